Source: an optimization exercise on an open RTL-to-GDS flow (aim: small area). Production flows keep margins and buffers that such runs may drop.
Where RTL was checked, it was by simulation tests only, not by an equivalence proof against the original.
The runs stand in the order in which they began. Some may have run side by side, so a run need not build on the results above it, and the first need not be the original design.
The series may have gaps, and a smaller design here may also do less where the tests do not look.
The RTL of run 14 was laid out without a check of its function.

===== design/flow/design.v =====
module pwroff_engine (
    input  wire        clk,
    input  wire        rst_n,         
    input  wire [31:0] base,
    input  wire [31:0] tick_rate,
    input  wire        trig_valid,
    input  wire [7:0]  trig_reason,
    output wire        ret_valid,
    output wire        ret_handled,
    input  wire        ret_ready,
    output wire        bus_valid,
    output wire        bus_write,
    output wire [31:0] bus_addr,
    output wire [7:0]  bus_wdata,
    input  wire        bus_ready,
    input  wire [7:0]  bus_rdata,
    output wire        slp_valid,
    output wire [6:0]  slp_units,
    input  wire        slp_ready,
    output wire        diag_valid,
    output wire [7:0]  diag_code,
    output wire [31:0] diag_data,
    input  wire        diag_ready,
    output wire [31:0] status
);
    localparam [3:0] RETRY_LIMIT     = 4'd3;
    localparam [5:0] RESP_CAP        = 6'd40;
    localparam [3:0] READ_POLL_LIMIT = 4'd10;
    localparam [6:0] POLL_INTERVAL   = 7'd1;
    localparam [6:0] FLUSH_SETTLE    = 7'd100;
    localparam [6:0] POST_CMD_DELAY  = 7'd10;
    localparam [7:0] FLUSH_BYTE      = 8'hFF;
    localparam [7:0] LCR_FORMAT     = 8'h1B;
    localparam [7:0] LCR_DLAB_ENTRY = 8'h83;
    localparam [7:0] IER_INIT       = 8'h00;
    localparam [7:0] FCR_INIT       = 8'h07;
    localparam [7:0] MCR_INIT       = 8'h00;
    localparam [32:0] HALF_STEP = 33'd307200;    
    localparam [32:0] BAUD_DIV  = 33'd614400;    
    localparam [2:0] R_DATA = 3'd0;
    localparam [2:0] R_IER  = 3'd1;
    localparam [2:0] R_FCR  = 3'd2;
    localparam [2:0] R_LCR  = 3'd3;
    localparam [2:0] R_MCR  = 3'd4;
    localparam [2:0] R_LSR  = 3'd5;
    localparam [2:0] R_DLL  = 3'd0;
    localparam [2:0] R_DLM  = 3'd1;
    localparam LSR_DR_BIT   = 0;
    localparam LSR_THRE_BIT = 5;
    localparam [7:0] P0_0 = 8'h01, P0_1 = 8'h35, P0_2 = 8'h00;
    localparam [7:0] P1_0 = 8'h00, P1_1 = 8'h0C;
    localparam [7:0] P2_0 = 8'h00, P2_1 = 8'h06;
    localparam [7:0] C0   = 8'h00 - (P0_0 + P0_1 + P0_2);
    localparam [7:0] C1   = 8'h00 - (P1_0 + P1_1);
    localparam [7:0] C2   = 8'h00 - (P2_0 + P2_1);
    localparam [7:0] D_RX_SHORT  = 8'h01;
    localparam [7:0] D_CSUM_ERR  = 8'h02;
    localparam [7:0] D_NAK       = 8'h03;
    localparam [7:0] D_EXHAUSTED = 8'h04;
    localparam [7:0] F_REENTRANT_TRIGGER = 8'h81;
    localparam [7:0] REASON_SHUTDOWN = 8'h01;
    localparam [7:0] REASON_HALT     = 8'h02;
    localparam [1:0] RES_NONE = 2'd0;
    localparam [1:0] RES_OK   = 2'd1;
    localparam [1:0] RES_FAIL = 2'd2;
    localparam [3:0] S_IDLE         = 4'd0;
    localparam [3:0] S_CFG          = 4'd1;
    localparam [3:0] S_TX_POLL      = 4'd2;
    localparam [3:0] S_TX_WRITE     = 4'd3;
    localparam [3:0] S_RX_POLL      = 4'd4;
    localparam [3:0] S_RX_SLEEP     = 4'd5;
    localparam [3:0] S_RX_DATA      = 4'd6;
    localparam [3:0] S_DIAG_SHORT   = 4'd7;
    localparam [3:0] S_SETTLE_FLUSH = 4'd8;
    localparam [3:0] S_DIAG_CSUM    = 4'd9;
    localparam [3:0] S_DIAG_NAK     = 4'd10;
    localparam [3:0] S_POST_OK      = 4'd11;
    localparam [3:0] S_DIAG_EXH     = 4'd12;
    localparam [3:0] S_EXH_SLEEP    = 4'd13;
    localparam [3:0] S_RETURN       = 4'd14;
    localparam [3:0] S_DONE         = 4'd15;
    localparam TXB_FRAME = 1'b0;
    localparam TXB_FLUSH = 1'b1;
    localparam RXP_RESP  = 1'b0;
    localparam RXP_DRAIN = 1'b1;
    reg  [3:0]  st;
    reg  [2:0]  cfg_j;
    reg  [1:0]  cmd_idx;
    reg  [3:0]  attempt;
    reg  [5:0]  rcount;
    reg  [3:0]  k;
    reg         txb;
    reg  [5:0]  txi;
    reg         rxp;
    reg  [15:0] divisor;
    reg  [7:0]  rbuf [0:3];
    reg  [1:0]  cmd_result [0:2];
    reg  [7:0]  fault;
    reg         nh_pending;      
    /*verilator lint_off UNUSEDSIGNAL*/
    wire [11:0] tick_low = tick_rate[11:0];
    wire [20:0] div_sum  = {1'b0, tick_rate[31:12]} + HALF_STEP[32:12];
    wire [20:0] div_q    = div_sum / BAUD_DIV[32:12];    
    /*verilator lint_on UNUSEDSIGNAL*/
    reg [7:0] frame_byte;
    reg [5:0] frame_len;
    reg [7:0] ack1;
    always @(*) begin
        frame_byte = 8'h00;
        case (cmd_idx)
            2'd0: begin
                frame_len = 6'd4;
                ack1      = P0_1;
                case (txi[1:0])
                    2'd0: frame_byte = P0_0;
                    2'd1: frame_byte = P0_1;
                    2'd2: frame_byte = P0_2;
                    default: frame_byte = C0;
                endcase
            end
            2'd1: begin
                frame_len = 6'd3;
                ack1      = P1_1;
                case (txi[1:0])
                    2'd0: frame_byte = P1_0;
                    2'd1: frame_byte = P1_1;
                    default: frame_byte = C1;
                endcase
            end
            default: begin
                frame_len = 6'd3;
                ack1      = P2_1;
                case (txi[1:0])
                    2'd0: frame_byte = P2_0;
                    2'd1: frame_byte = P2_1;
                    default: frame_byte = C2;
                endcase
            end
        endcase
    end
    wire [7:0] tx_byte = (txb == TXB_FLUSH) ? FLUSH_BYTE : frame_byte;
    wire [5:0] tx_len  = (txb == TXB_FLUSH) ? RESP_CAP : frame_len;
    wire [7:0] rsum      = rbuf[0] + rbuf[1] + rbuf[2] + rbuf[3];
    wire       resp_short = (rcount <= 6'd3);
    wire       csum_ok   = (rsum == 8'h00);
    wire       ack_ok    = (rbuf[0] == 8'h01) && (rbuf[1] == ack1) && (rbuf[2] == 8'h00);
    reg        bus_valid_r;
    reg        bus_write_r;
    reg [2:0]  bus_reg;
    reg [7:0]  bus_wdata_r;
    reg        slp_valid_r;
    reg [6:0]  slp_units_r;
    reg        diag_valid_r;
    reg [7:0]  diag_code_r;
    reg [31:0] diag_data_r;
    always @(*) begin
        bus_valid_r  = 1'b0;
        bus_write_r  = 1'b0;
        bus_reg      = R_LSR;
        bus_wdata_r  = 8'h00;
        slp_valid_r  = 1'b0;
        slp_units_r  = 7'd0;
        diag_valid_r = 1'b0;
        diag_code_r  = 8'h00;
        diag_data_r  = 32'h0;
        case (st)
            S_CFG: begin
                bus_valid_r = 1'b1;
                bus_write_r = 1'b1;
                case (cfg_j)
                    3'd0: begin bus_reg = R_LCR; bus_wdata_r = LCR_DLAB_ENTRY; end
                    3'd1: begin bus_reg = R_DLL; bus_wdata_r = divisor[7:0];   end
                    3'd2: begin bus_reg = R_DLM; bus_wdata_r = divisor[15:8];  end
                    3'd3: begin bus_reg = R_LCR; bus_wdata_r = LCR_FORMAT;     end
                    3'd4: begin bus_reg = R_IER; bus_wdata_r = IER_INIT;       end
                    3'd5: begin bus_reg = R_FCR; bus_wdata_r = FCR_INIT;       end
                    default: begin bus_reg = R_MCR; bus_wdata_r = MCR_INIT;    end
                endcase
            end
            S_TX_POLL, S_RX_POLL: begin
                bus_valid_r = 1'b1;
                bus_reg     = R_LSR;
            end
            S_TX_WRITE: begin
                bus_valid_r = 1'b1;
                bus_write_r = 1'b1;
                bus_reg     = R_DATA;
                bus_wdata_r = tx_byte;
            end
            S_RX_DATA: begin
                bus_valid_r = 1'b1;
                bus_reg     = R_DATA;
            end
            S_RX_SLEEP: begin
                slp_valid_r = 1'b1;
                slp_units_r = POLL_INTERVAL;
            end
            S_SETTLE_FLUSH: begin
                slp_valid_r = 1'b1;
                slp_units_r = FLUSH_SETTLE;
            end
            S_POST_OK, S_EXH_SLEEP: begin
                slp_valid_r = 1'b1;
                slp_units_r = POST_CMD_DELAY;
            end
            S_DIAG_SHORT: begin
                diag_valid_r = 1'b1;
                diag_code_r  = D_RX_SHORT;
                diag_data_r  = {24'h0, 2'b00, rcount};
            end
            S_DIAG_CSUM: begin
                diag_valid_r = 1'b1;
                diag_code_r  = D_CSUM_ERR;
                diag_data_r  = {rbuf[3], rbuf[2], rbuf[1], rbuf[0]};
            end
            S_DIAG_NAK: begin
                diag_valid_r = 1'b1;
                diag_code_r  = D_NAK;
            end
            S_DIAG_EXH: begin
                diag_valid_r = 1'b1;
                diag_code_r  = D_EXHAUSTED;
                diag_data_r  = {24'h0, 6'd0, cmd_idx};
            end
            default: ;
        endcase
    end
    assign bus_valid   = bus_valid_r;
    assign bus_write   = bus_write_r;
    assign bus_addr    = base + {27'd0, bus_reg, 2'b00};
    assign bus_wdata   = bus_wdata_r;
    assign slp_valid   = slp_valid_r;
    assign slp_units   = slp_units_r;
    assign diag_valid  = diag_valid_r;
    assign diag_code   = diag_code_r;
    assign diag_data   = diag_data_r;
    assign ret_valid   = (st == S_RETURN) || nh_pending;
    assign ret_handled = (st == S_RETURN);
    assign status = {fault, 4'b0000, cmd_result[2], cmd_result[1], cmd_result[0],
                     attempt, cmd_idx, 1'b0, cfg_j, st};
    wire step = (bus_valid && bus_ready) || (slp_valid && slp_ready) ||
                (diag_valid && diag_ready) || ((st == S_RETURN) && ret_ready);
    wire reason_ok = (trig_reason == REASON_SHUTDOWN) || (trig_reason == REASON_HALT);
    integer i;
    always @(posedge clk) begin
        if (!rst_n) begin
            st         <= S_IDLE;
            cfg_j      <= 3'd0;
            cmd_idx    <= 2'd0;
            attempt    <= 4'd0;
            rcount     <= 6'd0;
            k          <= 4'd0;
            txb        <= TXB_FRAME;
            txi        <= 6'd0;
            rxp        <= RXP_RESP;
            fault      <= 8'h00;
            nh_pending <= 1'b0;
            for (i = 0; i < 3; i = i + 1)
                cmd_result[i] <= RES_NONE;
        end else begin
            if (nh_pending && ret_ready)
                nh_pending <= 1'b0;
            if ((st == S_IDLE || st == S_DONE) && trig_valid && fault == 8'h00) begin
                if (!reason_ok) begin
                    nh_pending <= 1'b1;
                end else if (st != S_IDLE) begin
                    fault <= F_REENTRANT_TRIGGER;
                end else begin
                    divisor <= div_q[15:0];
                    cfg_j   <= 3'd0;
                    st      <= S_CFG;
                end
            end
            if (step) begin
                case (st)
                    S_CFG: begin
                        cfg_j <= cfg_j + 3'd1;
                        if (cfg_j == 3'd6) begin
                            cmd_idx <= 2'd0;
                            attempt <= 4'd1;
                            txb     <= TXB_FRAME;
                            txi     <= 6'd0;
                            st      <= S_TX_POLL;
                        end
                    end
                    S_TX_POLL: begin
                        if (bus_rdata[LSR_THRE_BIT])
                            st <= S_TX_WRITE;
                    end
                    S_TX_WRITE: begin
                        txi <= txi + 6'd1;
                        if (txi + 6'd1 == tx_len) begin
                            if (txb == TXB_FRAME) begin
                                rxp    <= RXP_RESP;
                                rcount <= 6'd0;
                                k      <= 4'd1;
                                st     <= S_RX_POLL;
                            end else begin
                                st <= S_SETTLE_FLUSH;
                            end
                        end else begin
                            st <= S_TX_POLL;
                        end
                    end
                    S_RX_POLL: begin
                        if (bus_rdata[LSR_DR_BIT])
                            st <= S_RX_DATA;
                        else if (k != READ_POLL_LIMIT)
                            st <= S_RX_SLEEP;
                    end
                    S_RX_SLEEP: begin
                        k  <= k + 4'd1;
                        st <= S_RX_POLL;
                    end
                    S_RX_DATA: begin
                        if (rcount < 6'd4)
                            rbuf[rcount[1:0]] <= bus_rdata;
                        rcount <= rcount + 6'd1;
                        if (rcount + 6'd1 != RESP_CAP) begin
                            k  <= 4'd1;
                            st <= S_RX_POLL;
                        end
                    end
                    S_DIAG_SHORT: begin
                        txb <= TXB_FLUSH;
                        txi <= 6'd0;
                        st  <= S_TX_POLL;
                    end
                    S_SETTLE_FLUSH: begin
                        rxp    <= RXP_DRAIN;
                        rcount <= 6'd0;
                        k      <= 4'd1;
                        st     <= S_RX_POLL;
                    end
                    S_DIAG_CSUM: st <= S_DIAG_NAK;
                    S_DIAG_NAK: begin
                        if (attempt < RETRY_LIMIT) begin
                            attempt <= attempt + 4'd1;
                            txb     <= TXB_FRAME;
                            txi     <= 6'd0;
                            st      <= S_TX_POLL;
                        end else begin
                            st <= S_DIAG_EXH;
                        end
                    end
                    S_POST_OK, S_EXH_SLEEP: begin
                        cmd_result[cmd_idx] <= (st == S_POST_OK) ? RES_OK : RES_FAIL;
                        if (cmd_idx < 2'd2) begin
                            cmd_idx <= cmd_idx + 2'd1;
                            attempt <= 4'd1;
                            txb     <= TXB_FRAME;
                            txi     <= 6'd0;
                            st      <= S_TX_POLL;
                        end else begin
                            st <= S_RETURN;
                        end
                    end
                    S_DIAG_EXH: st <= S_EXH_SLEEP;
                    S_RETURN: st <= S_DONE;
                    default: ;
                endcase
                if ((st == S_RX_POLL && !bus_rdata[LSR_DR_BIT] && k == READ_POLL_LIMIT) ||
                    (st == S_RX_DATA && rcount + 6'd1 == RESP_CAP)) begin
                    if (rxp == RXP_DRAIN) begin
                        if (attempt < RETRY_LIMIT) begin
                            attempt <= attempt + 4'd1;
                            txb     <= TXB_FRAME;
                            txi     <= 6'd0;
                            st      <= S_TX_POLL;
                        end else begin
                            st <= S_DIAG_EXH;
                        end
                    end else if (resp_short) begin
                        st <= S_DIAG_SHORT;
                    end else if (!csum_ok) begin
                        st <= S_DIAG_CSUM;
                    end else if (ack_ok) begin
                        st <= S_POST_OK;
                    end else begin
                        st <= S_DIAG_NAK;
                    end
                end
            end
        end
    end
endmodule

===== design/flow/run.sh =====
#!/bin/bash
# synth_recipe.tcl (not shown) runs the flow's synth.tcl, then flattens the netlist and writes it again
# the make line also repeats each setting of config.mk as NAME=value (left out here)
make -C /OpenROAD-flow-scripts/flow DESIGN_CONFIG=/design/flow/config.mk WORK_HOME=/design/flow/orfs CLKGATE_MAP_FILE= SYNTH_SCRIPT=/design/flow/synth_recipe.tcl finish

===== design/flow/config.mk =====
export PLATFORM = sky130hd
export DESIGN_NAME = pwroff_engine
export DESIGN_NICKNAME = pwroff_engine
export VERILOG_FILES = /design/flow/design.v
export SDC_FILE = /design/flow/constraint.sdc
export NUM_CORES = 4
export LEC_CHECK = 0
export CAP_MARGIN = 20
export CORE_MARGIN = 2
export CORE_UTILIZATION = 40
export SLEW_MARGIN = 20

===== design/flow/constraint.sdc =====
create_clock -name core_clock -period 20.0 [get_ports {clk}]
set_input_delay 4.0000 -clock core_clock [delete_from_list [all_inputs] [get_ports {clk}]]
set_output_delay 4.0000 -clock core_clock [all_outputs]
set_load 0.01 [all_outputs]

==> results of run 1 <==
-- per-stage QoR --
stage               instances   util  instance area [sq um]  setup WS (ns)
floorplan                1374      -                  10800           6.40
global placement         1827  0.475                  12700           3.93
detailed placement       1827  0.475                  12700           3.79
CTS                      1843  0.485                  13000           4.17
global route             1843  0.486                  13000           3.09
finish                   1843  0.486                  13000           4.11
-- cells by family after synthesis --
kind of cell	Yosys count	synth area share
flops	85	0.206
compound gates	404	0.279
fa+ha+maj	51	0.0690
other cells	1	0.000348
xor+xnor	108	0.0906
mux	28	0.0274
simple gates	565	0.274
buf+inv	116	0.0522
-- metal layers --
layer,up-vias,wire [microns],track usage
met5,-,0,0
met3,41,1400,0.0221
met4,0,614,0.0558
met2,315,15300,0.376
li1,5378,-,-
met1,5125,14800,0.301
-- Yosys cell counts (12+ instances only) --
master / count
sky130_fd_sc_hd__nor2_1: 126
sky130_fd_sc_hd__nand2_1: 125
sky130_fd_sc_hd__a21oi_1: 95
sky130_fd_sc_hd__xnor2_1: 78
sky130_fd_sc_hd__o21ai_0: 67
sky130_fd_sc_hd__nand3_1: 59
sky130_fd_sc_hd__edfxtp_1: 52
sky130_fd_sc_hd__nor3_1: 51
sky130_fd_sc_hd__and3_1: 48
sky130_fd_sc_hd__inv_1: 39
sky130_fd_sc_hd__dfxtp_1: 33
sky130_fd_sc_hd__ha_1: 33
sky130_fd_sc_hd__clkbuf_1: 32
sky130_fd_sc_hd__buf_4: 26
sky130_fd_sc_hd__xor2_1: 26
sky130_fd_sc_hd__nand4_1: 23
sky130_fd_sc_hd__o211ai_1: 23
sky130_fd_sc_hd__mux2i_1: 19
sky130_fd_sc_hd__and2_1: 18
sky130_fd_sc_hd__nor4_1: 17
sky130_fd_sc_hd__a31oi_1: 16
sky130_fd_sc_hd__a21o_1: 15
sky130_fd_sc_hd__fa_1: 15
sky130_fd_sc_hd__or3_1: 15
sky130_fd_sc_hd__a211oi_1: 13
sky130_fd_sc_hd__buf_2: 13
sky130_fd_sc_hd__nor2b_1: 13
sky130_fd_sc_hd__o22ai_1: 12
-- worst min-delay path: stages, from the launching register on --
cell and delay [ns]:
sky130_fd_sc_hd__dfxtp_1 0.32, sky130_fd_sc_hd__o21ai_0 0.07, sky130_fd_sc_hd__a21oi_1 0.06
-- flip-flops by register name, indices dropped and copies added, names as in the netlist, 2 cells and up --
name	flops
rcount	6
cfg_j	3
st	4
divisor	14
attempt	4
rbuf	32
cmd_idx	2
cmd_result	6
k	4
txi	6
-- layout make-up --
| type | count | area (sq um) |
|---|---|---|
| Clock buffer | 14 | 265 |
| Sequential cell | 85 | 2220 |
| Timing Repair Buffer | 185 | 1830 |
| Clock inverter | 2 | 10.0 |
| Tap cell | 341 | 427 |
| Inverter | 43 | 166 |
| Fill cell | 2682 | 13700 |
| Multi-Input combinational cell | 1173 | 8050 |
-- worst min path at each step --
| stage | slack (ns) | cells after the start | from | to |
|---|---|---|---|---|
| final | 0.49 | 2 | k[3] | k[3] |
| after global routing | 0.53 | 1 | attempt[3] | attempt[3] |
| after CTS | 0.49 | 2 | attempt[1] | attempt[1] |
| after detailed placement | 0.48 | 2 | attempt[1] | attempt[1] |
| after global placement | 0.47 | 2 | attempt[1] | attempt[1] |
| after floorplan | 0.46 | 2 | k[3] | k[3] |
==> insert_results.sql, run 1 <==
INSERT INTO impl_metrics (metric_group, metric, value, unit) VALUES
('clock_network', 'maximum_level_of_the_cts_h_tree', '3', ''),
('clock_network', 'cts.sink_count', '85', ''),
('timing', 'timing.fmax', '62.9', 'MHz'),
('route', 'detail-route-antenna-nets', '0', ''),
('timing', 'setup_repair_after_global_routing_missed_its_margin', 'no', ''),
('floorplanning', 'start_util', '0.403', ''),
('placed_design', 'last_weighted_congestion_value_of_the_routability_driven_placer', '0.926', ''),
('yosys', 'ys_types', '121', ''),
('worst_setup_path', 'cp_slowest_stage_delay', '0.59', 'ns'),
('worst_setup_path', 'worstSetupPathDepth', '42', ''),
('timing', 'setup_viol_count_final', '0', ''),
('final_layout', 'share_of_post_route_cells_with_drive_strength_above_1', '0.0759', ''),
('timing', 'final.setup_skew', '0.00938', 'ns'),
('route', 'route.detailed.vias_per_inst', '5.89', ''),
('yosys', 'synth_top_area_frac', '0.145', ''),
('worst_setup_path', 'crit_path_start', 'tick_rate[12]', ''),
('global_route', 'global_route.usage.total', '0.221', ''),
('yosys', 'synth-seq-area-share', '0.206', ''),
('worst_setup_path', 'timing.critical_path.arrival', '15.96', 'ns'),
('timing', 'slew-limit-headroom', '0.330', ''),
('worst_hold_path', 'hold_path_class', 'flop to flop', ''),
('timing', 'finalCritPeriodShare', '0.795', ''),
('floorplanning', 'std_cell_rows', '60', ''),
('floorplanning', 'die_height', '168', 'microns'),
('worst_setup_path', 'worstSetupStartpointType', 'input port', ''),
('yosys', 'yosys_warnings', '1', ''),
('status', 'run_status', 'finished clean', ''),
('clock_network', 'clk_transition_reported_paths', '0.06', 'ns'),
('placed_design', 'hpwl', '25.2', 'mm'),
('floorplanning', 'floorplan.io_pins', '212', ''),
('global_route', 'grt_pass1_vias', '9946', ''),
('yosys', 'number_of_instances_in_the_synthesized_netlist', '1358', ''),
('worst_setup_path', 'reg2reg_from', 'st[1]', ''),
('final_layout', 'layout_commonest_cell', 'sky130_fd_sc_hd__clkdlybuf4s50_1', ''),
('worst_setup_path', 'worstSetupEndpoint', 'divisor[0]', ''),
('worst_setup_path', 'timing.critical_path.slowest_stage_cell', 'sky130_fd_sc_hd__clkdlybuf4s50_1', ''),
('worst_setup_path', 'critPathCaptureType', 'flop', ''),
('yosys', 'synth_enable_flop_cells', '52', ''),
('clock_network', 'cts_max_path_buffers', '2', ''),
('worst_setup_path', 'worstPathBufferInverterCount', '5', ''),
('job', 'number_of_max_capacitance_violations_reported', '0', ''),
('floorplanning', 'die_area', '28200', 'sq um'),
('clock_network', 'tritoncts_clock_tree', 'done', ''),
('route', 'iter_0_drt_violations', '752', ''),
('yosys', 'synth_area_leaders', 'sky130_fd_sc_hd__edfxtp_1, sky130_fd_sc_hd__xnor2_1, sky130_fd_sc_hd__dfxtp_1, sky130_fd_sc_hd__a21oi_1, sky130_fd_sc_hd__nor2_1', ''),
('route', 'routed_wl', '32.2', 'mm'),
('route', 'route.detailed.drc', '0', ''),
('worst_setup_path', 'timing.critical_path.required', '20.07', 'ns'),
('floorplanning', 'die_w', '168', 'microns'),
('global_route', 'initial_antenna_violation_count', '0', ''),
('timing', 'final.setup.tns', '0', 'ns'),
('global_route', 'grt_pass1_wl', '51.9', 'mm'),
('timing', 'finalHoldWorstSlack', '0.492', 'ns'),
('yosys', 'synthesis.area_per_instance', '7.93', 'sq um'),
('clock_network', 'post_cts_hold_buffer_count', '0', ''),
('clock_network', 'worst_skew_pair.late_latency', '0.34', 'ns'),
('timing', 'slew_of_the_pin_with_the_lowest_slew_margin', '1.00', 'ns'),
('yosys', 'synth.ff_latch_count', '85', ''),
('final_layout', 'most-common-layout-cells', 'sky130_fd_sc_hd__clkdlybuf4s50_1, sky130_fd_sc_hd__nand2_1, sky130_fd_sc_hd__nor2_1', ''),
('clock_network', 'tritoncts.num_buffers', '9', ''),
('worst_setup_path', 'rr_worst_depth', '11', ''),
('route', 'detailroute.via_count', '10900', ''),
('global_route', 'grt_max_degree', '30', ''),
('yosys', 'synth_area', '10800', 'sq um'),
('global_route', 'grt_overflow', '0', ''),
('yosys', 'postSynth.topFlopCell', 'sky130_fd_sc_hd__edfxtp_1', ''),
('worst_setup_path', 'critPathTopFamily', 'compound AO/OA/AOI/OAI gates', ''),
('worst_setup_path', 'endpoint_of_the_worst_slack_reg_to_reg_timing_path', 'rbuf[3][7]', ''),
('worst_setup_path', 'reg2reg_slack', '15.93', 'ns'),
('timing', 'timing.final.max_slew_violations', '0', ''),
('floorplanning', 'core_box_area', '26700', 'sq um');
Power of run 1 is left out: the tool's default activity adds up to more than one toggle a clock period on the data nets, which glitch-free logic cannot reach.
==> run 2: changes to the inputs <==
==> design/flow/design.v (replaced) <==
module pwroff_engine (
    input  wire        clk,
    input  wire        rst_n,         
    input  wire [31:0] base,
    input  wire [31:0] tick_rate,
    input  wire        trig_valid,
    input  wire [7:0]  trig_reason,
    output wire        ret_valid,
    output wire        ret_handled,
    input  wire        ret_ready,
    output wire        bus_valid,
    output wire        bus_write,
    output wire [31:0] bus_addr,
    output wire [7:0]  bus_wdata,
    input  wire        bus_ready,
    input  wire [7:0]  bus_rdata,
    output wire        slp_valid,
    output wire [6:0]  slp_units,
    input  wire        slp_ready,
    output wire        diag_valid,
    output wire [7:0]  diag_code,
    output wire [31:0] diag_data,
    input  wire        diag_ready,
    output wire [31:0] status
);
    localparam [3:0] S_IDLE         = 4'd0;
    localparam [3:0] S_CFG          = 4'd1;
    localparam [3:0] S_TX_POLL      = 4'd2;
    localparam [3:0] S_TX_WRITE     = 4'd3;
    localparam [3:0] S_RX_POLL      = 4'd4;
    localparam [3:0] S_RX_SLEEP     = 4'd5;
    localparam [3:0] S_RX_DATA      = 4'd6;
    localparam [3:0] S_DIAG_SHORT   = 4'd7;
    localparam [3:0] S_SETTLE_FLUSH = 4'd8;
    localparam [3:0] S_DIAG_CSUM    = 4'd9;
    localparam [3:0] S_DIAG_NAK     = 4'd10;
    localparam [3:0] S_POST_OK      = 4'd11;
    localparam [3:0] S_DIAG_EXH     = 4'd12;
    localparam [3:0] S_EXH_SLEEP    = 4'd13;
    localparam [3:0] S_RETURN       = 4'd14;
    localparam [3:0] S_DONE         = 4'd15;
    reg  [3:0]  st;
    reg         busy;       
    reg  [5:0]  n;          
    reg  [3:0]  k;          
    reg  [1:0]  cmd;
    reg  [1:0]  att;
    reg  [2:0]  fail;       
    reg         fault;
    reg         nh;         
    reg         fl;         
    reg  [31:0] rb;         
    wire [7:0] r0 = rb[7:0];
    wire [7:0] r1 = rb[15:8];
    wire [7:0] r2 = rb[23:16];
    wire [7:0] r3 = rb[31:24];
    wire s_cfg   = (st == S_CFG);
    wire s_short = (st == S_DIAG_SHORT);
    wire s_nak   = (st == S_DIAG_NAK);
    wire s_ret   = (st == S_RETURN);
    wire bus_st  = s_cfg || (st == S_TX_POLL) || (st == S_TX_WRITE) ||
                   (st == S_RX_POLL) || (st == S_RX_DATA);
    wire slp_st  = (st == S_RX_SLEEP) || (st == S_SETTLE_FLUSH) ||
                   (st == S_POST_OK) || (st == S_EXH_SLEEP);
    wire diag_st = s_short || (st == S_DIAG_CSUM) || s_nak || (st == S_DIAG_EXH);
    assign bus_valid  = bus_st && !(s_cfg && busy);
    assign slp_valid  = slp_st;
    assign diag_valid = diag_st && !((s_short || s_nak) && busy);
    assign ret_valid  = s_ret || nh;
    assign ret_handled = !nh;
    assign bus_write = st[0];
    reg [2:0] ridx;
    always @(*) begin
        case (st)
            S_CFG:
                case (n[2:0])
                    3'd0: ridx = 3'd3;    
                    3'd1: ridx = 3'd0;    
                    3'd2: ridx = 3'd1;    
                    3'd3: ridx = 3'd3;    
                    3'd4: ridx = 3'd1;    
                    3'd5: ridx = 3'd2;    
                    default: ridx = 3'd4;  
                endcase
            S_TX_POLL, S_RX_POLL: ridx = 3'd5;    
            default: ridx = 3'd0;                 
        endcase
    end
    assign bus_addr = {base[31:2] + {27'd0, ridx}, 2'b00};
    wire [8:0] dinc = {1'b0, r0} + {8'd0, fl};
    reg [7:0] wd;
    always @(*) begin
        wd = 8'h00;
        if (s_cfg) begin
            case (n[2:0])
                3'd0: wd = 8'h83;
                3'd1, 3'd2: wd = dinc[7:0];
                3'd3: wd = 8'h1B;
                3'd5: wd = 8'h07;
                default: wd = 8'h00;
            endcase
        end else if (fl) begin
            wd = 8'hFF;
        end else begin
            case (cmd)
                2'd0:
                    case (n[1:0])
                        2'd0: wd = 8'h01;
                        2'd1: wd = 8'h35;
                        2'd2: wd = 8'h00;
                        default: wd = 8'hCA;
                    endcase
                2'd1:
                    case (n[1:0])
                        2'd0: wd = 8'h00;
                        2'd1: wd = 8'h0C;
                        default: wd = 8'hF4;
                    endcase
                default:
                    case (n[1:0])
                        2'd0: wd = 8'h00;
                        2'd1: wd = 8'h06;
                        default: wd = 8'hFA;
                    endcase
            endcase
        end
    end
    assign bus_wdata = wd;
    wire u1   = !st[3];
    wire u100 = !st[0];
    wire u10  = st[3] && st[0];
    assign slp_units = {u100, u100, 1'b0, u10, u100, u10, u1};
    assign diag_code = {5'd0, st[3] && st[2], st[3] && !st[2],
                        !st[3] || (st[1] && !st[0])};
    assign diag_data = {rb[31:2],
                        rb[1:0] | (st[3] ? 2'b00 : n[1:0]) | ((st[3] && st[2]) ? cmd : 2'b00)};
    wire ended2 = st[3] && st[2] && st[1];
    wire ended1 = cmd[1] || ended2;
    wire ended0 = cmd[1] || cmd[0] || ended2;
    wire [1:0] res0 = ended0 ? {fail[0], !fail[0]} : 2'b00;
    wire [1:0] res1 = ended1 ? {fail[1], !fail[1]} : 2'b00;
    wire [1:0] res2 = ended2 ? {fail[2], !fail[2]} : 2'b00;
    wire [2:0] cfg_j = (st == S_IDLE) ? 3'd0 : s_cfg ? n[2:0] : 3'd7;
    assign status = {fault, 6'd0, fault, 4'd0, res2, res1, res0,
                     2'b00, att, cmd, 1'b0, cfg_j, st};
    wire step = (bus_valid && bus_ready) || (slp_valid && slp_ready) ||
                (diag_valid && diag_ready) || (s_ret && ret_ready);
    wire       ge   = r2 >= 8'd75;
    wire [6:0] rsub = r2[6:0] - 7'd75;
    reg xb;
    always @(*) begin
        case (n[4:0])
            5'd2:  xb = tick_rate[31];
            5'd3:  xb = tick_rate[30];
            5'd4:  xb = tick_rate[29];
            5'd5:  xb = tick_rate[28];
            5'd6:  xb = tick_rate[27];
            5'd7:  xb = tick_rate[26];
            5'd8:  xb = tick_rate[25];
            5'd9:  xb = tick_rate[24];
            5'd10: xb = tick_rate[23];
            5'd11: xb = tick_rate[22];
            5'd12: xb = tick_rate[21];
            5'd13: xb = tick_rate[20];
            5'd14: xb = tick_rate[19];
            5'd15: xb = tick_rate[18];
            5'd16: xb = tick_rate[17];
            5'd17: xb = tick_rate[16];
            5'd18: xb = tick_rate[15];
            5'd19: xb = tick_rate[14];
            5'd20: xb = tick_rate[13];
            default: xb = tick_rate[12];
        endcase
    end
    wire [7:0] rsum   = r0 + r1 + r2 + r3;
    wire [7:0] ack1   = cmd[1] ? 8'h06 : cmd[0] ? 8'h0C : 8'h35;
    wire       csum_ok = (rsum == 8'h00);
    wire       ack_ok  = (r0 == 8'h01) && (r1 == ack1) && (r2 == 8'h00);
    wire reason_ok = (trig_reason == 8'h01) || (trig_reason == 8'h02);
    wire tx_last = fl ? (n == 6'd39) : (cmd == 2'd0) ? (n[1:0] == 2'd3) : (n[1:0] == 2'd2);
    wire rx_done = step && (((st == S_RX_POLL) && !bus_rdata[0] && k == 4'd10) ||
                            ((st == S_RX_DATA) && n == 6'd39));
    wire div_run = busy && s_cfg && n[5:1] != 5'd0 && n != 6'd22;    
    wire clr_run = busy && !s_cfg;                   
    wire rx_load = step && (st == S_RX_DATA) && !fl && !n[5] && !n[4] && !n[3] && !n[2];
    wire bsh = rx_load || clr_run || (busy && s_cfg && n[5:1] == 5'd0) ||
               (step && s_cfg && n[2:0] == 3'd1);
    wire [7:0] din = (st == S_RX_DATA) ? bus_rdata : 8'h00;
    always @(posedge clk) begin
        if (bsh) begin
            rb <= {din, rb[31:8]};
        end else if (div_run) begin
            rb[23:16] <= {ge ? rsub : r2[6:0], xb};
            rb[15:0]  <= {rb[14:0], ge};
        end
    end
    always @(posedge clk) begin
        if (!rst_n) begin
            st    <= S_IDLE;
            cmd   <= 2'd0;
            att   <= 2'd0;
            fault <= 1'b0;
            nh    <= 1'b0;
        end else begin
            if (nh && ret_ready)
                nh <= 1'b0;
            if (busy) begin
                if (s_cfg) begin
                    n <= n + 6'd1;
                    if (n == 6'd22) begin
                        fl   <= ge;           
                        busy <= 1'b0;
                        n    <= 6'd0;
                    end
                end else begin
                    k <= k + 4'd1;
                    if (k == 4'd3)
                        busy <= 1'b0;
                end
            end
            if ((st == S_IDLE || st == S_DONE) && trig_valid && !fault) begin
                if (!reason_ok) begin
                    nh <= 1'b1;
                end else if (st == S_DONE) begin
                    fault <= 1'b1;
                end else begin
                    st   <= S_CFG;
                    busy <= 1'b1;
                    n    <= 6'd0;
                end
            end
            if (step) begin
                case (st)
                    S_CFG: begin
                        n <= n + 6'd1;
                        if (n[2:0] == 3'd1)
                            fl <= dinc[8];
                        if (n[2:0] == 3'd6) begin
                            cmd <= 2'd0;
                            att <= 2'd1;
                            fl  <= 1'b0;
                            n   <= 6'd0;
                            st  <= S_TX_POLL;
                        end
                    end
                    S_TX_POLL:
                        if (bus_rdata[5])
                            st <= S_TX_WRITE;
                    S_TX_WRITE: begin
                        n <= n + 6'd1;
                        if (tx_last) begin
                            if (!fl) begin
                                n  <= 6'd0;
                                k  <= 4'd1;
                                st <= S_RX_POLL;
                            end else begin
                                st <= S_SETTLE_FLUSH;
                            end
                        end else begin
                            st <= S_TX_POLL;
                        end
                    end
                    S_RX_POLL:
                        if (bus_rdata[0])
                            st <= S_RX_DATA;
                        else if (k != 4'd10)
                            st <= S_RX_SLEEP;
                    S_RX_SLEEP: begin
                        k  <= k + 4'd1;
                        st <= S_RX_POLL;
                    end
                    S_RX_DATA: begin
                        n  <= n + 6'd1;
                        k  <= 4'd1;
                        st <= S_RX_POLL;
                    end
                    S_DIAG_SHORT: begin
                        fl <= 1'b1;
                        n  <= 6'd0;
                        st <= S_TX_POLL;
                    end
                    S_SETTLE_FLUSH: begin
                        n  <= 6'd0;
                        k  <= 4'd1;
                        st <= S_RX_POLL;
                    end
                    S_DIAG_CSUM: begin
                        busy <= 1'b1;
                        k    <= 4'd0;
                        st   <= S_DIAG_NAK;
                    end
                    S_DIAG_NAK: begin
                        if (att != 2'd3) begin
                            att <= att + 2'd1;
                            fl  <= 1'b0;
                            n   <= 6'd0;
                            st  <= S_TX_POLL;
                        end else begin
                            st <= S_DIAG_EXH;
                        end
                    end
                    S_POST_OK, S_EXH_SLEEP: begin
                        fail[cmd] <= st[2];
                        if (cmd != 2'd2) begin
                            cmd <= cmd + 2'd1;
                            att <= 2'd1;
                            fl  <= 1'b0;
                            n   <= 6'd0;
                            st  <= S_TX_POLL;
                        end else begin
                            st <= S_RETURN;
                        end
                    end
                    S_DIAG_EXH: st <= S_EXH_SLEEP;
                    S_RETURN: st <= S_DONE;
                    default: ;
                endcase
                if (rx_done) begin
                    if (fl) begin
                        if (att != 2'd3) begin
                            att <= att + 2'd1;
                            fl  <= 1'b0;
                            n   <= 6'd0;
                            st  <= S_TX_POLL;
                        end else begin
                            st <= S_DIAG_EXH;
                        end
                    end else if (n[5:2] == 4'd0) begin
                        busy <= 1'b1;
                        k    <= 4'd0;
                        st   <= S_DIAG_SHORT;
                    end else if (!csum_ok) begin
                        st <= S_DIAG_CSUM;
                    end else if (ack_ok) begin
                        st <= S_POST_OK;
                    end else begin
                        busy <= 1'b1;
                        k    <= 4'd0;
                        st   <= S_DIAG_NAK;
                    end
                end
            end
        end
    end
endmodule
==> run 2 against run 1 <==
  * Synthesized cell count fell by 44%
  * Worst hold slack gained 0.030 ns
  * Highest routed layer unchanged
  * Via count decreased by 40%
  * Cell count decreased by 39%
  * Die area is 39% lower
  * Sequential share of layout area rose by 1.7 points
==> insert_results.sql, run 2 <==
INSERT INTO impl_metrics (metric_group, metric, value, unit) VALUES
('status', 'run_status', 'finished clean', ''),
('placed_design', 'hpwl', '16.6', 'mm'),
('yosys', 'synthesis.area_per_instance', '8.50', 'sq um'),
('global_route', 'initial_antenna_violation_count', '0', ''),
('final_layout', 'antennaDiodeCount', '0', ''),
('route', 'post_drt_wl_per_cell', '19.6', 'microns'),
('worst_setup_path', 'critical_path_peak_fanout', '5', ''),
('clock_network', 'cts.sink_count', '57', ''),
('worst_setup_path', 'worstSetupEndpoint', 'bus_addr[30]', ''),
('yosys', 'yosys.cell_count.top_type', 'sky130_fd_sc_hd__nand2_1', ''),
('global_route', 'grt_max_degree', '44', ''),
('placed_design', 'last_weighted_congestion_value_of_the_routability_driven_placer', '0.999', ''),
('route', 'route.detailed.vias_per_inst', '5.75', ''),
('final_layout', 'layout_commonest_cell', 'sky130_fd_sc_hd__clkdlybuf4s50_1', ''),
('timing', 'hold_violations', '0', ''),
('route', 'route.detailed.drc', '0', ''),
('clock_network', 'tritoncts.num_buffers', '9', ''),
('placed_design', 'portBuffers', '176', ''),
('worst_setup_path', 'worstSetupStartpointType', 'input port', ''),
('worst_setup_path', 'crit_path_start', 'base[2]', ''),
('worst_setup_path', 'critPathCaptureType', 'output pin', ''),
('yosys', 'synth-seq-area-share', '0.248', ''),
('timing', 'timing.fmax', '90.3', 'MHz'),
('yosys', 'synth_enable_flop_cells', '47', ''),
('worst_setup_path', 'endpoint_of_the_worst_slack_reg_to_reg_timing_path', 'k[2]', ''),
('yosys', 'postSynth.topFlopCell', 'sky130_fd_sc_hd__edfxtp_1', ''),
('clock_network', 'maximum_level_of_the_cts_h_tree', '3', ''),
('worst_setup_path', 'timing.critical_path.slowest_stage_cell', 'sky130_fd_sc_hd__clkdlybuf4s50_1', ''),
('final_layout', 'area.growth.synth_to_final', '32.1', '%'),
('route', 'detailroute.via_count', '6502', ''),
('global_route', 'grt_pass1_wl', '34.9', 'mm'),
('yosys', 'yosys_warnings', '1', ''),
('route', 'iter_0_drt_violations', '447', ''),
('floorplanning', 'die_area', '17300', 'sq um'),
('global_route', 'grt_overflow', '0', ''),
('final_layout', 'finalNetCount', '1042', ''),
('clock_network', 'post_cts_hold_buffer_count', '0', ''),
('yosys', 'synth_area', '6490', 'sq um'),
('yosys', 'synth.ff_latch_count', '57', ''),
('timing', 'slew-limit-headroom', '0.405', ''),
('clock_network', 'clk_transition_reported_paths', '0.06', 'ns'),
('yosys', 'synth.largest_area_cell', 'sky130_fd_sc_hd__edfxtp_1', ''),
('timing', 'setup_viol_count_final', '0', ''),
('global_route', 'grt_pass1_vias', '6375', ''),
('worst_setup_path', 'cp_slowest_stage_delay', '0.57', 'ns'),
('floorplanning', 'die_height', '131', 'microns'),
('floorplanning', 'floorplan.io_pins', '212', ''),
('worst_setup_path', 'rr_worst_depth', '10', ''),
('worst_hold_path', 'hold_path_class', 'flop to flop', ''),
('route', 'detail-route-antenna-nets', '0', ''),
('route', 'routed_wl', '22.1', 'mm'),
('worst_setup_path', 'crit_path_cell_trace', 'clkdlybuf4s50_1 -> ha_1 -> inv_1 -> fa_1 -> inv_1 -> a21o_1 -> nor3b_1 -> and3_1 -> nand4_1 -> xnor2_1 -> clkdlybuf4s50_1', ''),
('floorplanning', 'std_cell_rows', '46', ''),
('timing', 'finalCritPeriodShare', '0.554', ''),
('worst_setup_path', 'reg2reg_from', 'rb[17]', ''),
('floorplanning', 'core_box_area', '15900', 'sq um'),
('clock_network', 'postCtsSetupRepairBufs', '0', ''),
('global_route', 'global_route.usage.total', '0.252', ''),
('final_layout', 'largest_register_ffs', '32', ''),
('timing', 'slew_of_the_pin_with_the_lowest_slew_margin', '0.885', 'ns'),
('clock_network', 'cts_resized', '0', ''),
('final_layout', 'most-common-layout-cells', 'sky130_fd_sc_hd__clkdlybuf4s50_1, sky130_fd_sc_hd__nand2_1, sky130_fd_sc_hd__nor2_1', ''),
('timing', 'final.setup_skew', '0.00637', 'ns'),
('clock_network', 'tritoncts_clock_tree', 'done', ''),
('yosys', 'ys_async_sr_fraction', '0', ''),
('yosys', 'list_of_most_frequent_post_synthesis_cells', 'sky130_fd_sc_hd__nand2_1, sky130_fd_sc_hd__nor2_1, sky130_fd_sc_hd__edfxtp_1', ''),
('worst_setup_path', 'timing.critical_path.arrival', '7.07', 'ns'),
('clock_network', 'cts_max_path_buffers', '2', ''),
('timing', 'timing.final.max_slew_violations', '0', ''),
('route', 'detailedRoute.firstPassIterationCount', '5', ''),
('yosys', 'synth_top_area_frac', '0.217', ''),
('yosys', 'ys_types', '83', ''),
('clock_network', 'cts.root.buffer_cell', 'sky130_fd_sc_hd__clkbuf_16', ''),
('clock_network', 'worst_skew_pair.late_latency', '0.35', 'ns'),
('yosys', 'synth_area_leaders', 'sky130_fd_sc_hd__edfxtp_1, sky130_fd_sc_hd__ha_1, sky130_fd_sc_hd__xnor2_1, sky130_fd_sc_hd__fa_1, sky130_fd_sc_hd__buf_4', ''),
('worst_setup_path', 'worst-setup-path-type', 'input port to output pin', ''),
('timing', 'final.setup.tns', '0', 'ns'),
('floorplanning', 'die_w', '131', 'microns'),
('yosys', 'number_of_instances_in_the_synthesized_netlist', '764', ''),
('final_layout', 'share_of_post_route_cells_with_drive_strength_above_1', '0.0613', ''),
('worst_setup_path', 'reg2reg_slack', '16.03', 'ns'),
('job', 'number_of_max_capacitance_violations_reported', '0', ''),
('timing', 'setup_repair_after_global_routing_missed_its_margin', 'no', ''),
('timing', 'layout_min_cycle_time', '11.07', 'ns'),
('worst_setup_path', 'timing.critical_path.required', '16.00', 'ns'),
('floorplanning', 'start_util', '0.409', '');
==> run 2: changes by cell type after synthesis, moves of 36 or more <==
cell                      before  now
sky130_fd_sc_hd__nor2_1      126   58
sky130_fd_sc_hd__nand2_1     125   59
sky130_fd_sc_hd__a21oi_1      95   45
sky130_fd_sc_hd__nor3_1       51   10
sky130_fd_sc_hd__xnor2_1      78   38
sky130_fd_sc_hd__and3_1       48   10
sky130_fd_sc_hd__o21ai_0      67   31
==> run 2: cell families (layout without fill, tap and decap cells) <==
logic type | after synthesis | in the layout | share of synthesized area
fa+ha+maj | 46 | 46 | 0.106
buf+inv | 118 | 248 | 0.0971
xor+xnor | 57 | 57 | 0.0790
compound gates | 187 | 187 | 0.200
mux | 31 | 31 | 0.0526
flops | 57 | 57 | 0.248
simple gates | 267 | 267 | 0.217
other cells | 1 | 21 | 0.000577
==> run 2: worst min-delay path by stage <==
stage                 from     end  cells past startpoint
floorplan            fault   fault                      2
global placement    att[1]  att[1]                      2
detailed placement  att[1]  att[1]                      2
CTS                 att[1]  att[1]                      2
global route        att[1]  att[1]                      2
finish              att[1]  att[1]                      2
==> run 2: metal layers <==
metal / wire length [microns] / share of wire / vias up / global-route usage
met5: 0 / 0 / - / 0
met3: 2070 / 0.093 / 33 / 0.0795
met4: 414 / 0.019 / 0 / 0.0833
met1: 9730 / 0.44 / 3128 / 0.329
li1: - / - / 3026 / -
met2: 9910 / 0.45 / 315 / 0.396
==> run 2: per-stage QoR <==
step | setup WS, ns | util | hold WS [ns] | cells | area [sq um]
after floorplan | 10.11 | - | 0.505 | 784 | 6570
after global routing | 8.73 | 0.540 | 0.532 | 1130 | 8580
after detailed placement | 8.93 | 0.518 | 0.502 | 1113 | 8220
final | 8.93 | 0.540 | 0.522 | 1130 | 8580
after global placement | 8.92 | 0.518 | 0.505 | 1113 | 8220
after CTS | 8.90 | 0.538 | 0.521 | 1129 | 8550
==> run 2: layout make-up <==
class,instances,area [sq um]
clock buffer,9,225
clock inverter,7,103
sequential,57,1610
multi-input combinational,609,4330
inverter,44,165
fill,1519,7310
timing repair buffer,188,1870
tap,216,270
==> run 2: critical path, delay by kind of cell <==
kind	cells	cell delay (ns)
buf+inv	4	1.15
simple gates	3	0.99
fa+ha+maj	2	0.55
compound gates	1	0.20
xor+xnor	1	0.17
Power of run 2 is not shown: the default activity estimate is doubtful for this run.
==> run 3: changes to the inputs <==
==> design/flow/flow/run.sh (new file) <==
#!/bin/bash
# Standard ORFS layout, with the port buffers made from the smallest buffer cell.
set -euo pipefail
export BUFFER_PORTS_ARGS="-buffer_cell sky130_fd_sc_hd__buf_1"
bash standard.sh > make_finish.log 2>&1
==> design/flow/standard.sh (new file) <==
#!/bin/bash
# synth_recipe.tcl (not shown) runs the flow's synth.tcl, then flattens the netlist and writes it again
# the make line also repeats each setting of config.mk as NAME=value (left out here)
make -C /OpenROAD-flow-scripts/flow DESIGN_CONFIG=/design/flow/config.mk WORK_HOME=/design/flow/orfs CLKGATE_MAP_FILE= SYNTH_SCRIPT=/design/flow/synth_recipe.tcl "${@:-finish}"
removed: design/flow/run.sh
==> run 3 against run 2 <==
  * Still clean on timing, DRC and antenna
  * Worst hold slack worse by 0.0098 ns
  * Cell count down 0.35%
  * Maximum frequency up 7.2%
  * Worst setup slack better by 0.74 ns
  * Die area unchanged
  * Clock skew about the same
  * Critical endpoint unchanged
  * Largest cell class unchanged
==> insert_results.sql, run 3 <==
INSERT INTO impl_metrics (metric_group, metric, value, unit) VALUES
('floorplanning', 'start_util', '0.409', ''),
('clock_network', 'cts_max_path_buffers', '2', ''),
('final_layout', 'largest_register_ffs', '32', ''),
('timing', 'finalCritPeriodShare', '0.517', ''),
('clock_network', 'post_cts_hold_buffer_count', '0', ''),
('yosys', 'synth_enable_flop_cells', '47', ''),
('route', 'detailroute.via_count', '6257', ''),
('yosys', 'synth_area', '6490', 'sq um'),
('clock_network', 'cts_resized', '0', ''),
('timing', 'slew_of_the_pin_with_the_lowest_slew_margin', '1.04', 'ns'),
('yosys', 'postSynth.topFlopCell', 'sky130_fd_sc_hd__edfxtp_1', ''),
('final_layout', 'most-common-layout-cells', 'sky130_fd_sc_hd__buf_1, sky130_fd_sc_hd__nand2_1, sky130_fd_sc_hd__nor2_1', ''),
('global_route', 'grt_max_degree', '44', ''),
('yosys', 'synth.ff_latch_count', '57', ''),
('clock_network', 'maximum_level_of_the_cts_h_tree', '3', ''),
('worst_setup_path', 'critPathCaptureType', 'output pin', ''),
('timing', 'timing.fmax', '96.8', 'MHz'),
('global_route', 'initial_antenna_violation_count', '0', ''),
('global_route', 'grt_pass1_vias', '5875', ''),
('route', 'detailedRoute.firstPassIterationCount', '5', ''),
('worst_setup_path', 'critical_path_peak_fanout', '5', ''),
('yosys', 'list_of_most_frequent_post_synthesis_cells', 'sky130_fd_sc_hd__nand2_1, sky130_fd_sc_hd__nor2_1, sky130_fd_sc_hd__edfxtp_1', ''),
('floorplanning', 'die_area', '17300', 'sq um'),
('yosys', 'yosys_warnings', '1', ''),
('floorplanning', 'floorplan.io_pins', '212', ''),
('route', 'route.detailed.vias_per_inst', '5.56', ''),
('global_route', 'global_route.usage.total', '0.228', ''),
('timing', 'setup_viol_count_final', '0', ''),
('yosys', 'synth_area_leaders', 'sky130_fd_sc_hd__edfxtp_1, sky130_fd_sc_hd__ha_1, sky130_fd_sc_hd__xnor2_1, sky130_fd_sc_hd__fa_1, sky130_fd_sc_hd__buf_4', ''),
('clock_network', 'tritoncts_clock_tree', 'done', ''),
('yosys', 'ys_types', '83', ''),
('clock_network', 'worst_skew_pair.late_latency', '0.34', 'ns'),
('final_layout', 'layout.filler_cells', '1637', ''),
('yosys', 'yosys.cell_count.top_type', 'sky130_fd_sc_hd__nand2_1', ''),
('floorplanning', 'die_height', '131', 'microns'),
('timing', 'hold_violations', '0', ''),
('route', 'iter_0_drt_violations', '610', ''),
('yosys', 'synth_top_area_frac', '0.217', ''),
('final_layout', 'layout_commonest_cell', 'sky130_fd_sc_hd__buf_1', ''),
('timing', 'slew-limit-headroom', '0.302', ''),
('clock_network', 'clk_transition_reported_paths', '0.05', 'ns'),
('route', 'routed_wl', '19.8', 'mm'),
('worst_setup_path', 'timing.critical_path.required', '16.00', 'ns'),
('clock_network', 'cts.root.buffer_cell', 'sky130_fd_sc_hd__clkbuf_16', ''),
('timing', 'final.setup_skew', '0.00663', 'ns'),
('route', 'detail-route-antenna-nets', '0', ''),
('global_route', 'grt_pass1_wl', '32.0', 'mm'),
('clock_network', 'cts.sink_count', '57', ''),
('clock_network', 'postCtsSetupRepairBufs', '0', ''),
('route', 'route.detailed.drc', '0', ''),
('yosys', 'number_of_instances_in_the_synthesized_netlist', '764', ''),
('placed_design', 'portBuffers', '176', ''),
('worst_setup_path', 'timing.critical_path.arrival', '6.33', 'ns'),
('floorplanning', 'core_box_area', '15900', 'sq um'),
('yosys', 'synth.largest_area_cell', 'sky130_fd_sc_hd__edfxtp_1', ''),
('worst_setup_path', 'worst-setup-path-type', 'input port to output pin', ''),
('floorplanning', 'die_w', '131', 'microns'),
('yosys', 'synthesis.area_per_instance', '8.50', 'sq um'),
('worst_setup_path', 'worstSetupStartpointType', 'input port', ''),
('placed_design', 'last_weighted_congestion_value_of_the_routability_driven_placer', '0.942', ''),
('final_layout', 'share_of_post_route_cells_with_drive_strength_above_1', '0.0571', ''),
('final_layout', 'area.growth.synth_to_final', '13.9', '%'),
('global_route', 'grt_overflow', '0', ''),
('job', 'number_of_max_capacitance_violations_reported', '0', ''),
('timing', 'setup_repair_after_global_routing_missed_its_margin', 'no', ''),
('final_layout', 'finalNetCount', '1038', ''),
('timing', 'layout_min_cycle_time', '10.33', 'ns'),
('placed_design', 'hpwl', '14.9', 'mm'),
('final_layout', 'antennaDiodeCount', '0', ''),
('route', 'post_drt_wl_per_cell', '17.6', 'microns'),
('timing', 'final.setup.tns', '0', 'ns'),
('yosys', 'ys_async_sr_fraction', '0', ''),
('yosys', 'synth-seq-area-share', '0.248', ''),
('floorplanning', 'std_cell_rows', '46', ''),
('timing', 'timing.final.max_slew_violations', '0', ''),
('clock_network', 'tritoncts.num_buffers', '9', ''),
('worst_hold_path', 'hold_path_class', 'flop to flop', ''),
('status', 'run_status', 'finished clean', '');
==> run 3: cell counts after synthesis <==
No cell type changed its count.
==> run 3: logic make-up (layout without fill, tap and decap cells) <==
logic type,Yosys count,in the layout,share of synthesized area
adder cells (fa/ha/maj),46,46,0.106
other,1,21,0.000577
AO/OA/AOI/OAI,187,187,0.200
XOR/XNOR,57,57,0.0790
multiplexers,31,31,0.0526
buffers and inverters,118,244,0.0971
flip-flops,57,57,0.248
AND/OR/NAND/NOR,267,267,0.217
==> run 3: per-stage QoR <==
| stage | util | hold slack [ns] | setup WS [ns] | instances | instance area (sq um) |
|---|---|---|---|---|---|
| after floorplan | - | 0.505 | 10.11 | 784 | 6570 |
| after global placement | 0.447 | 0.491 | 9.70 | 1110 | 7100 |
| after detailed placement | 0.447 | 0.501 | 9.68 | 1110 | 7100 |
| after CTS | 0.466 | 0.514 | 9.66 | 1126 | 7390 |
| after global routing | 0.466 | 0.575 | 9.45 | 1126 | 7390 |
| final | 0.466 | 0.512 | 9.67 | 1126 | 7390 |
==> run 3: routing by layer <==
| layer | share of wire | global-route usage | up-vias |
|---|---|---|---|
| met3 | 0.085 | 0.0436 | 16 |
| met4 | 0.011 | 0.0471 | 0 |
| met1 | 0.46 | 0.327 | 2915 |
| met2 | 0.44 | 0.358 | 304 |
| li1 | - | - | 3022 |
| met5 | 0 | 0 | - |
==> run 3: critical path, cell delays in order <==
cell                      delay (ns)
sky130_fd_sc_hd__buf_1          0.07
sky130_fd_sc_hd__ha_1           0.16
sky130_fd_sc_hd__inv_1          0.05
sky130_fd_sc_hd__fa_1           0.40
sky130_fd_sc_hd__inv_1          0.07
sky130_fd_sc_hd__a21o_1         0.19
sky130_fd_sc_hd__nor3b_1        0.54
sky130_fd_sc_hd__and3_1         0.36
sky130_fd_sc_hd__nand4_1        0.15
sky130_fd_sc_hd__xnor2_1        0.17
sky130_fd_sc_hd__buf_1          0.16
==> run 3: final timing paths <==
path / from / to / slack, ns / cells after the start
hold / removal: att[1] / att[1] / 0.51 / 2
hold reg to reg: att[1] / att[1] / 0.51 / 2
setup reg to reg: st[0] / rb[14] / 16.01 / 8
setup / recovery: base[2] / bus_addr[30] / 9.67 / 11
==> run 3: final cells by class <==
| cell class | instances | area (sq um) | share of cell area |
|---|---|---|---|
| well taps | 216 | 270 | 0.0365 |
| repair buffers | 184 | 721 | 0.0975 |
| clock inverters | 7 | 71.3 | 0.00964 |
| flip-flops and latches | 57 | 1610 | 0.218 |
| multi-input cells | 609 | 4330 | 0.586 |
| clock buffers | 9 | 225 | 0.0305 |
| inverters | 44 | 165 | 0.0223 |
Power of run 3 is not shown: the default activity estimate is doubtful for this run.
==> run 4: changes to the inputs <==
==> design/flow/flow/run.sh (replaced) <==
#!/bin/bash
# Standard ORFS layout, with the port buffers made from the smallest buffer cell
# and a clock tree of small clock buffers without dummy loads.
set -euo pipefail
export BUFFER_PORTS_ARGS="-buffer_cell sky130_fd_sc_hd__buf_1"
export CTS_ARGS="-sink_clustering_enable -repair_clock_nets -buf_list sky130_fd_sc_hd__clkbuf_4 -root_buf sky130_fd_sc_hd__clkbuf_4 -dont_use_dummy_load"
bash standard.sh > make_finish.log 2>&1
==> run 4 against run 3 <==
  * Worst setup slack did not move
  * Area after synthesis did not move
  * Still clean on timing, DRC and antenna
  * Clock skew rose by 0.028 ns
  * Routed wire length rose by 0.71%
  * First-iteration DRC count rose by 9.0%
  * Sequential cell count did not move
  * Count of clock-buffer cells in the layout did not move
  * Cell area fell by 3.1%
  * Die area did not move
  * Sequential share of layout area rose by 0.69 points
  * Non-clock buffer count did not move
==> insert_results.sql, run 4 <==
INSERT INTO impl_metrics (metric_group, metric, value, unit) VALUES
('status', 'run_status', 'finished clean', ''),
('final_layout', 'largest_register_ffs', '32', ''),
('worst_setup_path', 'worstSetupStartpointType', 'input port', ''),
('global_route', 'grt_overflow', '0', ''),
('clock_network', 'worst_skew_pair.late_latency', '0.44', 'ns'),
('final_layout', 'share_of_post_route_cells_with_drive_strength_above_1', '0.0498', ''),
('clock_network', 'tritoncts_clock_tree', 'done', ''),
('final_layout', 'most-common-layout-cells', 'sky130_fd_sc_hd__buf_1, sky130_fd_sc_hd__nand2_1, sky130_fd_sc_hd__nor2_1', ''),
('global_route', 'grt_pass1_wl', '31.9', 'mm'),
('worst_setup_path', 'cp_slowest_stage_delay', '0.54', 'ns'),
('clock_network', 'tritoncts.num_buffers', '9', ''),
('timing', 'slew-limit-headroom', '0.305', ''),
('yosys', 'synth_area_leaders', 'sky130_fd_sc_hd__edfxtp_1, sky130_fd_sc_hd__ha_1, sky130_fd_sc_hd__xnor2_1, sky130_fd_sc_hd__fa_1, sky130_fd_sc_hd__buf_4', ''),
('floorplanning', 'std_cell_rows', '46', ''),
('global_route', 'initial_antenna_violation_count', '1', ''),
('yosys', 'yosys_warnings', '1', ''),
('timing', 'timing.final.max_slew_violations', '0', ''),
('floorplanning', 'floorplan.io_pins', '212', ''),
('worst_setup_path', 'timing.critical_path.slowest_stage_cell', 'sky130_fd_sc_hd__nor3b_1', ''),
('floorplanning', 'start_util', '0.409', ''),
('placed_design', 'last_weighted_congestion_value_of_the_routability_driven_placer', '0.942', ''),
('floorplanning', 'core_box_area', '15900', 'sq um'),
('route', 'routed_wl', '20.0', 'mm'),
('job', 'number_of_max_capacitance_violations_reported', '0', ''),
('clock_network', 'cts_resized', '0', ''),
('global_route', 'grt_pass1_vias', '5854', ''),
('worst_setup_path', 'worst-setup-path-type', 'input port to output pin', ''),
('clock_network', 'cts.sink_count', '57', ''),
('placed_design', 'hpwl', '14.9', 'mm'),
('yosys', 'yosys.cell_count.top_type', 'sky130_fd_sc_hd__nand2_1', ''),
('yosys', 'synth.ff_latch_count', '57', ''),
('worst_setup_path', 'critical_path_peak_fanout', '5', ''),
('clock_network', 'maximum_level_of_the_cts_h_tree', '3', ''),
('timing', 'timing.fmax', '96.8', 'MHz'),
('route', 'detail-route-antenna-nets', '0', ''),
('worst_setup_path', 'timing.critical_path.required', '16.00', 'ns'),
('timing', 'final.setup_skew', '0.0342', 'ns'),
('global_route', 'global_route.usage.total', '0.228', ''),
('yosys', 'synth_area', '6490', 'sq um'),
('yosys', 'synth.largest_area_cell', 'sky130_fd_sc_hd__edfxtp_1', ''),
('route', 'route.detailed.vias_per_inst', '5.60', ''),
('timing', 'finalCritPeriodShare', '0.517', ''),
('route', 'route.detailed.drc', '0', ''),
('timing', 'final.setup.tns', '0', 'ns'),
('clock_network', 'clk_transition_reported_paths', '0.09', 'ns'),
('floorplanning', 'die_area', '17300', 'sq um'),
('floorplanning', 'die_height', '131', 'microns'),
('floorplanning', 'die_w', '131', 'microns'),
('final_layout', 'finalNetCount', '1038', ''),
('final_layout', 'layout_commonest_cell', 'sky130_fd_sc_hd__buf_1', ''),
('route', 'iter_0_drt_violations', '665', ''),
('route', 'detailedRoute.firstPassIterationCount', '5', ''),
('clock_network', 'post_cts_hold_buffer_count', '0', ''),
('yosys', 'ys_types', '83', ''),
('timing', 'layout_min_cycle_time', '10.33', 'ns'),
('yosys', 'synth_enable_flop_cells', '47', ''),
('route', 'detailroute.via_count', '6267', ''),
('clock_network', 'postCtsSetupRepairBufs', '0', ''),
('placed_design', 'portBuffers', '176', ''),
('worst_setup_path', 'timing.critical_path.arrival', '6.33', 'ns'),
('yosys', 'synth_top_area_frac', '0.217', ''),
('timing', 'hold_violations', '0', ''),
('route', 'post_drt_wl_per_cell', '17.8', 'microns'),
('timing', 'setup_viol_count_final', '0', ''),
('timing', 'setup_repair_after_global_routing_missed_its_margin', 'no', ''),
('clock_network', 'cts_max_path_buffers', '2', ''),
('yosys', 'synthesis.area_per_instance', '8.50', 'sq um'),
('yosys', 'ys_async_sr_fraction', '0', ''),
('timing', 'slew_of_the_pin_with_the_lowest_slew_margin', '1.04', 'ns'),
('worst_hold_path', 'hold_path_class', 'flop to flop', ''),
('worst_setup_path', 'crit_path_cell_trace', 'buf_1 -> ha_1 -> inv_1 -> fa_1 -> inv_1 -> a21o_1 -> nor3b_1 -> and3_1 -> nand4_1 -> xnor2_1 -> buf_1', ''),
('clock_network', 'cts.root.buffer_cell', 'sky130_fd_sc_hd__clkbuf_4', ''),
('yosys', 'list_of_most_frequent_post_synthesis_cells', 'sky130_fd_sc_hd__nand2_1, sky130_fd_sc_hd__nor2_1, sky130_fd_sc_hd__edfxtp_1', ''),
('timing', 'finalHoldWorstSlack', '0.521', 'ns'),
('yosys', 'number_of_instances_in_the_synthesized_netlist', '764', ''),
('global_route', 'grt_max_degree', '44', ''),
('yosys', 'postSynth.topFlopCell', 'sky130_fd_sc_hd__edfxtp_1', ''),
('yosys', 'synth-seq-area-share', '0.248', ''),
('final_layout', 'area.growth.synth_to_final', '10.4', '%'),
('worst_setup_path', 'critPathCaptureType', 'output pin', '');
run 4: cell type report:
type,instances,area [sq um]
antenna,1,2.50
tap,216,270
fill,1665,8720
clock buffer,9,67.6
timing repair buffer,184,721
inverter,44,165
multi-input combinational,609,4330
sequential,57,1610
run 4: worst max-delay path: cells and delay by family:
family / cells / cell delay, ns
compound gates: 1 / 0.19
xor+xnor: 1 / 0.17
fa+ha+maj: 2 / 0.56
buf+inv: 4 / 0.35
simple gates: 3 / 1.05
run 4: logic make-up after synthesis:
group	Yosys count	share of synthesized area
buffers and inverters	118	0.0971
xor gates and xnor gates	57	0.0790
DFF	57	0.248
muxes	31	0.0526
adders and majority gates	46	0.106
AOI/OAI and AO/OA	187	0.200
and+or+nand+nor	267	0.217
other	1	0.000577
run 4: through the flow:
| stage | cell area, sq um | cells | setup WS (ns) | util |
|---|---|---|---|---|
| 2_1_floorplan | 6570 | 784 | 10.11 | - |
| 3_3_place_gp | 7100 | 1110 | 9.70 | 0.447 |
| 3_5_place_dp | 7100 | 1110 | 9.68 | 0.447 |
| 4_1_cts | 7170 | 1119 | 9.66 | 0.451 |
| 5_1_grt | 7170 | 1120 | 9.45 | 0.451 |
| 6_report | 7170 | 1120 | 9.67 | 0.451 |
run 4: worst paths after layout:
check                             start            to  slack, ns  cells past startpoint
worst max-delay path            base[2]  bus_addr[30]       9.67                     11
worst min-delay path             att[1]        att[1]       0.52                      2
worst max register to register    st[0]         rb[7]      16.02                      8
worst min register to register   att[1]        att[1]       0.52                      2
run 4: metal layers:
metal,vias up,global-route usage,share of wire
met5,-,0,0
met1,2926,0.325,0.46
met2,307,0.358,0.44
met3,23,0.0409,0.084
li1,3011,-,-
met4,0,0.0519,0.013
Power of run 4 is not shown: the default activity estimate is doubtful for this run.
==> run 5: changes to the inputs <==
==> design/flow/flow/run.sh (replaced) <==
#!/bin/bash
# Standard ORFS layout with three changes:
#  - after the standard synthesis, the combinational logic between the (unchanged) registers
#    is mapped again by ABC with an area-oriented script (flow/abc_area.script);
#  - port buffers use the smallest buffer cell;
#  - the clock tree uses small clock buffers and no dummy loads.
set -euo pipefail
W=$PWD
R=$W/orfs/results/sky130hd/pwroff_engine/base
LIB=$FLOW_HOME/platforms/sky130hd/lib/sky130_fd_sc_hd__tt_025C_1v80.lib
export BUFFER_PORTS_ARGS="-buffer_cell sky130_fd_sc_hd__buf_1"
export CTS_ARGS="-sink_clustering_enable -repair_clock_nets -buf_list sky130_fd_sc_hd__clkbuf_4 -root_buf sky130_fd_sc_hd__clkbuf_4 -dont_use_dummy_load"

# 1. standard synthesis
bash standard.sh "$R/1_2_yosys.v" > make_synth.log 2>&1
cp "$R/1_2_yosys.v" "$R/1_2_yosys_std.v"

# 2. remap the combinational logic; registers and tie cells are kept as they are
DU=$(sed 's/^/-dont_use /' flow/dont_use.txt | tr '\n' ' ')
cat > resynth.ys <<EOS
read_liberty -ignore_miss_func $LIB
blackbox sky130_fd_sc_hd__*df* sky130_fd_sc_hd__conb_1
read_verilog $R/1_2_yosys_std.v
hierarchy -top $FLOW_TOP
flatten
delete t:\$scopeinfo
opt_clean
techmap
opt -fast
abc -liberty $LIB $DU -script $W/flow/abc_area.script
opt_clean -purge
read_liberty -lib -ignore_redef $LIB
check -assert
tee -o $W/resynth_stat.txt stat -liberty $LIB
write_verilog -noattr -noexpr -nohex -nodec $W/resynth.v
EOS
cat > equiv.ys <<EOS
read_liberty -ignore_miss_func $LIB
read_verilog $R/1_2_yosys_std.v
rename $FLOW_TOP gold
read_verilog $W/resynth.v
rename $FLOW_TOP gate
flatten
delete t:\$scopeinfo
opt_clean
equiv_make gold gate eq
hierarchy -top eq
equiv_simple -seq 2
equiv_induct
equiv_status -assert
EOS
# use the remapped netlist only if Yosys proves it equivalent to the standard one
if yosys -s resynth.ys > resynth.log 2>&1 && yosys -s equiv.ys > equiv.log 2>&1; then
  cp resynth.v "$R/1_2_yosys.v"
else
  echo "resynthesis not used" >> resynth.log
fi

# 3. the rest of the standard flow
bash standard.sh > make_finish.log 2>&1
==> design/flow/flow/abc_area.script (new file) <==
strash
&get -n
&deepsyn -T 20
&put
dch -f
amap
topo
==> design/flow/flow/dont_use.txt (new file) <==
sky130_fd_sc_hd__probe_p_8
sky130_fd_sc_hd__probec_p_8
sky130_fd_sc_hd__lpflow_bleeder_1
sky130_fd_sc_hd__lpflow_clkbufkapwr_1
sky130_fd_sc_hd__lpflow_clkbufkapwr_16
sky130_fd_sc_hd__lpflow_clkbufkapwr_2
sky130_fd_sc_hd__lpflow_clkbufkapwr_4
sky130_fd_sc_hd__lpflow_clkbufkapwr_8
sky130_fd_sc_hd__lpflow_clkinvkapwr_1
sky130_fd_sc_hd__lpflow_clkinvkapwr_16
sky130_fd_sc_hd__lpflow_clkinvkapwr_2
sky130_fd_sc_hd__lpflow_clkinvkapwr_4
sky130_fd_sc_hd__lpflow_clkinvkapwr_8
sky130_fd_sc_hd__lpflow_decapkapwr_12
sky130_fd_sc_hd__lpflow_decapkapwr_3
sky130_fd_sc_hd__lpflow_decapkapwr_4
sky130_fd_sc_hd__lpflow_decapkapwr_6
sky130_fd_sc_hd__lpflow_decapkapwr_8
sky130_fd_sc_hd__lpflow_inputiso0n_1
sky130_fd_sc_hd__lpflow_inputiso0p_1
sky130_fd_sc_hd__lpflow_inputiso1n_1
sky130_fd_sc_hd__lpflow_inputiso1p_1
sky130_fd_sc_hd__lpflow_inputisolatch_1
sky130_fd_sc_hd__lpflow_isobufsrc_1
sky130_fd_sc_hd__lpflow_isobufsrc_16
sky130_fd_sc_hd__lpflow_isobufsrc_2
sky130_fd_sc_hd__lpflow_isobufsrc_4
sky130_fd_sc_hd__lpflow_isobufsrc_8
sky130_fd_sc_hd__lpflow_isobufsrckapwr_16
sky130_fd_sc_hd__lpflow_lsbuf_lh_hl_isowell_tap_1
sky130_fd_sc_hd__lpflow_lsbuf_lh_hl_isowell_tap_2
sky130_fd_sc_hd__lpflow_lsbuf_lh_hl_isowell_tap_4
sky130_fd_sc_hd__lpflow_lsbuf_lh_isowell_4
sky130_fd_sc_hd__lpflow_lsbuf_lh_isowell_tap_1
sky130_fd_sc_hd__lpflow_lsbuf_lh_isowell_tap_2
sky130_fd_sc_hd__lpflow_lsbuf_lh_isowell_tap_4
sky130_fd_sc_hd__fill_1
sky130_fd_sc_hd__fill_2
sky130_fd_sc_hd__fill_4
sky130_fd_sc_hd__fill_8
==> run 5 against run 4 <==
  * Synthesized cell count down 13%
  * Cell area decreased by 21%
  * Sequential share of layout area rose by 6.1 points
  * Worst hold slack better by 0.0076 ns
  * Area after synthesis down 29%
  * Sequential cell count did not move
  * Global-route usage rose by 3.3 points
  * Non-clock buffer count fell by 6
  * Register-to-register slack worse by 1.7 ns
==> insert_results.sql, run 5 <==
INSERT INTO impl_metrics (metric_group, metric, value, unit) VALUES
('timing', 'finalCritPeriodShare', '0.586', ''),
('placed_design', 'portBuffers', '176', ''),
('timing', 'timing.fmax', '85.3', 'MHz'),
('worst_setup_path', 'critPathCaptureType', 'output pin', ''),
('global_route', 'initial_antenna_violation_count', '0', ''),
('route', 'route.detailed.drc', '0', ''),
('clock_network', 'cts_max_path_buffers', '2', ''),
('placed_design', 'placed_area', '5560', 'sq um'),
('floorplanning', 'core_box_area', '11400', 'sq um'),
('worst_setup_path', 'worst-setup-path-type', 'input port to output pin', ''),
('clock_network', 'clk_transition_reported_paths', '0.10', 'ns'),
('timing', 'final.setup_skew', '0.0284', 'ns'),
('timing', 'final.setup.tns', '0', 'ns'),
('yosys', 'yosys_warnings', '1', ''),
('floorplanning', 'std_cell_rows', '39', ''),
('route', 'detailedRoute.firstPassIterationCount', '7', ''),
('final_layout', 'most-common-layout-cells', 'sky130_fd_sc_hd__nor2_1, sky130_fd_sc_hd__buf_1, sky130_fd_sc_hd__clkinv_1', ''),
('floorplanning', 'die_w', '112', 'microns'),
('route', 'detailroute.via_count', '5772', ''),
('route', 'route.detailed.vias_per_inst', '5.68', ''),
('worst_setup_path', 'critical_path_peak_fanout', '4', ''),
('route', 'post_drt_wl_per_cell', '16.4', 'microns'),
('global_route', 'global_route.usage.total', '0.261', ''),
('clock_network', 'maximum_level_of_the_cts_h_tree', '3', ''),
('worst_setup_path', 'timing.critical_path.arrival', '7.73', 'ns'),
('yosys', 'synth_area', '4620', 'sq um'),
('timing', 'layout_min_cycle_time', '11.73', 'ns'),
('final_layout', 'layout_commonest_cell', 'sky130_fd_sc_hd__nor2_1', ''),
('worst_hold_path', 'hold_path_class', 'flop to flop', ''),
('worst_setup_path', 'timing.critical_path.required', '16.00', 'ns'),
('final_layout', 'share_of_post_route_cells_with_drive_strength_above_1', '0.0149', ''),
('timing', 'hold_violations', '0', ''),
('global_route', 'grt_max_degree', '33', ''),
('clock_network', 'tritoncts_clock_tree', 'done', ''),
('clock_network', 'tritoncts.num_buffers', '9', ''),
('final_layout', 'area.growth.synth_to_final', '21.8', '%'),
('status', 'run_status', 'finished clean', ''),
('timing', 'slew_of_the_pin_with_the_lowest_slew_margin', '0.943', 'ns'),
('timing', 'setup_repair_after_global_routing_missed_its_margin', 'no', ''),
('yosys', 'synthesis.area_per_instance', '6.93', 'sq um'),
('clock_network', 'worst_skew_pair.late_latency', '0.45', 'ns'),
('global_route', 'grt_overflow', '0', ''),
('yosys', 'number_of_instances_in_the_synthesized_netlist', '667', ''),
('worst_setup_path', 'worstSetupStartpointType', 'input port', ''),
('floorplanning', 'die_area', '12400', 'sq um'),
('timing', 'setup_viol_count_final', '0', ''),
('floorplanning', 'die_height', '112', 'microns'),
('timing', 'timing.final.max_slew_violations', '0', ''),
('floorplanning', 'start_util', '0.407', ''),
('route', 'detail-route-antenna-nets', '0', ''),
('job', 'number_of_max_capacitance_violations_reported', '0', ''),
('placed_design', 'hpwl', '13.0', 'mm'),
('timing', 'slew-limit-headroom', '0.372', ''),
('final_layout', 'largest_register_ffs', '32', ''),
('timing', 'worst_slack', '8.27', 'ns'),
('clock_network', 'postCtsSetupRepairBufs', '0', ''),
('final_layout', 'post-route-cell-area', '5630', 'sq um'),
('clock_network', 'cts.sink_count', '57', ''),
('final_layout', 'finalNetCount', '963', ''),
('placed_design', 'place_worst_setup_slack', '8.31', 'ns'),
('route', 'routed_wl', '16.7', 'mm'),
('clock_network', 'cts_resized', '0', ''),
('clock_network', 'cts.root.buffer_cell', 'sky130_fd_sc_hd__clkbuf_4', ''),
('floorplanning', 'floorplan.io_pins', '212', ''),
('final_layout', 'utilization', '0.495', ''),
('final_layout', 'antennaDiodeCount', '0', ''),
('global_route', 'grt_pass1_wl', '26.4', 'mm'),
('global_route', 'grt_pass1_vias', '5343', ''),
('placed_design', 'last_weighted_congestion_value_of_the_routability_driven_placer', '0.946', ''),
('clock_network', 'post_cts_hold_buffer_count', '0', ''),
('route', 'iter_0_drt_violations', '384', '');
run 5: final timing paths:
check | endpoint | cells after the start | slack, ns | from
max reg2reg | rb[6] | 16 | 14.34 | st[2]
max | bus_addr[31] | 22 | 8.27 | base[3]
min reg2reg | fault | 2 | 0.53 | fault
min | fault | 2 | 0.53 | fault
run 5: metal layers:
metal / GRT usage / wire [microns] / share of wire / up-vias
met2: 0.454 / 8250 / 0.49 / 231
met1: 0.326 / 7120 / 0.43 / 2706
li1: - / - / - / 2807
met3: 0.0544 / 1090 / 0.065 / 28
met4: 0.0782 / 273 / 0.016 / 0
met5: 0 / 0 / 0 / -
run 5: area by class of cell:
cell class	instances	area, sq um
fillers	1196	5740
inverters	86	323
repair buffers	178	676
well taps	143	179
multi-input cells	544	2780
clock buffers	9	67.6
flip-flops and latches	57	1610
run 5: critical path, stage by stage:
cell,delay (ns)
sky130_fd_sc_hd__buf_1,0.09
sky130_fd_sc_hd__nor2_1,0.11
sky130_fd_sc_hd__a21oi_1,0.06
sky130_fd_sc_hd__nand2_1,0.09
sky130_fd_sc_hd__o21ai_0,0.13
sky130_fd_sc_hd__o21ai_0,0.27
sky130_fd_sc_hd__and3_1,0.24
sky130_fd_sc_hd__and3_1,0.20
sky130_fd_sc_hd__and3_1,0.21
sky130_fd_sc_hd__and3_1,0.20
sky130_fd_sc_hd__and3_1,0.20
sky130_fd_sc_hd__and3_1,0.20
sky130_fd_sc_hd__and3_1,0.20
sky130_fd_sc_hd__and3_1,0.19
sky130_fd_sc_hd__and3_1,0.19
sky130_fd_sc_hd__and3_1,0.20
sky130_fd_sc_hd__and3_1,0.20
sky130_fd_sc_hd__and3_1,0.21
sky130_fd_sc_hd__and3_1,0.21
sky130_fd_sc_hd__nor2_1,0.05
sky130_fd_sc_hd__a21oi_1,0.11
sky130_fd_sc_hd__buf_1,0.16
run 5: stage by stage:
step,hold slack [ns],cells
global route,0.553,1017
finish,0.528,1017
CTS,0.536,1017
detailed placement,0.516,1008
floorplan,0.543,687
global placement,0.501,1008
Power of run 5 is not shown: the default activity estimate is doubtful for this run.
==> run 6: changes to the inputs <==
--- a/design/flow/design.v
+++ b/design/flow/design.v
@@ -51,3 +51,3 @@
     reg         fl;         
-    reg  [31:0] rb;         
+    reg  [31:0] rb;
     wire [7:0] r0 = rb[7:0];
@@ -57,13 +57,15 @@
     wire s_cfg   = (st == S_CFG);
+    wire s_rxp   = (st == S_RX_POLL);
+    wire s_rxd   = (st == S_RX_DATA);
     wire s_short = (st == S_DIAG_SHORT);
+    wire s_csum  = (st == S_DIAG_CSUM);
     wire s_nak   = (st == S_DIAG_NAK);
     wire s_ret   = (st == S_RETURN);
-    wire bus_st  = s_cfg || (st == S_TX_POLL) || (st == S_TX_WRITE) ||
-                   (st == S_RX_POLL) || (st == S_RX_DATA);
+    wire bus_st  = s_cfg || (st == S_TX_POLL) || (st == S_TX_WRITE) || s_rxp || s_rxd;
     wire slp_st  = (st == S_RX_SLEEP) || (st == S_SETTLE_FLUSH) ||
                    (st == S_POST_OK) || (st == S_EXH_SLEEP);
-    wire diag_st = s_short || (st == S_DIAG_CSUM) || s_nak || (st == S_DIAG_EXH);
-    assign bus_valid  = bus_st && !(s_cfg && busy);
+    wire diag_st = s_short || s_csum || s_nak || (st == S_DIAG_EXH);
+    assign bus_valid  = bus_st && !busy;
     assign slp_valid  = slp_st;
-    assign diag_valid = diag_st && !((s_short || s_nak) && busy);
+    assign diag_valid = diag_st && !busy;
     assign ret_valid  = s_ret || nh;
@@ -89,3 +91,5 @@
     assign bus_addr = {base[31:2] + {27'd0, ridx}, 2'b00};
-    wire [8:0] dinc = {1'b0, r0} + {8'd0, fl};
+    wire [7:0] qbyte = n[0] ? {r3[0], r3[1], r3[2], r3[3], r3[4], r3[5], r3[6], r3[7]}
+                            : {r2[0], r2[1], r2[2], r2[3], r2[4], r2[5], r2[6], r2[7]};
+    wire [8:0] dinc = {1'b0, qbyte} + {8'd0, fl};
     reg [7:0] wd;
@@ -135,3 +139,3 @@
     assign diag_data = {rb[31:2],
-                        rb[1:0] | (st[3] ? 2'b00 : n[1:0]) | ((st[3] && st[2]) ? cmd : 2'b00)};
+                        rb[1:0] | (st[3] ? 2'b00 : k[1:0]) | ((st[3] && st[2]) ? cmd : 2'b00)};
     wire ended2 = st[3] && st[2] && st[1];
@@ -147,49 +151,30 @@
                 (diag_valid && diag_ready) || (s_ret && ret_ready);
-    wire       ge   = r2 >= 8'd75;
-    wire [6:0] rsub = r2[6:0] - 7'd75;
-    reg xb;
-    always @(*) begin
-        case (n[4:0])
-            5'd2:  xb = tick_rate[31];
-            5'd3:  xb = tick_rate[30];
-            5'd4:  xb = tick_rate[29];
-            5'd5:  xb = tick_rate[28];
-            5'd6:  xb = tick_rate[27];
-            5'd7:  xb = tick_rate[26];
-            5'd8:  xb = tick_rate[25];
-            5'd9:  xb = tick_rate[24];
-            5'd10: xb = tick_rate[23];
-            5'd11: xb = tick_rate[22];
-            5'd12: xb = tick_rate[21];
-            5'd13: xb = tick_rate[20];
-            5'd14: xb = tick_rate[19];
-            5'd15: xb = tick_rate[18];
-            5'd16: xb = tick_rate[17];
-            5'd17: xb = tick_rate[16];
-            5'd18: xb = tick_rate[15];
-            5'd19: xb = tick_rate[14];
-            5'd20: xb = tick_rate[13];
-            default: xb = tick_rate[12];
-        endcase
-    end
-    wire [7:0] rsum   = r0 + r1 + r2 + r3;
+    wire       ge   = r0 >= 8'd75;
+    wire [6:0] rsub = r0[6:0] - 7'd75;
+    wire       xb   = tick_rate[5'd31 - n[4:0]];
+    wire [2:0] csum_s = {2'b00, rb[0]} + {2'b00, rb[8]} + {2'b00, rb[16]} + {2'b00, rb[24]} +
+                        {1'b0, k[1:0]};
     wire [7:0] ack1   = cmd[1] ? 8'h06 : cmd[0] ? 8'h0C : 8'h35;
-    wire       csum_ok = (rsum == 8'h00);
-    wire       ack_ok  = (r0 == 8'h01) && (r1 == ack1) && (r2 == 8'h00);
+    wire       ack_ok = (r3 == 8'h01) && (r0 == ack1) && (r1 == 8'h00);
     wire reason_ok = (trig_reason == 8'h01) || (trig_reason == 8'h02);
     wire tx_last = fl ? (n == 6'd39) : (cmd == 2'd0) ? (n[1:0] == 2'd3) : (n[1:0] == 2'd2);
-    wire rx_done = step && (((st == S_RX_POLL) && !bus_rdata[0] && k == 4'd10) ||
-                            ((st == S_RX_DATA) && n == 6'd39));
-    wire div_run = busy && s_cfg && n[5:1] != 5'd0 && n != 6'd22;    
-    wire clr_run = busy && !s_cfg;                   
-    wire rx_load = step && (st == S_RX_DATA) && !fl && !n[5] && !n[4] && !n[3] && !n[2];
-    wire bsh = rx_load || clr_run || (busy && s_cfg && n[5:1] == 5'd0) ||
-               (step && s_cfg && n[2:0] == 3'd1);
-    wire [7:0] din = (st == S_RX_DATA) ? bus_rdata : 8'h00;
+    wire rx_done = step && ((s_rxp && !bus_rdata[0] && k == 4'd10) ||
+                            (s_rxd && n == 6'd39));
+    wire div_run = busy && s_cfg && n[5] && (n[4:0] < 5'd20);    
+    wire chk_run = busy && s_csum && n[5:3] == 3'd0;             
+    wire rot_run = busy && s_csum && (n != 6'd8 || fl);          
+    wire clr_run = busy && (s_short || s_nak || (s_cfg && !n[5]) || s_rxp);   
+    wire rx_load = step && s_rxd && !fl && n[5:2] == 4'd0;
+    wire sh      = rot_run || clr_run;
+    wire sin     = div_run ? ge : rot_run ? rb[0] : 1'b0;
     always @(posedge clk) begin
-        if (bsh) begin
-            rb <= {din, rb[31:8]};
-        end else if (div_run) begin
-            rb[23:16] <= {ge ? rsub : r2[6:0], xb};
-            rb[15:0]  <= {rb[14:0], ge};
+        if (rx_load) begin
+            rb[31:24] <= bus_rdata;
+        end else if (sh || div_run) begin
+            rb[31:8] <= {sin, rb[31:9]};
+        end
+        if (div_run) begin
+            rb[7:0] <= {ge ? rsub : r0[6:0], xb};
+        end else if (sh) begin
+            rb[7:0] <= rb[8:1];
         end
@@ -207,14 +192,42 @@
             if (busy) begin
-                if (s_cfg) begin
-                    n <= n + 6'd1;
-                    if (n == 6'd22) begin
-                        fl   <= ge;           
-                        busy <= 1'b0;
-                        n    <= 6'd0;
+                case (st)
+                    S_CFG: begin
+                        n <= n + 6'd1;
+                        if (n == 6'd52) begin
+                            fl   <= ge;
+                            busy <= 1'b0;
+                            n    <= 6'd0;
+                        end
                     end
-                end else begin
-                    k <= k + 4'd1;
-                    if (k == 4'd3)
-                        busy <= 1'b0;
-                end
+                    S_RX_POLL: begin
+                        k <= k + 4'd1;
+                        if (k == 4'd7) begin
+                            busy <= 1'b0;
+                            k    <= 4'd1;
+                        end
+                    end
+                    S_DIAG_CSUM: begin
+                        n <= n + 6'd1;
+                        if (chk_run) begin
+                            k[1:0] <= csum_s[2:1];
+                            fl     <= fl | csum_s[0];
+                        end
+                        if (n == 6'd8 && !fl) begin
+                            n <= 6'd0;
+                            if (ack_ok) begin
+                                busy <= 1'b0;
+                                st   <= S_POST_OK;
+                            end else begin
+                                st   <= S_DIAG_NAK;
+                            end
+                        end
+                        if (n == 6'd31)
+                            busy <= 1'b0;
+                    end
+                    default: begin
+                        n <= n + 6'd1;
+                        if (n == 6'd31)
+                            busy <= 1'b0;
+                    end
+                endcase
             end
@@ -275,2 +288,6 @@
                         st <= S_RX_POLL;
+                        if (rx_load && n[1:0] != 2'd3) begin
+                            busy <= 1'b1;
+                            k    <= 4'd0;
+                        end
                     end
@@ -288,3 +305,3 @@
                         busy <= 1'b1;
-                        k    <= 4'd0;
+                        n    <= 6'd0;
                         st   <= S_DIAG_NAK;
@@ -329,8 +346,5 @@
                         busy <= 1'b1;
-                        k    <= 4'd0;
+                        k    <= {2'b00, n[1:0]};
+                        n    <= 6'd0;
                         st   <= S_DIAG_SHORT;
-                    end else if (!csum_ok) begin
-                        st <= S_DIAG_CSUM;
-                    end else if (ack_ok) begin
-                        st <= S_POST_OK;
                     end else begin
@@ -338,3 +352,4 @@
                         k    <= 4'd0;
-                        st   <= S_DIAG_NAK;
+                        n    <= 6'd0;
+                        st   <= S_DIAG_CSUM;
                     end
==> run 6 against run 5 <==
  * Largest cell class unchanged
  * Critical path type unchanged
  * Maximum frequency shrank 0.23%
  * Die area down 7.8%
  * Register-to-register slack better by 0.16 ns
  * Still clean on timing, DRC and antenna
  * Critical endpoint unchanged
  * First-iteration DRC count is 3.9% lower
==> insert_results.sql, run 6 <==
INSERT INTO impl_metrics (metric_group, metric, value, unit) VALUES
('status', 'run_status', 'finished clean', ''),
('worst_setup_path', 'worst-setup-path-type', 'input port to output pin', ''),
('clock_network', 'tritoncts.num_buffers', '9', ''),
('floorplanning', 'die_height', '107', 'microns'),
('route', 'route.detailed.drc', '0', ''),
('global_route', 'grt_pass1_vias', '4657', ''),
('final_layout', 'area.growth.synth_to_final', '23.4', '%'),
('timing', 'hold_violations', '0', ''),
('global_route', 'grt_max_degree', '26', ''),
('yosys', 'number_of_instances_in_the_synthesized_netlist', '582', ''),
('worst_setup_path', 'cp_slowest_stage_delay', '0.23', 'ns'),
('route', 'detailroute.via_count', '5276', ''),
('global_route', 'global_route.usage.total', '0.279', ''),
('worst_hold_path', 'worstHoldPathCells', '0', ''),
('yosys', 'synthesis.area_per_instance', '7.30', 'sq um'),
('clock_network', 'maximum_level_of_the_cts_h_tree', '3', ''),
('yosys', 'yosys_warnings', '1', ''),
('clock_network', 'cts_resized', '0', ''),
('global_route', 'grt_pass1_wl', '24.6', 'mm'),
('route', 'post_drt_wl_per_cell', '17.5', 'microns'),
('route', 'iter_0_drt_violations', '369', ''),
('timing', 'timing.fmax', '85.1', 'MHz'),
('final_layout', 'most-common-layout-cells', 'sky130_fd_sc_hd__buf_1, sky130_fd_sc_hd__nor2_1, sky130_fd_sc_hd__clkinv_1', ''),
('clock_network', 'worst_skew_pair.late_latency', '0.42', 'ns'),
('worst_hold_path', 'hold_path_sink', 'rb[14]', ''),
('final_layout', 'largest_register_ffs', '32', ''),
('timing', 'slew-limit-headroom', '0.442', ''),
('global_route', 'initial_antenna_violation_count', '0', ''),
('clock_network', 'tritoncts_clock_tree', 'done', ''),
('worst_hold_path', 'hp-start', 'rb[15]', ''),
('yosys', 'synth_area', '4250', 'sq um'),
('job', 'number_of_max_capacitance_violations_reported', '0', ''),
('final_layout', 'layout.filler_cells', '1122', ''),
('clock_network', 'cts.root.buffer_cell', 'sky130_fd_sc_hd__clkbuf_4', ''),
('worst_setup_path', 'crit_path_cell_trace', 'buf_1 -> nor2_1 -> a21oi_1 -> a21oi_1 -> nor2_1 -> a21oi_1 -> and3_1 -> and3_1 -> and3_1 -> and3_1 -> and3_1 -> and3_1 -> and3_1 -> and3_1 -> and3_1 -> and3_1 -> and3_1 -> and3_1 -> and3_1 -> nor2_1 -> a21oi_1 -> buf_1', ''),
('clock_network', 'clk_transition_reported_paths', '0.11', 'ns'),
('worst_setup_path', 'rr_worst_depth', '14', ''),
('route', 'detailedRoute.firstPassIterationCount', '5', ''),
('final_layout', 'finalNetCount', '878', ''),
('timing', 'finalCritPeriodShare', '0.588', ''),
('floorplanning', 'std_cell_rows', '37', ''),
('clock_network', 'cts_max_path_buffers', '2', ''),
('worst_setup_path', 'critPathMostFrequentCell', 'sky130_fd_sc_hd__and3_1', ''),
('clock_network', 'postCtsSetupRepairBufs', '0', ''),
('final_layout', 'share_of_post_route_cells_with_drive_strength_above_1', '0.0152', ''),
('worst_setup_path', 'worstSetupStartpointType', 'input port', ''),
('timing', 'setup_repair_after_global_routing_missed_its_margin', 'no', ''),
('clock_network', 'post_cts_hold_buffer_count', '0', ''),
('timing', 'slew_of_the_pin_with_the_lowest_slew_margin', '0.816', 'ns'),
('worst_setup_path', 'timing.critical_path.required', '16.00', 'ns'),
('timing', 'final.setup.tns', '0', 'ns'),
('route', 'detail-route-antenna-nets', '0', ''),
('worst_setup_path', 'critPathTopFamily', 'simple AND/OR/NAND/NOR gates', ''),
('placed_design', 'last_weighted_congestion_value_of_the_routability_driven_placer', '0.969', ''),
('timing', 'final.setup_skew', '0.0286', 'ns'),
('worst_setup_path', 'timing.critical_path.slowest_stage_cell', 'sky130_fd_sc_hd__and3_1', ''),
('worst_setup_path', 'worstPathBufferInverterCount', '2', ''),
('timing', 'timing.final.max_slew_violations', '0', ''),
('worst_setup_path', 'critPathCaptureType', 'output pin', ''),
('floorplanning', 'floorplan.io_pins', '212', ''),
('clock_network', 'cts.sink_count', '57', ''),
('worst_setup_path', 'endpoint_of_the_worst_slack_reg_to_reg_timing_path', 'n[5]', ''),
('worst_setup_path', 'reg2reg_from', 'n[0]', ''),
('route', 'routed_wl', '16.1', 'mm'),
('floorplanning', 'start_util', '0.412', ''),
('floorplanning', 'die_area', '11500', 'sq um'),
('global_route', 'grt_overflow', '0', ''),
('timing', 'layout_min_cycle_time', '11.76', 'ns'),
('worst_hold_path', 'hold_path_class', 'flop to flop', ''),
('worst_setup_path', 'reg2reg_slack', '14.50', 'ns'),
('placed_design', 'hpwl', '12.8', 'mm'),
('worst_setup_path', 'timing.critical_path.arrival', '7.76', 'ns'),
('floorplanning', 'die_w', '107', 'microns'),
('floorplanning', 'core_box_area', '10300', 'sq um'),
('final_layout', 'antennaDiodeCount', '0', ''),
('worst_setup_path', 'critical_path_peak_fanout', '4', ''),
('placed_design', 'portBuffers', '176', ''),
('timing', 'setup_viol_count_final', '0', ''),
('route', 'route.detailed.vias_per_inst', '5.70', ''),
('final_layout', 'layout_commonest_cell', 'sky130_fd_sc_hd__buf_1', '');
## run 6: layer usage
| metal | wire length (microns) | track usage |
|---|---|---|
| met4 | 500 | 0.115 |
| met3 | 1460 | 0.0444 |
| met2 | 7360 | 0.451 |
| met5 | 0 | 0 |
| met1 | 6820 | 0.372 |
## run 6: stage by stage
| step | utilization | setup slack, ns | std cells | instance area, sq um | hold WS (ns) |
|---|---|---|---|---|---|
| final | 0.508 | 8.24 | 925 | 5240 | 0.490 |
| after global routing | 0.508 | 7.80 | 925 | 5240 | 0.515 |
| after CTS | 0.508 | 8.24 | 925 | 5240 | 0.496 |
| after detailed placement | 0.501 | 8.23 | 916 | 5170 | 0.465 |
| after global placement | 0.501 | 8.40 | 916 | 5170 | 0.461 |
| after floorplan | - | 8.78 | 602 | 4320 | 0.512 |
## run 6: worst max path at each step
stage                 start      endpoint  slack (ns)  depth (start not counted)
floorplan           base[3]  bus_addr[31]        8.78                         20
global placement    base[3]  bus_addr[31]        8.40                         22
detailed placement  base[3]  bus_addr[31]        8.23                         22
CTS                 base[3]  bus_addr[31]        8.24                         22
global route        base[3]  bus_addr[31]        7.80                         22
finish              base[3]  bus_addr[31]        8.24                         22
## run 6: worst reg2reg max path: cells and delay by family, from the launching register on
family,cells,cell delay [ns]
AOI/OAI and AO/OA,5,1.50
buffers and inverters,4,1.18
DFF,1,0.64
and+or+nand+nor,5,1.97
## run 6: final cells by class
type / count / area, sq um / area share
flip-flops and latches: 57 / 1610 / 0.307
well taps: 136 / 170 / 0.0325
repair buffers: 178 / 676 / 0.129
clock buffers: 9 / 67.6 / 0.0129
multi-input cells: 471 / 2440 / 0.465
inverters: 74 / 278 / 0.0530
Power of run 6 is not shown: the default activity estimate is doubtful for this run.
==> run 7: changes to the inputs <==
--- a/design/flow/flow/run.sh
+++ b/design/flow/flow/run.sh
@@ -3,3 +3,5 @@
 #  - after the standard synthesis, the combinational logic between the (unchanged) registers
-#    is mapped again by ABC with an area-oriented script (flow/abc_area.script);
+#    is mapped again by ABC with an area-oriented script (flow/abc_area.script), tried with
+#    several random seeds; the smallest result that Yosys proves equivalent to the standard
+#    netlist replaces it;
 #  - port buffers use the smallest buffer cell;
@@ -19,3 +21,7 @@
 DU=$(sed 's/^/-dont_use /' flow/dont_use.txt | tr '\n' ' ')
-cat > resynth.ys <<EOS
+mkdir -p resynth
+remap() {
+  local s=$1
+  sed "s/@SEED@/$s/" flow/abc_area.script > resynth/abc_$s.script
+  cat > resynth/remap_$s.ys <<EOS
 read_liberty -ignore_miss_func $LIB
@@ -29,3 +35,3 @@
 opt -fast
-abc -liberty $LIB $DU -script $W/flow/abc_area.script
+abc -liberty $LIB $DU -script $W/resynth/abc_$s.script
 opt_clean -purge
@@ -33,6 +39,22 @@
 check -assert
-tee -o $W/resynth_stat.txt stat -liberty $LIB
-write_verilog -noattr -noexpr -nohex -nodec $W/resynth.v
+tee -o $W/resynth/stat_$s.txt stat -liberty $LIB
+write_verilog -noattr -noexpr -nohex -nodec $W/resynth/net_$s.v
 EOS
-cat > equiv.ys <<EOS
+  yosys -s resynth/remap_$s.ys > resynth/remap_$s.log 2>&1 || rm -f resynth/net_$s.v
+}
+for s in 1 2 3 4; do remap $s & done; wait
+for s in 5 6 7 8; do remap $s & done; wait
+
+# candidates, smallest first
+: > resynth/areas.txt
+for s in 1 2 3 4 5 6 7 8; do
+  if [[ -f resynth/net_$s.v ]]; then
+    a=$(awk '/Chip area/ {print $NF}' resynth/stat_$s.txt | tail -1)
+    echo "$a $s" >> resynth/areas.txt
+  fi
+done
+sort -g resynth/areas.txt -o resynth/areas.txt
+used=none
+while read -r a s; do
+  cat > resynth/equiv_$s.ys <<EOS
 read_liberty -ignore_miss_func $LIB
@@ -40,3 +62,3 @@
 rename $FLOW_TOP gold
-read_verilog $W/resynth.v
+read_verilog $W/resynth/net_$s.v
 rename $FLOW_TOP gate
@@ -51,8 +73,9 @@
 EOS
-# use the remapped netlist only if Yosys proves it equivalent to the standard one
-if yosys -s resynth.ys > resynth.log 2>&1 && yosys -s equiv.ys > equiv.log 2>&1; then
-  cp resynth.v "$R/1_2_yosys.v"
-else
-  echo "resynthesis not used" >> resynth.log
-fi
+  if yosys -s resynth/equiv_$s.ys > resynth/equiv_$s.log 2>&1; then
+    cp resynth/net_$s.v "$R/1_2_yosys.v"
+    used=$s
+    break
+  fi
+done < resynth/areas.txt
+echo "remapped netlist used: seed $used" > resynth/used.txt
 
==> design/flow/flow/abc_area.script (replaced) <==
strash
&get -n
&deepsyn -T 25 -S @SEED@
&put
dch -f
amap
topo
==> run 7 against run 6 <==
  * Still clean
  * Cell area is 1.9% lower
  * Routed wire length is 2.5% lower
  * Via count is 2.2% lower
  * Maximum frequency hardly changed
  * Critical path depth stayed put
  * Clock skew is 0.016 ns higher
  * Sequential cell count stayed put
  * Die area is 2.5% lower
  * Worst setup slack better by 0.0071 ns
  * Area after synthesis is 2.6% lower
  * Critical endpoint unchanged
  * Highest routed layer is now met5
==> insert_results.sql, run 7 <==
INSERT INTO impl_metrics (metric_group, metric, value, unit) VALUES
('timing', 'final.setup.tns', '0', 'ns'),
('status', 'run_status', 'finished clean', ''),
('timing', 'slew-limit-headroom', '0.300', ''),
('timing', 'finalCritPeriodShare', '0.587', ''),
('clock_network', 'maximum_level_of_the_cts_h_tree', '3', ''),
('global_route', 'global_route.usage.total', '0.273', ''),
('route', 'detailedRoute.firstPassIterationCount', '6', ''),
('global_route', 'grt_max_degree', '26', ''),
('placed_design', 'last_weighted_congestion_value_of_the_routability_driven_placer', '0.978', ''),
('worst_setup_path', 'critical_path_peak_fanout', '4', ''),
('clock_network', 'tritoncts_clock_tree', 'done', ''),
('timing', 'finalHoldWorstSlack', '0.492', 'ns'),
('global_route', 'grt_pass1_wl', '23.8', 'mm'),
('final_layout', 'antennaDiodeCount', '0', ''),
('clock_network', 'tritoncts.num_buffers', '9', ''),
('floorplanning', 'die_w', '106', 'microns'),
('worst_setup_path', 'worst-setup-path-type', 'input port to output pin', ''),
('worst_setup_path', 'timing.critical_path.arrival', '7.75', 'ns'),
('global_route', 'grt_overflow', '0', ''),
('final_layout', 'area.growth.synth_to_final', '24.2', '%'),
('clock_network', 'clk_transition_reported_paths', '0.11', 'ns'),
('yosys', 'number_of_instances_in_the_synthesized_netlist', '558', ''),
('worst_setup_path', 'critPathCaptureType', 'output pin', ''),
('placed_design', 'hpwl', '12.4', 'mm'),
('clock_network', 'cts.sink_count', '57', ''),
('timing', 'timing.final.max_slew_violations', '0', ''),
('global_route', 'grt_pass1_vias', '4693', ''),
('clock_network', 'cts_resized', '0', ''),
('route', 'route.detailed.drc', '0', ''),
('clock_network', 'cts.root.buffer_cell', 'sky130_fd_sc_hd__clkbuf_4', ''),
('timing', 'worst_slack', '8.25', 'ns'),
('floorplanning', 'die_area', '11200', 'sq um'),
('clock_network', 'cts_max_path_buffers', '2', ''),
('yosys', 'synthesis.area_per_instance', '7.42', 'sq um'),
('route', 'post_drt_wl_per_cell', '17.4', 'microns'),
('timing', 'hold_violations', '0', ''),
('yosys', 'yosys_warnings', '1', ''),
('worst_hold_path', 'hold_path_class', 'flop to flop', ''),
('placed_design', 'place_worst_setup_slack', '8.24', 'ns'),
('clock_network', 'postCtsSetupRepairBufs', '0', ''),
('timing', 'slew_of_the_pin_with_the_lowest_slew_margin', '1.05', 'ns'),
('placed_design', 'portBuffers', '176', ''),
('timing', 'final.setup_skew', '0.0442', 'ns'),
('worst_setup_path', 'cp_slowest_stage_delay', '0.26', 'ns'),
('timing', 'setup_repair_after_global_routing_missed_its_margin', 'no', ''),
('route', 'route.detailed.vias_per_inst', '5.71', ''),
('worst_setup_path', 'timing.critical_path.required', '16.00', 'ns'),
('route', 'detailroute.via_count', '5160', ''),
('floorplanning', 'die_height', '106', 'microns'),
('final_layout', 'largest_register_ffs', '32', ''),
('route', 'iter_0_drt_violations', '455', ''),
('worst_setup_path', 'crit_path_cell_trace', 'buf_1 -> nor2_1 -> a21oi_1 -> nand2_1 -> o21ai_0 -> o21ai_0 -> and3_1 -> and3_1 -> and3_1 -> and3_1 -> and3_1 -> and3_1 -> and3_1 -> and3_1 -> and3_1 -> and3_1 -> and3_1 -> and3_1 -> and3_1 -> nor2_1 -> a21oi_1 -> buf_1', ''),
('worst_setup_path', 'critPathMostFrequentCell', 'sky130_fd_sc_hd__and3_1', ''),
('final_layout', 'most-common-layout-cells', 'sky130_fd_sc_hd__buf_1, sky130_fd_sc_hd__nor2_1, sky130_fd_sc_hd__clkinv_1', ''),
('route', 'routed_wl', '15.7', 'mm'),
('floorplanning', 'floorplan.io_pins', '212', ''),
('final_layout', 'share_of_post_route_cells_with_drive_strength_above_1', '0.0169', ''),
('floorplanning', 'core_box_area', '10200', 'sq um'),
('floorplanning', 'start_util', '0.407', ''),
('clock_network', 'worst_skew_pair.late_latency', '0.42', 'ns'),
('final_layout', 'finalNetCount', '856', ''),
('timing', 'timing.fmax', '85.1', 'MHz'),
('global_route', 'initial_antenna_violation_count', '1', ''),
('route', 'detail-route-antenna-nets', '0', ''),
('clock_network', 'post_cts_hold_buffer_count', '0', ''),
('timing', 'layout_min_cycle_time', '11.75', 'ns'),
('timing', 'setup_viol_count_final', '0', ''),
('job', 'number_of_max_capacitance_violations_reported', '0', ''),
('final_layout', 'layout_commonest_cell', 'sky130_fd_sc_hd__buf_1', ''),
('floorplanning', 'std_cell_rows', '37', ''),
('yosys', 'synth_area', '4140', 'sq um'),
('worst_setup_path', 'worstSetupStartpointType', 'input port', ''),
('worst_setup_path', 'timing.critical_path.slowest_stage_cell', 'sky130_fd_sc_hd__o21ai_0', '');
## run 7: final cells by class
cell class | count | area (sq um)
Timing Repair Buffer | 180 | 691
Fill cell | 1091 | 5040
Tap cell | 136 | 170
Inverter | 69 | 259
Multi-Input combinational cell | 452 | 2340
Sequential cell | 57 | 1610
Clock buffer | 9 | 67.6
## run 7: critical path: cells and delay by family
| family | cells | cell delay, ns |
|---|---|---|
| compound gates | 4 | 0.55 |
| simple gates | 16 | 2.93 |
| buf+inv | 2 | 0.25 |
## run 7: worst paths after layout
| kind | startpoint | to | slack, ns | cells after the start |
|---|---|---|---|---|
| max | base[3] | bus_addr[31] | 8.25 | 22 |
| min | rb[23] | rb[22] | 0.49 | 0 |
| max reg2reg | st[3] | k[3] | 14.45 | 18 |
| min reg2reg | rb[23] | rb[22] | 0.49 | 0 |
## run 7: per-layer routing
| metal | share of wire | global-route usage | vias up |
|---|---|---|---|
| met5 | 0.00083 | 0 | - |
| met4 | 0.024 | 0.101 | 2 |
| met2 | 0.46 | 0.433 | 265 |
| met3 | 0.079 | 0.0501 | 36 |
| met1 | 0.44 | 0.372 | 2408 |
| li1 | - | - | 2449 |
## run 7: per-stage QoR
step,utilization,instances,area (sq um)
after floorplan,-,578,4220
after global placement,0.498,894,5080
after detailed placement,0.498,894,5080
after CTS,0.505,903,5140
after global routing,0.505,903,5140
final,0.505,903,5140
Power of run 7 is not shown: the default activity estimate is doubtful for this run.
==> run 8: changes to the inputs <==
--- a/design/flow/design.v
+++ b/design/flow/design.v
@@ -56,2 +56,24 @@
     wire [7:0] r3 = rb[31:24];
+    function [5:0] inc6(input [5:0] a);
+        integer i;
+        reg c;
+        begin
+            c = 1'b1;
+            for (i = 0; i < 6; i = i + 1) begin
+                inc6[i] = a[i] ^ c;
+                c = c & a[i];
+            end
+        end
+    endfunction
+    function [3:0] inc4(input [3:0] a);
+        integer i;
+        reg c;
+        begin
+            c = 1'b1;
+            for (i = 0; i < 4; i = i + 1) begin
+                inc4[i] = a[i] ^ c;
+                c = c & a[i];
+            end
+        end
+    endfunction
     wire s_cfg   = (st == S_CFG);
@@ -90,6 +112,28 @@
     end
-    assign bus_addr = {base[31:2] + {27'd0, ridx}, 2'b00};
+    reg [29:0] asum;
+    reg        ac;
+    integer ai;
+    always @(*) begin
+        ac = 1'b0;
+        for (ai = 0; ai < 3; ai = ai + 1) begin
+            asum[ai] = base[ai + 2] ^ ridx[ai] ^ ac;
+            ac = (base[ai + 2] & ridx[ai]) | (ac & (base[ai + 2] ^ ridx[ai]));
+        end
+        for (ai = 3; ai < 30; ai = ai + 1) begin
+            asum[ai] = base[ai + 2] ^ ac;
+            ac = ac & base[ai + 2];
+        end
+    end
+    assign bus_addr = {asum, 2'b00};
     wire [7:0] qbyte = n[0] ? {r3[0], r3[1], r3[2], r3[3], r3[4], r3[5], r3[6], r3[7]}
                             : {r2[0], r2[1], r2[2], r2[3], r2[4], r2[5], r2[6], r2[7]};
-    wire [8:0] dinc = {1'b0, qbyte} + {8'd0, fl};
+    reg [8:0] dinc;
+    integer di;
+    always @(*) begin
+        dinc[8] = fl;
+        for (di = 0; di < 8; di = di + 1) begin
+            dinc[di] = qbyte[di] ^ dinc[8];
+            dinc[8]  = dinc[8] & qbyte[di];
+        end
+    end
     reg [7:0] wd;
@@ -151,5 +195,14 @@
                 (diag_valid && diag_ready) || (s_ret && ret_ready);
-    wire       ge   = r0 >= 8'd75;
-    wire [6:0] rsub = r0[6:0] - 7'd75;
-    wire       xb   = tick_rate[5'd31 - n[4:0]];
+    wire       ge   = r0[7] | (r0[6] & (r0[5] | r0[4] | (r0[3] & (r0[2] | (r0[1] & r0[0])))));
+    reg  [6:0] rsub;
+    reg        rc;
+    integer ri;
+    always @(*) begin
+        rc = 1'b0;
+        for (ri = 0; ri < 7; ri = ri + 1) begin
+            rsub[ri] = r0[ri] ^ ((7'd53 >> ri) & 1'b1) ^ rc;
+            rc = (r0[ri] & ((7'd53 >> ri) & 1'b1)) | (rc & (r0[ri] ^ ((7'd53 >> ri) & 1'b1)));
+        end
+    end
+    wire       xb   = tick_rate[~n[4:0]];
     wire [2:0] csum_s = {2'b00, rb[0]} + {2'b00, rb[8]} + {2'b00, rb[16]} + {2'b00, rb[24]} +
@@ -194,3 +247,3 @@
                     S_CFG: begin
-                        n <= n + 6'd1;
+                        n <= inc6(n);
                         if (n == 6'd52) begin
@@ -202,3 +255,3 @@
                     S_RX_POLL: begin
-                        k <= k + 4'd1;
+                        k <= inc4(k);
                         if (k == 4'd7) begin
@@ -209,3 +262,3 @@
                     S_DIAG_CSUM: begin
-                        n <= n + 6'd1;
+                        n <= inc6(n);
                         if (chk_run) begin
@@ -227,3 +280,3 @@
                     default: begin
-                        n <= n + 6'd1;
+                        n <= inc6(n);
                         if (n == 6'd31)
@@ -247,3 +300,3 @@
                     S_CFG: begin
-                        n <= n + 6'd1;
+                        n <= inc6(n);
                         if (n[2:0] == 3'd1)
@@ -262,3 +315,3 @@
                     S_TX_WRITE: begin
-                        n <= n + 6'd1;
+                        n <= inc6(n);
                         if (tx_last) begin
@@ -281,3 +334,3 @@
                     S_RX_SLEEP: begin
-                        k  <= k + 4'd1;
+                        k  <= inc4(k);
                         st <= S_RX_POLL;
@@ -285,3 +338,3 @@
                     S_RX_DATA: begin
-                        n  <= n + 6'd1;
+                        n  <= inc6(n);
                         k  <= 4'd1;
@@ -310,3 +363,3 @@
                         if (att != 2'd3) begin
-                            att <= att + 2'd1;
+                            att <= {att[1] ^ att[0], !att[0]};
                             fl  <= 1'b0;
@@ -321,3 +374,3 @@
                         if (cmd != 2'd2) begin
-                            cmd <= cmd + 2'd1;
+                            cmd <= {cmd[0], !cmd[0]};
                             att <= 2'd1;
@@ -337,3 +390,3 @@
                         if (att != 2'd3) begin
-                            att <= att + 2'd1;
+                            att <= {att[1] ^ att[0], !att[0]};
                             fl  <= 1'b0;
--- a/design/flow/flow/run.sh
+++ b/design/flow/flow/run.sh
@@ -3,3 +3,3 @@
 #  - after the standard synthesis, the combinational logic between the (unchanged) registers
-#    is mapped again by ABC with an area-oriented script (flow/abc_area.script), tried with
+#    is mapped again by ABC (half adders of the address incrementer are kept) with an area-oriented script (flow/abc_area.script), tried with
 #    several random seeds; the smallest result that Yosys proves equivalent to the standard
@@ -29,3 +29,6 @@
 read_verilog $R/1_2_yosys_std.v
+read_verilog -lib $W/flow/ha_keep.v
 hierarchy -top $FLOW_TOP
+select -set hak w:base %co1:+[A,B] t:sky130_fd_sc_hd__ha_1 %i
+chtype -set ha_keep @hak
 flatten
@@ -37,2 +40,3 @@
 opt_clean -purge
+chtype -set sky130_fd_sc_hd__ha_1 t:ha_keep
 read_liberty -lib -ignore_redef $LIB
==> design/flow/flow/ha_keep.v (new file) <==
// stand-in for the half adders kept through remapping
(* blackbox *)
module ha_keep(input A, input B, output COUT, output SUM);
endmodule
==> run 8 against run 7 <==
  * Via count shrank 6.4%
  * Count of clock-buffer cells in the layout is the same
  * Non-clock buffer count shrank 4
  * Global-route usage shrank 0.30 points
  * Highest routed layer is now met4
  * Maximum frequency shrank 16%
  * Critical endpoint unchanged
  * Critical path type unchanged
==> insert_results.sql, run 8 <==
INSERT INTO impl_metrics (metric_group, metric, value, unit) VALUES
('worst_setup_path', 'timing.critical_path.slowest_stage_cell', 'sky130_fd_sc_hd__ha_1', ''),
('clock_network', 'cts_resized', '0', ''),
('worst_setup_path', 'timing.critical_path.arrival', '9.93', 'ns'),
('timing', 'finalCritPeriodShare', '0.696', ''),
('worst_setup_path', 'worst-setup-path-type', 'input port to output pin', ''),
('floorplanning', 'die_height', '106', 'microns'),
('worst_setup_path', 'critical_path_peak_fanout', '3', ''),
('timing', 'setup_viol_count_final', '0', ''),
('yosys', 'yosys_warnings', '1', ''),
('timing', 'final.setup.tns', '0', 'ns'),
('global_route', 'initial_antenna_violation_count', '0', ''),
('clock_network', 'maximum_level_of_the_cts_h_tree', '3', ''),
('floorplanning', 'core_box_area', '10200', 'sq um'),
('floorplanning', 'std_cell_rows', '37', ''),
('placed_design', 'hpwl', '12.3', 'mm'),
('placed_design', 'last_weighted_congestion_value_of_the_routability_driven_placer', '0.933', ''),
('route', 'route.detailed.vias_per_inst', '5.69', ''),
('global_route', 'grt_max_degree', '26', ''),
('final_layout', 'area_taken_by_multi_input_logic_gates', '2380', 'sq um'),
('worst_setup_path', 'critPathCaptureType', 'output pin', ''),
('global_route', 'grt_overflow', '0', ''),
('route', 'detailroute.via_count', '4829', ''),
('clock_network', 'clk_transition_reported_paths', '0.12', 'ns'),
('final_layout', 'antennaDiodeCount', '0', ''),
('route', 'post_drt_wl_per_cell', '18.1', 'microns'),
('worst_setup_path', 'critPathMostFrequentCell', 'sky130_fd_sc_hd__ha_1', ''),
('timing', 'slew-limit-headroom', '0.352', ''),
('final_layout', 'layout_commonest_cell', 'sky130_fd_sc_hd__buf_1', ''),
('timing', 'setup_repair_after_global_routing_missed_its_margin', 'no', ''),
('final_layout', 'layout.area.seq', '1610', 'sq um'),
('clock_network', 'tritoncts_clock_tree', 'done', ''),
('clock_network', 'tritoncts.num_buffers', '9', ''),
('final_layout', 'most-common-layout-cells', 'sky130_fd_sc_hd__buf_1, sky130_fd_sc_hd__nor2_1, sky130_fd_sc_hd__clkinv_1', ''),
('worst_setup_path', 'cp_slowest_stage_delay', '0.22', 'ns'),
('route', 'route.detailed.drc', '0', ''),
('yosys', 'number_of_instances_in_the_synthesized_netlist', '508', ''),
('timing', 'slew_of_the_pin_with_the_lowest_slew_margin', '0.972', 'ns'),
('status', 'run_status', 'finished clean', ''),
('route', 'iter_0_drt_violations', '435', ''),
('timing', 'timing.final.max_slew_violations', '0', ''),
('timing', 'final.setup_skew', '0.0358', 'ns'),
('worst_hold_path', 'hold_path_class', 'flop to flop', ''),
('route', 'routed_wl', '15.4', 'mm'),
('final_layout', 'share_of_post_route_cells_with_drive_strength_above_1', '0.0140', ''),
('global_route', 'grt_pass1_vias', '4391', ''),
('clock_network', 'cts_max_path_buffers', '2', ''),
('worst_setup_path', 'timing.critical_path.required', '16.00', 'ns'),
('placed_design', 'portBuffers', '176', ''),
('timing', 'hold_violations', '0', ''),
('floorplanning', 'die_area', '11100', 'sq um'),
('job', 'number_of_max_capacitance_violations_reported', '0', ''),
('yosys', 'synth_area', '4130', 'sq um'),
('floorplanning', 'floorplan.io_pins', '212', ''),
('timing', 'timing.fmax', '71.8', 'MHz'),
('clock_network', 'worst_skew_pair.late_latency', '0.45', 'ns'),
('final_layout', 'largest_register_ffs', '32', ''),
('floorplanning', 'start_util', '0.405', ''),
('yosys', 'synthesis.area_per_instance', '8.13', 'sq um'),
('clock_network', 'cts.root.buffer_cell', 'sky130_fd_sc_hd__clkbuf_4', ''),
('timing', 'layout_min_cycle_time', '13.93', 'ns'),
('final_layout', 'area.growth.synth_to_final', '23.6', '%'),
('clock_network', 'postCtsSetupRepairBufs', '0', ''),
('worst_setup_path', 'worstSetupStartpointType', 'input port', ''),
('global_route', 'grt_pass1_wl', '23.2', 'mm'),
('global_route', 'global_route.usage.total', '0.270', ''),
('clock_network', 'post_cts_hold_buffer_count', '0', ''),
('final_layout', 'finalNetCount', '829', ''),
('final_layout', 'layout.filler_cells', '1035', ''),
('clock_network', 'cts.sink_count', '57', ''),
('route', 'detailedRoute.firstPassIterationCount', '5', ''),
('floorplanning', 'die_w', '106', 'microns'),
('route', 'detail-route-antenna-nets', '0', '');
==> run 8: final timing paths <==
kind | cells after the start | slack, ns | startpoint | end
min reg2reg | 0 | 0.49 | rb[13] | rb[12]
max | 34 | 6.07 | base[2] | bus_addr[31]
max reg2reg | 11 | 15.27 | st[0] | rb[30]
min | 0 | 0.49 | rb[13] | rb[12]
==> run 8: cell type report <==
class	count	area share
multi-input cells	414	0.466
clock buffers	9	0.0132
repair buffers	176	0.129
inverters	57	0.0419
flip-flops and latches	57	0.316
well taps	136	0.0333
==> run 8: metal layers <==
layer,track usage,wire length (microns)
met5,0,0
met2,0.431,7080
met1,0.368,6780
met4,0.0930,400
met3,0.0507,1140
==> run 8: worst max-delay path: cells and delay by family <==
family                   cells  cell delay (ns)
AO/OA/AOI/OAI                4             0.62
adder cells (fa/ha/maj)     27             4.98
buffers and inverters        2             0.25
AND/OR/NAND/NOR              1             0.08
==> run 8: per-stage QoR <==
stage | util | setup WS [ns] | area [sq um] | instances | hold slack, ns
6_report | 0.501 | 6.07 | 5100 | 849 | 0.490
5_1_grt | 0.501 | 5.61 | 5100 | 849 | 0.503
4_1_cts | 0.501 | 6.05 | 5100 | 849 | 0.490
3_5_place_dp | 0.494 | 6.10 | 5030 | 840 | 0.456
3_3_place_gp | 0.494 | 6.20 | 5030 | 840 | 0.450
2_1_floorplan | - | 6.66 | 4200 | 528 | 0.512
Power of run 8 is not shown: the default activity estimate is doubtful for this run.
==> run 9: changes to the inputs <==
--- a/design/flow/flow/run.sh
+++ b/design/flow/flow/run.sh
@@ -13,3 +13,3 @@
 export BUFFER_PORTS_ARGS="-buffer_cell sky130_fd_sc_hd__buf_1"
-export CTS_ARGS="-sink_clustering_enable -repair_clock_nets -buf_list sky130_fd_sc_hd__clkbuf_4 -root_buf sky130_fd_sc_hd__clkbuf_4 -dont_use_dummy_load"
+export CTS_ARGS="-sink_clustering_enable -repair_clock_nets -buf_list sky130_fd_sc_hd__clkbuf_4 -root_buf sky130_fd_sc_hd__clkbuf_4 -dont_use_dummy_load -sink_clustering_size 20 -sink_clustering_max_diameter 80"
 
==> run 9 against run 8 <==
  * Still clean
  * First-iteration DRC count unchanged
  * Area after synthesis is the same
  * Maximum frequency did not move
  * Worst setup slack stayed put
  * Cell count did not move
  * Sequential share of layout area is the same
==> insert_results.sql, run 9 <==
INSERT INTO impl_metrics (metric_group, metric, value, unit) VALUES
('status', 'run_status', 'finished clean', ''),
('worst_setup_path', 'worst-setup-path-type', 'input port to output pin', ''),
('worst_setup_path', 'timing.critical_path.arrival', '9.93', 'ns'),
('worst_hold_path', 'hold_path_sink', 'rb[12]', ''),
('worst_setup_path', 'cp_slowest_stage_delay', '0.22', 'ns'),
('floorplanning', 'std_cell_rows', '37', ''),
('clock_network', 'cts_resized', '0', ''),
('route', 'route.detailed.drc', '0', ''),
('timing', 'hold_violations', '0', ''),
('worst_setup_path', 'worstSetupPathDepth', '34', ''),
('worst_setup_path', 'critPathMostFrequentCell', 'sky130_fd_sc_hd__ha_1', ''),
('timing', 'setup_repair_after_global_routing_missed_its_margin', 'no', ''),
('final_layout', 'layout_commonest_cell', 'sky130_fd_sc_hd__buf_1', ''),
('timing', 'final.setup_skew', '0.0358', 'ns'),
('timing', 'setup_viol_count_final', '0', ''),
('timing', 'layout_min_cycle_time', '13.93', 'ns'),
('worst_setup_path', 'endpoint_of_the_worst_slack_reg_to_reg_timing_path', 'rb[30]', ''),
('worst_setup_path', 'critPathTopFamily', 'adder cells', ''),
('route', 'routed_wl', '15.4', 'mm'),
('timing', 'slew-limit-headroom', '0.352', ''),
('clock_network', 'cts.root.buffer_cell', 'sky130_fd_sc_hd__clkbuf_4', ''),
('route', 'detailedRoute.firstPassIterationCount', '5', ''),
('worst_setup_path', 'rr_worst_depth', '11', ''),
('worst_setup_path', 'timing.critical_path.slowest_stage_cell', 'sky130_fd_sc_hd__ha_1', ''),
('global_route', 'grt_overflow', '0', ''),
('yosys', 'synthesis.area_per_instance', '8.13', 'sq um'),
('final_layout', 'share_of_post_route_cells_with_drive_strength_above_1', '0.0140', ''),
('route', 'detailroute.via_count', '4829', ''),
('placed_design', 'hpwl', '12.3', 'mm'),
('timing', 'timing.fmax', '71.8', 'MHz'),
('yosys', 'yosys_warnings', '1', ''),
('clock_network', 'cts_max_path_buffers', '2', ''),
('worst_setup_path', 'critPathCaptureType', 'output pin', ''),
('global_route', 'grt_util_met3', '0.0507', ''),
('global_route', 'global_route.usage.met1', '0.368', ''),
('global_route', 'grt_max_degree', '26', ''),
('global_route', 'global_route.usage.total', '0.270', ''),
('worst_hold_path', 'hp-start', 'rb[13]', ''),
('floorplanning', 'start_util', '0.405', ''),
('clock_network', 'tritoncts.num_buffers', '9', ''),
('global_route', 'grt_pass1_wl', '23.2', 'mm'),
('final_layout', 'area.growth.synth_to_final', '23.6', '%'),
('worst_setup_path', 'critical_path_peak_fanout', '3', ''),
('floorplanning', 'core_box_area', '10200', 'sq um'),
('timing', 'timing.final.max_slew_violations', '0', ''),
('route', 'post_drt_wl_per_cell', '18.1', 'microns'),
('worst_setup_path', 'reg2reg_from', 'st[0]', ''),
('worst_hold_path', 'hold_path_class', 'flop to flop', ''),
('placed_design', 'portBuffers', '176', ''),
('global_route', 'grt_pass1_vias', '4391', ''),
('floorplanning', 'die_w', '106', 'microns'),
('worst_hold_path', 'worstHoldPathCells', '0', ''),
('clock_network', 'post_cts_hold_buffer_count', '0', ''),
('yosys', 'synth_area', '4130', 'sq um'),
('global_route', 'initial_antenna_violation_count', '0', ''),
('job', 'number_of_max_capacitance_violations_reported', '0', ''),
('final_layout', 'most-common-layout-cells', 'sky130_fd_sc_hd__buf_1, sky130_fd_sc_hd__nor2_1, sky130_fd_sc_hd__clkinv_1', ''),
('clock_network', 'cts.sink_count', '57', ''),
('clock_network', 'worst_skew_pair.late_latency', '0.45', 'ns'),
('worst_setup_path', 'worstSetupStartpointType', 'input port', ''),
('floorplanning', 'die_height', '106', 'microns'),
('route', 'iter_0_drt_violations', '435', ''),
('yosys', 'number_of_instances_in_the_synthesized_netlist', '508', ''),
('timing', 'finalCritPeriodShare', '0.696', ''),
('global_route', 'globalRouteMet2Util', '0.431', ''),
('worst_setup_path', 'worstPathBufferInverterCount', '2', ''),
('timing', 'slew_of_the_pin_with_the_lowest_slew_margin', '0.972', 'ns'),
('final_layout', 'largest_register_ffs', '32', ''),
('clock_network', 'maximum_level_of_the_cts_h_tree', '3', ''),
('final_layout', 'antennaDiodeCount', '0', ''),
('clock_network', 'tritoncts_clock_tree', 'done', ''),
('clock_network', 'clk_transition_reported_paths', '0.12', 'ns'),
('worst_setup_path', 'reg2reg_slack', '15.27', 'ns'),
('route', 'detail-route-antenna-nets', '0', ''),
('floorplanning', 'floorplan.io_pins', '212', ''),
('global_route', 'grt.busiest_layer', 'met2', ''),
('worst_setup_path', 'timing.critical_path.required', '16.00', 'ns'),
('final_layout', 'utilization', '0.501', ''),
('final_layout', 'finalNetCount', '829', ''),
('route', 'route.detailed.vias_per_inst', '5.69', ''),
('timing', 'final.setup.tns', '0', 'ns'),
('floorplanning', 'die_area', '11100', 'sq um'),
('final_layout', 'layout.filler_cells', '1035', ''),
('clock_network', 'postCtsSetupRepairBufs', '0', ''),
('placed_design', 'last_weighted_congestion_value_of_the_routability_driven_placer', '0.933', '');
[run 9: cell counts in the layout (fill, tap and decap cells not counted)]
Identical to the previous run, type by type.
[run 9: cell type report]
type	count	area, sq um	area share
inverter	57	214	0.0419
timing repair buffer	176	661	0.129
multi-input combinational	414	2380	0.466
tap	136	170	0.0333
clock buffer	9	67.6	0.0132
sequential	57	1610	0.316
[run 9: worst reg2reg max path, stage by stage (launching register included)]
cell and delay, ns:
sky130_fd_sc_hd__dfxtp_1 0.69, sky130_fd_sc_hd__clkinv_1 0.54, sky130_fd_sc_hd__nor2_1 0.33, sky130_fd_sc_hd__clkinv_1 0.15, sky130_fd_sc_hd__nor2_1 0.34, sky130_fd_sc_hd__nor2_1 0.09, sky130_fd_sc_hd__a21oi_1 0.22, sky130_fd_sc_hd__a222oi_1 0.16
sky130_fd_sc_hd__nand2_1 0.26, sky130_fd_sc_hd__clkinv_1 0.32, sky130_fd_sc_hd__nor2_1 0.71, sky130_fd_sc_hd__or2_0 0.56
[run 9: metrics by stage]
stage	instances	worst slack [ns]	area (sq um)	hold slack [ns]
finish	849	6.07	5100	0.490
global route	849	5.61	5100	0.503
CTS	849	6.05	5100	0.490
detailed placement	840	6.10	5030	0.456
global placement	840	6.20	5030	0.450
floorplan	528	6.66	4200	0.512
[run 9: worst max path at each step]
stage,to,slack (ns),from
finish,bus_addr[31],6.07,base[2]
global route,bus_addr[31],5.61,base[2]
CTS,bus_addr[31],6.05,base[2]
detailed placement,bus_addr[31],6.10,base[2]
global placement,bus_addr[31],6.20,base[2]
floorplan,bus_addr[31],6.66,base[2]
[run 9: metal layers]
layer / routed length, microns / up-vias
li1: - / 2311
met1: 6780 / 2256
met2: 7080 / 239
met3: 1140 / 23
met4: 400 / 0
met5: 0 / -
Power of run 9 is not shown: the default activity estimate is doubtful for this run.
==> run 10: changes to the inputs <==
--- a/design/flow/flow/run.sh
+++ b/design/flow/flow/run.sh
@@ -13,3 +13,4 @@
 export BUFFER_PORTS_ARGS="-buffer_cell sky130_fd_sc_hd__buf_1"
-export CTS_ARGS="-sink_clustering_enable -repair_clock_nets -buf_list sky130_fd_sc_hd__clkbuf_4 -root_buf sky130_fd_sc_hd__clkbuf_4 -dont_use_dummy_load -sink_clustering_size 20 -sink_clustering_max_diameter 80"
+export SKIP_REPAIR_TIE_FANOUT=1
+export CTS_ARGS="-sink_clustering_enable -repair_clock_nets -buf_list sky130_fd_sc_hd__clkbuf_4 -root_buf sky130_fd_sc_hd__clkbuf_4 -dont_use_dummy_load"
 
==> run 10 against run 9 <==
  * Core utilization is 0.60 points lower
  * Cell area is 1.2% lower
  * Register-to-register slack worse by 0.05 ns
  * Worst setup slack worse by 0.049 ns
  * Synthesized cell count stayed put
  * Count of clock-buffer cells in the layout stayed put
  * First-iteration DRC count is 4.4% higher
  * Non-clock buffer count is 2 higher
  * Largest cell class unchanged
==> insert_results.sql, run 10 <==
INSERT INTO impl_metrics (metric_group, metric, value, unit) VALUES
('yosys', 'number_of_instances_in_the_synthesized_netlist', '508', ''),
('floorplanning', 'die_height', '106', 'microns'),
('final_layout', 'largest_register_ffs', '32', ''),
('worst_hold_path', 'hold_path_class', 'flop to flop', ''),
('worst_setup_path', 'critPathMostFrequentCell', 'sky130_fd_sc_hd__ha_1', ''),
('final_layout', 'finalNetCount', '811', ''),
('worst_setup_path', 'cp_slowest_stage_delay', '0.22', 'ns'),
('clock_network', 'cts.sink_count', '57', ''),
('route', 'detailroute.via_count', '4791', ''),
('final_layout', 'post-route-cell-area', '5040', 'sq um'),
('final_layout', 'antennaDiodeCount', '0', ''),
('final_layout', 'layout.area.seq', '1610', 'sq um'),
('global_route', 'global_route.usage.total', '0.278', ''),
('global_route', 'grt_pass1_vias', '4469', ''),
('route', 'iter_0_drt_violations', '454', ''),
('route', 'detail-route-antenna-nets', '0', ''),
('route', 'post_drt_wl_per_cell', '18.7', 'microns'),
('status', 'run_status', 'finished clean', ''),
('global_route', 'grt_overflow', '0', ''),
('timing', 'slew_of_the_pin_with_the_lowest_slew_margin', '0.923', 'ns'),
('worst_setup_path', 'critPathCaptureType', 'output pin', ''),
('floorplanning', 'die_area', '11100', 'sq um'),
('clock_network', 'postCtsSetupRepairBufs', '0', ''),
('timing', 'setup_repair_after_global_routing_missed_its_margin', 'no', ''),
('timing', 'worst_slack', '6.02', 'ns'),
('clock_network', 'cts_resized', '0', ''),
('global_route', 'grt_pass1_wl', '24.0', 'mm'),
('final_layout', 'most-common-layout-cells', 'sky130_fd_sc_hd__buf_1, sky130_fd_sc_hd__nor2_1, sky130_fd_sc_hd__clkinv_1', ''),
('timing', 'timing.final.max_slew_violations', '0', ''),
('clock_network', 'worst_skew_pair.late_latency', '0.43', 'ns'),
('worst_setup_path', 'timing.critical_path.arrival', '9.98', 'ns'),
('route', 'routed_wl', '15.5', 'mm'),
('floorplanning', 'start_util', '0.405', ''),
('placed_design', 'place_worst_setup_slack', '6.02', 'ns'),
('global_route', 'initial_antenna_violation_count', '0', ''),
('global_route', 'grt_max_degree', '26', ''),
('clock_network', 'clk_transition_reported_paths', '0.12', 'ns'),
('route', 'detailedRoute.firstPassIterationCount', '5', ''),
('floorplanning', 'std_cell_rows', '37', ''),
('timing', 'final.setup.tns', '0', 'ns'),
('final_layout', 'layout.filler_cells', '1054', ''),
('clock_network', 'maximum_level_of_the_cts_h_tree', '3', ''),
('yosys', 'synthesis.area_per_instance', '8.13', 'sq um'),
('worst_setup_path', 'reg2reg_slack', '15.22', 'ns'),
('placed_design', 'hpwl', '12.5', 'mm'),
('timing', 'hold_violations', '0', ''),
('floorplanning', 'core_box_area', '10200', 'sq um'),
('worst_setup_path', 'timing.critical_path.slowest_stage_cell', 'sky130_fd_sc_hd__ha_1', ''),
('placed_design', 'last_weighted_congestion_value_of_the_routability_driven_placer', '1.01', ''),
('clock_network', 'tritoncts.num_buffers', '9', ''),
('yosys', 'yosys_warnings', '1', ''),
('final_layout', 'utilization', '0.495', ''),
('job', 'number_of_max_capacitance_violations_reported', '0', ''),
('timing', 'timing.fmax', '71.5', 'MHz'),
('placed_design', 'placed_area', '4970', 'sq um'),
('worst_setup_path', 'worstSetupStartpointType', 'input port', ''),
('placed_design', 'portBuffers', '176', ''),
('worst_setup_path', 'worst-setup-path-type', 'input port to output pin', ''),
('final_layout', 'layout_commonest_cell', 'sky130_fd_sc_hd__buf_1', ''),
('timing', 'finalCritPeriodShare', '0.699', ''),
('timing', 'final.setup_skew', '0.0456', 'ns'),
('clock_network', 'cts.root.buffer_cell', 'sky130_fd_sc_hd__clkbuf_4', ''),
('clock_network', 'post_cts_hold_buffer_count', '0', ''),
('final_layout', 'area_taken_by_multi_input_logic_gates', '2300', 'sq um'),
('worst_setup_path', 'timing.critical_path.required', '16.00', 'ns'),
('yosys', 'synth_area', '4130', 'sq um'),
('timing', 'layout_min_cycle_time', '13.98', 'ns'),
('floorplanning', 'floorplan.io_pins', '212', ''),
('final_layout', 'area.growth.synth_to_final', '22.1', '%'),
('worst_setup_path', 'rr_worst_depth', '11', ''),
('route', 'route.detailed.drc', '0', ''),
('clock_network', 'cts_max_path_buffers', '2', ''),
('worst_hold_path', 'worstHoldPathCells', '0', ''),
('timing', 'slew-limit-headroom', '0.382', ''),
('clock_network', 'tritoncts_clock_tree', 'done', ''),
('final_layout', 'share_of_post_route_cells_with_drive_strength_above_1', '0.0158', ''),
('worst_setup_path', 'critical_path_peak_fanout', '3', ''),
('floorplanning', 'die_w', '106', 'microns'),
('route', 'route.detailed.vias_per_inst', '5.77', ''),
('timing', 'setup_viol_count_final', '0', '');
run 10: worst max-delay path, delay by kind of cell:
family                     cells  cell delay [ns]
and+or+nand+nor                1             0.08
AOI/OAI and AO/OA              4             0.56
adders and majority gates     27             5.10
buffers and inverters          2             0.24
run 10: final timing paths:
path         startpoint            to
max             base[2]  bus_addr[31]
min              rb[17]        rb[16]
max reg2reg       st[0]        rb[30]
min reg2reg      rb[17]        rb[16]
run 10: per-layer routing:
| layer | track usage | up-vias | wire, microns |
|---|---|---|---|
| li1 | - | 2292 | - |
| met1 | 0.368 | 2222 | 6580 |
| met2 | 0.468 | 252 | 7560 |
| met3 | 0.0507 | 25 | 1140 |
| met4 | 0.0752 | 0 | 248 |
| met5 | 0 | - | 0 |
run 10: area by class of cell:
type                            instances  share of cell area
Multi-Input combinational cell        394               0.457
Sequential cell                        57               0.320
Clock buffer                            9              0.0134
Timing Repair Buffer                  178               0.134
Tap cell                              136              0.0338
Inverter                               57              0.0424
run 10: per-stage QoR:
| step | hold WS [ns] | instances |
|---|---|---|
| after floorplan | 0.512 | 508 |
| after global placement | 0.448 | 822 |
| after detailed placement | 0.458 | 822 |
| after CTS | 0.467 | 831 |
| after global routing | 0.491 | 831 |
| final | 0.473 | 831 |
Power of run 10 is not shown: the default activity estimate is doubtful for this run.
==> run 11: changes to the inputs <==
--- a/design/flow/design.v
+++ b/design/flow/design.v
@@ -42,3 +42,2 @@
     reg  [3:0]  st;
-    reg         busy;       
     reg  [5:0]  n;          
@@ -89,5 +88,8 @@
     wire diag_st = s_short || s_csum || s_nak || (st == S_DIAG_EXH);
-    assign bus_valid  = bus_st && !busy;
+    wire cfg_rdy  = n[5] && n[4] && n[3];
+    wire busy_bus = (s_cfg && !cfg_rdy) || (s_rxd && !k[3]);
+    wire busy_dg  = (s_short || s_csum || s_nak) && !n[5];
+    assign bus_valid  = bus_st && !busy_bus;
     assign slp_valid  = slp_st;
-    assign diag_valid = diag_st && !busy;
+    assign diag_valid = diag_st && !busy_dg;
     assign ret_valid  = s_ret || nh;
@@ -127,4 +129,3 @@
     assign bus_addr = {asum, 2'b00};
-    wire [7:0] qbyte = n[0] ? {r3[0], r3[1], r3[2], r3[3], r3[4], r3[5], r3[6], r3[7]}
-                            : {r2[0], r2[1], r2[2], r2[3], r2[4], r2[5], r2[6], r2[7]};
+    wire [7:0] qbyte = {r3[0], r3[1], r3[2], r3[3], r3[4], r3[5], r3[6], r3[7]};
     reg [8:0] dinc;
@@ -215,6 +216,7 @@
                             (s_rxd && n == 6'd39));
-    wire div_run = busy && s_cfg && n[5] && (n[4:0] < 5'd20);    
-    wire chk_run = busy && s_csum && n[5:3] == 3'd0;             
-    wire rot_run = busy && s_csum && (n != 6'd8 || fl);          
-    wire clr_run = busy && (s_short || s_nak || (s_cfg && !n[5]) || s_rxp);   
+    wire div_run = s_cfg && n[5] && (!n[4] && (!n[3] || !n[2] || !k[0]) ||
+                                      n[4] && !n[3] && !n[2] && !k[0]);
+    wire chk_run = s_csum && n[5:3] == 3'd0;                         
+    wire rot_run = s_csum && !n[5] && (n != 6'd8 || fl);             
+    wire clr_run = ((s_short || s_nak || s_cfg) && !n[5]) || (s_rxd && !k[3]);   
     wire rx_load = step && s_rxd && !fl && n[5:2] == 4'd0;
@@ -222,13 +224,16 @@
     wire sin     = div_run ? ge : rot_run ? rb[0] : 1'b0;
+    wire       mv     = sh || div_run;
+    wire       r3_ld  = rx_load;
+    wire       r3_sh  = mv && !rx_load;
+    wire       r3_hd  = !mv && !rx_load;
+    wire       r0_dv  = div_run;
+    wire       r0_sh  = sh;
+    wire       r0_hd  = !mv;
+    wire [7:0] r3_nx  = ({8{r3_ld}} & bus_rdata) | ({8{r3_sh}} & {sin, rb[31:25]}) | ({8{r3_hd}} & r3);
+    wire [7:0] r0_nx  = ({8{r0_dv}} & {ge ? rsub : r0[6:0], xb}) | ({8{r0_sh}} & rb[8:1]) | ({8{r0_hd}} & r0);
     always @(posedge clk) begin
-        if (rx_load) begin
-            rb[31:24] <= bus_rdata;
-        end else if (sh || div_run) begin
-            rb[31:8] <= {sin, rb[31:9]};
-        end
-        if (div_run) begin
-            rb[7:0] <= {ge ? rsub : r0[6:0], xb};
-        end else if (sh) begin
-            rb[7:0] <= rb[8:1];
-        end
+        rb[31:24] <= r3_nx;
+        rb[7:0]   <= r0_nx;
+        if (mv)
+            rb[23:8] <= rb[24:9];
     end
@@ -244,20 +249,23 @@
                 nh <= 1'b0;
-            if (busy) begin
-                case (st)
-                    S_CFG: begin
+            case (st)
+                S_CFG:
+                    if (!cfg_rdy) begin
                         n <= inc6(n);
                         if (n == 6'd52) begin
-                            fl   <= ge;
-                            busy <= 1'b0;
-                            n    <= 6'd0;
+                            fl <= ge;
+                            n  <= 6'd56;
                         end
+                        if (k[0] && n == 6'd44)
+                            n <= 6'd58;
                     end
-                    S_RX_POLL: begin
+                S_RX_DATA:
+                    if (!k[3]) begin
                         k <= inc4(k);
                         if (k == 4'd7) begin
-                            busy <= 1'b0;
-                            k    <= 4'd1;
+                            k  <= 4'd1;
+                            st <= S_RX_POLL;
                         end
                     end
-                    S_DIAG_CSUM: begin
+                S_DIAG_CSUM:
+                    if (!n[5]) begin
                         n <= inc6(n);
@@ -269,19 +277,13 @@
                             n <= 6'd0;
-                            if (ack_ok) begin
-                                busy <= 1'b0;
-                                st   <= S_POST_OK;
-                            end else begin
-                                st   <= S_DIAG_NAK;
-                            end
+                            if (ack_ok)
+                                st <= S_POST_OK;
+                            else
+                                st <= S_DIAG_NAK;
                         end
-                        if (n == 6'd31)
-                            busy <= 1'b0;
                     end
-                    default: begin
+                S_DIAG_SHORT, S_DIAG_NAK:
+                    if (!n[5])
                         n <= inc6(n);
-                        if (n == 6'd31)
-                            busy <= 1'b0;
-                    end
-                endcase
-            end
+                default: ;
+            endcase
             if ((st == S_IDLE || st == S_DONE) && trig_valid && !fault) begin
@@ -292,5 +294,5 @@
                 end else begin
-                    st   <= S_CFG;
-                    busy <= 1'b1;
-                    n    <= 6'd0;
+                    st <= S_CFG;
+                    n  <= 6'd0;
+                    k  <= 4'd0;
                 end
@@ -301,4 +303,7 @@
                         n <= inc6(n);
-                        if (n[2:0] == 3'd1)
+                        if (n[2:0] == 3'd1) begin
                             fl <= dinc[8];
+                            n  <= 6'd0;
+                            k  <= 4'd1;
+                        end
                         if (n[2:0] == 3'd6) begin
@@ -329,6 +334,8 @@
                     S_RX_POLL:
-                        if (bus_rdata[0])
+                        if (bus_rdata[0]) begin
+                            k  <= 4'd15;
                             st <= S_RX_DATA;
-                        else if (k != 4'd10)
+                        end else if (k != 4'd10) begin
                             st <= S_RX_SLEEP;
+                        end
                     S_RX_SLEEP: begin
@@ -338,8 +345,8 @@
                     S_RX_DATA: begin
-                        n  <= inc6(n);
-                        k  <= 4'd1;
-                        st <= S_RX_POLL;
+                        n <= inc6(n);
                         if (rx_load && n[1:0] != 2'd3) begin
-                            busy <= 1'b1;
-                            k    <= 4'd0;
+                            k <= 4'd0;
+                        end else begin
+                            k  <= 4'd1;
+                            st <= S_RX_POLL;
                         end
@@ -357,5 +364,4 @@
                     S_DIAG_CSUM: begin
-                        busy <= 1'b1;
-                        n    <= 6'd0;
-                        st   <= S_DIAG_NAK;
+                        n  <= 6'd0;
+                        st <= S_DIAG_NAK;
                     end
@@ -398,11 +404,9 @@
                     end else if (n[5:2] == 4'd0) begin
-                        busy <= 1'b1;
-                        k    <= {2'b00, n[1:0]};
-                        n    <= 6'd0;
-                        st   <= S_DIAG_SHORT;
+                        k  <= {2'b00, n[1:0]};
+                        n  <= 6'd0;
+                        st <= S_DIAG_SHORT;
                     end else begin
-                        busy <= 1'b1;
-                        k    <= 4'd0;
-                        n    <= 6'd0;
-                        st   <= S_DIAG_CSUM;
+                        k  <= 4'd0;
+                        n  <= 6'd0;
+                        st <= S_DIAG_CSUM;
                     end
--- a/design/flow/flow/run.sh
+++ b/design/flow/flow/run.sh
@@ -7,3 +7,4 @@
 #  - port buffers use the smallest buffer cell;
-#  - the clock tree uses small clock buffers and no dummy loads.
+#  - the clock tree uses small clock buffers and no dummy loads;
+#  - constant outputs share one tie cell.
 set -euo pipefail
@@ -14,3 +15,3 @@
 export SKIP_REPAIR_TIE_FANOUT=1
-export CTS_ARGS="-sink_clustering_enable -repair_clock_nets -buf_list sky130_fd_sc_hd__clkbuf_4 -root_buf sky130_fd_sc_hd__clkbuf_4 -dont_use_dummy_load"
+export CTS_ARGS="-sink_clustering_enable -repair_clock_nets -buf_list sky130_fd_sc_hd__clkbuf_8 -root_buf sky130_fd_sc_hd__clkbuf_8 -dont_use_dummy_load"
 
==> run 11 against run 10 <==
  * Largest cell class unchanged
  * Cell count up 1.3%
  * Maximum frequency is 0.10% lower
  * Global-route usage is 0.88 points lower
  * Area after synthesis fell by 3.2%
  * Worst hold slack worse by 0.013 ns
  * Sequential share of layout area is 3.1 points lower
  * Synthesized cell count increased by 3.1%
  * Critical endpoint unchanged
  * Core utilization rose by 1.1 points
==> insert_results.sql, run 11 <==
INSERT INTO impl_metrics (metric_group, metric, value, unit) VALUES
('floorplanning', 'die_w', '104', 'microns'),
('route', 'route.detailed.vias_per_inst', '5.67', ''),
('route', 'detailedRoute.firstPassIterationCount', '5', ''),
('worst_setup_path', 'critPathCaptureType', 'output pin', ''),
('clock_network', 'postCtsSetupRepairBufs', '0', ''),
('worst_setup_path', 'critPathMostFrequentCell', 'sky130_fd_sc_hd__ha_1', ''),
('timing', 'setup_viol_count_final', '0', ''),
('job', 'number_of_max_capacitance_violations_reported', '0', ''),
('yosys', 'synthesis.area_per_instance', '7.63', 'sq um'),
('worst_setup_path', 'cp_slowest_stage_delay', '0.20', 'ns'),
('timing', 'final.setup.tns', '0', 'ns'),
('route', 'detail-route-antenna-nets', '0', ''),
('global_route', 'grt_pass1_wl', '23.2', 'mm'),
('worst_setup_path', 'worst-setup-path-type', 'input port to output pin', ''),
('placed_design', 'last_weighted_congestion_value_of_the_routability_driven_placer', '0.968', ''),
('final_layout', 'antennaDiodeCount', '0', ''),
('worst_setup_path', 'timing.critical_path.required', '16.00', 'ns'),
('final_layout', 'largest_register_ffs', '32', ''),
('global_route', 'grt_pass1_vias', '4273', ''),
('route', 'iter_0_drt_violations', '436', ''),
('yosys', 'yosys_warnings', '1', ''),
('final_layout', 'layout.filler_cells', '1023', ''),
('placed_design', 'hpwl', '12.3', 'mm'),
('timing', 'final.setup_skew', '0.0269', 'ns'),
('clock_network', 'cts_max_path_buffers', '2', ''),
('global_route', 'grt_overflow', '0', ''),
('placed_design', 'portBuffers', '176', ''),
('clock_network', 'cts.sink_count', '56', ''),
('worst_setup_path', 'worstSetupStartpointType', 'input port', ''),
('yosys', 'number_of_instances_in_the_synthesized_netlist', '524', ''),
('route', 'route.detailed.drc', '0', ''),
('timing', 'slew-limit-headroom', '0.329', ''),
('timing', 'slew_of_the_pin_with_the_lowest_slew_margin', '1.00', 'ns'),
('clock_network', 'tritoncts.num_buffers', '5', ''),
('clock_network', 'tritoncts_clock_tree', 'done', ''),
('global_route', 'global_route.usage.total', '0.269', ''),
('route', 'routed_wl', '15.1', 'mm'),
('final_layout', 'finalNetCount', '825', ''),
('floorplanning', 'core_box_area', '9730', 'sq um'),
('global_route', 'initial_antenna_violation_count', '0', ''),
('timing', 'hold_violations', '0', ''),
('timing', 'finalCritPeriodShare', '0.700', ''),
('final_layout', 'share_of_post_route_cells_with_drive_strength_above_1', '0.0127', ''),
('final_layout', 'most-common-layout-cells', 'sky130_fd_sc_hd__buf_1, sky130_fd_sc_hd__nor2_1, sky130_fd_sc_hd__clkinv_1', ''),
('route', 'detailroute.via_count', '4777', ''),
('timing', 'setup_repair_after_global_routing_missed_its_margin', 'no', ''),
('floorplanning', 'start_util', '0.411', ''),
('clock_network', 'maximum_level_of_the_cts_h_tree', '2', ''),
('floorplanning', 'die_height', '104', 'microns'),
('worst_setup_path', 'timing.critical_path.slowest_stage_cell', 'sky130_fd_sc_hd__ha_1', ''),
('floorplanning', 'std_cell_rows', '36', ''),
('clock_network', 'clk_transition_reported_paths', '0.10', 'ns'),
('timing', 'layout_min_cycle_time', '13.99', 'ns'),
('global_route', 'grt_max_degree', '23', ''),
('clock_network', 'cts.root.buffer_cell', 'sky130_fd_sc_hd__clkbuf_8', ''),
('floorplanning', 'die_area', '10800', 'sq um'),
('clock_network', 'post_cts_hold_buffer_count', '0', ''),
('timing', 'timing.fmax', '71.5', 'MHz'),
('final_layout', 'area.growth.synth_to_final', '23.2', '%'),
('final_layout', 'layout_commonest_cell', 'sky130_fd_sc_hd__buf_1', ''),
('clock_network', 'worst_skew_pair.late_latency', '0.33', 'ns'),
('worst_setup_path', 'critical_path_peak_fanout', '3', ''),
('timing', 'timing.final.max_slew_violations', '0', ''),
('worst_hold_path', 'hold_path_class', 'flop to flop', ''),
('yosys', 'synth_area', '4000', 'sq um'),
('route', 'post_drt_wl_per_cell', '17.9', 'microns'),
('floorplanning', 'floorplan.io_pins', '212', ''),
('clock_network', 'cts_resized', '0', ''),
('status', 'run_status', 'finished clean', ''),
('worst_setup_path', 'timing.critical_path.arrival', '9.99', 'ns');
[run 11: cell count changes in the layout (fill, tap and decap cells not counted), moves of 8 or more]
| cell | previous run | this run |
|---|---|---|
| sky130_fd_sc_hd__clkinv_1 | 57 | 79 |
| sky130_fd_sc_hd__nor2_1 | 98 | 106 |
| sky130_fd_sc_hd__nand2_1 | 43 | 34 |
| sky130_fd_sc_hd__edfxtp_1 | 47 | 30 |
| sky130_fd_sc_hd__dfxtp_1 | 10 | 26 |
| sky130_fd_sc_hd__clkbuf_4 | 9 | 0 |
[run 11: metrics by stage]
| step | utilization | hold WS (ns) | cell area [sq um] | cells | setup WS [ns] |
|---|---|---|---|---|---|
| floorplan | - | 0.499 | 4000 | 524 | 6.47 |
| global placement | 0.499 | 0.425 | 4850 | 837 | 6.05 |
| finish | 0.506 | 0.460 | 4920 | 842 | 6.01 |
| detailed placement | 0.499 | 0.435 | 4850 | 837 | 5.98 |
| global route | 0.506 | 0.478 | 4920 | 842 | 5.47 |
| CTS | 0.506 | 0.462 | 4920 | 842 | 5.96 |
[run 11: layout make-up]
class                   count  area, sq um  share of cell area
multi-input cells         389         2280               0.463
flip-flops and latches     56         1420               0.289
repair buffers            180          691               0.140
inverters                  79          297              0.0602
well taps                 133          166              0.0338
clock buffers               5         68.8              0.0140
[run 11: final timing paths]
| path | cells after the start | endpoint | slack (ns) | from |
|---|---|---|---|---|
| setup / recovery | 36 | bus_addr[31] | 6.01 | base[2] |
| hold / removal | 0 | rb[16] | 0.46 | rb[17] |
| setup reg to reg | 20 | n[4] | 14.41 | st[1] |
| hold reg to reg | 0 | rb[16] | 0.46 | rb[17] |
[run 11: layer usage]
layer	track usage	part of all wire
met2	0.428	0.45
met4	0.0811	0.022
met3	0.0426	0.087
met5	0	0
met1	0.377	0.44
[run 11: worst max-delay path, delay by kind of cell]
family / cells / cell delay, ns
buf+inv: 2 / 0.24
simple gates: 2 / 0.19
compound gates: 5 / 0.66
fa+ha+maj: 27 / 4.92
Power of run 11 is not shown: the default activity estimate is doubtful for this run.
==> run 12: changes to the inputs <==
--- a/design/flow/flow/run.sh
+++ b/design/flow/flow/run.sh
@@ -15,3 +15,3 @@
 export SKIP_REPAIR_TIE_FANOUT=1
-export CTS_ARGS="-sink_clustering_enable -repair_clock_nets -buf_list sky130_fd_sc_hd__clkbuf_8 -root_buf sky130_fd_sc_hd__clkbuf_8 -dont_use_dummy_load"
+export CTS_ARGS="-sink_clustering_enable -repair_clock_nets -buf_list sky130_fd_sc_hd__clkbuf_8 -root_buf sky130_fd_sc_hd__clkbuf_8 -dont_use_dummy_load -sink_buffer_max_cap_derate 0.5"
 
==> run 12 against run 11 <==
  * Still clean on timing, DRC and antenna
  * Synthesized cell count unchanged
  * Count of clock-buffer cells in the layout unchanged
  * Worst setup slack unchanged
  * Worst hold slack unchanged
  * Area after synthesis unchanged
  * Non-clock buffer count unchanged
  * Global-route usage unchanged
  * Critical path depth unchanged
  * First-iteration DRC count unchanged
  * Die area unchanged
  * Cell area unchanged
  * Routed wire length unchanged
==> insert_results.sql, run 12 <==
INSERT INTO impl_metrics (metric_group, metric, value, unit) VALUES
('job', 'number_of_max_capacitance_violations_reported', '0', ''),
('global_route', 'global_route.usage.total', '0.269', ''),
('yosys', 'number_of_instances_in_the_synthesized_netlist', '524', ''),
('clock_network', 'worst_skew_pair.late_latency', '0.33', 'ns'),
('worst_setup_path', 'cp_slowest_stage_delay', '0.20', 'ns'),
('final_layout', 'layout.cells.non_filler', '842', ''),
('worst_hold_path', 'worstHoldPathCells', '0', ''),
('clock_network', 'cts_max_path_buffers', '2', ''),
('worst_setup_path', 'critical_path_peak_fanout', '3', ''),
('floorplanning', 'core_box_area', '9730', 'sq um'),
('timing', 'timing.final.max_slew_violations', '0', ''),
('global_route', 'grt_overflow', '0', ''),
('route', 'route.detailed.drc', '0', ''),
('route', 'post_drt_wl_per_cell', '17.9', 'microns'),
('clock_network', 'maximum_level_of_the_cts_h_tree', '2', ''),
('floorplanning', 'start_util', '0.411', ''),
('timing', 'setup_repair_after_global_routing_missed_its_margin', 'no', ''),
('worst_setup_path', 'rr_worst_depth', '20', ''),
('placed_design', 'last_weighted_congestion_value_of_the_routability_driven_placer', '0.968', ''),
('global_route', 'grt_max_degree', '23', ''),
('floorplanning', 'std_cell_rows', '36', ''),
('floorplanning', 'die_height', '104', 'microns'),
('timing', 'slew-limit-headroom', '0.329', ''),
('route', 'route.detailed.vias_per_inst', '5.67', ''),
('timing', 'final.setup.tns', '0', 'ns'),
('final_layout', 'layout.filler_cells', '1023', ''),
('timing', 'layout_min_cycle_time', '13.99', 'ns'),
('route', 'detailroute.via_count', '4777', ''),
('final_layout', 'finalNetCount', '825', ''),
('yosys', 'yosys_warnings', '1', ''),
('clock_network', 'cts.sink_count', '56', ''),
('clock_network', 'tritoncts_clock_tree', 'done', ''),
('placed_design', 'hpwl', '12.3', 'mm'),
('timing', 'finalCritPeriodShare', '0.700', ''),
('global_route', 'initial_antenna_violation_count', '0', ''),
('clock_network', 'postCtsSetupRepairBufs', '0', ''),
('floorplanning', 'die_area', '10800', 'sq um'),
('floorplanning', 'floorplan.io_pins', '212', ''),
('global_route', 'grt_pass1_wl', '23.2', 'mm'),
('worst_hold_path', 'hold_path_class', 'flop to flop', ''),
('clock_network', 'cts.root.buffer_cell', 'sky130_fd_sc_hd__clkbuf_8', ''),
('route', 'detailedRoute.firstPassIterationCount', '5', ''),
('timing', 'timing.fmax', '71.5', 'MHz'),
('worst_setup_path', 'critPathMostFrequentCell', 'sky130_fd_sc_hd__ha_1', ''),
('floorplanning', 'die_w', '104', 'microns'),
('timing', 'hold_violations', '0', ''),
('clock_network', 'clk_transition_reported_paths', '0.10', 'ns'),
('route', 'routed_wl', '15.1', 'mm'),
('route', 'detail-route-antenna-nets', '0', ''),
('clock_network', 'cts_resized', '0', ''),
('yosys', 'synth_area', '4000', 'sq um'),
('worst_setup_path', 'critPathCaptureType', 'output pin', ''),
('worst_setup_path', 'worst-setup-path-type', 'input port to output pin', ''),
('final_layout', 'antennaDiodeCount', '0', ''),
('clock_network', 'post_cts_hold_buffer_count', '0', ''),
('final_layout', 'most-common-layout-cells', 'sky130_fd_sc_hd__buf_1, sky130_fd_sc_hd__nor2_1, sky130_fd_sc_hd__clkinv_1', ''),
('worst_setup_path', 'worstSetupStartpointType', 'input port', ''),
('worst_setup_path', 'timing.critical_path.required', '16.00', 'ns'),
('placed_design', 'placed_cells', '837', ''),
('route', 'iter_0_drt_violations', '436', ''),
('worst_setup_path', 'timing.critical_path.slowest_stage_cell', 'sky130_fd_sc_hd__ha_1', ''),
('final_layout', 'area.growth.synth_to_final', '23.2', '%'),
('worst_setup_path', 'timing.critical_path.arrival', '9.99', 'ns'),
('status', 'run_status', 'finished clean', ''),
('timing', 'slew_of_the_pin_with_the_lowest_slew_margin', '1.00', 'ns'),
('timing', 'final.setup_skew', '0.0269', 'ns'),
('final_layout', 'share_of_post_route_cells_with_drive_strength_above_1', '0.0127', ''),
('timing', 'setup_viol_count_final', '0', ''),
('clock_network', 'tritoncts.num_buffers', '5', ''),
('final_layout', 'layout_commonest_cell', 'sky130_fd_sc_hd__buf_1', ''),
('yosys', 'synthesis.area_per_instance', '7.63', 'sq um'),
('placed_design', 'portBuffers', '176', ''),
('final_layout', 'largest_register_ffs', '32', ''),
('global_route', 'grt_pass1_vias', '4273', '');
[run 12: per-layer routing]
layer	part of all wire	global-route usage	wire, microns	vias to the layer above
li1	-	-	-	2304
met4	0.022	0.0811	338	0
met3	0.087	0.0426	1320	20
met2	0.45	0.428	6860	261
met1	0.44	0.377	6590	2192
met5	0	0	0	-
[run 12: layout make-up]
| cell class | count | area [sq um] | share of cell area |
|---|---|---|---|
| Tap cell | 133 | 166 | 0.0338 |
| Inverter | 79 | 297 | 0.0602 |
| Timing Repair Buffer | 180 | 691 | 0.140 |
| Multi-Input combinational cell | 389 | 2280 | 0.463 |
| Sequential cell | 56 | 1420 | 0.289 |
| Clock buffer | 5 | 68.8 | 0.0140 |
[run 12: critical path: cells and delay by family]
| family | cells | cell delay (ns) |
|---|---|---|
| adder cells (fa/ha/maj) | 27 | 4.92 |
| AO/OA/AOI/OAI | 5 | 0.66 |
| buffers and inverters | 2 | 0.24 |
| AND/OR/NAND/NOR | 2 | 0.19 |
[run 12: final timing paths]
check | startpoint | endpoint | slack (ns)
hold reg to reg | rb[17] | rb[16] | 0.46
hold / removal | rb[17] | rb[16] | 0.46
setup / recovery | base[2] | bus_addr[31] | 6.01
setup reg to reg | st[1] | n[4] | 14.41
[run 12: per-stage QoR]
stage | instance area, sq um | hold WS, ns | worst slack [ns] | utilization
2_1_floorplan | 4000 | 0.499 | 6.47 | -
3_3_place_gp | 4850 | 0.425 | 6.05 | 0.499
3_5_place_dp | 4850 | 0.435 | 5.98 | 0.499
4_1_cts | 4920 | 0.462 | 5.96 | 0.506
5_1_grt | 4920 | 0.478 | 5.47 | 0.506
6_report | 4920 | 0.460 | 6.01 | 0.506
Power of run 12 is not shown: the default activity estimate is doubtful for this run.
==> run 13: changes to the inputs <==
--- a/design/flow/flow/run.sh
+++ b/design/flow/flow/run.sh
@@ -7,3 +7,3 @@
 #  - port buffers use the smallest buffer cell;
-#  - the clock tree uses small clock buffers and no dummy loads;
+#  - the clock tree uses 8x clock buffers and no dummy loads;
 #  - constant outputs share one tie cell.
@@ -15,3 +15,3 @@
 export SKIP_REPAIR_TIE_FANOUT=1
-export CTS_ARGS="-sink_clustering_enable -repair_clock_nets -buf_list sky130_fd_sc_hd__clkbuf_8 -root_buf sky130_fd_sc_hd__clkbuf_8 -dont_use_dummy_load -sink_buffer_max_cap_derate 0.5"
+export CTS_ARGS="-sink_clustering_enable -repair_clock_nets -buf_list sky130_fd_sc_hd__clkbuf_8 -root_buf sky130_fd_sc_hd__clkbuf_8 -dont_use_dummy_load"
 
@@ -23,7 +23,7 @@
 DU=$(sed 's/^/-dont_use /' flow/dont_use.txt | tr '\n' ' ')
-mkdir -p resynth
+: # work files of the remapping go to rs_* in this folder
 remap() {
   local s=$1
-  sed "s/@SEED@/$s/" flow/abc_area.script > resynth/abc_$s.script
-  cat > resynth/remap_$s.ys <<EOS
+  sed "s/@SEED@/$s/; s/@SEED2@/$((s + 50))/" flow/abc_area.script > rs_abc_$s.script
+  cat > rs_remap_$s.ys <<EOS
 read_liberty -ignore_miss_func $LIB
@@ -40,3 +40,3 @@
 opt -fast
-abc -liberty $LIB $DU -script $W/resynth/abc_$s.script
+abc -liberty $LIB $DU -script $W/rs_abc_$s.script
 opt_clean -purge
@@ -45,6 +45,6 @@
 check -assert
-tee -o $W/resynth/stat_$s.txt stat -liberty $LIB
-write_verilog -noattr -noexpr -nohex -nodec $W/resynth/net_$s.v
+tee -o $W/rs_stat_$s.txt stat -liberty $LIB
+write_verilog -noattr -noexpr -nohex -nodec $W/rs_net_$s.v
 EOS
-  yosys -s resynth/remap_$s.ys > resynth/remap_$s.log 2>&1 || rm -f resynth/net_$s.v
+  yosys -s rs_remap_$s.ys > rs_remap_$s.log 2>&1 || rm -f rs_net_$s.v
 }
@@ -54,13 +54,13 @@
 # candidates, smallest first
-: > resynth/areas.txt
+: > rs_areas.txt
 for s in 1 2 3 4 5 6 7 8; do
-  if [[ -f resynth/net_$s.v ]]; then
-    a=$(awk '/Chip area/ {print $NF}' resynth/stat_$s.txt | tail -1)
-    echo "$a $s" >> resynth/areas.txt
+  if [[ -f rs_net_$s.v ]]; then
+    a=$(awk '/Chip area/ {print $NF}' rs_stat_$s.txt | tail -1)
+    echo "$a $s" >> rs_areas.txt
   fi
 done
-sort -g resynth/areas.txt -o resynth/areas.txt
+sort -g rs_areas.txt -o rs_areas.txt
 used=none
 while read -r a s; do
-  cat > resynth/equiv_$s.ys <<EOS
+  cat > rs_equiv_$s.ys <<EOS
 read_liberty -ignore_miss_func $LIB
@@ -68,3 +68,3 @@
 rename $FLOW_TOP gold
-read_verilog $W/resynth/net_$s.v
+read_verilog $W/rs_net_$s.v
 rename $FLOW_TOP gate
@@ -79,4 +79,4 @@
 EOS
-  if yosys -s resynth/equiv_$s.ys > resynth/equiv_$s.log 2>&1; then
-    cp resynth/net_$s.v "$R/1_2_yosys.v"
+  if yosys -s rs_equiv_$s.ys > rs_equiv_$s.log 2>&1; then
+    cp rs_net_$s.v "$R/1_2_yosys.v"
     used=$s
@@ -84,4 +84,4 @@
   fi
-done < resynth/areas.txt
-echo "remapped netlist used: seed $used" > resynth/used.txt
+done < rs_areas.txt
+echo "remapped netlist used: seed $used" > rs_used.txt
 
==> design/flow/flow/abc_area.script (replaced) <==
strash
&get -n
&deepsyn -T 20 -S @SEED@
&put
dch -f
amap
strash
&get -n
&deepsyn -T 15 -S @SEED2@
&put
dch -f
amap
topo
==> run 13 against run 12 <==
  * Via count grew 1.4%
  * Synthesized cell count grew 0.95%
  * Clock skew grew 0.011 ns
  * Count of clock-buffer cells in the layout is the same
  * Register-to-register slack gained 0.82 ns
  * Sequential cell count is the same
  * Cell count grew 0.48%
  * Maximum frequency grew 0.77%
==> insert_results.sql, run 13 <==
INSERT INTO impl_metrics (metric_group, metric, value, unit) VALUES
('route', 'routed_wl', '14.7', 'mm'),
('final_layout', 'largest_register_ffs', '32', ''),
('global_route', 'initial_antenna_violation_count', '0', ''),
('clock_network', 'cts.root.buffer_cell', 'sky130_fd_sc_hd__clkbuf_8', ''),
('yosys', 'synthesis.area_per_instance', '7.57', 'sq um'),
('final_layout', 'finalNetCount', '829', ''),
('route', 'post_drt_wl_per_cell', '17.4', 'microns'),
('worst_setup_path', 'critPathCaptureType', 'output pin', ''),
('global_route', 'grt_pass1_vias', '4529', ''),
('timing', 'timing.final.max_slew_violations', '0', ''),
('placed_design', 'place_worst_setup_slack', '6.13', 'ns'),
('final_layout', 'share_of_post_route_cells_with_drive_strength_above_1', '0.0112', ''),
('timing', 'final.setup_skew', '0.0377', 'ns'),
('worst_hold_path', 'hp-start', 'rb[17]', ''),
('worst_setup_path', 'worst-setup-path-type', 'input port to output pin', ''),
('placed_design', 'placed_cells', '841', ''),
('route', 'detailroute.via_count', '4846', ''),
('timing', 'slew_of_the_pin_with_the_lowest_slew_margin', '1.02', 'ns'),
('global_route', 'global_route.usage.total', '0.264', ''),
('clock_network', 'cts_max_path_buffers', '2', ''),
('floorplanning', 'floorplan.io_pins', '212', ''),
('yosys', 'synth_area', '4010', 'sq um'),
('timing', 'setup_viol_count_final', '0', ''),
('global_route', 'grt_pass1_wl', '23.1', 'mm'),
('final_layout', 'most-common-layout-cells', 'sky130_fd_sc_hd__buf_1, sky130_fd_sc_hd__nor2_1, sky130_fd_sc_hd__clkinv_1', ''),
('timing', 'timing.fmax', '72.0', 'MHz'),
('worst_setup_path', 'cp_slowest_stage_delay', '0.25', 'ns'),
('timing', 'finalCritPeriodShare', '0.694', ''),
('placed_design', 'last_weighted_congestion_value_of_the_routability_driven_placer', '0.907', ''),
('floorplanning', 'core_box_area', '9730', 'sq um'),
('job', 'number_of_max_capacitance_violations_reported', '0', ''),
('timing', 'final.setup.tns', '0', 'ns'),
('timing', 'layout_min_cycle_time', '13.89', 'ns'),
('worst_setup_path', 'reg2reg_slack', '15.23', 'ns'),
('placed_design', 'portBuffers', '176', ''),
('timing', 'finalHoldWorstSlack', '0.438', 'ns'),
('worst_setup_path', 'critical_path_peak_fanout', '3', ''),
('worst_setup_path', 'worstSetupStartpointType', 'input port', ''),
('worst_hold_path', 'worstHoldPathCells', '0', ''),
('clock_network', 'cts.sink_count', '56', ''),
('worst_setup_path', 'timing.critical_path.arrival', '9.89', 'ns'),
('route', 'iter_0_drt_violations', '340', ''),
('final_layout', 'layout.filler_cells', '1006', ''),
('route', 'detail-route-antenna-nets', '0', ''),
('final_layout', 'layout.cells.non_filler', '846', ''),
('timing', 'setup_repair_after_global_routing_missed_its_margin', 'no', ''),
('floorplanning', 'std_cell_rows', '36', ''),
('status', 'run_status', 'finished clean', ''),
('timing', 'hold_violations', '0', ''),
('clock_network', 'maximum_level_of_the_cts_h_tree', '2', ''),
('final_layout', 'antennaDiodeCount', '0', ''),
('worst_setup_path', 'rr_worst_depth', '16', ''),
('worst_setup_path', 'endpoint_of_the_worst_slack_reg_to_reg_timing_path', 'n[5]', ''),
('global_route', 'grt_overflow', '0', ''),
('timing', 'slew-limit-headroom', '0.311', ''),
('route', 'detailedRoute.firstPassIterationCount', '6', ''),
('final_layout', 'area.growth.synth_to_final', '22.9', '%'),
('worst_hold_path', 'hold_path_sink', 'rb[16]', ''),
('global_route', 'grt_max_degree', '31', ''),
('worst_setup_path', 'critPathMostFrequentCell', 'sky130_fd_sc_hd__ha_1', ''),
('yosys', 'number_of_instances_in_the_synthesized_netlist', '529', ''),
('clock_network', 'tritoncts_clock_tree', 'done', ''),
('final_layout', 'layout_commonest_cell', 'sky130_fd_sc_hd__buf_1', ''),
('floorplanning', 'die_area', '10800', 'sq um'),
('yosys', 'yosys_warnings', '1', ''),
('floorplanning', 'die_w', '104', 'microns'),
('clock_network', 'clk_transition_reported_paths', '0.12', 'ns'),
('worst_setup_path', 'timing.critical_path.slowest_stage_cell', 'sky130_fd_sc_hd__a22oi_1', ''),
('clock_network', 'worst_skew_pair.late_latency', '0.34', 'ns'),
('worst_hold_path', 'hold_path_class', 'flop to flop', ''),
('floorplanning', 'die_height', '104', 'microns'),
('worst_setup_path', 'timing.critical_path.required', '16.00', 'ns'),
('route', 'route.detailed.drc', '0', ''),
('clock_network', 'tritoncts.num_buffers', '5', ''),
('route', 'route.detailed.vias_per_inst', '5.73', ''),
('worst_setup_path', 'reg2reg_from', 'st[0]', ''),
('floorplanning', 'start_util', '0.412', ''),
('placed_design', 'hpwl', '11.9', 'mm'),
('clock_network', 'cts_resized', '0', ''),
('timing', 'worst_slack', '6.11', 'ns'),
('clock_network', 'postCtsSetupRepairBufs', '0', ''),
('clock_network', 'post_cts_hold_buffer_count', '0', '');
-- run 13: routing by layer --
layer,global-route usage,share of wire
met4,0.0792,0.020
met5,0,0
met1,0.327,0.41
met2,0.466,0.49
met3,0.0514,0.073
-- run 13: worst max-delay path: cells and delay by family --
| family | cells | cell delay, ns |
|---|---|---|
| AOI/OAI and AO/OA | 4 | 0.58 |
| adders and majority gates | 27 | 4.96 |
| and+or+nand+nor | 1 | 0.09 |
| buffers and inverters | 2 | 0.26 |
-- run 13: layout make-up --
cell class	instances	area [sq um]	area share
timing repair buffer	179	683	0.139
sequential	56	1420	0.289
clock buffer	5	68.8	0.0140
multi-input combinational	392	2280	0.463
tap	133	166	0.0338
inverter	81	304	0.0617
-- run 13: how the worst max path moves through the flow --
stage                  from           end  cells after the start
finish              base[2]  bus_addr[31]                     34
floorplan           base[2]  bus_addr[31]                     32
CTS                 base[2]  bus_addr[31]                     34
detailed placement  base[2]  bus_addr[31]                     34
global placement    base[2]  bus_addr[31]                     34
global route        base[2]  bus_addr[31]                     34
-- run 13: per-stage QoR --
step	cell area [sq um]	util
2_1_floorplan	4010	-
5_1_grt	4920	0.506
4_1_cts	4920	0.506
3_5_place_dp	4860	0.499
6_report	4920	0.506
3_3_place_gp	4860	0.499
Power of run 13 is not shown: the default activity estimate is doubtful for this run.
==> run 14: changes to the inputs <==
--- a/design/flow/design.v
+++ b/design/flow/design.v
@@ -129,3 +129,4 @@
     assign bus_addr = {asum, 2'b00};
-    wire [7:0] qbyte = {r3[0], r3[1], r3[2], r3[3], r3[4], r3[5], r3[6], r3[7]};
+    wire [7:0] qbyte = n[0] ? {r3[0], r3[1], r3[2], r3[3], r3[4], r3[5], r3[6], r3[7]}
+                            : {r2[0], r2[1], r2[2], r2[3], r2[4], r2[5], r2[6], r2[7]};
     reg [8:0] dinc;
@@ -216,4 +217,3 @@
                             (s_rxd && n == 6'd39));
-    wire div_run = s_cfg && n[5] && (!n[4] && (!n[3] || !n[2] || !k[0]) ||
-                                      n[4] && !n[3] && !n[2] && !k[0]);
+    wire div_run = s_cfg && n[5] && (n[4:0] < 5'd20);                
     wire chk_run = s_csum && n[5:3] == 3'd0;                         
@@ -257,4 +257,2 @@
                         end
-                        if (k[0] && n == 6'd44)
-                            n <= 6'd58;
                     end
@@ -296,3 +294,2 @@
                     n  <= 6'd0;
-                    k  <= 4'd0;
                 end
@@ -303,7 +300,4 @@
                         n <= inc6(n);
-                        if (n[2:0] == 3'd1) begin
+                        if (n[2:0] == 3'd1)
                             fl <= dinc[8];
-                            n  <= 6'd0;
-                            k  <= 4'd1;
-                        end
                         if (n[2:0] == 3'd6) begin
==> run 14 against run 13 <==
  * Routed wire length is 1.0% higher
  * Worst setup slack better by 0.11 ns
  * Worst hold slack better by 0.055 ns
  * Sequential share of layout area is 0.17 points lower
  * Clock skew is 0.019 ns lower
  * Die area is 0.75% higher
  * Via count hardly changed
  * Highest routed layer unchanged
==> insert_results.sql, run 14 <==
INSERT INTO impl_metrics (metric_group, metric, value, unit) VALUES
('status', 'run_status', 'finished clean', ''),
('timing', 'hold_violations', '0', ''),
('timing', 'finalCritPeriodShare', '0.689', ''),
('final_layout', 'area.growth.synth_to_final', '22.7', '%'),
('placed_design', 'portBuffers', '176', ''),
('worst_setup_path', 'timing.critical_path.slowest_stage_cell', 'sky130_fd_sc_hd__ha_1', ''),
('yosys', 'synth_area', '4040', 'sq um'),
('worst_setup_path', 'timing.critical_path.required', '16.00', 'ns'),
('worst_setup_path', 'critPathCaptureType', 'output pin', ''),
('worst_setup_path', 'worstSetupStartpointType', 'input port', ''),
('route', 'iter_0_drt_violations', '372', ''),
('clock_network', 'clk_transition_reported_paths', '0.10', 'ns'),
('final_layout', 'layout.cells.non_filler', '856', ''),
('timing', 'timing.final.max_slew_violations', '0', ''),
('timing', 'slew-limit-headroom', '0.306', ''),
('final_layout', 'finalNetCount', '839', ''),
('clock_network', 'cts.root.buffer_cell', 'sky130_fd_sc_hd__clkbuf_8', ''),
('clock_network', 'post_cts_hold_buffer_count', '0', ''),
('clock_network', 'postCtsSetupRepairBufs', '0', ''),
('clock_network', 'tritoncts_clock_tree', 'done', ''),
('floorplanning', 'die_w', '104', 'microns'),
('clock_network', 'cts.sink_count', '56', ''),
('final_layout', 'area_taken_by_multi_input_logic_gates', '2350', 'sq um'),
('route', 'detailedRoute.firstPassIterationCount', '5', ''),
('global_route', 'global_route.usage.total', '0.269', ''),
('floorplanning', 'floorplan.io_pins', '212', ''),
('floorplanning', 'die_area', '10900', 'sq um'),
('yosys', 'number_of_instances_in_the_synthesized_netlist', '540', ''),
('yosys', 'yosys_warnings', '1', ''),
('global_route', 'initial_antenna_violation_count', '0', ''),
('timing', 'timing.fmax', '72.6', 'MHz'),
('route', 'route.detailed.vias_per_inst', '5.66', ''),
('route', 'post_drt_wl_per_cell', '17.4', 'microns'),
('route', 'detail-route-antenna-nets', '0', ''),
('timing', 'layout_min_cycle_time', '13.77', 'ns'),
('floorplanning', 'start_util', '0.413', ''),
('placed_design', 'hpwl', '11.7', 'mm'),
('route', 'route.detailed.drc', '0', ''),
('clock_network', 'cts_max_path_buffers', '2', ''),
('job', 'number_of_max_capacitance_violations_reported', '0', ''),
('worst_setup_path', 'worst-setup-path-type', 'input port to output pin', ''),
('global_route', 'grt_overflow', '0', ''),
('timing', 'setup_viol_count_final', '0', ''),
('final_layout', 'share_of_post_route_cells_with_drive_strength_above_1', '0.0111', ''),
('global_route', 'grt_pass1_vias', '4573', ''),
('worst_setup_path', 'cp_slowest_stage_delay', '0.21', 'ns'),
('clock_network', 'maximum_level_of_the_cts_h_tree', '2', ''),
('clock_network', 'tritoncts.num_buffers', '5', ''),
('worst_hold_path', 'hold_path_class', 'flop to flop', ''),
('floorplanning', 'std_cell_rows', '36', ''),
('final_layout', 'antennaDiodeCount', '0', ''),
('worst_setup_path', 'critical_path_peak_fanout', '3', ''),
('global_route', 'grt_max_degree', '27', ''),
('worst_setup_path', 'timing.critical_path.arrival', '9.77', 'ns'),
('final_layout', 'largest_register_ffs', '32', ''),
('final_layout', 'layout.area.seq', '1420', 'sq um'),
('clock_network', 'cts_resized', '0', ''),
('route', 'routed_wl', '14.9', 'mm'),
('final_layout', 'most-common-layout-cells', 'sky130_fd_sc_hd__buf_1, sky130_fd_sc_hd__nor2_1, sky130_fd_sc_hd__clkinv_1', ''),
('global_route', 'grt_pass1_wl', '23.6', 'mm'),
('timing', 'setup_repair_after_global_routing_missed_its_margin', 'no', ''),
('floorplanning', 'core_box_area', '9770', 'sq um'),
('route', 'detailroute.via_count', '4849', ''),
('final_layout', 'layout.filler_cells', '1073', ''),
('final_layout', 'layout_commonest_cell', 'sky130_fd_sc_hd__buf_1', ''),
('placed_design', 'last_weighted_congestion_value_of_the_routability_driven_placer', '0.919', ''),
('worst_setup_path', 'critPathMostFrequentCell', 'sky130_fd_sc_hd__ha_1', ''),
('timing', 'final.setup.tns', '0', 'ns'),
('clock_network', 'worst_skew_pair.late_latency', '0.31', 'ns'),
('yosys', 'synthesis.area_per_instance', '7.48', 'sq um'),
('final_layout', 'utilization', '0.507', ''),
('floorplanning', 'die_height', '104', 'microns'),
('placed_design', 'placed_cells', '851', ''),
('timing', 'slew_of_the_pin_with_the_lowest_slew_margin', '1.03', 'ns'),
('timing', 'final.setup_skew', '0.0187', 'ns');
-- run 14: area by class of cell --
| cell class | instances | area share |
|---|---|---|
| timing repair buffer | 178 | 0.136 |
| inverter | 72 | 0.0545 |
| tap | 133 | 0.0336 |
| sequential | 56 | 0.287 |
| multi-input combinational | 412 | 0.475 |
| clock buffer | 5 | 0.0139 |
-- run 14: through the flow --
stage | setup slack (ns) | cell area [sq um] | hold slack [ns]
floorplan | 6.67 | 4040 | 0.486
CTS | 6.19 | 4950 | 0.499
detailed placement | 6.20 | 4890 | 0.474
finish | 6.23 | 4950 | 0.493
global placement | 6.37 | 4890 | 0.468
global route | 5.74 | 4950 | 0.509
-- run 14: final timing paths --
path / startpoint / end / slack, ns / cells past startpoint
hold / removal: att[1] / att[1] / 0.49 / 2
setup / recovery: base[2] / bus_addr[31] / 6.23 / 34
hold reg to reg: att[1] / att[1] / 0.49 / 2
setup reg to reg: st[3] / rb[26] / 14.65 / 18
-- run 14: worst max-delay path, delay by kind of cell --
family | cells | cell delay [ns]
fa+ha+maj | 27 | 4.86
simple gates | 1 | 0.08
compound gates | 4 | 0.58
buf+inv | 2 | 0.24
-- run 14: metal layers --
metal | up-vias | global-route usage | routed length [microns]
li1 | 2368 | - | -
met1 | 2227 | 0.359 | 6360
met2 | 230 | 0.457 | 7140
met3 | 24 | 0.0382 | 1120
met4 | 0 | 0.0676 | 268
met5 | - | 0 | 0
Power of run 14 is not shown: the default activity estimate is doubtful for this run.
==> run 15: changes to the inputs <==
--- a/design/flow/design.v
+++ b/design/flow/design.v
@@ -129,4 +129,3 @@
     assign bus_addr = {asum, 2'b00};
-    wire [7:0] qbyte = n[0] ? {r3[0], r3[1], r3[2], r3[3], r3[4], r3[5], r3[6], r3[7]}
-                            : {r2[0], r2[1], r2[2], r2[3], r2[4], r2[5], r2[6], r2[7]};
+    wire [7:0] qbyte = {r3[0], r3[1], r3[2], r3[3], r3[4], r3[5], r3[6], r3[7]};
     reg [8:0] dinc;
@@ -215,5 +214,6 @@
     wire tx_last = fl ? (n == 6'd39) : (cmd == 2'd0) ? (n[1:0] == 2'd3) : (n[1:0] == 2'd2);
-    wire rx_done = step && ((s_rxp && !bus_rdata[0] && k == 4'd10) ||
+    wire rx_done = step && ((s_rxp && !bus_rdata[0] && k == 4'd9) ||
                             (s_rxd && n == 6'd39));
-    wire div_run = s_cfg && n[5] && (n[4:0] < 5'd20);                
+    wire div_run = s_cfg && n[5] && (!n[4] && (!n[3] || !n[2] || !k[0]) ||
+                                      n[4] && !n[3] && !n[2] && !k[0]);
     wire chk_run = s_csum && n[5:3] == 3'd0;                         
@@ -257,2 +257,4 @@
                         end
+                        if (k[0] && n == 6'd44)
+                            n <= 6'd58;
                     end
@@ -262,3 +264,3 @@
                         if (k == 4'd7) begin
-                            k  <= 4'd1;
+                            k  <= 4'd0;
                             st <= S_RX_POLL;
@@ -294,2 +296,3 @@
                     n  <= 6'd0;
+                    k  <= 4'd0;
                 end
@@ -300,4 +303,7 @@
                         n <= inc6(n);
-                        if (n[2:0] == 3'd1)
+                        if (n[2:0] == 3'd1) begin
                             fl <= dinc[8];
+                            n  <= 6'd0;
+                            k  <= 4'd1;
+                        end
                         if (n[2:0] == 3'd6) begin
@@ -318,3 +324,3 @@
                                 n  <= 6'd0;
-                                k  <= 4'd1;
+                                k  <= 4'd0;
                                 st <= S_RX_POLL;
@@ -331,3 +337,3 @@
                             st <= S_RX_DATA;
-                        end else if (k != 4'd10) begin
+                        end else if (k != 4'd9) begin
                             st <= S_RX_SLEEP;
@@ -340,8 +346,5 @@
                         n <= inc6(n);
-                        if (rx_load && n[1:0] != 2'd3) begin
-                            k <= 4'd0;
-                        end else begin
-                            k  <= 4'd1;
+                        k <= 4'd0;
+                        if (!rx_load || n[1:0] == 2'd3)
                             st <= S_RX_POLL;
-                        end
                     end
@@ -354,3 +357,3 @@
                         n  <= 6'd0;
-                        k  <= 4'd1;
+                        k  <= 4'd0;
                         st <= S_RX_POLL;
==> design/flow/flow/abc_area.script (replaced) <==
strash
&get -n
&deepsyn -T 60 -S @SEED@
&put
dch -f
amap
strash
&get -n
&deepsyn -T 30 -S @SEED2@
&put
dch -f
amap
topo
==> run 15 against run 14 <==
  * Register-to-register slack worse by 0.21 ns
  * First-iteration DRC count is 15% lower
  * Synthesized cell count shrank 5.4%
  * Count of clock-buffer cells in the layout stayed put
  * Core utilization shrank 0.51 points
  * Critical path depth grew 2
  * Cell area fell by 2.4%
  * Global-route usage is 0.93 points higher
  * Die area is 2.5% lower
  * Highest routed layer unchanged
==> insert_results.sql, run 15 <==
INSERT INTO impl_metrics (metric_group, metric, value, unit) VALUES
('route', 'route.detailed.vias_per_inst', '5.78', ''),
('timing', 'setup_viol_count_final', '0', ''),
('clock_network', 'cts.root.buffer_cell', 'sky130_fd_sc_hd__clkbuf_8', ''),
('clock_network', 'cts_resized', '0', ''),
('timing', 'timing.fmax', '72.5', 'MHz'),
('yosys', 'yosys_warnings', '1', ''),
('route', 'detailedRoute.firstPassIterationCount', '5', ''),
('clock_network', 'postCtsSetupRepairBufs', '0', ''),
('timing', 'timing.final.max_slew_violations', '0', ''),
('clock_network', 'tritoncts_clock_tree', 'done', ''),
('global_route', 'grt_max_degree', '22', ''),
('worst_setup_path', 'rr_worst_depth', '19', ''),
('clock_network', 'clk_transition_reported_paths', '0.12', 'ns'),
('final_layout', 'finalNetCount', '809', ''),
('timing', 'setup_repair_after_global_routing_missed_its_margin', 'no', ''),
('final_layout', 'most-common-layout-cells', 'sky130_fd_sc_hd__buf_1, sky130_fd_sc_hd__nor2_1, sky130_fd_sc_hd__clkinv_1', ''),
('global_route', 'global_route.usage.total', '0.278', ''),
('worst_hold_path', 'worstHoldPathCells', '0', ''),
('route', 'route.detailed.drc', '0', ''),
('timing', 'hold_violations', '0', ''),
('yosys', 'synthesis.area_per_instance', '7.70', 'sq um'),
('route', 'iter_0_drt_violations', '316', ''),
('floorplanning', 'die_area', '10600', 'sq um'),
('final_layout', 'antennaDiodeCount', '0', ''),
('worst_setup_path', 'worstSetupStartpointType', 'input port', ''),
('floorplanning', 'start_util', '0.408', ''),
('placed_design', 'portBuffers', '176', ''),
('route', 'routed_wl', '15.3', 'mm'),
('global_route', 'initial_antenna_violation_count', '0', ''),
('timing', 'slew-limit-headroom', '0.336', ''),
('worst_setup_path', 'reg2reg_slack', '14.44', 'ns'),
('global_route', 'grt_pass1_vias', '4335', ''),
('final_layout', 'layout_commonest_cell', 'sky130_fd_sc_hd__buf_1', ''),
('timing', 'layout_min_cycle_time', '13.80', 'ns'),
('route', 'detail-route-antenna-nets', '0', ''),
('timing', 'slew_of_the_pin_with_the_lowest_slew_margin', '0.997', 'ns'),
('clock_network', 'maximum_level_of_the_cts_h_tree', '2', ''),
('placed_design', 'last_weighted_congestion_value_of_the_routability_driven_placer', '0.983', ''),
('worst_hold_path', 'hold_path_class', 'flop to flop', ''),
('route', 'post_drt_wl_per_cell', '18.6', 'microns'),
('worst_setup_path', 'timing.critical_path.arrival', '9.80', 'ns'),
('floorplanning', 'std_cell_rows', '36', ''),
('final_layout', 'largest_register_ffs', '32', ''),
('timing', 'final.setup.tns', '0', 'ns'),
('clock_network', 'worst_skew_pair.late_latency', '0.32', 'ns'),
('timing', 'final.setup_skew', '0.0230', 'ns'),
('final_layout', 'share_of_post_route_cells_with_drive_strength_above_1', '0.00866', ''),
('worst_setup_path', 'critical_path_peak_fanout', '2', ''),
('final_layout', 'area.growth.synth_to_final', '23.0', '%'),
('clock_network', 'post_cts_hold_buffer_count', '0', ''),
('floorplanning', 'core_box_area', '9640', 'sq um'),
('placed_design', 'hpwl', '12.3', 'mm'),
('floorplanning', 'floorplan.io_pins', '212', ''),
('yosys', 'number_of_instances_in_the_synthesized_netlist', '511', ''),
('route', 'detailroute.via_count', '4776', ''),
('floorplanning', 'die_w', '103', 'microns'),
('status', 'run_status', 'finished clean', ''),
('clock_network', 'cts_max_path_buffers', '2', ''),
('final_layout', 'layout.filler_cells', '1018', ''),
('worst_setup_path', 'timing.critical_path.required', '16.00', 'ns'),
('yosys', 'synth_area', '3930', 'sq um'),
('worst_setup_path', 'crit_path_start', 'base[2]', ''),
('worst_setup_path', 'critPathMostFrequentCell', 'sky130_fd_sc_hd__ha_1', ''),
('worst_setup_path', 'critPathCaptureType', 'output pin', ''),
('global_route', 'grt_pass1_wl', '22.5', 'mm'),
('timing', 'finalCritPeriodShare', '0.690', ''),
('clock_network', 'cts.sink_count', '56', ''),
('worst_hold_path', 'hp-start', 'rb[18]', ''),
('clock_network', 'tritoncts.num_buffers', '5', ''),
('worst_setup_path', 'timing.critical_path.slowest_stage_cell', 'sky130_fd_sc_hd__ha_1', ''),
('global_route', 'grt_overflow', '0', ''),
('worst_hold_path', 'hold_path_sink', 'rb[17]', ''),
('worst_setup_path', 'endpoint_of_the_worst_slack_reg_to_reg_timing_path', 'n[3]', ''),
('worst_setup_path', 'worst-setup-path-type', 'input port to output pin', ''),
('floorplanning', 'die_height', '103', 'microns'),
('worst_setup_path', 'cp_slowest_stage_delay', '0.22', 'ns'),
('worst_setup_path', 'reg2reg_from', 'st[0]', ''),
('job', 'number_of_max_capacitance_violations_reported', '0', '');
run 15: worst max path at each step:
stage                   end  cells past startpoint
2_1_floorplan  bus_addr[31]                     34
3_3_place_gp   bus_addr[31]                     36
3_5_place_dp   bus_addr[31]                     36
4_1_cts        bus_addr[31]                     36
5_1_grt        bus_addr[31]                     36
6_report       bus_addr[31]                     36
run 15: critical path, delay by kind of cell:
kind / cells / cell delay [ns]
AOI/OAI and AO/OA: 3 / 0.31
and+or+nand+nor: 3 / 0.25
buffers and inverters: 3 / 0.30
adders and majority gates: 27 / 4.94
run 15: per-layer routing:
metal,global-route usage,share of wire
met1,0.365,0.42
met2,0.482,0.48
met3,0.0363,0.078
met4,0.0759,0.020
met5,0,0
run 15: cell type report:
| class | count | area (sq um) | area share |
|---|---|---|---|
| Clock buffer | 5 | 68.8 | 0.0142 |
| Timing Repair Buffer | 177 | 668 | 0.138 |
| Tap cell | 133 | 166 | 0.0344 |
| Inverter | 69 | 259 | 0.0535 |
| Sequential cell | 56 | 1420 | 0.294 |
| Multi-Input combinational cell | 386 | 2250 | 0.466 |
run 15: metrics by stage:
stage,instances,instance area (sq um),hold WS (ns),worst slack (ns),utilization
2_1_floorplan,511,3930,0.489,6.68,-
3_3_place_gp,821,4770,0.433,6.24,0.495
3_5_place_dp,821,4770,0.434,6.17,0.495
4_1_cts,826,4840,0.463,6.13,0.502
5_1_grt,826,4840,0.486,5.66,0.502
6_report,826,4840,0.472,6.20,0.502
Power of run 15 is not shown: the default activity estimate is doubtful for this run.
==> run 16: changes to the inputs <==
--- a/design/flow/flow/run.sh
+++ b/design/flow/flow/run.sh
@@ -15,3 +15,3 @@
 export SKIP_REPAIR_TIE_FANOUT=1
-export CTS_ARGS="-sink_clustering_enable -repair_clock_nets -buf_list sky130_fd_sc_hd__clkbuf_8 -root_buf sky130_fd_sc_hd__clkbuf_8 -dont_use_dummy_load"
+export CTS_ARGS="-sink_clustering_enable -repair_clock_nets -buf_list sky130_fd_sc_hd__clkbuf_16 -root_buf sky130_fd_sc_hd__clkbuf_8 -dont_use_dummy_load"
 
==> design/flow/flow/abc_area.script (replaced) <==
strash
&get -n
&deepsyn -T 20 -S @SEED@
&put
dch -f
amap
strash
&get -n
&deepsyn -T 10 -S @SEED2@
&put
dch -f
amap
topo
==> run 16 against run 15 <==
  * Maximum frequency down 0.50%
  * Worst setup slack worse by 0.070 ns
  * Count of clock-buffer cells in the layout unchanged
  * Critical path depth down 2
  * Critical path type unchanged
  * Synthesized cell count up 0.98%
  * Worst hold slack worse by 0.014 ns
  * Cell count up 0.85%
  * Largest cell class unchanged
  * Core utilization up 0.31 points
==> insert_results.sql, run 16 <==
INSERT INTO impl_metrics (metric_group, metric, value, unit) VALUES
('global_route', 'grt_pass1_vias', '4367', ''),
('route', 'route.detailed.drc', '0', ''),
('clock_network', 'post_cts_hold_buffer_count', '0', ''),
('job', 'number_of_max_capacitance_violations_reported', '0', ''),
('yosys', 'number_of_instances_in_the_synthesized_netlist', '516', ''),
('clock_network', 'tritoncts_clock_tree', 'done', ''),
('placed_design', 'portBuffers', '176', ''),
('clock_network', 'cts.sink_count', '56', ''),
('worst_setup_path', 'timing.critical_path.slowest_stage_cell', 'sky130_fd_sc_hd__a22oi_1', ''),
('final_layout', 'largest_register_ffs', '32', ''),
('status', 'run_status', 'finished clean', ''),
('timing', 'timing.fmax', '72.1', 'MHz'),
('floorplanning', 'core_box_area', '9680', 'sq um'),
('route', 'route.detailed.vias_per_inst', '5.70', ''),
('timing', 'timing.final.max_slew_violations', '0', ''),
('worst_hold_path', 'worstHoldPathCells', '0', ''),
('yosys', 'synthesis.area_per_instance', '7.68', 'sq um'),
('route', 'post_drt_wl_per_cell', '18.4', 'microns'),
('route', 'detailroute.via_count', '4752', ''),
('worst_setup_path', 'cp_slowest_stage_delay', '0.28', 'ns'),
('final_layout', 'antennaDiodeCount', '0', ''),
('global_route', 'grt_max_degree', '29', ''),
('worst_setup_path', 'rr_worst_depth', '17', ''),
('route', 'detailedRoute.firstPassIterationCount', '5', ''),
('timing', 'slew-limit-headroom', '0.359', ''),
('clock_network', 'maximum_level_of_the_cts_h_tree', '2', ''),
('placed_design', 'placed_area', '4820', 'sq um'),
('floorplanning', 'die_height', '104', 'microns'),
('worst_hold_path', 'hold_path_class', 'flop to flop', ''),
('clock_network', 'cts_resized', '0', ''),
('global_route', 'grt_overflow', '0', ''),
('floorplanning', 'floorplan.io_pins', '212', ''),
('clock_network', 'cts.root.buffer_cell', 'sky130_fd_sc_hd__clkbuf_8', ''),
('clock_network', 'worst_skew_pair.late_latency', '0.33', 'ns'),
('placed_design', 'place_worst_setup_slack', '6.09', 'ns'),
('worst_setup_path', 'worst-setup-path-type', 'input port to output pin', ''),
('worst_setup_path', 'crit_path_start', 'base[2]', ''),
('floorplanning', 'die_area', '10700', 'sq um'),
('worst_setup_path', 'reg2reg_slack', '14.14', 'ns'),
('worst_setup_path', 'critPathMostFrequentCell', 'sky130_fd_sc_hd__ha_1', ''),
('worst_setup_path', 'worstSetupStartpointType', 'input port', ''),
('timing', 'slew_of_the_pin_with_the_lowest_slew_margin', '0.958', 'ns'),
('timing', 'layout_min_cycle_time', '13.87', 'ns'),
('worst_setup_path', 'endpoint_of_the_worst_slack_reg_to_reg_timing_path', 'n[5]', ''),
('worst_setup_path', 'reg2reg_from', 'st[3]', ''),
('timing', 'final.setup.tns', '0', 'ns'),
('global_route', 'global_route.usage.total', '0.277', ''),
('yosys', 'yosys_warnings', '1', ''),
('timing', 'hold_violations', '0', ''),
('final_layout', 'most-common-layout-cells', 'sky130_fd_sc_hd__buf_1, sky130_fd_sc_hd__nor2_1, sky130_fd_sc_hd__clkinv_1', ''),
('final_layout', 'post-route-cell-area', '4890', 'sq um'),
('worst_hold_path', 'hold_path_sink', 'rb[17]', ''),
('yosys', 'synth_area', '3970', 'sq um'),
('route', 'detail-route-antenna-nets', '0', ''),
('worst_hold_path', 'hp-start', 'rb[18]', ''),
('final_layout', 'share_of_post_route_cells_with_drive_strength_above_1', '0.0129', ''),
('worst_setup_path', 'critical_path_peak_fanout', '3', ''),
('clock_network', 'clk_transition_reported_paths', '0.09', 'ns'),
('placed_design', 'hpwl', '12.1', 'mm'),
('worst_setup_path', 'critPathCaptureType', 'output pin', ''),
('clock_network', 'cts_max_path_buffers', '2', ''),
('timing', 'setup_repair_after_global_routing_missed_its_margin', 'no', ''),
('floorplanning', 'start_util', '0.409', ''),
('final_layout', 'area.growth.synth_to_final', '23.3', '%'),
('final_layout', 'finalNetCount', '816', ''),
('timing', 'finalCritPeriodShare', '0.693', ''),
('timing', 'worst_slack', '6.13', 'ns'),
('global_route', 'initial_antenna_violation_count', '0', ''),
('clock_network', 'postCtsSetupRepairBufs', '0', ''),
('floorplanning', 'die_w', '104', 'microns'),
('floorplanning', 'std_cell_rows', '36', ''),
('placed_design', 'last_weighted_congestion_value_of_the_routability_driven_placer', '0.935', ''),
('global_route', 'grt_pass1_wl', '23.6', 'mm'),
('worst_setup_path', 'timing.critical_path.arrival', '9.87', 'ns'),
('route', 'routed_wl', '15.4', 'mm'),
('route', 'iter_0_drt_violations', '333', ''),
('clock_network', 'tritoncts.num_buffers', '5', ''),
('worst_setup_path', 'timing.critical_path.required', '16.00', 'ns'),
('timing', 'setup_viol_count_final', '0', ''),
('final_layout', 'layout_commonest_cell', 'sky130_fd_sc_hd__buf_1', ''),
('timing', 'final.setup_skew', '0.0218', 'ns');
-- run 16: cell type report --
cell class                 count  area (sq um)
fill                        1042          4790
timing repair buffer         179           683
clock buffer                   5          68.8
inverter                      70           263
tap                          133           166
multi-input combinational    390          2290
sequential                    56          1420
-- run 16: metrics by stage --
stage,hold WS (ns),util,instances
floorplan,0.499,-,516
global placement,0.427,0.497,828
detailed placement,0.435,0.497,828
CTS,0.457,0.504,833
global route,0.467,0.505,833
finish,0.457,0.505,833
-- run 16: worst max path at each step --
stage | endpoint | slack (ns) | cells past startpoint
detailed placement | bus_addr[31] | 6.09 | 34
CTS | bus_addr[31] | 6.06 | 34
global placement | bus_addr[31] | 6.15 | 34
global route | bus_addr[31] | 5.74 | 34
floorplan | bus_addr[31] | 6.64 | 32
finish | bus_addr[31] | 6.13 | 34
-- run 16: critical path, delay by kind of cell --
family	cells	cell delay, ns
adders and majority gates	27	4.96
AOI/OAI and AO/OA	4	0.61
buffers and inverters	2	0.24
and+or+nand+nor	1	0.09
-- run 16: routing by layer --
layer | wire length (microns) | part of all wire | track usage
met5 | 0 | 0 | 0
met3 | 1300 | 0.084 | 0.0422
met1 | 6620 | 0.43 | 0.377
met4 | 374 | 0.024 | 0.0936
met2 | 7060 | 0.46 | 0.453
Power of run 16 is not shown: the default activity estimate is doubtful for this run.
==> run 17: changes to the inputs <==
--- a/design/flow/flow/run.sh
+++ b/design/flow/flow/run.sh
@@ -15,3 +15,3 @@
 export SKIP_REPAIR_TIE_FANOUT=1
-export CTS_ARGS="-sink_clustering_enable -repair_clock_nets -buf_list sky130_fd_sc_hd__clkbuf_16 -root_buf sky130_fd_sc_hd__clkbuf_8 -dont_use_dummy_load"
+export CTS_ARGS="-sink_clustering_enable -repair_clock_nets -buf_list sky130_fd_sc_hd__clkbuf_8 -root_buf sky130_fd_sc_hd__clkbuf_8 -dont_use_dummy_load"
 
--- a/design/flow/config.mk
+++ b/design/flow/config.mk
@@ -9,3 +9,4 @@
 export CORE_MARGIN = 2
-export CORE_UTILIZATION = 40
+export CORE_UTILIZATION = 60
+export PLACE_DENSITY = 0.85
 export SLEW_MARGIN = 20
==> run 17 against run 16 <==
  * Cell count fell by 6.1%
  * Still clean
  * Register-to-register slack improved by 1.0 ns
  * Sequential share of layout area rose by 0.62 points
  * Clock skew fell by 0.014 ns
  * Critical path type unchanged
==> insert_results.sql, run 17 <==
INSERT INTO impl_metrics (metric_group, metric, value, unit) VALUES
('status', 'run_status', 'finished clean', ''),
('worst_setup_path', 'worstSetupEndpoint', 'bus_addr[31]', ''),
('final_layout', 'antennaDiodeCount', '0', ''),
('worst_setup_path', 'cp_slowest_stage_delay', '0.22', 'ns'),
('clock_network', 'cts.sink_count', '56', ''),
('final_layout', 'layout_commonest_cell', 'sky130_fd_sc_hd__buf_1', ''),
('floorplanning', 'core_box_area', '6390', 'sq um'),
('timing', 'final.setup.tns', '0', 'ns'),
('timing', 'finalCritPeriodShare', '0.692', ''),
('floorplanning', 'start_util', '0.620', ''),
('route', 'routed_wl', '14.4', 'mm'),
('clock_network', 'postCtsSetupRepairBufs', '0', ''),
('job', 'number_of_max_capacitance_violations_reported', '0', ''),
('clock_network', 'post_cts_hold_buffer_count', '0', ''),
('placed_design', 'portBuffers', '176', ''),
('clock_network', 'cts.root.buffer_cell', 'sky130_fd_sc_hd__clkbuf_8', ''),
('timing', 'slew_of_the_pin_with_the_lowest_slew_margin', '0.949', 'ns'),
('floorplanning', 'std_cell_rows', '29', ''),
('route', 'route.detailed.drc', '0', ''),
('worst_setup_path', 'critical_path_peak_fanout', '3', ''),
('clock_network', 'worst_skew_pair.late_latency', '0.32', 'ns'),
('route', 'detail-route-antenna-nets', '0', ''),
('final_layout', 'share_of_post_route_cells_with_drive_strength_above_1', '0.00709', ''),
('worst_setup_path', 'critPathMostFrequentCell', 'sky130_fd_sc_hd__ha_1', ''),
('yosys', 'number_of_instances_in_the_synthesized_netlist', '524', ''),
('timing', 'slew-limit-headroom', '0.367', ''),
('route', 'post_drt_wl_per_cell', '18.5', 'microns'),
('global_route', 'global_route.usage.total', '0.386', ''),
('route', 'route.detailed.vias_per_inst', '6.56', ''),
('clock_network', 'clk_transition_reported_paths', '0.10', 'ns'),
('timing', 'setup_viol_count_final', '0', ''),
('clock_network', 'cts_max_path_buffers', '2', ''),
('timing', 'timing.final.max_slew_violations', '0', ''),
('clock_network', 'maximum_level_of_the_cts_h_tree', '2', ''),
('worst_setup_path', 'worstSetupStartpointType', 'input port', ''),
('worst_setup_path', 'timing.critical_path.arrival', '9.85', 'ns'),
('global_route', 'grt_pass1_wl', '22.5', 'mm'),
('placed_design', 'hpwl', '11.2', 'mm'),
('worst_setup_path', 'critPathCaptureType', 'output pin', ''),
('clock_network', 'cts_resized', '0', ''),
('worst_setup_path', 'rr_worst_depth', '21', ''),
('floorplanning', 'floorplan.io_pins', '212', ''),
('worst_setup_path', 'reg2reg_slack', '15.14', 'ns'),
('worst_setup_path', 'crit_path_start', 'base[2]', ''),
('yosys', 'synthesis.area_per_instance', '7.56', 'sq um'),
('worst_setup_path', 'endpoint_of_the_worst_slack_reg_to_reg_timing_path', 'k[1]', ''),
('yosys', 'yosys_warnings', '1', ''),
('timing', 'setup_repair_after_global_routing_missed_its_margin', 'no', ''),
('worst_setup_path', 'timing.critical_path.required', '16.00', 'ns'),
('route', 'detailedRoute.firstPassIterationCount', '6', ''),
('timing', 'hold_violations', '0', ''),
('floorplanning', 'die_height', '85.3', 'microns'),
('global_route', 'grt_max_degree', '25', ''),
('timing', 'final.setup_skew', '0.00804', 'ns'),
('clock_network', 'tritoncts_clock_tree', 'done', ''),
('placed_design', 'last_weighted_congestion_value_of_the_routability_driven_placer', '1.00', ''),
('floorplanning', 'die_area', '7270', 'sq um'),
('floorplanning', 'die_w', '85.3', 'microns'),
('worst_setup_path', 'reg2reg_from', 'st[1]', ''),
('timing', 'layout_min_cycle_time', '13.85', 'ns'),
('final_layout', 'finalNetCount', '821', ''),
('worst_setup_path', 'worst-setup-path-type', 'input port to output pin', ''),
('final_layout', 'largest_register_ffs', '32', ''),
('timing', 'timing.fmax', '72.2', 'MHz'),
('yosys', 'synth_area', '3960', 'sq um'),
('global_route', 'grt_pass1_vias', '4660', ''),
('final_layout', 'most-common-layout-cells', 'sky130_fd_sc_hd__buf_1, sky130_fd_sc_hd__nor2_1, sky130_fd_sc_hd__clkinv_1', ''),
('global_route', 'grt_overflow', '0', ''),
('final_layout', 'layout.filler_cells', '526', ''),
('global_route', 'initial_antenna_violation_count', '0', ''),
('final_layout', 'area.growth.synth_to_final', '20.8', '%'),
('route', 'iter_0_drt_violations', '617', ''),
('worst_setup_path', 'timing.critical_path.slowest_stage_cell', 'sky130_fd_sc_hd__a21oi_1', ''),
('route', 'detailroute.via_count', '5130', ''),
('worst_hold_path', 'hold_path_class', 'flop to flop', ''),
('clock_network', 'tritoncts.num_buffers', '5', ''),
('worst_hold_path', 'worstHoldPathCells', '0', '');
## run 17: layer usage
layer,part of all wire,global-route usage,vias to the layer above
li1,-,-,2281
met1,0.36,0.500,2319
met2,0.47,0.651,456
met3,0.12,0.0564,74
met4,0.039,0.153,0
met5,0,0,-
## run 17: through the flow
stage | instance area, sq um | setup slack (ns) | hold slack, ns | util | std cells
2_1_floorplan | 3960 | 6.63 | 0.486 | - | 524
3_3_place_gp | 4720 | 6.36 | 0.429 | 0.739 | 777
3_5_place_dp | 4720 | 6.12 | 0.443 | 0.739 | 777
4_1_cts | 4790 | 6.11 | 0.469 | 0.750 | 782
5_1_grt | 4790 | 5.69 | 0.480 | 0.750 | 782
6_report | 4790 | 6.15 | 0.468 | 0.750 | 782
## run 17: final cells by class
cell class | count | area, sq um | area share
sequential | 56 | 1420 | 0.297
inverter | 75 | 282 | 0.0588
multi-input combinational | 393 | 2260 | 0.472
timing repair buffer | 176 | 661 | 0.138
clock buffer | 5 | 68.8 | 0.0144
tap | 77 | 96.3 | 0.0201
## run 17: how the worst min path moves through the flow
stage	slack, ns	to	from
floorplan	0.49	rb[0]	rb[0]
global placement	0.43	rb[22]	rb[23]
detailed placement	0.44	rb[18]	rb[19]
CTS	0.47	rb[19]	rb[20]
global route	0.48	rb[16]	rb[17]
finish	0.47	rb[16]	rb[17]
## run 17: worst max-delay path, delay by kind of cell
kind / cells / cell delay (ns)
adder cells (fa/ha/maj): 27 / 4.93
buffers and inverters: 2 / 0.24
AND/OR/NAND/NOR: 1 / 0.16
AO/OA/AOI/OAI: 4 / 0.54
Power of run 17 is not shown: the default activity estimate is doubtful for this run.
==> run 18: changes to the inputs <==
--- a/design/flow/config.mk
+++ b/design/flow/config.mk
@@ -9,4 +9,4 @@
 export CORE_MARGIN = 2
-export CORE_UTILIZATION = 60
-export PLACE_DENSITY = 0.85
+export CORE_UTILIZATION = 40
+export PLACE_DENSITY = 0.9
 export SLEW_MARGIN = 20
==> run 18 against run 17 <==
  * Still clean on timing, DRC and antenna
  * Routed wire length down 1.1%
  * Via count decreased by 4.9%
  * Sequential cell count unchanged
  * Core utilization down 25 points
==> insert_results.sql, run 18 <==
INSERT INTO impl_metrics (metric_group, metric, value, unit) VALUES
('status', 'run_status', 'finished clean', ''),
('worst_setup_path', 'timing.critical_path.required', '16.00', 'ns'),
('floorplanning', 'std_cell_rows', '36', ''),
('timing', 'slew-limit-headroom', '0.365', ''),
('floorplanning', 'floorplan.io_pins', '212', ''),
('final_layout', 'layout.filler_cells', '1014', ''),
('floorplanning', 'die_area', '10700', 'sq um'),
('worst_hold_path', 'worstHoldPathCells', '0', ''),
('timing', 'final.setup.tns', '0', 'ns'),
('final_layout', 'layout.cells.non_filler', '838', ''),
('timing', 'setup_repair_after_global_routing_missed_its_margin', 'no', ''),
('worst_setup_path', 'critPathMostFrequentCell', 'sky130_fd_sc_hd__ha_1', ''),
('floorplanning', 'core_box_area', '9680', 'sq um'),
('global_route', 'grt_pass1_wl', '22.1', 'mm'),
('global_route', 'grt_pass1_vias', '4427', ''),
('clock_network', 'postCtsSetupRepairBufs', '0', ''),
('route', 'route.detailed.drc', '0', ''),
('clock_network', 'cts.sink_count', '56', ''),
('clock_network', 'post_cts_hold_buffer_count', '0', ''),
('route', 'routed_wl', '14.3', 'mm'),
('timing', 'slew_of_the_pin_with_the_lowest_slew_margin', '0.952', 'ns'),
('route', 'post_drt_wl_per_cell', '17.1', 'microns'),
('timing', 'final.setup_skew', '0.0316', 'ns'),
('yosys', 'number_of_instances_in_the_synthesized_netlist', '524', ''),
('timing', 'finalCritPeriodShare', '0.690', ''),
('placed_design', 'last_weighted_congestion_value_of_the_routability_driven_placer', '1.04', ''),
('route', 'route.detailed.vias_per_inst', '5.82', ''),
('timing', 'setup_viol_count_final', '0', ''),
('final_layout', 'finalNetCount', '821', ''),
('timing', 'timing.fmax', '72.5', 'MHz'),
('yosys', 'synthesis.area_per_instance', '7.56', 'sq um'),
('clock_network', 'cts_resized', '0', ''),
('yosys', 'synth_area', '3960', 'sq um'),
('worst_hold_path', 'hold_path_class', 'flop to flop', ''),
('global_route', 'initial_antenna_violation_count', '0', ''),
('clock_network', 'tritoncts.num_buffers', '5', ''),
('floorplanning', 'die_w', '104', 'microns'),
('route', 'detail-route-antenna-nets', '0', ''),
('final_layout', 'most-common-layout-cells', 'sky130_fd_sc_hd__buf_1, sky130_fd_sc_hd__nor2_1, sky130_fd_sc_hd__clkinv_1', ''),
('placed_design', 'portBuffers', '176', ''),
('route', 'detailedRoute.firstPassIterationCount', '8', ''),
('placed_design', 'hpwl', '11.4', 'mm'),
('global_route', 'grt_max_degree', '25', ''),
('worst_setup_path', 'critical_path_peak_fanout', '3', ''),
('floorplanning', 'die_height', '104', 'microns'),
('floorplanning', 'start_util', '0.409', ''),
('final_layout', 'layout_commonest_cell', 'sky130_fd_sc_hd__buf_1', ''),
('worst_setup_path', 'worst-setup-path-type', 'input port to output pin', ''),
('final_layout', 'utilization', '0.502', ''),
('worst_setup_path', 'cp_slowest_stage_delay', '0.21', 'ns'),
('route', 'detailroute.via_count', '4878', ''),
('final_layout', 'share_of_post_route_cells_with_drive_strength_above_1', '0.00709', ''),
('final_layout', 'layout.area.seq', '1420', 'sq um'),
('timing', 'layout_min_cycle_time', '13.80', 'ns'),
('worst_setup_path', 'worstSetupStartpointType', 'input port', ''),
('timing', 'hold_violations', '0', ''),
('final_layout', 'area_taken_by_multi_input_logic_gates', '2260', 'sq um'),
('worst_setup_path', 'timing.critical_path.arrival', '9.80', 'ns'),
('final_layout', 'area.growth.synth_to_final', '22.6', '%'),
('clock_network', 'cts.root.buffer_cell', 'sky130_fd_sc_hd__clkbuf_8', ''),
('timing', 'finalHoldWorstSlack', '0.461', 'ns'),
('global_route', 'grt_overflow', '0', ''),
('global_route', 'global_route.usage.total', '0.253', ''),
('clock_network', 'worst_skew_pair.late_latency', '0.32', 'ns'),
('clock_network', 'cts_max_path_buffers', '2', ''),
('final_layout', 'largest_register_ffs', '32', ''),
('job', 'number_of_max_capacitance_violations_reported', '0', ''),
('worst_setup_path', 'rr_worst_depth', '21', ''),
('yosys', 'yosys_warnings', '1', ''),
('placed_design', 'placed_cells', '833', ''),
('timing', 'timing.final.max_slew_violations', '0', ''),
('final_layout', 'antennaDiodeCount', '0', ''),
('worst_setup_path', 'timing.critical_path.slowest_stage_cell', 'sky130_fd_sc_hd__a21oi_1', ''),
('clock_network', 'maximum_level_of_the_cts_h_tree', '2', ''),
('route', 'iter_0_drt_violations', '541', ''),
('clock_network', 'clk_transition_reported_paths', '0.11', 'ns'),
('clock_network', 'tritoncts_clock_tree', 'done', ''),
('worst_setup_path', 'critPathCaptureType', 'output pin', '');
run 18: through the flow:
stage	area (sq um)	setup slack (ns)
2_1_floorplan	3960	6.63
3_3_place_gp	4790	6.36
3_5_place_dp	4790	6.14
4_1_cts	4860	6.13
5_1_grt	4860	5.80
6_report	4860	6.20
run 18: layout make-up:
| class | instances | share of cell area |
|---|---|---|
| clock buffer | 5 | 0.0142 |
| inverter | 75 | 0.0579 |
| multi-input combinational | 393 | 0.465 |
| sequential | 56 | 0.293 |
| tap | 133 | 0.0343 |
| timing repair buffer | 176 | 0.136 |
run 18: critical path: cells and delay by family:
family | cells | cell delay [ns]
adders and majority gates | 27 | 4.90
AOI/OAI and AO/OA | 4 | 0.53
buffers and inverters | 2 | 0.23
and+or+nand+nor | 1 | 0.16
run 18: metal layers:
metal	vias up	GRT usage	wire (microns)
li1	2283	-	-
met1	2205	0.339	5690
met2	348	0.418	6530
met3	42	0.0371	1650
met4	0	0.0927	424
met5	-	0	0
run 18: path summary, 6_finish.rpt:
path | startpoint | to | slack [ns]
setup / recovery | base[2] | bus_addr[31] | 6.20
hold / removal | rb[23] | rb[22] | 0.46
setup reg to reg | st[1] | k[1] | 15.04
hold reg to reg | rb[23] | rb[22] | 0.46
Power of run 18 is not shown: the default activity estimate is doubtful for this run.
==> run 19: changes to the inputs <==
--- a/design/flow/flow/run.sh
+++ b/design/flow/flow/run.sh
@@ -52,2 +52,3 @@
 for s in 5 6 7 8; do remap $s & done; wait
+for s in 9 10 11 12; do remap $s & done; wait
 
@@ -55,3 +56,3 @@
 : > rs_areas.txt
-for s in 1 2 3 4 5 6 7 8; do
+for s in 1 2 3 4 5 6 7 8 9 10 11 12; do
   if [[ -f rs_net_$s.v ]]; then
==> design/flow/flow/abc_area.script (replaced) <==
strash
&get -n
&deepsyn -T 60 -S @SEED@
&put
dch -f
amap
strash
&get -n
&deepsyn -T 30 -S @SEED2@
&put
dch -f
amap
topo
--- a/design/flow/config.mk
+++ b/design/flow/config.mk
@@ -9,4 +9,4 @@
 export CORE_MARGIN = 2
-export CORE_UTILIZATION = 40
-export PLACE_DENSITY = 0.9
+export CORE_UTILIZATION = 60
+export PLACE_DENSITY = 0.85
 export SLEW_MARGIN = 20
==> run 19 against run 18 <==
  * Still clean on timing, DRC and antenna
  * Core utilization grew 25 points
  * Sequential share of layout area grew 0.34 points
  * Global-route usage up 13 points
  * Non-clock buffer count up 6
  * Register-to-register slack got worse by 0.34 ns
  * Die area decreased by 33%
  * Via count is 3.3% higher
  * Synthesized cell count is 3.1% lower
  * Clock skew is 0.0062 ns lower
  * Critical path depth unchanged
  * Cell count shrank 7.9%
  * Highest routed layer unchanged
==> insert_results.sql, run 19 <==
INSERT INTO impl_metrics (metric_group, metric, value, unit) VALUES
('global_route', 'grt_pass1_wl', '22.4', 'mm'),
('final_layout', 'largest_register_ffs', '32', ''),
('route', 'route.detailed.drc', '0', ''),
('global_route', 'grt_pass1_vias', '4599', ''),
('final_layout', 'share_of_post_route_cells_with_drive_strength_above_1', '0.0158', ''),
('clock_network', 'tritoncts_clock_tree', 'done', ''),
('clock_network', 'cts.root.buffer_cell', 'sky130_fd_sc_hd__clkbuf_8', ''),
('worst_setup_path', 'worst-setup-path-type', 'input port to output pin', ''),
('timing', 'final.setup_skew', '0.0254', 'ns'),
('job', 'number_of_max_capacitance_violations_reported', '0', ''),
('yosys', 'number_of_instances_in_the_synthesized_netlist', '508', ''),
('clock_network', 'maximum_level_of_the_cts_h_tree', '2', ''),
('clock_network', 'post_cts_hold_buffer_count', '0', ''),
('clock_network', 'cts.sink_count', '56', ''),
('yosys', 'yosys_warnings', '1', ''),
('global_route', 'global_route.usage.total', '0.388', ''),
('placed_design', 'hpwl', '11.7', 'mm'),
('global_route', 'initial_antenna_violation_count', '0', ''),
('global_route', 'grt_overflow', '0', ''),
('floorplanning', 'die_area', '7220', 'sq um'),
('yosys', 'synth_area', '3930', 'sq um'),
('timing', 'hold_violations', '0', ''),
('worst_setup_path', 'worstSetupStartpointType', 'input port', ''),
('yosys', 'synthesis.area_per_instance', '7.74', 'sq um'),
('clock_network', 'cts_resized', '0', ''),
('timing', 'finalCritPeriodShare', '0.697', ''),
('floorplanning', 'core_box_area', '6350', 'sq um'),
('clock_network', 'postCtsSetupRepairBufs', '0', ''),
('worst_setup_path', 'critPathCaptureType', 'output pin', ''),
('final_layout', 'most-common-layout-cells', 'sky130_fd_sc_hd__buf_1, sky130_fd_sc_hd__nor2_1, sky130_fd_sc_hd__clkinv_1', ''),
('route', 'route.detailed.vias_per_inst', '6.53', ''),
('clock_network', 'worst_skew_pair.late_latency', '0.31', 'ns'),
('timing', 'setup_viol_count_final', '0', ''),
('floorplanning', 'die_w', '84.9', 'microns'),
('floorplanning', 'start_util', '0.619', ''),
('placed_design', 'portBuffers', '176', ''),
('floorplanning', 'die_height', '84.9', 'microns'),
('final_layout', 'layout.area.seq', '1420', 'sq um'),
('worst_setup_path', 'critPathMostFrequentCell', 'sky130_fd_sc_hd__ha_1', ''),
('placed_design', 'last_weighted_congestion_value_of_the_routability_driven_placer', '1.02', ''),
('timing', 'slew_of_the_pin_with_the_lowest_slew_margin', '0.901', 'ns'),
('floorplanning', 'floorplan.io_pins', '212', ''),
('final_layout', 'layout.filler_cells', '500', ''),
('timing', 'timing.fmax', '71.8', 'MHz'),
('route', 'detail-route-antenna-nets', '0', ''),
('worst_setup_path', 'critical_path_peak_fanout', '3', ''),
('timing', 'layout_min_cycle_time', '13.94', 'ns'),
('final_layout', 'area_taken_by_multi_input_logic_gates', '2260', 'sq um'),
('worst_hold_path', 'hold_path_class', 'flop to flop', ''),
('clock_network', 'cts_max_path_buffers', '2', ''),
('worst_setup_path', 'timing.critical_path.slowest_stage_cell', 'sky130_fd_sc_hd__a22oi_1', ''),
('route', 'detailroute.via_count', '5039', ''),
('timing', 'setup_repair_after_global_routing_missed_its_margin', 'no', ''),
('final_layout', 'area.growth.synth_to_final', '22.2', '%'),
('floorplanning', 'std_cell_rows', '29', ''),
('global_route', 'grt_max_degree', '31', ''),
('final_layout', 'antennaDiodeCount', '0', ''),
('clock_network', 'clk_transition_reported_paths', '0.10', 'ns'),
('worst_setup_path', 'cp_slowest_stage_delay', '0.24', 'ns'),
('clock_network', 'tritoncts.num_buffers', '5', ''),
('timing', 'timing.final.max_slew_violations', '0', ''),
('worst_setup_path', 'timing.critical_path.required', '16.00', 'ns'),
('worst_setup_path', 'timing.critical_path.arrival', '9.94', 'ns'),
('route', 'iter_0_drt_violations', '755', ''),
('status', 'run_status', 'finished clean', ''),
('timing', 'slew-limit-headroom', '0.400', ''),
('route', 'routed_wl', '14.6', 'mm'),
('final_layout', 'layout_commonest_cell', 'sky130_fd_sc_hd__buf_1', ''),
('route', 'post_drt_wl_per_cell', '18.9', 'microns'),
('final_layout', 'finalNetCount', '811', ''),
('timing', 'final.setup.tns', '0', 'ns'),
('route', 'detailedRoute.firstPassIterationCount', '6', '');
## run 19: area by class of cell
cell class                 instances  share of cell area
clock buffer                       5              0.0143
inverter                          67              0.0524
multi-input combinational        385               0.470
sequential                        56               0.296
tap                               77              0.0201
timing repair buffer             182               0.147
## run 19: layer usage
layer / wire length [microns] / GRT usage
met1: 5330 / 0.470
met2: 6800 / 0.661
met3: 1790 / 0.0885
met4: 658 / 0.166
met5: 0 / 0
## run 19: final timing paths
kind	from	endpoint	slack, ns	cells past startpoint
setup / recovery	base[2]	bus_addr[31]	6.06	34
hold / removal	rb[23]	rb[22]	0.46	0
setup reg to reg	st[0]	n[4]	14.70	13
hold reg to reg	rb[23]	rb[22]	0.46	0
## run 19: through the flow
step / setup slack [ns] / utilization / instance area (sq um) / hold WS, ns / instances
2_1_floorplan: 6.64 / - / 3930 / 0.499 / 508
3_3_place_gp: 6.39 / 0.745 / 4730 / 0.432 / 767
3_5_place_dp: 6.07 / 0.745 / 4730 / 0.439 / 767
4_1_cts: 6.07 / 0.756 / 4800 / 0.457 / 772
5_1_grt: 5.75 / 0.756 / 4800 / 0.474 / 772
6_report: 6.06 / 0.756 / 4800 / 0.456 / 772
## run 19: worst max-delay path: cells and delay by family
kind,cells,cell delay (ns)
compound gates,4,0.59
fa+ha+maj,27,4.99
buf+inv,2,0.26
simple gates,1,0.10
Power of run 19 is not shown: the default activity estimate is doubtful for this run.
==> run 20: changes to the inputs <==
--- a/design/flow/config.mk
+++ b/design/flow/config.mk
@@ -10,2 +10,3 @@
 export CORE_UTILIZATION = 60
+export GPL_TIMING_DRIVEN = 0
 export PLACE_DENSITY = 0.85
==> run 20 against run 19 <==
  * Still clean
  * Critical path depth unchanged
  * Cell area decreased by 0.83%
  * Core utilization decreased by 0.63 points
  * Die area unchanged
  * First-iteration DRC count decreased by 7.7%
  * Sequential share of layout area increased by 0.25 points
  * Global-route usage increased by 1.2 points
  * Via count decreased by 0.32%
  * Worst setup slack got worse by 0.031 ns
  * Critical path type unchanged
  * Critical endpoint unchanged
  * Highest routed layer unchanged
==> insert_results.sql, run 20 <==
INSERT INTO impl_metrics (metric_group, metric, value, unit) VALUES
('clock_network', 'post_cts_hold_buffer_count', '0', ''),
('yosys', 'synthesis.area_per_instance', '7.77', 'sq um'),
('final_layout', 'finalNetCount', '804', ''),
('clock_network', 'postCtsSetupRepairBufs', '0', ''),
('clock_network', 'cts.sink_count', '56', ''),
('placed_design', 'last_weighted_congestion_value_of_the_routability_driven_placer', '1.08', ''),
('floorplanning', 'start_util', '0.619', ''),
('clock_network', 'worst_skew_pair.late_latency', '0.32', 'ns'),
('timing', 'layout_min_cycle_time', '13.97', 'ns'),
('worst_hold_path', 'hold_path_class', 'flop to flop', ''),
('placed_design', 'hpwl', '11.7', 'mm'),
('worst_setup_path', 'critPathMostFrequentCell', 'sky130_fd_sc_hd__ha_1', ''),
('route', 'post_drt_wl_per_cell', '19.6', 'microns'),
('route', 'detail-route-antenna-nets', '0', ''),
('timing', 'timing.final.max_slew_violations', '0', ''),
('clock_network', 'cts.root.buffer_cell', 'sky130_fd_sc_hd__clkbuf_8', ''),
('yosys', 'yosys_warnings', '1', ''),
('yosys', 'number_of_instances_in_the_synthesized_netlist', '506', ''),
('route', 'iter_0_drt_violations', '697', ''),
('worst_setup_path', 'reg2reg_slack', '14.26', 'ns'),
('timing', 'finalCritPeriodShare', '0.698', ''),
('worst_hold_path', 'hp-start', 'rb[18]', ''),
('route', 'route.detailed.drc', '0', ''),
('worst_setup_path', 'critPathCaptureType', 'output pin', ''),
('global_route', 'grt_overflow', '0', ''),
('global_route', 'initial_antenna_violation_count', '0', ''),
('worst_setup_path', 'timing.critical_path.required', '16.00', 'ns'),
('route', 'routed_wl', '15.0', 'mm'),
('status', 'run_status', 'finished clean', ''),
('final_layout', 'antennaDiodeCount', '0', ''),
('timing', 'setup_viol_count_final', '0', ''),
('worst_setup_path', 'cp_slowest_stage_delay', '0.24', 'ns'),
('worst_setup_path', 'endpoint_of_the_worst_slack_reg_to_reg_timing_path', 'rb[29]', ''),
('clock_network', 'tritoncts.num_buffers', '5', ''),
('route', 'detailedRoute.firstPassIterationCount', '6', ''),
('clock_network', 'maximum_level_of_the_cts_h_tree', '2', ''),
('floorplanning', 'die_w', '84.9', 'microns'),
('placed_design', 'portBuffers', '176', ''),
('worst_setup_path', 'timing.critical_path.arrival', '9.97', 'ns'),
('floorplanning', 'die_area', '7220', 'sq um'),
('floorplanning', 'die_height', '84.9', 'microns'),
('timing', 'slew_of_the_pin_with_the_lowest_slew_margin', '1.04', 'ns'),
('worst_hold_path', 'hold_path_sink', 'rb[17]', ''),
('global_route', 'grt_max_degree', '30', ''),
('worst_setup_path', 'reg2reg_from', 'st[2]', ''),
('worst_setup_path', 'worst-setup-path-type', 'input port to output pin', ''),
('timing', 'hold_violations', '0', ''),
('timing', 'slew-limit-headroom', '0.300', ''),
('floorplanning', 'core_box_area', '6350', 'sq um'),
('timing', 'final.setup_skew', '0.0270', 'ns'),
('worst_setup_path', 'critical_path_peak_fanout', '3', ''),
('worst_setup_path', 'rr_worst_depth', '16', ''),
('route', 'detailroute.via_count', '5023', ''),
('floorplanning', 'floorplan.io_pins', '212', ''),
('global_route', 'grt_pass1_wl', '23.0', 'mm'),
('final_layout', 'largest_register_ffs', '32', ''),
('final_layout', 'layout_commonest_cell', 'sky130_fd_sc_hd__buf_1', ''),
('final_layout', 'layout.filler_cells', '523', ''),
('global_route', 'grt_pass1_vias', '4674', ''),
('worst_setup_path', 'worstSetupStartpointType', 'input port', ''),
('clock_network', 'clk_transition_reported_paths', '0.11', 'ns'),
('route', 'route.detailed.vias_per_inst', '6.57', ''),
('clock_network', 'cts_max_path_buffers', '2', ''),
('floorplanning', 'std_cell_rows', '29', ''),
('worst_setup_path', 'timing.critical_path.slowest_stage_cell', 'sky130_fd_sc_hd__a22oi_1', ''),
('timing', 'final.setup.tns', '0', 'ns'),
('final_layout', 'most-common-layout-cells', 'sky130_fd_sc_hd__buf_1, sky130_fd_sc_hd__nor2_1, sky130_fd_sc_hd__clkinv_1', ''),
('job', 'number_of_max_capacitance_violations_reported', '0', ''),
('global_route', 'global_route.usage.total', '0.399', ''),
('clock_network', 'cts_resized', '0', ''),
('final_layout', 'share_of_post_route_cells_with_drive_strength_above_1', '0.00872', ''),
('final_layout', 'area.growth.synth_to_final', '21.1', '%'),
('yosys', 'synth_area', '3930', 'sq um'),
('clock_network', 'tritoncts_clock_tree', 'done', ''),
('timing', 'timing.fmax', '71.6', 'MHz'),
('worst_hold_path', 'worstHoldPathCells', '0', ''),
('timing', 'setup_repair_after_global_routing_missed_its_margin', 'no', '');
run 20: routing by layer:
metal  part of all wire  GRT usage
met1               0.36      0.497
met3               0.13     0.0885
met2               0.47      0.653
met4              0.049      0.202
met5                  0          0
run 20: how the worst max path moves through the flow:
stage | slack (ns) | to | depth (start not counted) | start
2_1_floorplan | 6.64 | bus_addr[31] | 32 | base[2]
3_3_place_gp | 6.23 | bus_addr[31] | 34 | base[2]
3_5_place_dp | 6.01 | bus_addr[31] | 34 | base[2]
4_1_cts | 5.99 | bus_addr[31] | 34 | base[2]
5_1_grt | 5.67 | bus_addr[31] | 34 | base[2]
6_report | 6.03 | bus_addr[31] | 34 | base[2]
run 20: critical path, delay by kind of cell:
kind | cells | cell delay, ns
AOI/OAI and AO/OA | 4 | 0.57
and+or+nand+nor | 1 | 0.09
buffers and inverters | 2 | 0.24
adders and majority gates | 27 | 5.07
run 20: area by class of cell:
type / instances / area (sq um) / share of cell area
Inverter: 68 / 255 / 0.0536
Sequential cell: 56 / 1420 / 0.298
Clock buffer: 5 / 68.8 / 0.0145
Multi-Input combinational cell: 382 / 2250 / 0.473
Tap cell: 77 / 96.3 / 0.0202
Timing Repair Buffer: 177 / 666 / 0.140
run 20: per-stage QoR:
stage               hold WS [ns]  instances  cell area (sq um)  utilization  worst slack, ns
global route               0.490        765               4760        0.750             5.67
floorplan                  0.483        506               3930            -             6.64
CTS                        0.477        765               4760        0.750             5.99
finish                     0.471        765               4760        0.750             6.03
detailed placement         0.440        760               4690        0.739             6.01
global placement           0.432        759               4690        0.738             6.23
Power of run 20 is not shown: the default activity estimate is doubtful for this run.
==> run 21: changes to the inputs <==
--- a/design/flow/design.v
+++ b/design/flow/design.v
@@ -55,2 +55,9 @@
     wire [7:0] r3 = rb[31:24];
+    function [7:0] rev8(input [7:0] a);
+        integer i;
+        begin
+            for (i = 0; i < 8; i = i + 1)
+                rev8[i] = a[7 - i];
+        end
+    endfunction
     function [5:0] inc6(input [5:0] a);
@@ -129,3 +136,3 @@
     assign bus_addr = {asum, 2'b00};
-    wire [7:0] qbyte = {r3[0], r3[1], r3[2], r3[3], r3[4], r3[5], r3[6], r3[7]};
+    wire [7:0] qbyte = r0;
     reg [8:0] dinc;
@@ -183,4 +190,11 @@
                         !st[3] || (st[1] && !st[0])};
-    assign diag_data = {rb[31:2],
-                        rb[1:0] | (st[3] ? 2'b00 : k[1:0]) | ((st[3] && st[2]) ? cmd : 2'b00)};
+    wire [31:0] rbr;
+    genvar gi;
+    generate
+        for (gi = 0; gi < 32; gi = gi + 1) begin : g_rbr
+            assign rbr[gi] = rb[31 - gi];
+        end
+    endgenerate
+    assign diag_data = {rbr[31:2],
+                        rbr[1:0] | (st[3] ? 2'b00 : k[1:0]) | ((st[3] && st[2]) ? cmd : 2'b00)};
     wire ended2 = st[3] && st[2] && st[1];
@@ -196,3 +210,3 @@
                 (diag_valid && diag_ready) || (s_ret && ret_ready);
-    wire       ge   = r0[7] | (r0[6] & (r0[5] | r0[4] | (r0[3] & (r0[2] | (r0[1] & r0[0])))));
+    wire       ge   = r3[7] | (r3[6] & (r3[5] | r3[4] | (r3[3] & (r3[2] | (r3[1] & r3[0])))));
     reg  [6:0] rsub;
@@ -203,4 +217,4 @@
         for (ri = 0; ri < 7; ri = ri + 1) begin
-            rsub[ri] = r0[ri] ^ ((7'd53 >> ri) & 1'b1) ^ rc;
-            rc = (r0[ri] & ((7'd53 >> ri) & 1'b1)) | (rc & (r0[ri] ^ ((7'd53 >> ri) & 1'b1)));
+            rsub[ri] = r3[ri] ^ ((7'd53 >> ri) & 1'b1) ^ rc;
+            rc = (r3[ri] & ((7'd53 >> ri) & 1'b1)) | (rc & (r3[ri] ^ ((7'd53 >> ri) & 1'b1)));
         end
@@ -208,6 +222,6 @@
     wire       xb   = tick_rate[~n[4:0]];
-    wire [2:0] csum_s = {2'b00, rb[0]} + {2'b00, rb[8]} + {2'b00, rb[16]} + {2'b00, rb[24]} +
+    wire [2:0] csum_s = {2'b00, rb[31]} + {2'b00, rb[23]} + {2'b00, rb[15]} + {2'b00, rb[7]} +
                         {1'b0, k[1:0]};
     wire [7:0] ack1   = cmd[1] ? 8'h06 : cmd[0] ? 8'h0C : 8'h35;
-    wire       ack_ok = (r3 == 8'h01) && (r0 == ack1) && (r1 == 8'h00);
+    wire       ack_ok = (rev8(r0) == 8'h01) && (rev8(r3) == ack1) && (r2 == 8'h00);
     wire reason_ok = (trig_reason == 8'h01) || (trig_reason == 8'h02);
@@ -223,17 +237,18 @@
     wire sh      = rot_run || clr_run;
-    wire sin     = div_run ? ge : rot_run ? rb[0] : 1'b0;
+    wire sin     = div_run ? ge : rot_run ? rb[31] : 1'b0;
     wire       mv     = sh || div_run;
-    wire       r3_ld  = rx_load;
-    wire       r3_sh  = mv && !rx_load;
-    wire       r3_hd  = !mv && !rx_load;
-    wire       r0_dv  = div_run;
-    wire       r0_sh  = sh;
-    wire       r0_hd  = !mv;
-    wire [7:0] r3_nx  = ({8{r3_ld}} & bus_rdata) | ({8{r3_sh}} & {sin, rb[31:25]}) | ({8{r3_hd}} & r3);
-    wire [7:0] r0_nx  = ({8{r0_dv}} & {ge ? rsub : r0[6:0], xb}) | ({8{r0_sh}} & rb[8:1]) | ({8{r0_hd}} & r0);
+    wire       r0_ld  = rx_load;
+    wire       r0_sh  = mv && !rx_load;
+    wire       r0_hd  = !mv && !rx_load;
+    wire       r3_sb  = div_run && ge;           
+    wire       r3_sh  = mv && !r3_sb;
+    wire       r3_hd  = !mv;
+    wire [7:0] r0_nx  = ({8{r0_ld}} & rev8(bus_rdata)) | ({8{r0_sh}} & {rb[6:0], sin}) | ({8{r0_hd}} & r0);
+    wire [7:0] r3_sv  = {rb[30:24], div_run ? xb : rb[23]};
+    wire [7:0] r3_nx  = ({8{r3_sb}} & {rsub, xb}) | ({8{r3_sh}} & r3_sv) | ({8{r3_hd}} & r3);
     always @(posedge clk) begin
-        rb[31:24] <= r3_nx;
         rb[7:0]   <= r0_nx;
+        rb[31:24] <= r3_nx;
         if (mv)
-            rb[23:8] <= rb[24:9];
+            rb[23:8] <= rb[22:7];
     end
==> run 21 against run 20 <==
  * Still clean on timing, DRC and antenna
  * Cell count down 0.26%
  * Worst hold slack worse by 0.0081 ns
  * Synthesized cell count down 0.40%
  * Count of clock-buffer cells in the layout unchanged
  * Global-route usage down 0.91 points
  * Non-clock buffer count unchanged
  * Area after synthesis down 0.80%
  * Critical endpoint unchanged
  * Highest routed layer unchanged
==> insert_results.sql, run 21 <==
INSERT INTO impl_metrics (metric_group, metric, value, unit) VALUES
('yosys', 'yosys_warnings', '1', ''),
('route', 'routed_wl', '14.4', 'mm'),
('final_layout', 'area.growth.synth_to_final', '21.3', '%'),
('timing', 'layout_min_cycle_time', '14.01', 'ns'),
('timing', 'setup_repair_after_global_routing_missed_its_margin', 'no', ''),
('timing', 'slew_of_the_pin_with_the_lowest_slew_margin', '0.955', 'ns'),
('global_route', 'grt_overflow', '0', ''),
('floorplanning', 'core_box_area', '6310', 'sq um'),
('worst_setup_path', 'endpoint_of_the_worst_slack_reg_to_reg_timing_path', 'rb[26]', ''),
('yosys', 'synthesis.area_per_instance', '7.74', 'sq um'),
('status', 'run_status', 'finished clean', ''),
('route', 'iter_0_drt_violations', '680', ''),
('route', 'route.detailed.drc', '0', ''),
('floorplanning', 'floorplan.io_pins', '212', ''),
('route', 'detail-route-antenna-nets', '0', ''),
('worst_setup_path', 'worstSetupStartpointType', 'input port', ''),
('worst_setup_path', 'critPathCaptureType', 'output pin', ''),
('worst_hold_path', 'hold_path_class', 'flop to flop', ''),
('floorplanning', 'die_area', '7160', 'sq um'),
('placed_design', 'last_weighted_congestion_value_of_the_routability_driven_placer', '1.00', ''),
('timing', 'finalCritPeriodShare', '0.701', ''),
('global_route', 'grt_pass1_wl', '22.3', 'mm'),
('clock_network', 'cts_max_path_buffers', '2', ''),
('timing', 'setup_viol_count_final', '0', ''),
('worst_setup_path', 'cp_slowest_stage_delay', '0.25', 'ns'),
('final_layout', 'share_of_post_route_cells_with_drive_strength_above_1', '0.00729', ''),
('clock_network', 'postCtsSetupRepairBufs', '0', ''),
('worst_setup_path', 'worst-setup-path-type', 'input port to output pin', ''),
('clock_network', 'maximum_level_of_the_cts_h_tree', '2', ''),
('worst_setup_path', 'rr_worst_depth', '14', ''),
('final_layout', 'layout_commonest_cell', 'sky130_fd_sc_hd__buf_1', ''),
('worst_setup_path', 'timing.critical_path.slowest_stage_cell', 'sky130_fd_sc_hd__o22ai_1', ''),
('clock_network', 'tritoncts_clock_tree', 'done', ''),
('floorplanning', 'std_cell_rows', '29', ''),
('worst_setup_path', 'critical_path_peak_fanout', '3', ''),
('timing', 'hold_violations', '0', ''),
('final_layout', 'layout.filler_cells', '489', ''),
('clock_network', 'tritoncts.num_buffers', '5', ''),
('clock_network', 'cts.sink_count', '56', ''),
('route', 'detailroute.via_count', '5004', ''),
('worst_setup_path', 'reg2reg_slack', '14.60', 'ns'),
('route', 'post_drt_wl_per_cell', '18.9', 'microns'),
('worst_setup_path', 'timing.critical_path.required', '16.00', 'ns'),
('worst_hold_path', 'worstHoldPathCells', '0', ''),
('clock_network', 'cts.root.buffer_cell', 'sky130_fd_sc_hd__clkbuf_8', ''),
('clock_network', 'worst_skew_pair.late_latency', '0.32', 'ns'),
('yosys', 'number_of_instances_in_the_synthesized_netlist', '504', ''),
('clock_network', 'clk_transition_reported_paths', '0.11', 'ns'),
('floorplanning', 'die_height', '84.6', 'microns'),
('worst_setup_path', 'timing.critical_path.arrival', '10.01', 'ns'),
('floorplanning', 'start_util', '0.618', ''),
('final_layout', 'layout.area.seq', '1420', 'sq um'),
('floorplanning', 'die_w', '84.6', 'microns'),
('timing', 'final.setup_skew', '0.0233', 'ns'),
('yosys', 'synth_area', '3900', 'sq um'),
('worst_setup_path', 'crit_path_start', 'base[2]', ''),
('global_route', 'global_route.usage.total', '0.390', ''),
('clock_network', 'cts_resized', '0', ''),
('global_route', 'initial_antenna_violation_count', '0', ''),
('job', 'number_of_max_capacitance_violations_reported', '0', ''),
('worst_setup_path', 'critPathMostFrequentCell', 'sky130_fd_sc_hd__ha_1', ''),
('final_layout', 'finalNetCount', '802', ''),
('final_layout', 'most-common-layout-cells', 'sky130_fd_sc_hd__buf_1, sky130_fd_sc_hd__nor2_1, sky130_fd_sc_hd__clkinv_1', ''),
('route', 'detailedRoute.firstPassIterationCount', '6', ''),
('route', 'route.detailed.vias_per_inst', '6.56', ''),
('global_route', 'grt_pass1_vias', '4555', ''),
('timing', 'timing.final.max_slew_violations', '0', ''),
('timing', 'timing.fmax', '71.4', 'MHz'),
('final_layout', 'area_taken_by_multi_input_logic_gates', '2200', 'sq um'),
('placed_design', 'portBuffers', '176', ''),
('final_layout', 'largest_register_ffs', '32', ''),
('timing', 'final.setup.tns', '0', 'ns'),
('final_layout', 'antennaDiodeCount', '0', ''),
('placed_design', 'hpwl', '11.4', 'mm'),
('clock_network', 'post_cts_hold_buffer_count', '0', ''),
('timing', 'slew-limit-headroom', '0.361', ''),
('worst_setup_path', 'reg2reg_from', 'st[0]', ''),
('global_route', 'grt_max_degree', '25', ''),
('worst_setup_path', 'worstSetupEndpoint', 'bus_addr[31]', '');
-- run 21: worst max-delay path: cells and delay by family --
family                     cells  cell delay, ns
adders and majority gates     27            4.94
and+or+nand+nor                2            0.19
buffers and inverters          3            0.36
AOI/OAI and AO/OA              3            0.53
-- run 21: final cells by class --
type                            count  share of cell area
Multi-Input combinational cell    375               0.466
Clock buffer                        5              0.0146
Tap cell                           77              0.0204
Timing Repair Buffer              177               0.140
Inverter                           73              0.0579
Sequential cell                    56               0.301
-- run 21: per-layer routing --
layer,vias to the layer above,routed length [microns],track usage,share of wire
met5,-,0,0,0
met4,0,571,0.141,0.040
met3,76,1650,0.0777,0.11
met2,415,7050,0.674,0.49
met1,2283,5160,0.484,0.36
li1,2230,-,-,-
-- run 21: worst min-delay path by stage --
stage          endpoint   start  slack, ns
3_3_place_gp     rb[10]   rb[9]       0.43
4_1_cts          rb[13]  rb[12]       0.47
5_1_grt          rb[13]  rb[12]       0.48
6_report         rb[13]  rb[12]       0.46
2_1_floorplan    rb[10]   rb[9]       0.50
3_5_place_dp     rb[13]  rb[12]       0.44
-- run 21: metrics by stage --
step	worst slack, ns	hold WS, ns	std cells	utilization	cell area, sq um
3_5_place_dp	5.97	0.440	757	0.738	4660
3_3_place_gp	6.33	0.426	757	0.738	4660
6_report	5.99	0.463	763	0.749	4730
2_1_floorplan	6.62	0.499	504	-	3900
4_1_cts	5.96	0.466	762	0.749	4730
5_1_grt	5.68	0.476	763	0.749	4730
Power of run 21 is not shown: the default activity estimate is doubtful for this run.
==> run 22: changes to the inputs <==
--- a/design/flow/design.v
+++ b/design/flow/design.v
@@ -44,7 +44,7 @@
     reg  [3:0]  k;          
+    wire        fault = (st == S_DONE) && k[3];
+    wire        nh    = (st == S_IDLE || st == S_DONE) && k[2];
     reg  [1:0]  cmd;
     reg  [1:0]  att;
-    reg  [2:0]  fail;       
-    reg         fault;
-    reg         nh;         
+    reg  [1:0]  fail;       
     reg         fl;         
@@ -102,3 +102,3 @@
     assign ret_valid  = s_ret || nh;
-    assign ret_handled = !nh;
+    assign ret_handled = st[1] && !st[0];    
     assign bus_write = st[0];
@@ -204,3 +204,3 @@
     wire [1:0] res1 = ended1 ? {fail[1], !fail[1]} : 2'b00;
-    wire [1:0] res2 = ended2 ? {fail[2], !fail[2]} : 2'b00;
+    wire [1:0] res2 = ended2 ? {fl, !fl} : 2'b00;
     wire [2:0] cfg_j = (st == S_IDLE) ? 3'd0 : s_cfg ? n[2:0] : 3'd7;
@@ -259,7 +259,6 @@
             att   <= 2'd0;
-            fault <= 1'b0;
-            nh    <= 1'b0;
+            k[2]  <= 1'b0;
         end else begin
             if (nh && ret_ready)
-                nh <= 1'b0;
+                k[2] <= 1'b0;
             case (st)
@@ -305,5 +304,5 @@
                 if (!reason_ok) begin
-                    nh <= 1'b1;
+                    k[2] <= 1'b1;
                 end else if (st == S_DONE) begin
-                    fault <= 1'b1;
+                    k[3] <= 1'b1;
                 end else begin
@@ -390,3 +389,6 @@
                     S_POST_OK, S_EXH_SLEEP: begin
-                        fail[cmd] <= st[2];
+                        if (cmd[0])
+                            fail[1] <= st[2];
+                        else if (!cmd[1])
+                            fail[0] <= st[2];
                         if (cmd != 2'd2) begin
@@ -398,2 +400,3 @@
                         end else begin
+                            fl <= st[2];
                             st <= S_RETURN;
@@ -402,3 +405,6 @@
                     S_DIAG_EXH: st <= S_EXH_SLEEP;
-                    S_RETURN: st <= S_DONE;
+                    S_RETURN: begin
+                        k  <= 4'd0;
+                        st <= S_DONE;
+                    end
                     default: ;
==> run 22 against run 21 <==
  * Still clean
  * Critical path depth unchanged
  * Clock skew up 0.0014 ns
  * Register-to-register slack got worse by 0.48 ns
  * Synthesized cell count grew 2.0%
  * Cell count grew 1.3%
  * Cell area is 1.5% lower
  * Area after synthesis is 2.3% lower
  * Maximum frequency increased by 0.22%
  * Core utilization is 0.27 points lower
  * Critical path type unchanged
==> insert_results.sql, run 22 <==
INSERT INTO impl_metrics (metric_group, metric, value, unit) VALUES
('placed_design', 'portBuffers', '176', ''),
('clock_network', 'cts_max_path_buffers', '2', ''),
('timing', 'layout_min_cycle_time', '13.98', 'ns'),
('worst_setup_path', 'timing.critical_path.required', '16.00', 'ns'),
('clock_network', 'worst_skew_pair.late_latency', '0.32', 'ns'),
('floorplanning', 'std_cell_rows', '29', ''),
('clock_network', 'cts.sink_count', '53', ''),
('status', 'run_status', 'finished clean', ''),
('final_layout', 'layout_commonest_cell', 'sky130_fd_sc_hd__buf_1', ''),
('global_route', 'grt_overflow', '0', ''),
('clock_network', 'post_cts_hold_buffer_count', '0', ''),
('global_route', 'global_route.usage.total', '0.391', ''),
('yosys', 'yosys_warnings', '1', ''),
('final_layout', 'layout.cells.non_filler', '773', ''),
('worst_setup_path', 'worstSetupStartpointType', 'input port', ''),
('timing', 'setup_viol_count_final', '0', ''),
('worst_setup_path', 'cp_slowest_stage_delay', '0.20', 'ns'),
('placed_design', 'last_weighted_congestion_value_of_the_routability_driven_placer', '1.08', ''),
('placed_design', 'placed_cells', '768', ''),
('route', 'detailroute.via_count', '4905', ''),
('placed_design', 'hpwl', '11.4', 'mm'),
('worst_setup_path', 'timing.critical_path.slowest_stage_cell', 'sky130_fd_sc_hd__a21oi_1', ''),
('route', 'post_drt_wl_per_cell', '18.5', 'microns'),
('final_layout', 'antennaDiodeCount', '0', ''),
('route', 'detailedRoute.firstPassIterationCount', '6', ''),
('floorplanning', 'die_height', '83.7', 'microns'),
('floorplanning', 'die_area', '7000', 'sq um'),
('timing', 'final.setup.tns', '0', 'ns'),
('clock_network', 'cts.root.buffer_cell', 'sky130_fd_sc_hd__clkbuf_8', ''),
('floorplanning', 'start_util', '0.610', ''),
('worst_setup_path', 'worst-setup-path-type', 'input port to output pin', ''),
('floorplanning', 'floorplan.io_pins', '212', ''),
('global_route', 'initial_antenna_violation_count', '0', ''),
('timing', 'finalCritPeriodShare', '0.699', ''),
('clock_network', 'clk_transition_reported_paths', '0.11', 'ns'),
('clock_network', 'tritoncts_clock_tree', 'done', ''),
('route', 'detail-route-antenna-nets', '0', ''),
('timing', 'timing.final.max_slew_violations', '0', ''),
('yosys', 'synth_area', '3810', 'sq um'),
('clock_network', 'maximum_level_of_the_cts_h_tree', '2', ''),
('global_route', 'grt_max_degree', '23', ''),
('yosys', 'number_of_instances_in_the_synthesized_netlist', '514', ''),
('global_route', 'grt_pass1_vias', '4493', ''),
('job', 'number_of_max_capacitance_violations_reported', '0', ''),
('worst_setup_path', 'critPathCaptureType', 'output pin', ''),
('floorplanning', 'die_w', '83.7', 'microns'),
('timing', 'slew-limit-headroom', '0.266', ''),
('final_layout', 'share_of_post_route_cells_with_drive_strength_above_1', '0.0115', ''),
('global_route', 'grt_pass1_wl', '22.0', 'mm'),
('timing', 'hold_violations', '0', ''),
('worst_hold_path', 'hold_path_class', 'flop to flop', ''),
('final_layout', 'finalNetCount', '812', ''),
('timing', 'final.setup_skew', '0.0247', 'ns'),
('worst_setup_path', 'timing.critical_path.arrival', '9.98', 'ns'),
('final_layout', 'most-common-layout-cells', 'sky130_fd_sc_hd__buf_1, sky130_fd_sc_hd__nor2_1, sky130_fd_sc_hd__clkinv_1', ''),
('route', 'routed_wl', '14.3', 'mm'),
('worst_setup_path', 'critPathMostFrequentCell', 'sky130_fd_sc_hd__ha_1', ''),
('route', 'route.detailed.vias_per_inst', '6.35', ''),
('worst_setup_path', 'critical_path_peak_fanout', '3', ''),
('timing', 'timing.fmax', '71.5', 'MHz'),
('route', 'route.detailed.drc', '0', ''),
('floorplanning', 'core_box_area', '6240', 'sq um'),
('clock_network', 'cts_resized', '0', ''),
('final_layout', 'largest_register_ffs', '32', ''),
('clock_network', 'tritoncts.num_buffers', '5', ''),
('yosys', 'synthesis.area_per_instance', '7.41', 'sq um'),
('clock_network', 'postCtsSetupRepairBufs', '0', ''),
('final_layout', 'area.growth.synth_to_final', '22.3', '%'),
('timing', 'setup_repair_after_global_routing_missed_its_margin', 'no', ''),
('timing', 'slew_of_the_pin_with_the_lowest_slew_margin', '1.10', 'ns'),
('route', 'iter_0_drt_violations', '725', '');
==> run 22: stage by stage <==
step | area, sq um | utilization | setup slack, ns | hold slack [ns]
3_5_place_dp | 4590 | 0.735 | 6.05 | 0.437
6_report | 4660 | 0.746 | 6.02 | 0.463
3_3_place_gp | 4570 | 0.732 | 6.35 | 0.428
4_1_cts | 4660 | 0.746 | 6.03 | 0.460
2_1_floorplan | 3810 | - | 6.66 | 0.486
5_1_grt | 4660 | 0.746 | 5.65 | 0.467
==> run 22: metal layers <==
| metal | vias up | share of wire | GRT usage |
|---|---|---|---|
| met3 | 59 | 0.12 | 0.0772 |
| li1 | 2245 | - | - |
| met5 | - | 0 | 0 |
| met4 | 0 | 0.032 | 0.122 |
| met1 | 2191 | 0.38 | 0.510 |
| met2 | 410 | 0.47 | 0.656 |
==> run 22: final timing paths <==
| check | startpoint | endpoint | slack, ns | depth (start not counted) |
|---|---|---|---|---|
| worst max register to register | st[0] | rb[0] | 14.12 | 13 |
| worst min-delay path | rb[8] | rb[9] | 0.46 | 0 |
| worst max-delay path | base[2] | bus_addr[31] | 6.02 | 35 |
| worst min register to register | rb[8] | rb[9] | 0.46 | 0 |
==> run 22: layout make-up <==
type | instances | area (sq um)
clock buffers | 5 | 68.8
fillers | 504 | 1580
inverters | 69 | 259
multi-input cells | 392 | 2220
flip-flops and latches | 53 | 1340
well taps | 77 | 96.3
repair buffers | 177 | 672
==> run 22: critical path: cells and delay by family <==
family,cells,cell delay (ns)
buffers and inverters,2,0.26
adders and majority gates,27,5.03
AOI/OAI and AO/OA,4,0.55
and+or+nand+nor,2,0.16
Power of run 22 is not shown: the default activity estimate is doubtful for this run.

## separate check: timing with driven ports
No port has a modelled driver above. Below, the same layouts with a new extraction and two added sets of constraints.
Step 1, drivers: a clkbuf_16 drives clk and a buf_2 each remaining input, both assumed.
Step 2 moves the port delays by t, midway between the first and last clock arrival at a register: inputs arrive t later, outputs are due t later. That takes back most of the time a late clock gives input paths.
Three values: ideal ports, drivers, drivers and shift; two values: the first two.
| run | t, ns | setup WS [ns] | hold WS [ns] | worst data-port slew with drivers (ns) | cell pins on the clock port's net |
|---|---|---|---|---|---|
| run 1 | 0.377 | 4.106 / 4.127 / 3.750 | 0.492 / 0.492 / 0.492 | 0.06 | 1 |
| run 2 | 0.396 | 8.930 / 8.901 / 8.901 | 0.522 / 0.522 / 0.522 | 0.04 | 1 |
| run 3 | 0.372 | 9.669 / 9.646 / 9.646 | 0.512 / 0.512 / 0.512 | 0.05 | 1 |
| run 4 | 0.458 | 9.669 / 9.646 / 9.646 | 0.521 / 0.521 / 0.521 | 0.05 | 1 |
| run 5 | 0.460 | 8.272 / 8.243 / 8.243 | 0.528 / 0.528 / 0.528 | 0.05 | 1 |
| run 6 | 0.435 | 8.244 / 8.215 / 8.215 | 0.490 / 0.490 / 0.490 | 0.04 | 1 |
| run 7 | 0.429 | 8.251 / 8.225 / 8.225 | 0.492 / 0.492 / 0.492 | 0.04 | 1 |
| run 8 | 0.465 | 6.071 / 6.050 / 6.050 | 0.490 / 0.490 / 0.490 | 0.05 | 1 |
| run 9 | 0.465 | 6.071 / 6.050 / 6.050 | 0.490 / 0.490 / 0.490 | 0.05 | 1 |
| run 10 | 0.436 | 6.022 / 5.992 / 5.992 | 0.473 / 0.473 / 0.473 | 0.05 | 1 |
| run 11 | 0.354 | 6.007 / 5.978 / 5.978 | 0.460 / 0.460 / 0.460 | 0.04 | 1 |
| run 12 | 0.354 | 6.007 / 5.978 / 5.978 | 0.460 / 0.460 / 0.460 | 0.04 | 1 |
| run 13 | 0.349 | 6.114 / 6.093 / 6.093 | 0.438 / 0.438 / 0.438 | 0.04 | 1 |
| run 14 | 0.338 | 6.226 / 6.206 / 6.206 | 0.493 / 0.493 / 0.493 | 0.05 | 1 |
| run 15 | 0.345 | 6.202 / 6.174 / 6.174 | 0.472 / 0.472 / 0.472 | 0.04 | 1 |
| run 16 | 0.357 | 6.133 / 6.108 / 6.108 | 0.457 / 0.457 / 0.457 | 0.04 | 1 |
| run 17 | 0.343 | 6.151 / 6.128 / 6.128 | 0.468 / 0.468 / 0.468 | 0.04 | 1 |
| run 18 | 0.339 | 6.200 / 6.180 / 6.180 | 0.461 / 0.461 / 0.461 | 0.05 | 1 |
| run 19 | 0.330 | 6.063 / 6.044 / 6.044 | 0.456 / 0.456 / 0.456 | 0.04 | 1 |
| run 20 | 0.340 | 6.032 / 6.012 / 6.012 | 0.471 / 0.471 / 0.471 | 0.06 | 1 |
| run 21 | 0.341 | 5.987 / 5.948 / 5.948 | 0.463 / 0.463 / 0.463 | 0.04 | 1 |
| run 22 | 0.342 | 6.017 / 5.994 / 5.994 | 0.463 / 0.463 / 0.463 | 0.05 | 1 |
After both steps setup and hold are still met in every run listed. For run 1, which loses most, drivers alone change the setup slack by +0.021 ns; drivers and shift together by -0.356 ns.
